Source: an optimization exercise on an open RTL-to-GDS flow (aim: small area, a short achievable clock period and few clock cycles). Production flows keep margins and buffers that such runs may drop.
The RTL was checked by simulation tests, not by an equivalence proof against the original design.
The runs stand in the order in which they began. Some may have run side by side, so a run need not build on the results above it, and the first need not be the original design.
The series may have gaps, and a smaller design here may also do less where the tests do not look.

<file path="design/flow/constraint.sdc">
create_clock -name core_clock -period 30.0 [get_ports {clk}]
set_input_delay 6.0000 -clock core_clock [delete_from_list [all_inputs] [get_ports {clk}]]
set_output_delay 6.0000 -clock core_clock [all_outputs]
set_load 0.01 [all_outputs]
</file>
<file path="design/flow/config.mk">
export PLATFORM = sky130hd
export DESIGN_NAME = fft_r2c
export DESIGN_NICKNAME = fft_r2c
export VERILOG_FILES = /design/flow/design.v
export SDC_FILE = /design/flow/constraint.sdc
export NUM_CORES = 8
export LEC_CHECK = 0
export CAP_MARGIN = 20
export CORE_MARGIN = 2
export CORE_UTILIZATION = 25
export PLACE_DENSITY = 0.4
export SLEW_MARGIN = 20
export SYNTH_MEMORY_MAX_BITS = 32768
</file>
<file path="design/flow/design.v">
module fp64_add (
    input  wire [63:0] a,
    input  wire [63:0] b,
    input  wire        sub,
    output reg  [63:0] y
);
    localparam [63:0] QNAN = 64'h7FF8_0000_0000_0000;
    wire        sa = a[63];
    wire        sb = b[63] ^ sub;
    wire [10:0] ea = a[62:52];
    wire [10:0] eb = b[62:52];
    wire [51:0] fa = a[51:0];
    wire [51:0] fb = b[51:0];
    wire a_nan = (ea == 11'h7FF) && (fa != 0);
    wire b_nan = (eb == 11'h7FF) && (fb != 0);
    wire a_inf = (ea == 11'h7FF) && (fa == 0);
    wire b_inf = (eb == 11'h7FF) && (fb == 0);
    wire [52:0] ma = {ea != 0, fa};
    wire [52:0] mb = {eb != 0, fb};
    wire [10:0] xa = (ea == 0) ? 11'd1 : ea;
    wire [10:0] xb = (eb == 0) ? 11'd1 : eb;
    wire        a_big = {xa, ma} >= {xb, mb};
    wire        s_big = a_big ? sa : sb;
    wire        s_sml = a_big ? sb : sa;
    wire [10:0] x_big = a_big ? xa : xb;
    wire [10:0] x_sml = a_big ? xb : xa;
    wire [52:0] m_big = a_big ? ma : mb;
    wire [52:0] m_sml = a_big ? mb : ma;
    wire [10:0] d     = x_big - x_sml;
    wire [5:0]  dsh   = (d > 11'd60) ? 6'd60 : d[5:0];
    wire [119:0] wide = {m_sml, 3'b000, 64'd0} >> dsh;
    wire [55:0] al_sml = {wide[119:65], wide[64] | (wide[63:0] != 0)};
    wire [55:0] al_big = {m_big, 3'b000};
    wire        eff_sub = s_big ^ s_sml;
    wire [56:0] sum     = eff_sub ? ({1'b0, al_big} - {1'b0, al_sml})
                                  : ({1'b0, al_big} + {1'b0, al_sml});
    reg  [6:0]  lz;
    integer     i;
    always @(*) begin
        lz = 7'd56;
        for (i = 0; i < 56; i = i + 1)
            if (sum[i]) lz = 7'd55 - i[6:0];
    end
    reg  [55:0] nrm;
    reg  [11:0] ex;
    reg  [6:0]  sh;
    reg  [53:0] mr;
    reg         rnd_up;
    reg  [11:0] ex_r;
    always @(*) begin
        sh = 7'd0;
        if (sum[56]) begin
            nrm = {sum[56:2], sum[1] | sum[0]};
            ex  = {1'b0, x_big} + 12'd1;
        end else begin
            if ({5'd0, lz} > {1'b0, x_big} - 12'd1)
                sh = x_big[6:0] - 7'd1;      
            else
                sh = lz;
            nrm = sum[55:0] << sh;
            ex  = {1'b0, x_big} - {5'd0, sh};
        end
        rnd_up = nrm[2] & (nrm[1] | nrm[0] | nrm[3]);
        mr     = {1'b0, nrm[55:3]} + {53'd0, rnd_up};
        ex_r   = mr[53] ? ex + 12'd1 : ex;
        if (a_nan || b_nan || (a_inf && b_inf && (sa != sb)))
            y = QNAN;
        else if (a_inf)
            y = {sa, 11'h7FF, 52'd0};
        else if (b_inf)
            y = {sb, 11'h7FF, 52'd0};
        else if (sum == 57'd0)
            y = {sa & sb, 63'd0};           
        else if (ex_r >= 12'd2047)
            y = {s_big, 11'h7FF, 52'd0};
        else if (mr[53])
            y = {s_big, ex_r[10:0], 52'd0};
        else
            y = {s_big, mr[52] ? ex_r[10:0] : 11'd0, mr[51:0]};
    end
endmodule
module fp64_mul (
    input  wire [63:0] a,
    input  wire [63:0] b,
    output reg  [63:0] y
);
    localparam [63:0] QNAN = 64'h7FF8_0000_0000_0000;
    wire        sy = a[63] ^ b[63];
    wire [10:0] ea = a[62:52];
    wire [10:0] eb = b[62:52];
    wire [51:0] fa = a[51:0];
    wire [51:0] fb = b[51:0];
    wire a_nan  = (ea == 11'h7FF) && (fa != 0);
    wire b_nan  = (eb == 11'h7FF) && (fb != 0);
    wire a_inf  = (ea == 11'h7FF) && (fa == 0);
    wire b_inf  = (eb == 11'h7FF) && (fb == 0);
    wire a_zero = (ea == 0) && (fa == 0);
    wire b_zero = (eb == 0) && (fb == 0);
    wire [52:0] ma = {ea != 0, fa};
    wire [52:0] mb = {eb != 0, fb};
    wire [10:0] xa = (ea == 0) ? 11'd1 : ea;
    wire [10:0] xb = (eb == 0) ? 11'd1 : eb;
    wire [105:0] prod = ma * mb;
    reg  [6:0]  lz;
    integer     i;
    always @(*) begin
        lz = 7'd106;
        for (i = 0; i < 106; i = i + 1)
            if (prod[i]) lz = 7'd105 - i[6:0];
    end
    wire signed [13:0] ex0 = $signed({3'b000, xa}) + $signed({3'b000, xb})
                           - 14'sd1022 - $signed({7'd0, lz});
    reg  [105:0] nrm;
    reg  [105:0] den;
    reg  [13:0]  dsh;
    reg          stk;
    reg  [13:0]  ex;
    reg          rnd_up;
    reg  [53:0]  mr;
    reg  [13:0]  ex_r;
    always @(*) begin
        nrm = prod << lz;
        if (ex0 < 14'sd1) begin
            dsh = 14'sd1 - ex0;
            if (dsh > 14'd107) dsh = 14'd107;
            den = nrm >> dsh[6:0];
            stk = (nrm & ~({106{1'b1}} << dsh[6:0])) != 0;
            ex  = 14'd1;
        end else begin
            dsh = 14'd0;
            den = nrm;
            stk = 1'b0;
            ex  = ex0;
        end
        rnd_up = den[52] & ((den[51:0] != 0) | stk | den[53]);
        mr     = {1'b0, den[105:53]} + {53'd0, rnd_up};
        ex_r   = mr[53] ? ex + 14'd1 : ex;
        if (a_nan || b_nan || (a_inf && b_zero) || (b_inf && a_zero))
            y = QNAN;
        else if (a_inf || b_inf)
            y = {sy, 11'h7FF, 52'd0};
        else if (a_zero || b_zero)
            y = {sy, 63'd0};
        else if ($signed(ex_r) >= 14'sd2047)
            y = {sy, 11'h7FF, 52'd0};
        else if (mr[53])
            y = {sy, ex_r[10:0], 52'd0};
        else
            y = {sy, mr[52] ? ex_r[10:0] : 11'd0, mr[51:0]};
    end
endmodule
module fft_tw_rom (
    input  wire [7:0]  idx,
    output reg  [63:0] val
);
    always @(*) begin
        case (idx)
            8'd0: val = 64'h0000000000000000;
            8'd1: val = 64'h3f992155f7a3667e;
            8'd2: val = 64'h3fa91f65f10dd814;
            8'd3: val = 64'h3fb2d52092ce19f6;
            8'd4: val = 64'h3fb917a6bc29b42c;
            8'd5: val = 64'h3fbf564e56a9730e;
            8'd6: val = 64'h3fc2c8106e8e613a;
            8'd7: val = 64'h3fc5e214448b3fc6;
            8'd8: val = 64'h3fc8f8b83c69a60a;
            8'd9: val = 64'h3fcc0b826a7e4f63;
            8'd10: val = 64'h3fcf19f97b215f1a;
            8'd11: val = 64'h3fd111d262b1f677;
            8'd12: val = 64'h3fd294062ed59f05;
            8'd13: val = 64'h3fd4135c94176602;
            8'd14: val = 64'h3fd58f9a75ab1fdd;
            8'd15: val = 64'h3fd7088530fa459e;
            8'd16: val = 64'h3fd87de2a6aea963;
            8'd17: val = 64'h3fd9ef7943a8ed8a;
            8'd18: val = 64'h3fdb5d1009e15cc0;
            8'd19: val = 64'h3fdcc66e9931c45d;
            8'd20: val = 64'h3fde2b5d3806f63b;
            8'd21: val = 64'h3fdf8ba4dbf89aba;
            8'd22: val = 64'h3fe073879922ffed;
            8'd23: val = 64'h3fe11eb3541b4b22;
            8'd24: val = 64'h3fe1c73b39ae68c8;
            8'd25: val = 64'h3fe26d054cdd12df;
            8'd26: val = 64'h3fe30ff7fce17035;
            8'd27: val = 64'h3fe3affa292050b9;
            8'd28: val = 64'h3fe44cf325091dd6;
            8'd29: val = 64'h3fe4e6cabbe3e5e9;
            8'd30: val = 64'h3fe57d69348cec9f;
            8'd31: val = 64'h3fe610b7551d2cde;
            8'd32: val = 64'h3fe6a09e667f3bcc;
            8'd33: val = 64'h3fe72d0837efff96;
            8'd34: val = 64'h3fe7b5df226aafaf;
            8'd35: val = 64'h3fe83b0e0bff976d;
            8'd36: val = 64'h3fe8bc806b151741;
            8'd37: val = 64'h3fe93a22499263fb;
            8'd38: val = 64'h3fe9b3e047f38740;
            8'd39: val = 64'h3fea29a7a0462782;
            8'd40: val = 64'h3fea9b66290ea1a3;
            8'd41: val = 64'h3feb090a581501ff;
            8'd42: val = 64'h3feb728345196e3e;
            8'd43: val = 64'h3febd7c0ac6f9529;
            8'd44: val = 64'h3fec38b2f180bdb0;
            8'd45: val = 64'h3fec954b213411f5;
            8'd46: val = 64'h3feced7af43cc773;
            8'd47: val = 64'h3fed4134d14dc93a;
            8'd48: val = 64'h3fed906bcf328d46;
            8'd49: val = 64'h3feddb13b6ccc23c;
            8'd50: val = 64'h3fee212104f686e5;
            8'd51: val = 64'h3fee6288ec48e112;
            8'd52: val = 64'h3fee9f4156c62ddb;
            8'd53: val = 64'h3feed740e7684963;
            8'd54: val = 64'h3fef0a7efb9230d7;
            8'd55: val = 64'h3fef38f3ac64e589;
            8'd56: val = 64'h3fef6297cff75cb0;
            8'd57: val = 64'h3fef8764fa714ba9;
            8'd58: val = 64'h3fefa7557f08a517;
            8'd59: val = 64'h3fefc26470e19fd3;
            8'd60: val = 64'h3fefd88da3d12525;
            8'd61: val = 64'h3fefe9cdad01883a;
            8'd62: val = 64'h3feff621e3796d7e;
            8'd63: val = 64'h3feffd886084cd0d;
            8'd64: val = 64'h3ff0000000000000;
            8'd65: val = 64'h3feffd886084cd0d;
            8'd66: val = 64'h3feff621e3796d7e;
            8'd67: val = 64'h3fefe9cdad01883a;
            8'd68: val = 64'h3fefd88da3d12526;
            8'd69: val = 64'h3fefc26470e19fd3;
            8'd70: val = 64'h3fefa7557f08a517;
            8'd71: val = 64'h3fef8764fa714ba9;
            8'd72: val = 64'h3fef6297cff75cb0;
            8'd73: val = 64'h3fef38f3ac64e589;
            8'd74: val = 64'h3fef0a7efb9230d7;
            8'd75: val = 64'h3feed740e7684963;
            8'd76: val = 64'h3fee9f4156c62ddb;
            8'd77: val = 64'h3fee6288ec48e112;
            8'd78: val = 64'h3fee212104f686e5;
            8'd79: val = 64'h3feddb13b6ccc23c;
            8'd80: val = 64'h3fed906bcf328d46;
            8'd81: val = 64'h3fed4134d14dc93a;
            8'd82: val = 64'h3feced7af43cc774;
            8'd83: val = 64'h3fec954b213411f4;
            8'd84: val = 64'h3fec38b2f180bdb1;
            8'd85: val = 64'h3febd7c0ac6f952a;
            8'd86: val = 64'h3feb728345196e3e;
            8'd87: val = 64'h3feb090a58150201;
            8'd88: val = 64'h3fea9b66290ea1a5;
            8'd89: val = 64'h3fea29a7a0462782;
            8'd90: val = 64'h3fe9b3e047f38741;
            8'd91: val = 64'h3fe93a22499263fc;
            8'd92: val = 64'h3fe8bc806b151742;
            8'd93: val = 64'h3fe83b0e0bff976f;
            8'd94: val = 64'h3fe7b5df226aafae;
            8'd95: val = 64'h3fe72d0837efff96;
            8'd96: val = 64'h3fe6a09e667f3bcd;
            8'd97: val = 64'h3fe610b7551d2ce0;
            8'd98: val = 64'h3fe57d69348ceca1;
            8'd99: val = 64'h3fe4e6cabbe3e5e8;
            8'd100: val = 64'h3fe44cf325091dd6;
            8'd101: val = 64'h3fe3affa292050ba;
            8'd102: val = 64'h3fe30ff7fce17036;
            8'd103: val = 64'h3fe26d054cdd12e0;
            8'd104: val = 64'h3fe1c73b39ae68c8;
            8'd105: val = 64'h3fe11eb3541b4b22;
            8'd106: val = 64'h3fe073879922ffee;
            8'd107: val = 64'h3fdf8ba4dbf89abc;
            8'd108: val = 64'h3fde2b5d3806f63f;
            8'd109: val = 64'h3fdcc66e9931c463;
            8'd110: val = 64'h3fdb5d1009e15cbf;
            8'd111: val = 64'h3fd9ef7943a8ed8b;
            8'd112: val = 64'h3fd87de2a6aea965;
            8'd113: val = 64'h3fd7088530fa45a2;
            8'd114: val = 64'h3fd58f9a75ab1fe2;
            8'd115: val = 64'h3fd4135c94176600;
            8'd116: val = 64'h3fd294062ed59f06;
            8'd117: val = 64'h3fd111d262b1f679;
            8'd118: val = 64'h3fcf19f97b215f21;
            8'd119: val = 64'h3fcc0b826a7e4f6c;
            8'd120: val = 64'h3fc8f8b83c69a617;
            8'd121: val = 64'h3fc5e214448b3fc6;
            8'd122: val = 64'h3fc2c8106e8e613c;
            8'd123: val = 64'h3fbf564e56a97319;
            8'd124: val = 64'h3fb917a6bc29b43c;
            8'd125: val = 64'h3fb2d52092ce1a0c;
            8'd126: val = 64'h3fa91f65f10dd80d;
            8'd127: val = 64'h3f992155f7a36689;
            8'd128: val = 64'h0000000000000000;
            8'd129: val = 64'hbf992155f7a36642;
            8'd130: val = 64'hbfa91f65f10dd7ea;
            8'd131: val = 64'hbfb2d52092ce19fb;
            8'd132: val = 64'hbfb917a6bc29b42b;
            8'd133: val = 64'hbfbf564e56a97307;
            8'd134: val = 64'hbfc2c8106e8e6134;
            8'd135: val = 64'hbfc5e214448b3fbd;
            8'd136: val = 64'hbfc8f8b83c69a60e;
            8'd137: val = 64'hbfcc0b826a7e4f63;
            8'd138: val = 64'hbfcf19f97b215f18;
            8'd139: val = 64'hbfd111d262b1f675;
            8'd140: val = 64'hbfd294062ed59f01;
            8'd141: val = 64'hbfd4135c941765fc;
            8'd142: val = 64'hbfd58f9a75ab1fde;
            8'd143: val = 64'hbfd7088530fa459e;
            8'd144: val = 64'hbfd87de2a6aea961;
            8'd145: val = 64'hbfd9ef7943a8ed87;
            8'd146: val = 64'hbfdb5d1009e15cbb;
            8'd147: val = 64'hbfdcc66e9931c45f;
            8'd148: val = 64'hbfde2b5d3806f63b;
            8'd149: val = 64'hbfdf8ba4dbf89ab8;
            8'd150: val = 64'hbfe073879922ffec;
            8'd151: val = 64'hbfe11eb3541b4b20;
            8'd152: val = 64'hbfe1c73b39ae68c6;
            8'd153: val = 64'hbfe26d054cdd12df;
            8'd154: val = 64'hbfe30ff7fce17034;
            8'd155: val = 64'hbfe3affa292050b8;
            8'd156: val = 64'hbfe44cf325091dd4;
            8'd157: val = 64'hbfe4e6cabbe3e5e7;
            8'd158: val = 64'hbfe57d69348ceca0;
            8'd159: val = 64'hbfe610b7551d2cde;
            8'd160: val = 64'hbfe6a09e667f3bcc;
            8'd161: val = 64'hbfe72d0837efff95;
            8'd162: val = 64'hbfe7b5df226aafad;
            8'd163: val = 64'hbfe83b0e0bff976b;
            8'd164: val = 64'hbfe8bc806b15173e;
            8'd165: val = 64'hbfe93a22499263f8;
            8'd166: val = 64'hbfe9b3e047f38742;
            8'd167: val = 64'hbfea29a7a0462783;
            8'd168: val = 64'hbfea9b66290ea1a3;
            8'd169: val = 64'hbfeb090a581501ff;
            8'd170: val = 64'hbfeb728345196e3d;
            8'd171: val = 64'hbfebd7c0ac6f9529;
            8'd172: val = 64'hbfec38b2f180bdb0;
            8'd173: val = 64'hbfec954b213411f4;
            8'd174: val = 64'hbfeced7af43cc771;
            8'd175: val = 64'hbfed4134d14dc938;
            8'd176: val = 64'hbfed906bcf328d44;
            8'd177: val = 64'hbfeddb13b6ccc23d;
            8'd178: val = 64'hbfee212104f686e5;
            8'd179: val = 64'hbfee6288ec48e112;
            8'd180: val = 64'hbfee9f4156c62dda;
            8'd181: val = 64'hbfeed740e7684963;
            8'd182: val = 64'hbfef0a7efb9230d7;
            8'd183: val = 64'hbfef38f3ac64e588;
            8'd184: val = 64'hbfef6297cff75caf;
            8'd185: val = 64'hbfef8764fa714ba8;
            8'd186: val = 64'hbfefa7557f08a516;
            8'd187: val = 64'hbfefc26470e19fd4;
            8'd188: val = 64'hbfefd88da3d12526;
            8'd189: val = 64'hbfefe9cdad01883a;
            8'd190: val = 64'hbfeff621e3796d7e;
            8'd191: val = 64'hbfeffd886084cd0d;
            8'd192: val = 64'hbff0000000000000;
            default: val = 64'h0000000000000000;
        endcase
    end
endmodule
module fft_r2c (
    input  wire        clk,
    input  wire        rst,
    input  wire        start,
    input  wire [2:0]  lg,
    input  wire [9:0]  x_base,
    input  wire [9:0]  y_base,
    output reg         done,
    output reg         mem_req,
    output reg         mem_we,
    output reg  [9:0]  mem_addr,
    output reg  [63:0] mem_wdata,
    input  wire        mem_gnt,
    input  wire [63:0] mem_rdata
);
    localparam [4:0] S_IDLE = 5'd0,
                     S_TWS  = 5'd1,    
                     S_TWC  = 5'd2,    
                     S_RD0  = 5'd3,    
                     S_RD1  = 5'd4,    
                     S_RD2  = 5'd5,    
                     S_RD3  = 5'd6,    
                     S_C0   = 5'd7,
                     S_C1   = 5'd8,
                     S_C2   = 5'd9,
                     S_C3   = 5'd10,
                     S_C4   = 5'd11,
                     S_C5   = 5'd12,
                     S_WR0  = 5'd13,   
                     S_WR1  = 5'd14,   
                     S_WR2  = 5'd15,   
                     S_WR3  = 5'd16,   
                     S_BCHK = 5'd17,   
                     S_BR0  = 5'd18,   
                     S_BR1  = 5'd19,   
                     S_BR2  = 5'd20,   
                     S_BR3  = 5'd21,   
                     S_BW0  = 5'd22,   
                     S_BW1  = 5'd23,   
                     S_BW2  = 5'd24,   
                     S_BW3  = 5'd25,   
                     S_BNXT = 5'd26;
    reg [4:0]  state;
    reg [3:0]  log2n;
    reg [8:0]  n;
    reg [9:0]  xb, yb;
    reg [7:0]  lmx;        
    reg [7:0]  j;          
    reg [8:0]  p;          
    reg [7:0]  tw_idx;     
    reg [7:0]  tw_step;    
    reg [7:0]  bi;         
    reg [63:0] ra, rb, rc, rd;         
    reg [63:0] t1, t2;
    reg [63:0] m1, m2, m3, m4;
    reg [63:0] tw_s, tw_c;
    reg        rd_pend;
    reg [1:0]  rd_dst;
    wire       last_stage = (lmx == 8'd1);
    wire [8:0] q = p + {1'b0, lmx};
    reg  [7:0] rev8;
    integer    k;
    always @(*)
        for (k = 0; k < 8; k = k + 1)
            rev8[k] = bi[7 - k];
    wire [7:0] br = rev8 >> (4'd8 - log2n);
    wire [7:0]  rom_idx = (state == S_TWC) ? tw_idx + 8'd64 : tw_idx;
    wire [63:0] rom_val;
    fft_tw_rom u_rom (.idx(rom_idx), .val(rom_val));
    reg  [63:0] add_a, add_b, mul_a, mul_b;
    reg         add_sub;
    wire [63:0] add_y, mul_y;
    fp64_add u_add (.a(add_a), .b(add_b), .sub(add_sub), .y(add_y));
    fp64_mul u_mul (.a(mul_a), .b(mul_b), .y(mul_y));
    always @(*) begin
        add_a = ra; add_b = rb; add_sub = 1'b0;
        mul_a = tw_c; mul_b = t1;
        case (state)
            S_C0: begin add_a = ra; add_b = rb; add_sub = 1'b1; end            
            S_C1: begin add_a = rc; add_b = rd; add_sub = 1'b1;                
                        mul_a = tw_c; mul_b = t1; end                          
            S_C2: begin add_a = ra; add_b = rb; add_sub = 1'b0;                
                        mul_a = tw_s; mul_b = t2; end                          
            S_C3: begin add_a = rc; add_b = rd; add_sub = 1'b0;                
                        mul_a = tw_c; mul_b = t2; end                          
            S_C4: begin add_a = m1; add_b = m2; add_sub = 1'b0;                
                        mul_a = tw_s; mul_b = t1; end                          
            S_C5: begin add_a = m3; add_b = m4; add_sub = 1'b1; end            
            default: ;
        endcase
    end
    always @(*) begin
        mem_req   = 1'b0;
        mem_we    = 1'b0;
        mem_addr  = 10'd0;
        mem_wdata = 64'd0;
        case (state)
            S_RD0: begin mem_req = 1'b1; mem_addr = xb + {1'b0, p}; end
            S_RD1: begin mem_req = 1'b1; mem_addr = xb + {1'b0, q}; end
            S_RD2: begin mem_req = 1'b1; mem_addr = yb + {1'b0, p}; end
            S_RD3: begin mem_req = 1'b1; mem_addr = yb + {1'b0, q}; end
            S_WR0: begin mem_req = 1'b1; mem_we = 1'b1; mem_addr = xb + {1'b0, p}; mem_wdata = ra; end
            S_WR1: begin mem_req = 1'b1; mem_we = 1'b1; mem_addr = xb + {1'b0, q}; mem_wdata = rb; end
            S_WR2: begin mem_req = 1'b1; mem_we = 1'b1; mem_addr = yb + {1'b0, p}; mem_wdata = rc; end
            S_WR3: begin mem_req = 1'b1; mem_we = 1'b1; mem_addr = yb + {1'b0, q}; mem_wdata = rd; end
            S_BR0: begin mem_req = 1'b1; mem_addr = xb + {2'b0, bi}; end
            S_BR1: begin mem_req = 1'b1; mem_addr = xb + {2'b0, br}; end
            S_BR2: begin mem_req = 1'b1; mem_addr = yb + {2'b0, bi}; end
            S_BR3: begin mem_req = 1'b1; mem_addr = yb + {2'b0, br}; end
            S_BW0: begin mem_req = 1'b1; mem_we = 1'b1; mem_addr = xb + {2'b0, bi}; mem_wdata = rb; end
            S_BW1: begin mem_req = 1'b1; mem_we = 1'b1; mem_addr = xb + {2'b0, br}; mem_wdata = ra; end
            S_BW2: begin mem_req = 1'b1; mem_we = 1'b1; mem_addr = yb + {2'b0, bi}; mem_wdata = rd; end
            S_BW3: begin mem_req = 1'b1; mem_we = 1'b1; mem_addr = yb + {2'b0, br}; mem_wdata = rc; end
            default: ;
        endcase
    end
    wire granted = mem_req & mem_gnt;
    always @(posedge clk) begin
        if (rst) begin
            state   <= S_IDLE;
            done    <= 1'b0;
            rd_pend <= 1'b0;
        end else begin
            done    <= 1'b0;
            rd_pend <= granted & ~mem_we;
            if (rd_pend) begin
                case (rd_dst)
                    2'd0: ra <= mem_rdata;
                    2'd1: rb <= mem_rdata;
                    2'd2: rc <= mem_rdata;
                    2'd3: rd <= mem_rdata;
                endcase
            end
            case (state)
                S_IDLE: begin
                    if (start) begin
                        log2n   <= {1'b0, lg} + 4'd1;
                        n       <= 9'd2 << lg;
                        xb      <= x_base;
                        yb      <= y_base;
                        lmx     <= 8'd1 << lg;
                        j       <= 8'd0;
                        p       <= 9'd0;
                        tw_idx  <= 8'd0;
                        tw_step <= 8'd128 >> lg;
                        state   <= (lg == 3'd0) ? S_RD0 : S_TWS;
                    end
                end
                S_TWS: begin tw_s <= rom_val; state <= S_TWC; end
                S_TWC: begin tw_c <= rom_val; state <= S_RD0; end
                S_RD0: if (mem_gnt) begin rd_dst <= 2'd0; state <= S_RD1; end
                S_RD1: if (mem_gnt) begin rd_dst <= 2'd1; state <= S_RD2; end
                S_RD2: if (mem_gnt) begin rd_dst <= 2'd2; state <= S_RD3; end
                S_RD3: if (mem_gnt) begin rd_dst <= 2'd3; state <= S_C0;  end
                S_C0: begin t1 <= add_y; state <= S_C1; end
                S_C1: begin t2 <= add_y; m1 <= mul_y; state <= S_C2; end
                S_C2: begin ra <= add_y; m2 <= mul_y; state <= S_C3; end
                S_C3: begin
                    rc <= add_y;
                    m3 <= mul_y;
                    if (last_stage) begin
                        rb    <= t1;
                        rd    <= t2;
                        state <= S_WR0;
                    end else begin
                        state <= S_C4;
                    end
                end
                S_C4: begin rb <= add_y; m4 <= mul_y; state <= S_C5; end
                S_C5: begin rd <= add_y; state <= S_WR0; end
                S_WR0: if (mem_gnt) state <= S_WR1;
                S_WR1: if (mem_gnt) state <= S_WR2;
                S_WR2: if (mem_gnt) state <= S_WR3;
                S_WR3: if (mem_gnt) begin
                    if (p + {lmx, 1'b0} < n) begin
                        p     <= p + {lmx, 1'b0};
                        state <= S_RD0;
                    end else if (last_stage) begin
                        bi    <= 8'd0;
                        state <= S_BCHK;
                    end else if (j + 8'd1 < lmx) begin
                        j      <= j + 8'd1;
                        p      <= {1'b0, j + 8'd1};
                        tw_idx <= tw_idx + tw_step;
                        state  <= S_TWS;
                    end else begin
                        lmx     <= lmx >> 1;
                        j       <= 8'd0;
                        p       <= 9'd0;
                        tw_idx  <= 8'd0;
                        tw_step <= tw_step << 1;
                        state   <= (lmx == 8'd2) ? S_RD0 : S_TWS;
                    end
                end
                S_BCHK: state <= (bi < br) ? S_BR0 : S_BNXT;
                S_BR0: if (mem_gnt) begin rd_dst <= 2'd0; state <= S_BR1; end
                S_BR1: if (mem_gnt) begin rd_dst <= 2'd1; state <= S_BR2; end
                S_BR2: if (mem_gnt) begin rd_dst <= 2'd2; state <= S_BR3; end
                S_BR3: if (mem_gnt) begin rd_dst <= 2'd3; state <= S_BW0; end
                S_BW0: if (mem_gnt) state <= S_BW1;
                S_BW1: if (mem_gnt) state <= S_BW2;
                S_BW2: if (mem_gnt) state <= S_BW3;
                S_BW3: if (mem_gnt) state <= S_BNXT;
                S_BNXT: begin
                    if ({1'b0, bi} + 9'd2 >= n) begin
                        state <= S_IDLE;
                        done  <= 1'b1;
                    end else begin
                        bi    <= bi + 8'd1;
                        state <= S_BCHK;
                    end
                end
                default: state <= S_IDLE;
            endcase
        end
    end
endmodule
</file>
<file path="design/flow/run.sh">
#!/bin/bash
# synth_recipe.tcl (not shown) runs the flow's synth.tcl, then flattens the netlist and writes it again
# the make line also repeats each setting of config.mk as NAME=value (left out here)
make -C /OpenROAD-flow-scripts/flow DESIGN_CONFIG=/design/flow/config.mk WORK_HOME=/design/flow/orfs CLKGATE_MAP_FILE= SYNTH_SCRIPT=/design/flow/synth_recipe.tcl finish
</file>
==> results of run 1 <==
[metrics by stage]
step                hold slack [ns]  utilization  setup WS, ns  area [µm²]
finish                       0.5620       0.2825         2.674      212000
global route                 0.5741       0.2823         1.591      211800
CTS                          0.5348       0.2821         2.950      211700
detailed placement           0.5476       0.2775         3.041      208200
global placement             0.5431       0.2772         2.736      208000
floorplan                    0.5236            -         6.841      188400
[layout make-up]
type | instances | area [µm²]
fillers | 81600 | 538400
clock buffers | 117 | 2715
clock inverters | 77 | 733.2
multi-input cells | 18140 | 149300
flip-flops and latches | 836 | 25040
diodes | 71 | 177.7
well taps | 9920 | 12410
repair buffers | 1359 | 11270
inverters | 2743 | 10310
[kinds of logic after synthesis]
family                     count (synthesis)  synth area share
and+or+nand+nor                         8117            0.1861
muxes                                    755           0.04315
buffers and inverters                   4346           0.08806
xor gates and xnor gates                 402           0.01877
DFF                                      836            0.1329
adders and majority gates               3467            0.3345
AOI/OAI and AO/OA                       5398            0.1966
[Yosys cell counts (391+ instances only)]
master	n	area [µm²]
nor2_1	3579	13430
inv_1	2727	10240
fa_1	2617	52390
nand2_1	2495	9365
clkbuf_1	1270	4767
a21oi_1	1095	5480
o21ai_0	979	4900
ha_1	849	10620
edfxtp_1	829	24890
mux2i_1	524	5245
nand3_1	433	2167
nor3_1	413	2067
o211ai_1	391	2935
[flip-flops by register name (all words and copies together), names as in the netlist, 9 cells and up]
signal  flops
m1         64
p           9
m3         64
rd         64
tw_s       57
rb         64
rc         64
yb         10
ra         64
m4         64
xb         10
t1         64
tw_c       57
t2         64
m2         64
[critical path: cells and delay by family, from the launching register on]
kind | cells | cell delay, ns
AO/OA/AOI/OAI | 23 | 6.01
XOR/XNOR | 1 | 0.48
adder cells (fa/ha/maj) | 13 | 6.09
buffers and inverters | 12 | 3.14
flip-flops | 1 | 0.73
multiplexers | 3 | 1.61
AND/OR/NAND/NOR | 20 | 8.46
[worst max-delay path by stage]
stage / to / cells after the start / start
CTS: m2[51] / 72 / state[3]
detailed placement: m2[51] / 72 / state[3]
global route: m3[51] / 76 / state[3]
floorplan: m1[42] / 88 / state[0]
global placement: m1[35] / 62 / state[3]
finish: m2[51] / 72 / state[3]
[per-layer routing]
layer | global-route usage | up-vias
met1 | 0.4088 | 99460
met2 | 0.4385 | 10360
met3 | 0.05886 | 2025
met5 | 0 | -
met4 | 0.1290 | 38
li1 | - | 79900
==> impl_results.md, run 1 <==
- Reg2reg start: state[3]
- Crit-path most repeated cell: fa_1
- RSZ-0062 raised after global routing: false
- R2r worst-path depth: 72
- Synthesized area: 188400 µm²
- EDFF count, synth: 829
- Overall global routing resource usage: 0.2933
- Yosys reg bits: 836
- Clock Sinks: 836
- TritonCTS buffer count: 107
- Area Growth Syn to Fin: 12.49%
- Routed len/inst: 34.74 µm
- Chip width: 872.2 µm
- Num ports: 168
- Via count: 191800
- First-pass GRT wire length: 1588000 µm
- Count of input and output buffers: 167
- Met2 WL: 489900 µm
- Sequential element share of the synthesized area: 0.1329
- RR Endpoint: m2[51]
- Setup Crit Path Kind: reg -> reg
- Max Freq: 36.60 MHz
- Async set or reset register ratio after synthesis: 0
- CTS tree: done
- Slew Limit Fails: 0
- Die area: 760700 µm²
- Initial antenna violation count: 103
- Largest net degree at the start of global routing: 171
- DRT iter0 DRCs: 25190
- Final hold vios: 0
- Resized Gates After CTS: 0
- Worst-path fanout max: 79
- Startpoint Class: register
- Synth Warn #: 4
- # hold bufs at CTS: 0
- Commonest non-fill, non-tap cell in the layout: nor2_1
- Cells after synthesis: 23320
- Setup bufs post-CTS: 0
- Top routing layer used: met5
- Fraction of layout cells with a size suffix above 1: 0.09226
- Initial Utilization: 0.2511
- Outcome: finished clean
- Min-delay src: t1[50]
- Final Non-Filler Cells: 33260
- Core Region: 750400 µm²
- Setup tns final: 0 ns
- # DRC: 0
- Most frequent cells in the layout: nor2_1, inv_1, fa_1
- Clock Latency Late Sink: 0.93 ns
- Critical Path AT: 27.78 ns
- Clock slew seen by the registers of the worst setup and hold paths: 0.07 ns
- DRT antenna net count: 0
- Max-slew headroom: 0.08378
- Fin crit share: 0.9109
- Deepest clock path buffer count: 4
- Worst R2R Setup Slack: 2.67 ns
- Syn Nets: 26880
- Root buf cell: clkbuf_16
- MaxCap Viol Count: 0
- DP HPWL: 925100 µm
- Drt pass-1 iters: 12
- Metal3 WL: 102900 µm
- CP Capture Type: register
- Hold-critical path depth: 2
- Nets: 26740
- Worst-margin pin slew: 1.340 ns
- WHS Endpoint: rb[50]
- Overflow after GRT: 0
- Post-synth top flop: edfxtp_1
- DIE HEIGHT: 872.2 µm
- FP Rows: 318
- Final clock skew: 0.1543 ns
- Placed cells: 32990
- Critical Path Slowest Stage Cell: nor4b_1
- Worst Path Required: 30.46 ns
- Wirelength, routed: 1156000 µm
- M1 WL: 499900 µm
- Endpoints failing setup: 0
- Clock period minus final worst setup slack: 27.33 ns
- Final Wtd Congestion: 1.029
- Vias in the first global route: 187300
- Vias/cell: 5.766
- Synth Area per Inst: 8.080 µm²
- Hold Crit Class: reg -> reg
- H-tree levels: 3
- Library cells used by synthesis: 138
- Worst path max stage delay: 0.97 ns
Testbench counts, summed over its fixed seeds: cycles 502,008.
Power of run 1 is not shown: default switching activity piles up to over one toggle a cycle in this logic, so the estimate is an artifact.
--- run 2: outline of the changes from run 1 ---
design/flow/design.v: 571 -> 5771 lines; modules unchanged: 1
  fp64_add: edited, 81 -> 132 lines
  pfx_add: new, 35 lines
  lzc64: new, 35 lines
  fp64_mul: edited, 70 -> 105 lines
  fp64_booth: new, 17 lines
  fp64_mul_tree: new, 4970 lines, shown in part
  fft_r2c: edited, 217 -> 274 lines
==> module fp64_add as of run 2 <==
module fp64_add (
    input  wire        clk,
    input  wire        en,
    input  wire        v,
    input  wire [63:0] a,
    input  wire [63:0] b,
    input  wire        sub,
    output reg  [63:0] y
);
    localparam [63:0] QNAN = 64'h7FF8_0000_0000_0000;
    wire        sa = a[63];
    wire        sb = b[63] ^ sub;
    wire [10:0] ea = a[62:52];
    wire [10:0] eb = b[62:52];
    wire        a_max = &ea;
    wire        b_max = &eb;
    wire        a_fz  = a[51:0] == 0;
    wire        b_fz  = b[51:0] == 0;
    wire        a_nan = a_max & ~a_fz;
    wire        b_nan = b_max & ~b_fz;
    wire        a_inf = a_max & a_fz;
    wire        b_inf = b_max & b_fz;
    wire        a_en  = ea != 0;
    wire        b_en  = eb != 0;
    wire [52:0] ma = {a_en, a[51:0]};
    wire [52:0] mb = {b_en, b[51:0]};
    wire [10:0] xa = {ea[10:1], ea[0] | ~a_en};
    wire [10:0] xb = {eb[10:1], eb[0] | ~b_en};
    wire [10:0] dab, dba;
    wire        c_ab;
    pfx_add #(.W(11)) u_dab (.a(xa), .b(~xb), .cin(1'b1), .s(dab), .cout(c_ab));    
    pfx_add #(.W(11)) u_dba (.a(xb), .b(~xa), .cin(1'b1), .s(dba), .cout());
    wire        e_ge = c_ab;
    wire        e_eq = xa == xb;
    wire [10:0] d    = e_ge ? dab : dba;
    wire [5:0]  dsh  = (d[10:6] != 0) ? 6'd63 : d[5:0];
    wire [52:0] mx   = e_ge ? ma : mb;
    wire [52:0] my   = e_ge ? mb : ma;
    wire [10:0] x_big = e_ge ? xa : xb;
    wire [6:0]  tz_a, tz_b;
    reg  [52:0] ra, rb;
    integer     k;
    always @(*)
        for (k = 0; k < 53; k = k + 1) begin
            ra[k] = ma[52 - k];
            rb[k] = mb[52 - k];
        end
    lzc64 u_tza (.x({ra, 11'h7FF}), .n(tz_a));
    lzc64 u_tzb (.x({rb, 11'h7FF}), .n(tz_b));
    wire [6:0]  tz_y  = e_ge ? tz_b : tz_a;
    wire        my_nz = e_ge ? (mb != 0) : (ma != 0);
    wire        stk   = my_nz && ({1'b0, tz_y} + 8'd3 < {2'b00, dsh});
    wire [55:0] al    = {my, 3'b000} >> dsh;
    wire        f_ge;
    pfx_add #(.W(53)) u_fcmp (.a(ma), .b(~mb), .cin(1'b1), .s(), .cout(f_ge));
    wire        swp   = e_eq & ~f_ge;
    wire [52:0] big   = swp ? mb : mx;
    wire [55:0] alf   = swp ? {ma, 3'b000} : {al[55:1], al[0] | stk};
    wire        s_big = swp ? sb : (e_ge ? sa : sb);
    wire        esub  = sa ^ sb;
    reg  [52:0] r1_mb;
    reg  [56:0] r1_al;        
    reg  [10:0] r1_x;
    reg         r1_s, r1_sub, r1_nan, r1_inf, r1_isg, r1_zsg, r1_v;
    always @(posedge clk)
        if (en) begin
            r1_mb  <= big;
            r1_al  <= {esub, alf ^ {56{esub}}};
            r1_x   <= x_big;
            r1_s   <= s_big;
            r1_sub <= esub;
            r1_nan <= a_nan | b_nan | (a_inf & b_inf & (sa != sb));
            r1_inf <= a_inf | b_inf;
            r1_isg <= a_inf ? sa : sb;
            r1_zsg <= sa & sb;
            r1_v   <= v;
        end
    wire [56:0] sum;
    pfx_add #(.W(57)) u_sum (.a({1'b0, r1_mb, 3'b000}), .b(r1_al), .cin(r1_sub), .s(sum), .cout());
    wire [6:0]  lpos = 7'd56 - {1'b0, r1_x[5:0]};
    wire        lon  = (r1_x[10:6] == 0) && (r1_x[5:0] <= 6'd56);
    reg  [55:0] lmask;
    integer     j;
    always @(*)
        for (j = 0; j < 56; j = j + 1)
            lmask[j] = lon && (lpos == j);
    wire [6:0]  lz;
    lzc64 u_lz (.x({sum[55:0] | lmask, 8'hFF}), .n(lz));
    reg  [56:0] r2_sum;
    reg  [5:0]  r2_lz;
    reg  [10:0] r2_x;
    reg         r2_s, r2_nan, r2_inf, r2_isg, r2_zsg, r2_z, r2_v;
    always @(posedge clk)
        if (en) begin
            r2_sum <= sum;
            r2_lz  <= lz[5:0];
            r2_x   <= r1_x;
            r2_s   <= r1_s;
            r2_nan <= r1_nan;
            r2_inf <= r1_inf;
            r2_isg <= r1_isg;
            r2_zsg <= r1_zsg;
            r2_z   <= sum == 0;
            r2_v   <= r1_v;
        end
    wire        top  = r2_sum[56];
    wire [55:0] nrm  = top ? {r2_sum[56:2], r2_sum[1] | r2_sum[0]} : (r2_sum[55:0] << r2_lz);
    wire [11:0] ex0  = top ? {1'b0, r2_x} + 12'd1 : {1'b0, r2_x} - {6'd0, r2_lz};
    wire [11:0] ex1  = top ? {1'b0, r2_x} + 12'd2 : {1'b0, r2_x} - {6'd0, r2_lz} + 12'd1;
    wire        rnd_up = nrm[2] & (nrm[1] | nrm[0] | nrm[3]);
    wire [52:0] inc;
    wire        inc_c;
    pfx_add #(.W(53)) u_inc (.a(nrm[55:3]), .b(53'd0), .cin(1'b1), .s(inc), .cout(inc_c));
    wire        cy   = rnd_up & inc_c;                  
    wire [52:0] mr   = rnd_up ? inc : nrm[55:3];
    wire [11:0] ex_r = cy ? ex1 : ex0;
    reg  [63:0] y3;
    always @(*) begin
        if (r2_nan)
            y3 = QNAN;
        else if (r2_inf)
            y3 = {r2_isg, 11'h7FF, 52'd0};
        else if (r2_z)
            y3 = {r2_zsg, 63'd0};
        else if (ex_r >= 12'd2047)
            y3 = {r2_s, 11'h7FF, 52'd0};
        else
            y3 = {r2_s, (mr[52] | cy) ? ex_r[10:0] : 11'd0, mr[51:0]};
    end
    always @(posedge clk)
        if (en && r2_v) y <= y3;
endmodule
==> module pfx_add as of run 2 <==
module pfx_add #(
    parameter integer W = 64
) (
    input  wire [W-1:0] a,
    input  wire [W-1:0] b,
    input  wire         cin,
    output wire [W-1:0] s,
    output wire         cout
);
    localparam integer L = (W <= 2) ? 1 : (W <= 4) ? 2 : (W <= 8) ? 3 : (W <= 16) ? 4 :
                           (W <= 32) ? 5 : (W <= 64) ? 6 : 7;
    wire [W-1:0] p0 = a ^ b;
    wire [W-1:0] g0 = a & b;
    wire [W-1:0] g [0:L];
    wire [W-1:0] p [0:L];
    assign g[0] = {g0[W-1:1], g0[0] | (p0[0] & cin)};
    assign p[0] = p0;
    genvar l, i;
    generate
        for (l = 0; l < L; l = l + 1) begin : lv
            for (i = 0; i < W; i = i + 1) begin : bt
                if ((i >> l) & 1) begin : cm
                    localparam integer J = ((i >> l) << l) - 1;
                    assign g[l+1][i] = g[l][i] | (p[l][i] & g[l][J]);
                    assign p[l+1][i] = p[l][i] & p[l][J];
                end else begin : th
                    assign g[l+1][i] = g[l][i];
                    assign p[l+1][i] = p[l][i];
                end
            end
        end
    endgenerate
    assign s    = p0 ^ {g[L][W-2:0], cin};
    assign cout = g[L][W-1];
endmodule
==> module lzc64 as of run 2 <==
module lzc64 (
    input  wire [63:0] x,
    output wire [6:0]  n
);
    wire [63:0] z0 = ~x;
    wire [31:0] z1;  wire [31:0]  c1;
    wire [15:0] z2;  wire [31:0]  c2;
    wire [7:0]  z3;  wire [23:0]  c3;
    wire [3:0]  z4;  wire [15:0]  c4;
    wire [1:0]  z5;  wire [9:0]   c5;
    genvar i;
    generate
        for (i = 0; i < 32; i = i + 1) begin : l1
            assign z1[i] = z0[2*i+1] & z0[2*i];
            assign c1[i] = z0[2*i+1];
        end
        for (i = 0; i < 16; i = i + 1) begin : l2
            assign z2[i] = z1[2*i+1] & z1[2*i];
            assign c2[2*i+1:2*i] = z1[2*i+1] ? {1'b1, c1[2*i]} : {1'b0, c1[2*i+1]};
        end
        for (i = 0; i < 8; i = i + 1) begin : l3
            assign z3[i] = z2[2*i+1] & z2[2*i];
            assign c3[3*i+2:3*i] = z2[2*i+1] ? {1'b1, c2[4*i+1:4*i]} : {1'b0, c2[4*i+3:4*i+2]};
        end
        for (i = 0; i < 4; i = i + 1) begin : l4
            assign z4[i] = z3[2*i+1] & z3[2*i];
            assign c4[4*i+3:4*i] = z3[2*i+1] ? {1'b1, c3[6*i+2:6*i]} : {1'b0, c3[6*i+5:6*i+3]};
        end
        for (i = 0; i < 2; i = i + 1) begin : l5
            assign z5[i] = z4[2*i+1] & z4[2*i];
            assign c5[5*i+4:5*i] = z4[2*i+1] ? {1'b1, c4[8*i+3:8*i]} : {1'b0, c4[8*i+7:8*i+4]};
        end
    endgenerate
    assign n = (z5[1] & z5[0]) ? 7'd64 : (z5[1] ? {2'b01, c5[4:0]} : {2'b00, c5[9:5]});
endmodule
==> module fp64_mul as of run 2 <==
module fp64_mul (
    input  wire        clk,
    input  wire        en,
    input  wire        p2,
    input  wire [63:0] a,
    input  wire [13:0] one,
    input  wire [13:0] two,
    input  wire [13:0] neg,
    input  wire [10:0] eb,
    input  wire        sb,
    input  wire        bz,
    output reg  [63:0] y,
    output wire [63:0] yr
);
    localparam [63:0] QNAN = 64'h7FF8_0000_0000_0000;
    wire [10:0] ea = a[62:52];
    wire [52:0] ma = {ea != 0, a[51:0]};
    reg  [54:0] acc_s, acc_c;
    reg         c28, st28;
    wire [82:0] vs, vc;
    fp64_mul_tree u_tree (
        .a(ma), .one(one), .two(two), .neg(neg), .p2(p2),
        .acc_s_g(acc_s & {55{p2}}), .acc_c_g(acc_c & {55{p2}}),
        .vs(vs), .vc(vc)
    );
    wire [27:0] lo;
    wire        lo_c;
    pfx_add #(.W(28)) u_lo (.a(vs[27:0]), .b(vc[27:0]), .cin(1'b0), .s(lo), .cout(lo_c));
    always @(posedge clk)
        if (en) begin
            acc_s <= vs[82:28];
            acc_c <= vc[82:28];
            c28   <= lo_c;
            st28  <= lo != 0;
        end
    wire [77:0] hi;
    pfx_add #(.W(78)) u_hi (.a(vs[77:0]), .b(vc[77:0]), .cin(c28), .s(hi), .cout());
    wire a_max  = &ea;
    wire a_fz   = a[51:0] == 0;
    wire a_nan  = a_max & ~a_fz;
    wire a_inf  = a_max & a_fz;
    wire a_zero = (ea == 0) & a_fz;
    wire [10:0] xa = {ea[10:1], ea[0] | (ea == 0)};
    wire signed [12:0] e1 = $signed({2'b00, xa}) + $signed({2'b00, eb}) - 13'sd1022;
    wire [12:0] rs13 = 13'd1 - e1;
    reg  [56:0] r_m;       
    reg         r_st;      
    reg  [10:0] r_e;       
    reg         r_ge2, r_le0;
    reg  [5:0]  r_rsh;     
    reg         r_s, r_nan, r_inf, r_zero, r_v;
    always @(posedge clk)
        if (en) begin
            r_m    <= hi[77:21];
            r_st   <= st28 | (hi[20:0] != 0);
            r_e    <= e1[10:0];
            r_ge2  <= !e1[12] && (e1 >= 13'sd2);
            r_le0  <= e1[12] || (e1 == 13'sd0);
            r_rsh  <= (rs13[12:6] != 0) ? 6'd63 : rs13[5:0];
            r_s    <= a[63] ^ sb;
            r_nan  <= a_nan | (a_inf & bz);
            r_inf  <= a_inf;
            r_zero <= a_zero | bz;
            r_v    <= p2;
        end
    wire        left = !r_m[56] && r_ge2;
    reg  [56:0] vr;
    reg         str;
    integer     k;
    always @(*) begin
        vr  = r_m;
        str = 1'b0;
        for (k = 0; k < 6; k = k + 1)
            if (r_rsh[k]) begin
                str = str | ((vr & ~({57{1'b1}} << (1 << k))) != 0);
                vr  = vr >> (1 << k);
            end
    end
    wire [52:0] mt  = r_le0 ? vr[56:4]  : (left ? r_m[55:3] : r_m[56:4]);
    wire        g   = r_le0 ? vr[3]     : (left ? r_m[2]    : r_m[3]);
    wire        st  = r_st | (r_le0 ? (str | (vr[2:0] != 0)) : (left ? (r_m[1:0] != 0) : (r_m[2:0] != 0)));
    wire [10:0] ex  = r_le0 ? 11'd1 : (left ? r_e - 11'd1 : r_e);
    wire        rnd_up = g & (st | mt[0]);
    wire [52:0] inc;
    wire        inc_c;
    pfx_add #(.W(53)) u_inc (.a(mt), .b(53'd0), .cin(1'b1), .s(inc), .cout(inc_c));
    wire        cy = rnd_up & inc_c;
    wire [52:0] mr = rnd_up ? inc : mt;
    reg  [63:0] y2;
    always @(*) begin
        if (r_nan)
            y2 = QNAN;
        else if (r_inf)
            y2 = {r_s, 11'h7FF, 52'd0};
        else if (r_zero)
            y2 = {r_s, 63'd0};
        else if (cy)
            y2 = {r_s, ex + 11'd1, 52'd0};
        else
            y2 = {r_s, mr[52] ? ex : 11'd0, mr[51:0]};
    end
    assign yr = y2;
    always @(posedge clk)
        if (en && r_v) y <= y2;
endmodule
==> module fp64_booth as of run 2 <==
module fp64_booth (
    input  wire [63:0] b,
    input  wire        p2,
    output reg  [13:0] one,
    output reg  [13:0] two,
    output reg  [13:0] neg
);
    wire [52:0] mb = {1'b1, b[51:0]};
    wire [28:0] w  = p2 ? {3'b000, mb[52:27]} : {mb[27:0], 1'b0};
    integer     i;
    always @(*)
        for (i = 0; i < 14; i = i + 1) begin
            neg[i] = w[2*i+2];
            one[i] = w[2*i+1] ^ w[2*i];
            two[i] = (w[2*i+2] & ~w[2*i+1] & ~w[2*i]) | (~w[2*i+2] & w[2*i+1] & w[2*i]);
        end
endmodule
==> module fp64_mul_tree as of run 2, first 112 of 4970 lines <==
module fp64_mul_tree (
    input  wire [52:0] a,
    input  wire [13:0] one,
    input  wire [13:0] two,
    input  wire [13:0] neg,
    input  wire        p2,
    input  wire [54:0] acc_s_g,
    input  wire [54:0] acc_c_g,
    output wire [82:0] vs,
    output wire [82:0] vc
);
    wire pp1;
    wire pp2;
    wire pp3;
    wire pp4;
    wire pp5;
    wire pp6;
    wire pp7;
    wire pp8;
    wire pp9;
    wire pp10;
    wire pp11;
    wire pp12;
    wire pp13;
    wire pp14;
    wire pp15;
    wire pp16;
    wire pp17;
    wire pp18;
    wire pp19;
    wire pp20;
    wire pp21;
    wire pp22;
    wire pp23;
    wire pp24;
    wire pp25;
    wire pp26;
    wire pp27;
    wire pp28;
    wire pp29;
    wire pp30;
    wire pp31;
    wire pp32;
    wire pp33;
    wire pp34;
    wire pp35;
    wire pp36;
    wire pp37;
    wire pp38;
    wire pp39;
    wire pp40;
    wire pp41;
    wire pp42;
    wire pp43;
    wire pp44;
    wire pp45;
    wire pp46;
    wire pp47;
    wire pp48;
    wire pp49;
    wire pp50;
    wire pp51;
    wire pp52;
    wire pp53;
    wire pp54;
    wire pp55;
    wire pp56;
    wire pp57;
    wire pp58;
    wire pp59;
    wire pp60;
    wire pp61;
    wire pp62;
    wire pp63;
    wire pp64;
    wire pp65;
    wire pp66;
    wire pp67;
    wire pp68;
    wire pp69;
    wire pp70;
    wire pp71;
    wire pp72;
    wire pp73;
    wire pp74;
    wire pp75;
    wire pp76;
    wire pp77;
    wire pp78;
    wire pp79;
    wire pp80;
    wire pp81;
    wire pp82;
    wire pp83;
    wire pp84;
    wire pp85;
    wire pp86;
    wire pp87;
    wire pp88;
    wire pp89;
    wire pp90;
    wire pp91;
    wire pp92;
    wire pp93;
    wire pp94;
    wire pp95;
    wire pp96;
    wire pp97;
    wire pp98;
    wire pp99;
    wire pp100;
    wire pp101;
==> module fft_r2c as of run 2 <==
module fft_r2c (
    input  wire        clk,
    input  wire        rst,
    input  wire        start,
    input  wire [2:0]  lg,
    input  wire [9:0]  x_base,
    input  wire [9:0]  y_base,
    output reg         done,
    output reg         mem_req,
    output reg         mem_we,
    output reg  [9:0]  mem_addr,
    output reg  [63:0] mem_wdata,
    input  wire        mem_gnt,
    input  wire [63:0] mem_rdata
);
    localparam [1:0] K_BF = 2'd0,    
                     K_L2 = 2'd1,    
                     K_BR = 2'd2;    
    reg  [2:0]  lgr;
    reg  [9:0]  xb, yb;
    reg         run;
    reg         seq_end;
    reg         in_br;
    reg  [2:0]  lm;           
    reg  [6:0]  cnt;          
    reg  [7:0]  bi;           
    reg         cv;           
    reg  [1:0]  ck;
    reg  [7:0]  cp, cq;
    reg  [6:0]  ct;           
    wire [7:0]  low   = (8'd1 << lm) - 8'd1;
    wire [7:0]  cnt8  = {1'b0, cnt};
    wire [7:0]  bf_p  = (cnt8 & low) | ((cnt8 & ~low) << 1);
    wire [7:0]  bf_q  = bf_p | (8'd1 << lm);
    wire [6:0]  bf_t  = (cnt & low[6:0]) << (3'd7 - lm);
    wire [6:0]  nh1   = (7'd1 << lgr) - 7'd1;
    wire [7:0]  nmax  = (8'd2 << lgr) - 8'd1;
    reg  [7:0]  rev8;
    integer     k;
    always @(*)
        for (k = 0; k < 8; k = k + 1)
            rev8[k] = bi[7 - k];
    wire [7:0]  br    = rev8 >> (3'd7 - lgr);
    reg  [2:0]  r;            
    reg         d0v, d1v, d2v, d3b;
    reg  [1:0]  d0k, d1k, d2k;
    reg  [7:0]  d0p, d0q, d1p, d1q, d2q, d3q;
    reg  [6:0]  d0t, d1t, d2t;
    wire d0b = d0v && (d0k != K_BR);
    wire d1b = d1v && (d1k != K_BR);
    wire d2b = d2v && (d2k != K_BR);
    wire d0r = d0v && (d0k == K_BR);
    wire d1r = d1v && (d1k == K_BR);
    wire hz0  = d0b && (cp == d0p || cp == d0q || cq == d0p || cq == d0q);
    wire hz1  = d1b && (cp == d1p || cp == d1q || cq == d1p || cq == d1q);
    wire take = cv && ((ck == K_BR) ? !(d0b || d1b || d2b) : !(hz0 || hz1));
    wire       bnd = (r == 3'd7);
    wire [2:0] r_n = r + 3'd1;
    wire       n0v = bnd ? take : d0v;
    wire [1:0] n0k = bnd ? ck   : d0k;
    wire [7:0] n0p = bnd ? cp   : d0p;
    wire [7:0] n0q = bnd ? cq   : d0q;
    wire [6:0] n0t = bnd ? ct   : d0t;
    wire       n1v = bnd ? d0v  : d1v;
    wire [1:0] n1k = bnd ? d0k  : d1k;
    wire [7:0] n1p = bnd ? d0p  : d1p;
    wire [7:0] n1q = bnd ? d0q  : d1q;
    wire [6:0] n1t = bnd ? d0t  : d1t;
    wire       n2v = bnd ? d1v  : d2v;
    wire [1:0] n2k = bnd ? d1k  : d2k;
    wire [7:0] n2q = bnd ? d1q  : d2q;
    wire [6:0] n2t = bnd ? d1t  : d2t;
    wire       n3b = bnd ? d2b  : d3b;
    wire [7:0] n3q = bnd ? d2q  : d3q;
    wire n1b = n1v && (n1k != K_BR);
    wire n2b = n2v && (n2k != K_BR);
    wire n0r = n0v && (n0k == K_BR);
    wire n1r = n1v && (n1k == K_BR);
    reg        a_req, a_we, a_y;
    reg  [1:0] a_src;
    reg  [7:0] a_el;
    always @(*) begin
        a_req = 1'b0; a_we = r_n[0]; a_y = 1'b0; a_src = 2'd0; a_el = n0p;
        case (r_n)
            3'd0: begin a_req = n0v; a_el = n0p; end
            3'd1: if (n1b)      begin a_req = 1'b1; a_el = n1p; a_src = 2'd0; end
                  else if (n1r) begin a_req = 1'b1; a_el = n1p; a_y = 1'b1; a_src = 2'd3; end
            3'd2: begin a_req = n0v; a_el = n0q; end
            3'd3: if (n3b)      begin a_req = 1'b1; a_el = n3q; a_y = 1'b1; a_src = 2'd2; end
                  else if (n0r) begin a_req = 1'b1; a_el = n0q; a_src = 2'd3; end
            3'd4: begin a_req = n0v; a_el = n0p; a_y = 1'b1; end
            3'd5: if (n1b)      begin a_req = 1'b1; a_el = n1p; a_y = 1'b1; a_src = 2'd0; end
                  else if (n0r) begin a_req = 1'b1; a_el = n0p; a_src = 2'd3; end
            3'd6: begin a_req = n0v; a_el = n0q; a_y = 1'b1; end
            3'd7: if (n2b)      begin a_req = 1'b1; a_el = n2q; a_src = 2'd1; end
                  else if (n0r) begin a_req = 1'b1; a_el = n0q; a_y = 1'b1; a_src = 2'd3; end
        endcase
    end
    wire [9:0] a_addr = (a_y ? yb : xb) + {2'b00, a_el};
    wire rem = cv || !seq_end || d0v || d1b || (d1r && r == 3'd0) || d2b || (d3b && r < 3'd3);
    reg        k_p, k_t1, k_ma, k_mas, k_wa, k_wb;
    reg        k_ao, k_aom, k_bo, k_bom, k_fz, k_fzs;
    reg        k_av, k_sub, k_p2;
    always @(*) begin
        k_p = 0; k_t1 = 0; k_ma = 0; k_mas = 0; k_wa = 0; k_wb = 0;
        k_ao = 0; k_aom = 0; k_bo = 0; k_bom = 0; k_fz = 0; k_fzs = 0;
        k_av = 0; k_sub = 0; k_p2 = !r[0];
        case (r)
            3'd0: begin
                k_p = d0v;
                if (d1b) begin k_av = 1; k_ma = 1; end                
            end
            3'd1: begin
                if (d2b) begin                                        
                    k_wa = 1; k_ao = 1; k_aom = 1; k_bo = 1; k_bom = 1;
                    k_fz = d2k == K_L2; k_fzs = 0;      
                end
            end
            3'd2: begin
                k_p = d0r;
                if (d0b) begin k_ao = 1; k_bo = 1; end                
                if (d1b) begin k_ma = 1; k_mas = 1; end               
                if (d2b) begin k_av = 1; k_sub = 1; end               
            end
            3'd3: begin
                if (d0b) begin k_av = 1; k_sub = 1; end               
            end
            3'd4: begin
                k_p = d0v;
                if (d0b) k_av = 1;                                    
            end
            3'd5: begin
                if (d1b) begin                                        
                    k_ao = 1; k_aom = 1; k_bo = 1; k_bom = 1; k_fz = d1k == K_L2; k_fzs = 1;   
                end
                if (d2b) k_wb = 1;                                    
            end
            3'd6: begin
                k_p = d0r; k_t1 = d0b;
                if (d0b) begin k_ao = 1; k_bo = 1; end                
                if (d1b) begin k_ma = 1; k_av = 1; end                
            end
            3'd7: begin
                if (d0b) begin k_av = 1; k_sub = 1; end               
            end
        endcase
    end
    wire [7:0] k_tw = (r == 3'd0) ? {1'b0, d2t} :
                      (r == 3'd1 || r == 3'd2 || r == 3'd5 || r == 3'd6) ? {1'b0, d1t} + 8'd64 :
                      {1'b0, d1t};
    reg        c_v, c_p, c_t1, c_ma, c_mas, c_wa, c_wb;
    reg        c_ao, c_aom, c_bo, c_bom, c_fz, c_fzs;
    reg        c_av, c_sub, c_p2;
    reg  [63:0] P, T1, MA, AOP, BOP, WA, WB;
    wire [63:0] add_y, mul_y;
    wire [63:0] rom_val;
    wire [13:0] bo_one, bo_two, bo_neg;
    reg  [13:0] b_one, b_two, b_neg;
    reg  [10:0] b_e;
    reg         b_s, b_z;
    fft_tw_rom u_rom (.idx(k_tw), .val(rom_val));
    fp64_booth u_booth (.b(rom_val), .p2(k_p2), .one(bo_one), .two(bo_two), .neg(bo_neg));
    always @(posedge clk) begin
        b_one <= bo_one;
        b_two <= bo_two;
        b_neg <= bo_neg;
        b_e   <= rom_val[62:52];
        b_s   <= rom_val[63];
        b_z   <= rom_val[62:0] == 63'd0;
    end
    wire step = c_v;
    wire [63:0] mul_r;        
    fp64_add u_add (.clk(clk), .en(step), .v(c_av), .a(AOP), .b(BOP), .sub(c_sub), .y(add_y));
    fp64_mul u_mul (.clk(clk), .en(step), .p2(c_p2), .a(MA), .one(b_one), .two(b_two), .neg(b_neg),
                    .eb(b_e), .sb(b_s), .bz(b_z), .y(mul_y), .yr(mul_r));
    always @(posedge clk)
        if (step) begin
            if (c_p)  P   <= mem_rdata;
            if (c_t1) T1  <= add_y;
            if (c_ma) MA  <= c_mas ? add_y : T1;
            if (c_wa) WA  <= add_y;
            if (c_wb) WB  <= add_y;
            if (c_ao) AOP <= c_aom ? mul_y : P;
            if (c_bo) BOP <= c_fz ? {c_fzs, 63'd0} : c_bom ? mul_r : mem_rdata;
        end
    wire adv = !mem_req || mem_gnt;
    always @(posedge clk)
        if (!mem_we)
            mem_wdata <= (a_src == 2'd0) ? add_y : (a_src == 2'd1) ? WA : (a_src == 2'd2) ? WB : P;
    always @(posedge clk) begin
        c_p <= k_p; c_t1 <= k_t1; c_ma <= k_ma; c_mas <= k_mas; c_wa <= k_wa; c_wb <= k_wb;
        c_ao <= k_ao; c_aom <= k_aom; c_bo <= k_bo; c_bom <= k_bom; c_fz <= k_fz; c_fzs <= k_fzs;
        c_av <= k_av; c_sub <= k_sub; c_p2 <= k_p2;
        if (rst) begin
            run     <= 1'b0;
            done    <= 1'b0;
            mem_req <= 1'b0;
            c_v     <= 1'b0;
        end else begin
            done <= 1'b0;
            c_v  <= run && adv;
            if (!run) begin
                mem_req <= 1'b0;
                if (start) begin
                    lgr     <= lg;
                    xb      <= x_base;
                    yb      <= y_base;
                    run     <= 1'b1;
                    r       <= 3'd7;
                    d0v     <= 1'b0;
                    d1v     <= 1'b0;
                    d2v     <= 1'b0;
                    d3b     <= 1'b0;
                    cv      <= 1'b1;
                    ck      <= (lg == 3'd0) ? K_L2 : K_BF;
                    cp      <= 8'd0;
                    cq      <= 8'd1 << lg;
                    ct      <= 7'd0;
                    lm      <= lg;
                    cnt     <= 7'd1;
                    in_br   <= 1'b0;
                    bi      <= 8'd1;
                    seq_end <= (lg == 3'd0);
                end
            end else begin
                if (adv) begin
                    if (!rem) begin
                        run     <= 1'b0;
                        done    <= 1'b1;
                        mem_req <= 1'b0;
                    end else begin
                        r   <= r_n;
                        d0v <= n0v; d0k <= n0k; d0p <= n0p; d0q <= n0q; d0t <= n0t;
                        d1v <= n1v; d1k <= n1k; d1p <= n1p; d1q <= n1q; d1t <= n1t;
                        d2v <= n2v; d2k <= n2k; d2q <= n2q; d2t <= n2t;
                        d3b <= n3b; d3q <= n3q;
                        mem_req   <= a_req;
                        mem_we    <= a_we;
                        mem_addr  <= a_addr;
                    end
                end
                if (adv && bnd && take) begin
                    cv <= 1'b0;
                end else if (!cv && !seq_end) begin
                    if (!in_br) begin
                        cv <= 1'b1;
                        ck <= (lm == 3'd0) ? K_L2 : K_BF;
                        cp <= bf_p;
                        cq <= bf_q;
                        ct <= bf_t;
                        if (cnt == nh1) begin
                            cnt <= 7'd0;
                            if (lm == 3'd0) begin
                                in_br   <= 1'b1;
                                seq_end <= (lgr == 3'd0);
                            end else
                                lm <= lm - 3'd1;
                        end else
                            cnt <= cnt + 7'd1;
                    end else begin
                        if (bi < br) begin
                            cv <= 1'b1;
                            ck <= K_BR;
                            cp <= bi;
                            cq <= br;
                        end
                        if (bi == nmax) seq_end <= 1'b1;
                        bi <= bi + 8'd1;
                    end
                end
            end
        end
    end
endmodule
==> impl_results.md, run 2 <==
- Outcome: finished clean
- Synthesized area: 120500 µm²
- # DRC: 0
- Clock slew seen by the registers of the worst setup and hold paths: 0.06 ns
- Worst Path Required: 30.57 ns
- Post-synth top flop: edfxtp_1
- Synth top cells by count: edfxtp_1, nand2_1, inv_1
- R2r worst-path depth: 22
- Most common cell in the netlist: edfxtp_1
- Drt pass-1 iters: 6
- Cell chain of the critical path: buf_4 -> a22oi_1 -> xnor2_1 -> fa_1 -> inv_1 -> fa_1 -> fa_1 -> fa_1 -> fa_1 -> fa_1 -> ha_1 -> a21o_1 -> a21oi_1 -> o21ai_0 -> a221o_1 -> o211ai_1 -> o22ai_1 -> or4b_2 -> a31oi_1 -> inv_1 -> a21oi_1 -> xnor2_1
- Place WS: 20.21 ns
- Core Region: 481100 µm²
- Hold-critical path depth: 0
- Root buf cell: clkbuf_16
- Worst R2R Setup Slack: 20.01 ns
- Setup bufs post-CTS: 0
- DRT antenna net count: 0
- Final worst slack: 20.01 ns
- Deepest clock path buffer count: 4
- Layout Utilization: 0.2805
- RR Endpoint: u_mul.r_m[49]
- Most frequent cells in the layout: edfxtp_1, nand2_1, inv_1
- Initial Utilization: 0.2505
- H-tree levels: 4
- DRT iter0 DRCs: 14150
- Slew Limit Fails: 0
- CTS tree: done
- Min-delay src: c_av
- Wirelength, routed: 612200 µm
- Max Freq: 100.1 MHz
- WHS Endpoint: u_add.r1_v
- Worst-path fanout max: 29
- Placed cells: 18460
- CP startpoint: b_one[6]
- Cells after synthesis: 12520
- CP Capture Type: register
- Resized Gates After CTS: 0
- DP HPWL: 452000 µm
- Critical Path Slowest Stage Cell: o211ai_1
- Area Growth Syn to Fin: 11.96%
- Startpoint Class: register
- DIE HEIGHT: 698.3 µm
- Reg2reg start: b_one[6]
- Vias/cell: 5.557
- Nets: 13430
- Overflow after GRT: 0
- FP Rows: 255
- Async set or reset register ratio after synthesis: 0
- Setup Crit Path Kind: reg -> reg
- Routed len/inst: 32.62 µm
- Count of input and output buffers: 167
- Fraction of layout cells with a size suffix above 1: 0.1016
- Largest net degree at the start of global routing: 129
- Endpoints failing setup: 0
- Synth Area per Inst: 9.627 µm²
- # fillers: 51080
- Final hold vios: 0
- Final Wtd Congestion: 1.030
- Setup tns final: 0 ns
- Synth Warn #: 10
- MaxCap Viol Count: 0
- RSZ-0062 raised after global routing: false
- Final clock skew: 0.1087 ns
- Commonest non-fill, non-tap cell in the layout: edfxtp_1
- TritonCTS buffer count: 163
- Syn Nets: 13740
- EDFF count, synth: 1199
- Area contributors post-synth: edfxtp_1, fa_1, xnor2_1, a22oi_1, ha_1
- Library cells used by synthesis: 104
- Vias in the first global route: 101400
- Critical Path AT: 10.57 ns
- Sequential element share of the synthesized area: 0.3095
- Clock Latency Late Sink: 0.92 ns
- Yosys reg bits: 1264
- # hold bufs at CTS: 0
- Clock period minus final worst setup slack: 9.994 ns
- Hold Crit Class: reg -> reg
- First-pass GRT wire length: 847500 µm
- Overall global routing resource usage: 0.2428
- Cell taking the most area after synthesis: edfxtp_1
- Worst path max stage delay: 0.81 ns
- Worst-margin pin slew: 1.377 ns
- Die area: 487700 µm²
- CP delay by family, top: adder cells
- Initial antenna violation count: 40
- Crit-path most repeated cell: fa_1
- Max-slew headroom: 0.07408
- Yosys top cell area share: 0.2987
- Num ports: 168
- Chip width: 698.3 µm
- Fin crit share: 0.3331
- Clock Sinks: 1264
- Via count: 104300
- Final Non-Filler Cells: 18770
- CP Buf/Inv Count: 3
## run 2: cell types whose count changed in the layout (fill, tap and decap cells not counted), sizes merged, moves of 289 or more
| cell | delta |
|---|---|
| a21oi | -537 |
| a22oi | +492 |
| buf | -830 |
| edfxtp | +370 |
| fa | -1854 |
| ha | -481 |
| inv | -1716 |
| mux2i | -289 |
| nand2 | -1456 |
| nor2 | -2722 |
| o211ai | -321 |
| o21ai | -456 |
| xnor2 | +522 |
## run 2: how the worst max path moves through the flow
| stage | to | slack, ns | cells after the start |
|---|---|---|---|
| 2_1_floorplan | AOP[0] | 16.80 | 1 |
| 3_3_place_gp | u_mul.r_m[56] | 20.21 | 27 |
| 3_5_place_dp | u_mul.r_m[49] | 20.21 | 22 |
| 4_1_cts | u_mul.r_m[56] | 20.14 | 22 |
| 5_1_grt | u_mul.r_m[49] | 19.85 | 27 |
| 6_report | u_mul.r_m[49] | 20.01 | 22 |
## run 2: per-layer routing
layer / track usage / wire length [µm] / up-vias / share of wire
met1: 0.3281 / 256300 / 53000 / 0.42
met5: 0 / 68 / - / 0.00011
li1: - / - / 44380 / -
met4: 0.1241 / 37970 / 10 / 0.062
met2: 0.3691 / 266000 / 5694 / 0.43
met3: 0.04615 / 51940 / 1225 / 0.085
## run 2: area by class of cell
| type | instances | area, µm² | share of cell area |
|---|---|---|---|
| Multi-Input combinational cell | 9225 | 75700 | 0.5610 |
| Sequential cell | 1264 | 37390 | 0.2771 |
| Tap cell | 6425 | 8039 | 0.05957 |
| Inverter | 1021 | 3835 | 0.02842 |
| Clock buffer | 197 | 4323 | 0.03204 |
| Clock inverter | 98 | 1190 | 0.008818 |
| Timing Repair Buffer | 530 | 4441 | 0.03291 |
| Antenna cell | 10 | 25.02 | 0.0001854 |
## run 2: through the flow
stage / hold WS (ns) / cell area, µm²
after floorplan: 0.3855 / 120500
after global placement: 0.3901 / 129300
after detailed placement: 0.3936 / 129300
after CTS: 0.4082 / 134800
after global routing: 0.4089 / 134900
final: 0.4057 / 134900
## run 2: kinds of logic (layout without fill, tap and decap cells)
group	count (synthesis)	count (layout)	synth area share
compound gates	3135	3135	0.1748
xor+xnor	1195	1195	0.08684
fa+ha+maj	1131	1131	0.1649
buf+inv	2030	1846	0.06560
flops	1264	1264	0.3095
mux	680	680	0.07887
other cells	0	10	0
simple gates	3084	3084	0.1194
Testbench counts for the RTL of run 2, summed over its fixed seeds: cycles 289,368.
Power of run 2 is left out for the same reason.
==> run 3, diff against run 2 <==
--- a/design/flow/design.v
+++ b/design/flow/design.v
@@ -5,7 +5,8 @@
     input  wire [63:0] a,
     input  wire [63:0] b,
     input  wire        sub,
-    output reg  [63:0] y
+    output reg  [63:0] y,
+    output wire [63:0] yr
 );
     localparam [63:0] QNAN = 64'h7FF8_0000_0000_0000;
     wire        sa = a[63];
@@ -127,6 +128,7 @@
         else
             y3 = {r2_s, (mr[52] | cy) ? ex_r[10:0] : 11'd0, mr[51:0]};
     end
+    assign yr = y3;
     always @(posedge clk)
         if (en && r2_v) y <= y3;
 endmodule
@@ -5539,10 +5541,10 @@
             rev8[k] = bi[7 - k];
     wire [7:0]  br    = rev8 >> (3'd7 - lgr);
     reg  [2:0]  r;            
-    reg         d0v, d1v, d2v, d3b;
+    reg         d0v, d1v, d2v;
     reg  [1:0]  d0k, d1k, d2k;
-    reg  [7:0]  d0p, d0q, d1p, d1q, d2q, d3q;
-    reg  [6:0]  d0t, d1t, d2t;
+    reg  [7:0]  d0p, d0q, d1p, d1q, d2q;
+    reg  [6:0]  d0t, d1t;
     wire d0b = d0v && (d0k != K_BR);
     wire d1b = d1v && (d1k != K_BR);
     wire d2b = d2v && (d2k != K_BR);
@@ -5550,7 +5552,7 @@
     wire d1r = d1v && (d1k == K_BR);
     wire hz0  = d0b && (cp == d0p || cp == d0q || cq == d0p || cq == d0q);
     wire hz1  = d1b && (cp == d1p || cp == d1q || cq == d1p || cq == d1q);
-    wire take = cv && ((ck == K_BR) ? !(d0b || d1b || d2b) : !(hz0 || hz1));
+    wire take = cv && ((ck == K_BR) ? !(d0b || d1b) : !(hz0 || hz1));
     wire       bnd = (r == 3'd7);
     wire [2:0] r_n = r + 3'd1;
     wire       n0v = bnd ? take : d0v;
@@ -5566,90 +5568,87 @@
     wire       n2v = bnd ? d1v  : d2v;
     wire [1:0] n2k = bnd ? d1k  : d2k;
     wire [7:0] n2q = bnd ? d1q  : d2q;
-    wire [6:0] n2t = bnd ? d1t  : d2t;
-    wire       n3b = bnd ? d2b  : d3b;
-    wire [7:0] n3q = bnd ? d2q  : d3q;
     wire n1b = n1v && (n1k != K_BR);
     wire n2b = n2v && (n2k != K_BR);
     wire n0r = n0v && (n0k == K_BR);
     wire n1r = n1v && (n1k == K_BR);
-    reg        a_req, a_we, a_y;
-    reg  [1:0] a_src;
+    reg        a_req, a_we, a_y, a_p;
     reg  [7:0] a_el;
     always @(*) begin
-        a_req = 1'b0; a_we = r_n[0]; a_y = 1'b0; a_src = 2'd0; a_el = n0p;
+        a_req = 1'b0; a_we = r_n[0]; a_y = 1'b0; a_p = 1'b0; a_el = n0p;
         case (r_n)
             3'd0: begin a_req = n0v; a_el = n0p; end
-            3'd1: if (n1b)      begin a_req = 1'b1; a_el = n1p; a_src = 2'd0; end
-                  else if (n1r) begin a_req = 1'b1; a_el = n1p; a_y = 1'b1; a_src = 2'd3; end
+            3'd1: if (n1b)      begin a_req = 1'b1; a_el = n1p; end
+                  else if (n1r) begin a_req = 1'b1; a_el = n1p; a_y = 1'b1; a_p = 1'b1; end
             3'd2: begin a_req = n0v; a_el = n0q; end
-            3'd3: if (n3b)      begin a_req = 1'b1; a_el = n3q; a_y = 1'b1; a_src = 2'd2; end
-                  else if (n0r) begin a_req = 1'b1; a_el = n0q; a_src = 2'd3; end
+            3'd3: if (n2b)      begin a_req = 1'b1; a_el = n2q; end
+                  else if (n0r) begin a_req = 1'b1; a_el = n0q; a_p = 1'b1; end
             3'd4: begin a_req = n0v; a_el = n0p; a_y = 1'b1; end
-            3'd5: if (n1b)      begin a_req = 1'b1; a_el = n1p; a_y = 1'b1; a_src = 2'd0; end
-                  else if (n0r) begin a_req = 1'b1; a_el = n0p; a_src = 2'd3; end
+            3'd5: if (n1b)      begin a_req = 1'b1; a_el = n1p; a_y = 1'b1; end
+                  else if (n0r) begin a_req = 1'b1; a_el = n0p; a_p = 1'b1; end
             3'd6: begin a_req = n0v; a_el = n0q; a_y = 1'b1; end
-            3'd7: if (n2b)      begin a_req = 1'b1; a_el = n2q; a_src = 2'd1; end
-                  else if (n0r) begin a_req = 1'b1; a_el = n0q; a_y = 1'b1; a_src = 2'd3; end
+            3'd7: if (n2b)      begin a_req = 1'b1; a_el = n2q; a_y = 1'b1; end
+                  else if (n0r) begin a_req = 1'b1; a_el = n0q; a_y = 1'b1; a_p = 1'b1; end
         endcase
     end
     wire [9:0] a_addr = (a_y ? yb : xb) + {2'b00, a_el};
-    wire rem = cv || !seq_end || d0v || d1b || (d1r && r == 3'd0) || d2b || (d3b && r < 3'd3);
-    reg        k_p, k_t1, k_ma, k_mas, k_wa, k_wb;
+    wire rem = cv || !seq_end || d0v || d1b || (d1r && r == 3'd0) || (d2b && r != 3'd7);
+    reg        k_p, k_t1, k_ma, k_mas;
     reg        k_ao, k_aom, k_bo, k_bom, k_fz, k_fzs;
-    reg        k_av, k_sub, k_p2;
+    reg        k_aw, k_sub, k_p2;
     always @(*) begin
-        k_p = 0; k_t1 = 0; k_ma = 0; k_mas = 0; k_wa = 0; k_wb = 0;
+        k_p = 0; k_t1 = 0; k_ma = 0; k_mas = 0;
         k_ao = 0; k_aom = 0; k_bo = 0; k_bom = 0; k_fz = 0; k_fzs = 0;
-        k_av = 0; k_sub = 0; k_p2 = !r[0];
+        k_aw = 0; k_sub = 0; k_p2 = r[0];
         case (r)
             3'd0: begin
                 k_p = d0v;
-                if (d1b) begin k_av = 1; k_ma = 1; end                
+                if (d1b) k_aw = 1;                                    
+                if (d2b) begin k_ao = 1; k_aom = 1; end               
             end
             3'd1: begin
+                if (d1b) begin k_ma = 1; k_mas = 1; end               
                 if (d2b) begin                                        
-                    k_wa = 1; k_ao = 1; k_aom = 1; k_bo = 1; k_bom = 1;
-                    k_fz = d2k == K_L2; k_fzs = 0;      
+                    k_bo = 1; k_bom = 1; k_fz = d2k == K_L2; k_fzs = 0;    
                 end
             end
             3'd2: begin
                 k_p = d0r;
                 if (d0b) begin k_ao = 1; k_bo = 1; end                
-                if (d1b) begin k_ma = 1; k_mas = 1; end               
-                if (d2b) begin k_av = 1; k_sub = 1; end               
+                if (d2b) begin k_aw = 1; k_sub = 1; end               
             end
             3'd3: begin
-                if (d0b) begin k_av = 1; k_sub = 1; end               
+                k_sub = 1;                                            
             end
             3'd4: begin
                 k_p = d0v;
-                if (d0b) k_av = 1;                                    
+                if (d0b) k_aw = 1;                                    
+                if (d1b) begin k_ao = 1; k_aom = 1; end               
             end
             3'd5: begin
+                if (d0b) k_t1 = 1;                                    
                 if (d1b) begin                                        
-                    k_ao = 1; k_aom = 1; k_bo = 1; k_bom = 1; k_fz = d1k == K_L2; k_fzs = 1;   
+                    k_bo = 1; k_bom = 1; k_fz = d1k == K_L2; k_fzs = 1;    
+                    k_ma = 1;
                 end
-                if (d2b) k_wb = 1;                                    
             end
             3'd6: begin
-                k_p = d0r; k_t1 = d0b;
+                k_p = d0r;
                 if (d0b) begin k_ao = 1; k_bo = 1; end                
-                if (d1b) begin k_ma = 1; k_av = 1; end                
+                if (d1b) k_aw = 1;                                    
             end
             3'd7: begin
-                if (d0b) begin k_av = 1; k_sub = 1; end               
+                k_sub = 1;                                            
+                if (d0b) k_ma = 1;                                    
             end
         endcase
     end
-    wire [7:0] k_tw = (r == 3'd0) ? {1'b0, d2t} :
-                      (r == 3'd1 || r == 3'd2 || r == 3'd5 || r == 3'd6) ? {1'b0, d1t} + 8'd64 :
-                      {1'b0, d1t};
-    reg        c_v, c_p, c_t1, c_ma, c_mas, c_wa, c_wb;
+    wire [7:0] k_tw = r[1] ? {1'b0, d1t} : {1'b0, d1t} + 8'd64;
+    reg        c_v, c_p, c_t1, c_ma, c_mas;
     reg        c_ao, c_aom, c_bo, c_bom, c_fz, c_fzs;
-    reg        c_av, c_sub, c_p2;
-    reg  [63:0] P, T1, MA, AOP, BOP, WA, WB;
-    wire [63:0] add_y, mul_y;
+    reg        c_aw, c_sub, c_p2;
+    reg  [63:0] P, T1, MA, AOP, BOP;
+    wire [63:0] add_y, add_r, mul_y;
     wire [63:0] rom_val;
     wire [13:0] bo_one, bo_two, bo_neg;
     reg  [13:0] b_one, b_two, b_neg;
@@ -5666,28 +5665,25 @@
         b_z   <= rom_val[62:0] == 63'd0;
     end
     wire step = c_v;
-    wire [63:0] mul_r;        
-    fp64_add u_add (.clk(clk), .en(step), .v(c_av), .a(AOP), .b(BOP), .sub(c_sub), .y(add_y));
+    fp64_add u_add (.clk(clk), .en(step), .v(c_aw), .a(AOP), .b(BOP), .sub(c_sub), .y(add_y), .yr(add_r));
     fp64_mul u_mul (.clk(clk), .en(step), .p2(c_p2), .a(MA), .one(b_one), .two(b_two), .neg(b_neg),
-                    .eb(b_e), .sb(b_s), .bz(b_z), .y(mul_y), .yr(mul_r));
+                    .eb(b_e), .sb(b_s), .bz(b_z), .y(mul_y), .yr());
     always @(posedge clk)
         if (step) begin
             if (c_p)  P   <= mem_rdata;
-            if (c_t1) T1  <= add_y;
-            if (c_ma) MA  <= c_mas ? add_y : T1;
-            if (c_wa) WA  <= add_y;
-            if (c_wb) WB  <= add_y;
+            if (c_t1) T1  <= add_r;
+            if (c_ma) MA  <= c_mas ? add_r : T1;
             if (c_ao) AOP <= c_aom ? mul_y : P;
-            if (c_bo) BOP <= c_fz ? {c_fzs, 63'd0} : c_bom ? mul_r : mem_rdata;
+            if (c_bo) BOP <= c_fz ? {c_fzs, 63'd0} : c_bom ? mul_y : mem_rdata;
         end
     wire adv = !mem_req || mem_gnt;
     always @(posedge clk)
         if (!mem_we)
-            mem_wdata <= (a_src == 2'd0) ? add_y : (a_src == 2'd1) ? WA : (a_src == 2'd2) ? WB : P;
+            mem_wdata <= a_p ? P : add_y;
     always @(posedge clk) begin
-        c_p <= k_p; c_t1 <= k_t1; c_ma <= k_ma; c_mas <= k_mas; c_wa <= k_wa; c_wb <= k_wb;
+        c_p <= k_p; c_t1 <= k_t1; c_ma <= k_ma; c_mas <= k_mas;
         c_ao <= k_ao; c_aom <= k_aom; c_bo <= k_bo; c_bom <= k_bom; c_fz <= k_fz; c_fzs <= k_fzs;
-        c_av <= k_av; c_sub <= k_sub; c_p2 <= k_p2;
+        c_aw <= k_aw; c_sub <= k_sub; c_p2 <= k_p2;
         if (rst) begin
             run     <= 1'b0;
             done    <= 1'b0;
@@ -5707,7 +5703,6 @@
                     d0v     <= 1'b0;
                     d1v     <= 1'b0;
                     d2v     <= 1'b0;
-                    d3b     <= 1'b0;
                     cv      <= 1'b1;
                     ck      <= (lg == 3'd0) ? K_L2 : K_BF;
                     cp      <= 8'd0;
@@ -5729,8 +5724,7 @@
                         r   <= r_n;
                         d0v <= n0v; d0k <= n0k; d0p <= n0p; d0q <= n0q; d0t <= n0t;
                         d1v <= n1v; d1k <= n1k; d1p <= n1p; d1q <= n1q; d1t <= n1t;
-                        d2v <= n2v; d2k <= n2k; d2q <= n2q; d2t <= n2t;
-                        d3b <= n3b; d3q <= n3q;
+                        d2v <= n2v; d2k <= n2k; d2q <= n2q;
                         mem_req   <= a_req;
                         mem_we    <= a_we;
                         mem_addr  <= a_addr;
==> impl_results.md, run 3 <==
- Met2 GRT Util: 0.3685
- Most common cell in the netlist: edfxtp_1
- TritonCTS buffer count: 148
- Setup tns final: 0 ns
- Nets: 12960
- Slew Limit Fails: 0
- Yosys reg bits: 1120
- Cells after synthesis: 12100
- EDFF count, synth: 1055
- Clock period minus final worst setup slack: 10.27 ns
- Max Freq: 97.39 MHz
- Final clock skew: 0.1254 ns
- Most frequent cells in the layout: edfxtp_1, inv_1, nand2_1
- Worst Path Required: 30.57 ns
- Overflow after GRT: 0
- Synth top cells by count: edfxtp_1, inv_1, nand2_1
- Area contributors post-synth: edfxtp_1, fa_1, xnor2_1, a22oi_1, ha_1
- Library cells used by synthesis: 109
- Resized Gates After CTS: 0
- CTS tree: done
- Final Wtd Congestion: 1.031
- Fraction of layout cells with a size suffix above 1: 0.09949
- Cell taking the most area after synthesis: edfxtp_1
- Max-slew headroom: 0.1588
- Clock slew seen by the registers of the worst setup and hold paths: 0.06 ns
- Startpoint Class: register
- RSZ-0062 raised after global routing: false
- Num ports: 168
- GR Util met3: 0.04370
- # DRC: 0
- Synth Warn #: 10
- Setup bufs post-CTS: 0
- Hold Crit Class: reg -> reg
- Root buf cell: clkbuf_16
- Outcome: finished clean
- GR Layer Usage met1: 0.3150
- First-pass GRT wire length: 797500 µm
- Core Region: 459500 µm²
- Setup Crit Path Kind: reg -> reg
- Count of input and output buffers: 167
- MaxCap Viol Count: 0
- Sequential element share of the synthesized area: 0.2860
- DP HPWL: 422600 µm
- Largest net degree at the start of global routing: 144
- Overall global routing resource usage: 0.2370
- DRT iter0 DRCs: 11980
- H-tree levels: 4
- Routed len/inst: 31.84 µm
- Initial antenna violation count: 25
- Initial Utilization: 0.2509
- GR peak layer: met2
- Die area: 466700 µm²
- Clock Latency Late Sink: 0.94 ns
- Worst-path fanout max: 26
- Endpoints failing setup: 0
- # hold bufs at CTS: 0
- Via count: 99650
- Vias/cell: 5.533
- Fin crit share: 0.3423
- Yosys top cell area share: 0.2747
- Synthesized area: 115300 µm²
- Area Growth Syn to Fin: 11.25%
- FP Rows: 249
- Chip width: 683.2 µm
- Post-synth top flop: edfxtp_1
- DIE HEIGHT: 683.2 µm
- Clock Sinks: 1120
- Vias in the first global route: 97890
- Worst-margin pin slew: 1.258 ns
- Synth Area per Inst: 9.531 µm²
- Final hold vios: 0
- Commonest non-fill, non-tap cell in the layout: edfxtp_1
- Wirelength, routed: 573400 µm
- Deepest clock path buffer count: 4
- Drt pass-1 iters: 7
- Syn Nets: 13320
- DRT antenna net count: 0
- Async set or reset register ratio after synthesis: 0
- CP Capture Type: register
- Critical Path AT: 10.84 ns
-- run 3: cells by family after synthesis --
kind of cell / count (synthesis) / share of synthesized area
buffers and inverters: 2077 / 0.06986
adder cells (fa/ha/maj): 1133 / 0.1727
AO/OA/AOI/OAI: 3019 / 0.1800
flip-flops: 1120 / 0.2860
XOR/XNOR: 1202 / 0.09130
AND/OR/NAND/NOR: 2856 / 0.1180
multiplexers: 692 / 0.08214
-- run 3: worst paths after layout --
check                                start            end  slack (ns)  cells past startpoint
worst min-delay path            u_add.r1_v     u_add.r2_v        0.40                      0
worst max register to register    b_neg[0]  u_mul.r_m[54]       19.73                     27
worst max-delay path              b_neg[0]  u_mul.r_m[54]       19.73                     27
worst min register to register  u_add.r1_v     u_add.r2_v        0.40                      0
-- run 3: area by class of cell --
class                           count  area, µm²
Timing Repair Buffer              487       4099
Clock inverter                     78      840.8
Fill cell                       48800     331300
Antenna cell                       12      30.03
Clock buffer                      185       4000
Inverter                         1078       4048
Sequential cell                  1120      33070
Tap cell                         6149       7694
Multi-Input combinational cell   8902      74500
-- run 3: through the flow --
stage / area (µm²) / setup slack [ns] / utilization / instances / hold WS, ns
2_1_floorplan: 115300 / 18.29 / - / 12100 / 0.3855
3_3_place_gp: 123300 / 19.79 / 0.2683 / 17730 / 0.3938
3_5_place_dp: 123300 / 19.72 / 0.2684 / 17730 / 0.3906
4_1_cts: 128200 / 19.70 / 0.2789 / 18000 / 0.4039
5_1_grt: 128300 / 19.26 / 0.2791 / 18000 / 0.4196
6_report: 128300 / 19.73 / 0.2791 / 18010 / 0.4009
-- run 3: per-layer routing --
layer,up-vias,part of all wire,wire length (µm)
met2,5058,0.44,254000
met5,-,0.00020,112
met1,50570,0.42,238900
li1,42880,-,-
met4,16,0.061,34740
met3,1122,0.080,45700
-- run 3: critical path, cell delays in order, from the launching register on --
cell and delay [ns]:
dfxtp_1 0.30, buf_4 0.23, inv_2 0.47, buf_4 0.60, xnor2_1 0.20, fa_1 0.56
inv_1 0.05, fa_1 0.47, inv_1 0.05, fa_1 0.47, inv_1 0.05, fa_1 0.51
fa_1 0.60, fa_1 0.47, ha_1 0.35, o21a_1 0.11, o21ai_0 0.15, or2_2 0.39
o21ai_0 0.49, a311oi_1 0.10, a21oi_1 0.83, a21oi_1 0.33, nor4b_1 0.69, o2111ai_1 0.22
a211oi_1 0.55, a21oi_1 0.26, o21ai_0 0.26, xnor2_1 0.09
Testbench counts for the RTL of run 3, summed over its fixed seeds: cycles 288,816.
Power of run 3 is left out for the same reason.
==> run 4, diff against run 3 <==
==> design/flow/flow/run.sh (new file) <==
#!/bin/bash
set -euo pipefail
export SETUP_SLACK_MARGIN=23
bash standard.sh finish > flow_make.log 2>&1
==> design/flow/standard.sh (new file) <==
#!/bin/bash
# synth_recipe.tcl (not shown) runs the flow's synth.tcl, then flattens the netlist and writes it again
# the make line also repeats each setting of config.mk as NAME=value (left out here)
make -C /OpenROAD-flow-scripts/flow DESIGN_CONFIG=/design/flow/config.mk WORK_HOME=/design/flow/orfs CLKGATE_MAP_FILE= SYNTH_SCRIPT=/design/flow/synth_recipe.tcl "${@:-finish}"
removed: design/flow/run.sh
==> impl_results.md, run 4 <==
- CP Capture Type: register
- Hold-critical path depth: 0
- Synth Area per Inst: 9.531 µm²
- # fillers: 48350
- Setup tns final: 0 ns
- Clock Latency Late Sink: 0.91 ns
- Clock Sinks: 1120
- Max Freq: 127.7 MHz
- Area Growth Syn to Fin: 16.97%
- Layout Utilization: 0.2935
- Placed cell area: 123800 µm²
- Largest net degree at the start of global routing: 135
- Sequential element share of the synthesized area: 0.2860
- Cells after synthesis: 12100
- DP HPWL: 430700 µm
- Die area: 466700 µm²
- Worst-margin pin slew: 1.320 ns
- Clock period minus final worst setup slack: 7.834 ns
- Initial Utilization: 0.2509
- Worst path max stage delay: 0.56 ns
- Post-synth top flop: edfxtp_1
- Count of input and output buffers: 167
- DRT iter0 DRCs: 12180
- Critical Path AT: 8.45 ns
- Chip width: 683.2 µm
- Core Region: 459500 µm²
- Reg2reg start: MA[22]
- Synth top cells by count: edfxtp_1, inv_1, nand2_1
- WHS Endpoint: u_add.r2_isg
- Most frequent cells in the layout: edfxtp_1, inv_1, nand2_1
- Startpoint Class: register
- Synth Warn #: 10
- # hold bufs at CTS: 0
- Min-delay src: u_add.r1_isg
- Deepest clock path buffer count: 4
- Cell taking the most area after synthesis: edfxtp_1
- Fraction of layout cells with a size suffix above 1: 0.1571
- Worst R2R Setup Slack: 22.17 ns
- Slew Limit Fails: 0
- Most common cell in the netlist: edfxtp_1
- Outcome: finished clean
- Worst-path fanout max: 29
- Worst Path Required: 30.62 ns
- Placed cells: 17750
- RR Endpoint: u_mul.r_m[31]
- Final Wtd Congestion: 0.9781
- Syn Nets: 13320
- Num ports: 168
- Clock slew seen by the registers of the worst setup and hold paths: 0.07 ns
- # DRC: 0
- Crit-path most repeated cell: fa_1
- Library cells used by synthesis: 109
- Final Non-Filler Cells: 18270
- DIE HEIGHT: 683.2 µm
- Final clock skew: 0.09128 ns
- Vias in the first global route: 101000
- Total area of sequential cells: 33120 µm²
- Drt pass-1 iters: 9
- CTS tree: done
- Nets: 13220
- Routed len/inst: 33.70 µm
- Hold Crit Class: reg -> reg
- Initial antenna violation count: 29
- EDFF count, synth: 1055
- Vias/cell: 5.636
- Commonest non-fill, non-tap cell in the layout: edfxtp_1
- Yosys reg bits: 1120
- Async set or reset register ratio after synthesis: 0
- Endpoints failing setup: 0
- Synthesized area: 115300 µm²
- H-tree levels: 4
- DRT antenna net count: 0
- Max-slew headroom: 0.1126
- Multi-input gate area: 76930 µm²
- Via count: 103000
- Overall global routing resource usage: 0.2540
- Fin crit share: 0.2611
- Overflow after GRT: 0
- R2r worst-path depth: 28
- MaxCap Viol Count: 0
- First-pass GRT wire length: 845300 µm
- Final instance area: 134900 µm²
- RSZ-0062 raised after global routing: true
- Root buf cell: clkbuf_16
- Setup Crit Path Kind: reg -> reg
- TritonCTS buffer count: 151
- Critical Path Slowest Stage Cell: fa_1
- FP Rows: 249
- Yosys top cell area share: 0.2747
- Wirelength, routed: 615600 µm
- Final hold vios: 0
- Area contributors post-synth: edfxtp_1, fa_1, xnor2_1, a22oi_1, ha_1
[run 4: layout make-up]
cell class / instances / share of cell area
flip-flops and latches: 1120 / 0.2456
multi-input cells: 8911 / 0.5703
repair buffers: 731 / 0.06037
inverters: 1078 / 0.03044
clock buffers: 173 / 0.02925
clock inverters: 90 / 0.006735
diodes: 14 / 0.0002597
well taps: 6149 / 0.05704
[run 4: critical path, delay by kind of cell, from the launching register on]
kind	cells	cell delay (ns)
adders and majority gates	7	3.25
AOI/OAI and AO/OA	11	2.64
and+or+nand+nor	2	0.19
buffers and inverters	6	0.64
xor gates and xnor gates	2	0.26
DFF	1	0.43
[run 4: what timing repair did]
action,in CTS,in global routing
gates cloned,39,5
setup buffers,155,38
resized for setup,934,177
pin swaps,172,82
endpoints found under the setup margin,447,399
[run 4: cell families after synthesis]
group                    Yosys count  synth area share
XOR/XNOR                        1202           0.09130
buffers and inverters           2077           0.06986
multiplexers                     692           0.08214
flip-flops                      1120            0.2860
AO/OA/AOI/OAI                   3019            0.1800
adder cells (fa/ha/maj)         1133            0.1727
AND/OR/NAND/NOR                 2856            0.1180
[run 4: worst max-delay path by stage]
stage	from	endpoint	depth (start not counted)
5_1_grt	MA[25]	u_mul.r_m[31]	29
2_1_floorplan	start	lm[0]	5
6_report	MA[22]	u_mul.r_m[31]	28
3_3_place_gp	b_neg[2]	u_mul.r_m[56]	24
3_5_place_dp	b_neg[2]	u_mul.r_m[56]	24
4_1_cts	MA[34]	u_mul.r_m[56]	26
[run 4: through the flow]
step                      setup slack (ns)  hold WS, ns
final                                22.17       0.4124
after global routing                 22.05       0.4225
after CTS                            22.23       0.4146
after detailed placement             20.85       0.4016
after global placement               20.87       0.3913
after floorplan                      22.72       0.3855
[run 4: metal layers]
metal | routed length (µm) | up-vias | GRT usage
li1 | - | 43470 | -
met1 | 254800 | 52770 | 0.3347
met2 | 271400 | 5389 | 0.3945
met3 | 51140 | 1315 | 0.05009
met4 | 38180 | 8 | 0.1306
met5 | 55 | - | 0
Power of run 4 is left out for the same reason.
--- run 5: outline of the changes from run 4 ---
design/flow/design.v: 5765 -> 5012 lines; modules unchanged: 3
  fp64_add: edited, 134 -> 188 lines
  fp64_mul: edited, 105 -> 125 lines
  fp64_mul_tree: edited, 4970 -> 4210 lines, shown in part
  fp64_fa: new, 3 lines
  removed: pfx_add, lzc64
==> module fp64_add as of run 5 <==
module fp64_add (
    input  wire        clk,
    input  wire        en,
    input  wire        v,
    input  wire [63:0] a,
    input  wire [63:0] b,
    input  wire        sub,
    output reg  [63:0] y,
    output wire [63:0] yr
);
    localparam [63:0] QNAN = 64'h7FF8_0000_0000_0000;
    function [95:0] pfx;
        input [95:0] a;
        input [95:0] b;
        input        cin;
        reg   [95:0] p0, g, p;
        integer      l, i;
        begin
            p0   = a ^ b;
            g    = a & b;
            g[0] = g[0] | (p0[0] & cin);
            p    = p0;
            for (l = 0; l < 7; l = l + 1)
                for (i = 0; i < 96; i = i + 1)
                    if ((i >> l) & 1) begin
                        g[i] = g[i] | (p[i] & g[((i >> l) << l) - 1]);
                        p[i] = p[i] & p[((i >> l) << l) - 1];
                    end
            pfx = p0 ^ {g[94:0], cin};
        end
    endfunction
    function [6:0] lzc64;
        input [63:0] x;
        reg   [31:0] z1, c1;
        reg   [15:0] z2;
        reg   [31:0] c2;
        reg   [7:0]  z3;
        reg   [23:0] c3;
        reg   [3:0]  z4;
        reg   [15:0] c4;
        reg   [1:0]  z5;
        reg   [9:0]  c5;
        integer      i;
        begin
            for (i = 0; i < 32; i = i + 1) begin
                z1[i] = ~x[2*i+1] & ~x[2*i];
                c1[i] = ~x[2*i+1];
            end
            for (i = 0; i < 16; i = i + 1) begin
                z2[i] = z1[2*i+1] & z1[2*i];
                c2[2*i+1 -: 2] = z1[2*i+1] ? {1'b1, c1[2*i]} : {1'b0, c1[2*i+1]};
            end
            for (i = 0; i < 8; i = i + 1) begin
                z3[i] = z2[2*i+1] & z2[2*i];
                c3[3*i+2 -: 3] = z2[2*i+1] ? {1'b1, c2[4*i+1 -: 2]} : {1'b0, c2[4*i+3 -: 2]};
            end
            for (i = 0; i < 4; i = i + 1) begin
                z4[i] = z3[2*i+1] & z3[2*i];
                c4[4*i+3 -: 4] = z3[2*i+1] ? {1'b1, c3[6*i+2 -: 3]} : {1'b0, c3[6*i+5 -: 3]};
            end
            for (i = 0; i < 2; i = i + 1) begin
                z5[i] = z4[2*i+1] & z4[2*i];
                c5[5*i+4 -: 5] = z4[2*i+1] ? {1'b1, c4[8*i+3 -: 4]} : {1'b0, c4[8*i+7 -: 4]};
            end
            lzc64 = (z5[1] & z5[0]) ? 7'd64 : (z5[1] ? {2'b01, c5[4:0]} : {2'b00, c5[9:5]});
        end
    endfunction
    wire        sa = a[63];
    wire        sb = b[63] ^ sub;
    wire [10:0] ea = a[62:52];
    wire [10:0] eb = b[62:52];
    wire        a_max = &ea;
    wire        b_max = &eb;
    wire        a_fz  = a[51:0] == 0;
    wire        b_fz  = b[51:0] == 0;
    wire        a_nan = a_max & ~a_fz;
    wire        b_nan = b_max & ~b_fz;
    wire        a_inf = a_max & a_fz;
    wire        b_inf = b_max & b_fz;
    wire        a_en  = ea != 0;
    wire        b_en  = eb != 0;
    wire [52:0] ma = {a_en, a[51:0]};
    wire [52:0] mb = {b_en, b[51:0]};
    wire [10:0] xa = {ea[10:1], ea[0] | ~a_en};
    wire [10:0] xb = {eb[10:1], eb[0] | ~b_en};
    wire [95:0] qab = pfx({85'd0, xa}, {85'd0, ~xb}, 1'b1);
    wire [95:0] qba = pfx({85'd0, xb}, {85'd0, ~xa}, 1'b1);
    wire [10:0] dab = qab[10:0];
    wire [10:0] dba = qba[10:0];
    wire        e_ge = qab[11];                             
    wire        e_eq = xa == xb;
    wire [10:0] d    = e_ge ? dab : dba;
    wire [5:0]  dsh  = (d[10:6] != 0) ? 6'd63 : d[5:0];
    wire [52:0] mx   = e_ge ? ma : mb;
    wire [52:0] my   = e_ge ? mb : ma;
    wire [10:0] x_big = e_ge ? xa : xb;
    reg  [52:0] ra, rb;
    integer     k;
    always @(*)
        for (k = 0; k < 53; k = k + 1) begin
            ra[k] = ma[52 - k];
            rb[k] = mb[52 - k];
        end
    wire [6:0]  tz_a = lzc64({ra, 11'h7FF});
    wire [6:0]  tz_b = lzc64({rb, 11'h7FF});
    wire [6:0]  tz_y  = e_ge ? tz_b : tz_a;
    wire        my_nz = e_ge ? (mb != 0) : (ma != 0);
    wire        stk   = my_nz && ({1'b0, tz_y} + 8'd3 < {2'b00, dsh});
    wire [55:0] al    = {my, 3'b000} >> dsh;
    wire [95:0] qf   = pfx({43'd0, ma}, {43'd0, ~mb}, 1'b1);
    wire        f_ge = qf[53];
    wire        swp   = e_eq & ~f_ge;
    wire [52:0] big   = swp ? mb : mx;
    wire [55:0] alf   = swp ? {ma, 3'b000} : {al[55:1], al[0] | stk};
    wire        s_big = swp ? sb : (e_ge ? sa : sb);
    wire        esub  = sa ^ sb;
    reg  [52:0] r1_mb;
    reg  [56:0] r1_al;        
    reg  [10:0] r1_x;
    reg         r1_s, r1_sub, r1_nan, r1_inf, r1_isg, r1_zsg, r1_v;
    always @(posedge clk)
        if (en) begin
            r1_mb  <= big;
            r1_al  <= {esub, alf ^ {56{esub}}};
            r1_x   <= x_big;
            r1_s   <= s_big;
            r1_sub <= esub;
            r1_nan <= a_nan | b_nan | (a_inf & b_inf & (sa != sb));
            r1_inf <= a_inf | b_inf;
            r1_isg <= a_inf ? sa : sb;
            r1_zsg <= sa & sb;
            r1_v   <= v;
        end
    wire [95:0] qs  = pfx({40'd0, r1_mb, 3'b000}, {39'd0, r1_al}, r1_sub);
    wire [56:0] sum = qs[56:0];
    wire [6:0]  lpos = 7'd56 - {1'b0, r1_x[5:0]};
    wire        lon  = (r1_x[10:6] == 0) && (r1_x[5:0] <= 6'd56);
    reg  [55:0] lmask;
    integer     j;
    always @(*)
        for (j = 0; j < 56; j = j + 1)
            lmask[j] = lon && (lpos == j);
    wire [6:0]  lz = lzc64({sum[55:0] | lmask, 8'hFF});
    reg  [56:0] r2_sum;
    reg  [5:0]  r2_lz;
    reg  [10:0] r2_x;
    reg         r2_s, r2_nan, r2_inf, r2_isg, r2_zsg, r2_z, r2_v;
    always @(posedge clk)
        if (en) begin
            r2_sum <= sum;
            r2_lz  <= lz[5:0];
            r2_x   <= r1_x;
            r2_s   <= r1_s;
            r2_nan <= r1_nan;
            r2_inf <= r1_inf;
            r2_isg <= r1_isg;
            r2_zsg <= r1_zsg;
            r2_z   <= sum == 0;
            r2_v   <= r1_v;
        end
    wire        top  = r2_sum[56];
    wire [55:0] nrm  = top ? {r2_sum[56:2], r2_sum[1] | r2_sum[0]} : (r2_sum[55:0] << r2_lz);
    wire [11:0] ex0  = top ? {1'b0, r2_x} + 12'd1 : {1'b0, r2_x} - {6'd0, r2_lz};
    wire [11:0] ex1  = top ? {1'b0, r2_x} + 12'd2 : {1'b0, r2_x} - {6'd0, r2_lz} + 12'd1;
    wire        rnd_up = nrm[2] & (nrm[1] | nrm[0] | nrm[3]);
    wire [95:0] qi    = pfx({43'd0, nrm[55:3]}, 96'd0, 1'b1);
    wire [52:0] inc   = qi[52:0];
    wire        inc_c = qi[53];
    wire        cy   = rnd_up & inc_c;                  
    wire [52:0] mr   = rnd_up ? inc : nrm[55:3];
    wire [11:0] ex_r = cy ? ex1 : ex0;
    reg  [63:0] y3;
    always @(*) begin
        if (r2_nan)
            y3 = QNAN;
        else if (r2_inf)
            y3 = {r2_isg, 11'h7FF, 52'd0};
        else if (r2_z)
            y3 = {r2_zsg, 63'd0};
        else if (ex_r >= 12'd2047)
            y3 = {r2_s, 11'h7FF, 52'd0};
        else
            y3 = {r2_s, (mr[52] | cy) ? ex_r[10:0] : 11'd0, mr[51:0]};
    end
    assign yr = y3;
    always @(posedge clk)
        if (en && r2_v) y <= y3;
endmodule
==> module fp64_mul, changes in run 5 <==
@@ -13,6 +13,26 @@
     output wire [63:0] yr
 );
     localparam [63:0] QNAN = 64'h7FF8_0000_0000_0000;
+    function [95:0] pfx;
+        input [95:0] a;
+        input [95:0] b;
+        input        cin;
+        reg   [95:0] p0, g, p;
+        integer      l, i;
+        begin
+            p0   = a ^ b;
+            g    = a & b;
+            g[0] = g[0] | (p0[0] & cin);
+            p    = p0;
+            for (l = 0; l < 7; l = l + 1)
+                for (i = 0; i < 96; i = i + 1)
+                    if ((i >> l) & 1) begin
+                        g[i] = g[i] | (p[i] & g[((i >> l) << l) - 1]);
+                        p[i] = p[i] & p[((i >> l) << l) - 1];
+                    end
+            pfx = p0 ^ {g[94:0], cin};
+        end
+    endfunction
     wire [10:0] ea = a[62:52];
     wire [52:0] ma = {ea != 0, a[51:0]};
     reg  [54:0] acc_s, acc_c;
@@ -23,9 +43,9 @@
         .acc_s_g(acc_s & {55{p2}}), .acc_c_g(acc_c & {55{p2}}),
         .vs(vs), .vc(vc)
     );
-    wire [27:0] lo;
-    wire        lo_c;
-    pfx_add #(.W(28)) u_lo (.a(vs[27:0]), .b(vc[27:0]), .cin(1'b0), .s(lo), .cout(lo_c));
+    wire [95:0] ql   = pfx({68'd0, vs[27:0]}, {68'd0, vc[27:0]}, 1'b0);
+    wire [27:0] lo   = ql[27:0];
+    wire        lo_c = ql[28];
     always @(posedge clk)
         if (en) begin
             acc_s <= vs[82:28];
@@ -33,8 +53,8 @@
             c28   <= lo_c;
             st28  <= lo != 0;
         end
-    wire [77:0] hi;
-    pfx_add #(.W(78)) u_hi (.a(vs[77:0]), .b(vc[77:0]), .cin(c28), .s(hi), .cout());
+    wire [95:0] qh  = pfx({18'd0, vs[77:0]}, {18'd0, vc[77:0]}, c28);
+    wire [77:0] hi  = qh[77:0];
     wire a_max  = &ea;
     wire a_fz   = a[51:0] == 0;
     wire a_nan  = a_max & ~a_fz;
@@ -81,9 +101,9 @@
     wire        st  = r_st | (r_le0 ? (str | (vr[2:0] != 0)) : (left ? (r_m[1:0] != 0) : (r_m[2:0] != 0)));
     wire [10:0] ex  = r_le0 ? 11'd1 : (left ? r_e - 11'd1 : r_e);
     wire        rnd_up = g & (st | mt[0]);
-    wire [52:0] inc;
-    wire        inc_c;
-    pfx_add #(.W(53)) u_inc (.a(mt), .b(53'd0), .cin(1'b1), .s(inc), .cout(inc_c));
+    wire [95:0] qi    = pfx({43'd0, mt}, 96'd0, 1'b1);
+    wire [52:0] inc   = qi[52:0];
+    wire        inc_c = qi[53];
     wire        cy = rnd_up & inc_c;
     wire [52:0] mr = rnd_up ? inc : mt;
     reg  [63:0] y2;
==> module fp64_mul_tree, changes in run 5, first 35 of 2389 lines <==
@@ -3179,1628 +3179,868 @@
     assign c772 = pp21 & pp74;
     assign s773 = pp22 ^ pp75;
     assign c774 = pp22 & pp75;
-    assign s775 = pp23 ^ pp76 ^ pp129;
-    assign c776 = (pp23 & pp76) | (pp23 & pp129) | (pp76 & pp129);
+    fp64_fa u_s775 (.a(pp23), .b(pp76), .c(pp129), .s(s775), .co(c776));
     assign s777 = pp182 ^ pp235;
     assign c778 = pp182 & pp235;
-    assign s779 = pp24 ^ pp77 ^ pp130;
-    assign c780 = (pp24 & pp77) | (pp24 & pp130) | (pp77 & pp130);
+    fp64_fa u_s779 (.a(pp24), .b(pp77), .c(pp130), .s(s779), .co(c780));
     assign s781 = pp183 ^ pp236;
     assign c782 = pp183 & pp236;
-    assign s783 = pp25 ^ pp78 ^ pp131;
-    assign c784 = (pp25 & pp78) | (pp25 & pp131) | (pp78 & pp131);
-    assign s785 = pp184 ^ pp237 ^ pp290;
-    assign c786 = (pp184 & pp237) | (pp184 & pp290) | (pp237 & pp290);
+    fp64_fa u_s783 (.a(pp25), .b(pp78), .c(pp131), .s(s783), .co(c784));
+    fp64_fa u_s785 (.a(pp184), .b(pp237), .c(pp290), .s(s785), .co(c786));
     assign s787 = pp343 ^ pp396;
     assign c788 = pp343 & pp396;
-    assign s789 = pp26 ^ pp79 ^ pp132;
-    assign c790 = (pp26 & pp79) | (pp26 & pp132) | (pp79 & pp132);
-    assign s791 = pp185 ^ pp238 ^ pp291;
-    assign c792 = (pp185 & pp238) | (pp185 & pp291) | (pp238 & pp291);
+    fp64_fa u_s789 (.a(pp26), .b(pp79), .c(pp132), .s(s789), .co(c790));
+    fp64_fa u_s791 (.a(pp185), .b(pp238), .c(pp291), .s(s791), .co(c792));
     assign s793 = pp344 ^ pp397;
     assign c794 = pp344 & pp397;
-    assign s795 = pp27 ^ pp80 ^ pp133;
-    assign c796 = (pp27 & pp80) | (pp27 & pp133) | (pp80 & pp133);
-    assign s797 = pp186 ^ pp239 ^ pp292;
-    assign c798 = (pp186 & pp239) | (pp186 & pp292) | (pp239 & pp292);
-    assign s799 = pp345 ^ pp398 ^ pp451;
==> module fp64_fa as of run 5 <==
module fp64_fa (input wire a, input wire b, input wire c, output wire s, output wire co);
    assign {co, s} = {1'b0, a} + {1'b0, b} + {1'b0, c};
endmodule
==> impl_results.md, run 5 <==
- DRT iter0 DRCs: 12020
- Syn Nets: 12820
- FP Rows: 247
- Final instance area: 131300 µm²
- # fillers: 47350
- Routed len/inst: 33.44 µm
- Chip width: 677.7 µm
- Synthesized area: 113500 µm²
- Commonest non-fill, non-tap cell in the layout: edfxtp_1
- Cells after synthesis: 11580
- Wirelength, routed: 587600 µm
- Met2 WL: 260400 µm
- RSZ-0062 raised after global routing: true
- Min-delay src: c_aw
- First-pass GRT wire length: 806600 µm
- Synth top cells by count: edfxtp_1, nand2_1, nor2_1
- Nets: 12690
- Final Wtd Congestion: 0.9818
- Setup Crit Path Kind: reg -> reg
- Clock Sinks: 1120
- TritonCTS buffer count: 146
- Crit-path most repeated cell: fa_1
- Async set or reset register ratio after synthesis: 0
- # hold bufs at CTS: 0
- Critical Path AT: 8.32 ns
- Overall global routing resource usage: 0.2455
- Critical Path Slowest Stage Cell: fa_1
- Yosys top cell area share: 0.2792
- Worst-margin pin slew: 1.293 ns
- Top routing layer used: met5
- Setup tns final: 0 ns
- Via count: 99450
- Hold Crit Class: reg -> reg
- Count of input and output buffers: 167
- DP HPWL: 417000 µm
- Clock slew seen by the registers of the worst setup and hold paths: 0.06 ns
- Yosys reg bits: 1120
- Largest net degree at the start of global routing: 122
- Worst-path fanout max: 13
- CP startpoint: b_two[0]
- Metal3 WL: 46550 µm
- Max-slew headroom: 0.1349
- Post-synth top flop: edfxtp_1
- CP Buf/Inv Count: 3
- Hold Slack: 0.4044 ns
- Deepest clock path buffer count: 4
- CP Capture Type: register
- DRT antenna net count: 0
- Slew Limit Fails: 0
- Num ports: 168
- Clock period minus final worst setup slack: 7.754 ns
- Library cells used by synthesis: 116
- M1 WL: 247300 µm
- H-tree levels: 4
- Root buf cell: clkbuf_16
- Fraction of layout cells with a size suffix above 1: 0.1568
- Most frequent cells in the layout: edfxtp_1, nand2_1, nor2_1
- Most common cell in the netlist: edfxtp_1
- Reg2reg start: b_two[0]
- DIE HEIGHT: 677.7 µm
- Cell taking the most area after synthesis: edfxtp_1
- Die area: 459300 µm²
- Core Region: 452100 µm²
- Vias in the first global route: 97100
- Worst path max stage delay: 0.60 ns
- Synth Warn #: 5
- Final clock skew: 0.07899 ns
- Synth Area per Inst: 9.797 µm²
- CTS tree: done
- Startpoint Class: register
- Clock Latency Late Sink: 0.88 ns
- Endpoints failing setup: 0
- Fin crit share: 0.2585
- Worst Path Required: 30.57 ns
- MaxCap Viol Count: 0
- CP delay by family, top: adder cells
- EDFF count, synth: 1055
- Placed cell area: 121500 µm²
- Outcome: finished clean
- Area Growth Syn to Fin: 15.73%
- Area contributors post-synth: edfxtp_1, fa_1, xor2_1, a22oi_1, ha_1
- Drt pass-1 iters: 6
- Vias/cell: 5.660
- Max Freq: 129.0 MHz
- Final hold vios: 0
- Initial antenna violation count: 43
- Overflow after GRT: 0
- Sequential element share of the synthesized area: 0.2907
- # DRC: 0
- Initial Utilization: 0.2510
-- run 5: kinds of logic after synthesis --
kind of cell	count (synthesis)	share of synthesized area
buffers and inverters	1545	0.05467
AO/OA/AOI/OAI	2999	0.1795
XOR/XNOR	1163	0.08977
multiplexers	783	0.09190
adder cells (fa/ha/maj)	1147	0.1778
flip-flops	1120	0.2907
AND/OR/NAND/NOR	2825	0.1157
-- run 5: path summary, 6_finish.rpt --
kind	end	slack, ns	depth (start not counted)
max	u_mul.r_m[49]	22.25	25
min	u_add.r1_v	0.40	0
max reg2reg	u_mul.r_m[49]	22.25	25
min reg2reg	u_add.r1_v	0.40	0
-- run 5: layout make-up --
type | instances | area (µm²) | share of cell area
tap | 5976 | 7477 | 0.05694
clock inverter | 90 | 838.3 | 0.006383
inverter | 578 | 2203 | 0.01678
clock buffer | 175 | 3890 | 0.02962
multi-input combinational | 8924 | 76720 | 0.5842
antenna | 27 | 67.56 | 0.0005145
sequential | 1120 | 33110 | 0.2521
timing repair buffer | 682 | 7028 | 0.05351
-- run 5: stage by stage --
step           std cells    util  worst slack (ns)
6_report           17570  0.2905             22.25
3_5_place_dp       17070  0.2688             21.35
4_1_cts            17480  0.2871             22.25
2_1_floorplan      11580       -             22.89
5_1_grt            17560  0.2904             22.01
3_3_place_gp       17070  0.2687             21.38
-- run 5: timing repair --
action | 4_1_cts | 5_1_grt
setup endpoints to repair | 367 | 353
pin swaps | 145 | 100
cloned | 16 | 8
setup buffers | 127 | 52
gates resized for setup | 813 | 212
-- run 5: layer usage --
metal	track usage	up-vias
met2	0.3816	5229
met4	0.1145	18
met3	0.04237	1091
li1	-	42080
met5	0.001145	-
met1	0.3310	51040
Testbench counts for the RTL of run 5, summed over its fixed seeds: cycles 288,816.
Power of run 5 is left out for the same reason.
==> run 6, diff against run 5 <==
--- a/design/flow/design.v
+++ b/design/flow/design.v
@@ -241,8 +241,7 @@
             c28   <= lo_c;
             st28  <= lo != 0;
         end
-    wire [95:0] qh  = pfx({18'd0, vs[77:0]}, {18'd0, vc[77:0]}, c28);
-    wire [77:0] hi  = qh[77:0];
+    wire [95:0] qh  = pfx({75'd0, vs[20:0]}, {75'd0, vc[20:0]}, c28);
     wire a_max  = &ea;
     wire a_fz   = a[51:0] == 0;
     wire a_nan  = a_max & ~a_fz;
@@ -251,7 +250,8 @@
     wire [10:0] xa = {ea[10:1], ea[0] | (ea == 0)};
     wire signed [12:0] e1 = $signed({2'b00, xa}) + $signed({2'b00, eb}) - 13'sd1022;
     wire [12:0] rs13 = 13'd1 - e1;
-    reg  [56:0] r_m;       
+    reg  [56:0] r_ms, r_mc;  
+    reg         r_c49;     
     reg         r_st;      
     reg  [10:0] r_e;       
     reg         r_ge2, r_le0;
@@ -259,8 +259,10 @@
     reg         r_s, r_nan, r_inf, r_zero, r_v;
     always @(posedge clk)
         if (en) begin
-            r_m    <= hi[77:21];
-            r_st   <= st28 | (hi[20:0] != 0);
+            r_ms   <= vs[77:21];
+            r_mc   <= vc[77:21];
+            r_c49  <= qh[21];
+            r_st   <= st28 | (qh[20:0] != 0);
             r_e    <= e1[10:0];
             r_ge2  <= !e1[12] && (e1 >= 13'sd2);
             r_le0  <= e1[12] || (e1 == 13'sd0);
@@ -271,6 +273,8 @@
             r_zero <= a_zero | bz;
             r_v    <= p2;
         end
+    wire [95:0] qm  = pfx({39'd0, r_ms}, {39'd0, r_mc}, r_c49);
+    wire [56:0] r_m = qm[56:0];            
     wire        left = !r_m[56] && r_ge2;
     reg  [56:0] vr;
     reg         str;
==> impl_results.md, run 6 <==
- Outcome: finished clean
- Endpoints failing setup: 0
- Drt pass-1 iters: 9
- RSZ-0062 raised after global routing: true
- EDFF count, synth: 1013
- # hold bufs at CTS: 0
- CP delay by family, top: flip-flops
- DRT antenna net count: 0
- Vias in the first global route: 104200
- Fraction of layout cells with a size suffix above 1: 0.1331
- Count of input and output buffers: 167
- Overflow after GRT: 0
- Chip width: 684.2 µm
- CP Capture Type: primary output
- Cell chain of the critical path: buf_2
- Max Freq: 131.2 MHz
- Root buf cell: clkbuf_16
- MaxCap Viol Count: 0
- Synthesized area: 115700 µm²
- Final clock skew: 0.1253 ns
- Yosys top cell area share: 0.2630
- Vias/cell: 5.755
- Setup Crit Path Kind: reg -> out
- Wirelength, routed: 633200 µm
- Synth Warn #: 5
- Max-slew headroom: 0.1979
- Worst-path fanout max: 1
- Synth top cells by count: edfxtp_1, nand2_1, nor2_1
- Nets: 13450
- Critical Path Slowest Stage Cell: edfxtp_1
- Hold Crit Class: reg -> reg
- Setup tns final: 0 ns
- First-pass GRT wire length: 873900 µm
- Layout Utilization: 0.2870
- Critical Path AT: 1.62 ns
- Largest net degree at the start of global routing: 117
- CP Buf/Inv Count: 1
- Synth Area per Inst: 9.309 µm²
- Yosys reg bits: 1078
- Most frequent cells in the layout: edfxtp_1, nand2_1, nor2_1
- Cells after synthesis: 12420
- Core Region: 460200 µm²
- Cell taking the most area after synthesis: edfxtp_1
- Clock slew seen by the registers of the worst setup and hold paths: 0.06 ns
- Startpoint Class: register
- Slew Limit Fails: 0
- Worst-margin pin slew: 1.196 ns
- FP Rows: 249
- Deepest clock path buffer count: 4
- Initial Utilization: 0.2513
- Sequential element share of the synthesized area: 0.2743
- DRT iter0 DRCs: 12810
- Num ports: 168
- Overall global routing resource usage: 0.2605
- Commonest non-fill, non-tap cell in the layout: edfxtp_1
- # DRC: 0
- Library cells used by synthesis: 109
- CTS tree: done
- Async set or reset register ratio after synthesis: 0
- DP HPWL: 457200 µm
- Post-synth top flop: edfxtp_1
- Worst Path Required: 24.00 ns
- Final hold vios: 0
- Initial antenna violation count: 39
- Most common cell in the netlist: edfxtp_1
- Clock Sinks: 1078
- DIE HEIGHT: 684.2 µm
- Syn Nets: 13670
- Area contributors post-synth: edfxtp_1, fa_1, xor2_1, a22oi_1, ha_1
- Fin crit share: 0.2541
- Via count: 106400
- Clock Latency Late Sink: 0.95 ns
- H-tree levels: 4
- Routed len/inst: 34.25 µm
- TritonCTS buffer count: 148
- Area Growth Syn to Fin: 14.20%
- Worst path max stage delay: 0.57 ns
- Die area: 468100 µm²
- Clock period minus final worst setup slack: 7.622 ns
- Final Wtd Congestion: 1.024
-- run 6: layout make-up --
class / count / area [µm²]
diodes: 20 / 50.05
clock buffers: 168 / 3842
clock inverters: 95 / 997.2
fillers: 48650 / 328100
inverters: 717 / 2705
multi-input cells: 9600 / 79190
flip-flops and latches: 1078 / 31840
well taps: 6149 / 7694
repair buffers: 659 / 5761
-- run 6: per-stage QoR --
stage	cells	setup WS [ns]	hold slack (ns)	cell area, µm²
final	18490	22.38	0.4127	132100
after global routing	18470	22.29	0.4187	132000
after CTS	18410	22.19	0.4111	130700
after detailed placement	18060	20.69	0.3963	124100
after global placement	18060	20.79	0.3911	124100
after floorplan	12420	22.86	0.3855	115800
-- run 6: path summary, 6_finish.rpt --
kind,startpoint,end,slack (ns),depth (start not counted)
worst max-delay path,mem_wdata[39],mem_wdata[39],22.38,1
worst min-delay path,c_aw,u_add.r1_v,0.41,0
worst max register to register,u_mul.r_mc[20],u_mul.y[53],23.16,20
worst min register to register,c_aw,u_add.r1_v,0.41,0
-- run 6: cells by family (layout without fill, tap and decap cells) --
logic type      Yosys count  count (layout)  share of synthesized area
other cells               0              20                          0
simple gates           3251            3257                     0.1313
buf+inv                1753            1639                    0.05807
fa+ha+maj              1158            1158                     0.1760
flops                  1078            1078                     0.2743
compound gates         3344            3345                     0.1986
xor+xnor               1142            1142                    0.08648
mux                     698             698                    0.07529
-- run 6: routing by layer --
metal  GRT usage  routed length, µm  vias up
met1      0.3464             264000    54370
li1            -                  -    44950
met3     0.04937              52140     1313
met2      0.4060             280400     5719
met5           0                173        -
met4      0.1253              36440       26
-- run 6: repair_timing --
item | in CTS | in global routing
hold endpoints to repair | 0 | 0
gates cloned | 17 | 0
setup buffers | 75 | 50
gates resized for setup | 565 | 210
endpoints found under the setup margin | 448 | 262
pin swaps | 46 | 70
Testbench counts for the RTL of run 6, summed over its fixed seeds: cycles 288,816.
Power of run 6 is left out for the same reason.
==> run 7, diff against run 6 <==
--- a/design/flow/design.v
+++ b/design/flow/design.v
@@ -4765,18 +4765,24 @@
 );
     localparam [1:0] K_BF = 2'd0,    
                      K_L2 = 2'd1,    
-                     K_BR = 2'd2;    
+                     K_LB = 2'd2;    
+    localparam [1:0] R_N  = 2'd0,    
+                     R_A  = 2'd1,
+                     R_C  = 2'd2,
+                     R_D  = 2'd3;
     reg  [2:0]  lgr;
     reg  [9:0]  xb, yb;
     reg         run;
     reg         seq_end;
-    reg         in_br;
+    reg         in_lb;        
+    reg         lb2;          
     reg  [2:0]  lm;           
     reg  [6:0]  cnt;          
-    reg  [7:0]  bi;           
+    reg  [5:0]  lk;           
+    reg  [1:0]  lsub;         
     reg         cv;           
-    reg  [1:0]  ck;
-    reg  [7:0]  cp, cq;
+    reg  [1:0]  ck, crl;
+    reg  [7:0]  cp, cq, cs;
     reg  [6:0]  ct;           
     wire [7:0]  low   = (8'd1 << lm) - 8'd1;
     wire [7:0]  cnt8  = {1'b0, cnt};
@@ -4784,77 +4790,117 @@
     wire [7:0]  bf_q  = bf_p | (8'd1 << lm);
     wire [6:0]  bf_t  = (cnt & low[6:0]) << (3'd7 - lm);
     wire [6:0]  nh1   = (7'd1 << lgr) - 7'd1;
-    wire [7:0]  nmax  = (8'd2 << lgr) - 8'd1;
-    reg  [7:0]  rev8;
-    integer     k;
-    always @(*)
-        for (k = 0; k < 8; k = k + 1)
-            rev8[k] = bi[7 - k];
-    wire [7:0]  br    = rev8 >> (3'd7 - lgr);
+    wire [7:0]  half  = 8'd1 << lgr;               
+    wire [6:0]  q4    = half[7:1];                 
+    function [7:0] revn;
+        input [7:0] v;
+        input [2:0] l;
+        reg   [7:0] r8;
+        integer     i;
+        begin
+            for (i = 0; i < 8; i = i + 1)
+                r8[i] = v[7 - i];
+            revn = r8 >> (3'd7 - l);
+        end
+    endfunction
+    wire [7:0]  k2    = {1'b0, lk, 1'b0};                  
+    wire [7:0]  rk    = revn(k2, lgr);                     
+    wire [5:0]  kp    = rk[6:1];                           
+    reg  [6:0]  lb_b;
+    reg  [1:0]  lb_r;
+    always @(*) begin
+        lb_b = {1'b0, lk}; lb_r = R_A;
+        if (!lb2)
+            case (lsub)
+                2'd0: begin lb_b = {1'b0, lk};      lb_r = R_A; end
+                2'd1: begin lb_b = {1'b0, kp};      lb_r = R_N; end
+                2'd2: begin lb_b = {1'b0, lk} + q4; lb_r = R_C; end
+                2'd3: begin lb_b = {1'b0, kp} + q4; lb_r = R_D; end
+            endcase
+        else begin
+            lb_b = lsub[0] ? {1'b0, lk} + q4 : {1'b0, lk};
+            lb_r = R_N;
+        end
+    end
+    wire [7:0]  lb_p  = {lb_b, 1'b0};
+    wire [7:0]  lb_s  = revn(lb_p, lgr);
+    wire        lk_last = ({1'b0, lk} == q4 - 7'd1);
     reg  [2:0]  r;            
     reg         d0v, d1v, d2v;
-    reg  [1:0]  d0k, d1k, d2k;
-    reg  [7:0]  d0p, d0q, d1p, d1q, d2q;
+    reg  [1:0]  d0k, d1k, d2k, d0l, d1l;
+    reg  [7:0]  d0p, d0q, d1p, d1q, d2q, d0s, d1s;
     reg  [6:0]  d0t, d1t;
-    wire d0b = d0v && (d0k != K_BR);
-    wire d1b = d1v && (d1k != K_BR);
-    wire d2b = d2v && (d2k != K_BR);
-    wire d0r = d0v && (d0k == K_BR);
-    wire d1r = d1v && (d1k == K_BR);
+    reg         hcv;          
+    reg  [7:0]  hct;          
+    wire d0b = d0v && (d0k != K_LB);                   
+    wire d1b = d1v && (d1k != K_LB);
+    wire d2b = d2v && (d2k != K_LB);
+    wire d0l2 = d0v && (d0k == K_LB);
+    wire d1l2 = d1v && (d1k == K_LB);
     wire hz0  = d0b && (cp == d0p || cp == d0q || cq == d0p || cq == d0q);
     wire hz1  = d1b && (cp == d1p || cp == d1q || cq == d1p || cq == d1q);
-    wire take = cv && ((ck == K_BR) ? !(d0b || d1b) : !(hz0 || hz1));
+    wire take = cv && ((ck == K_LB) ? !(d0b || d1b || (lb2 && d0l2 && d0l == R_D && crl == R_N))
+                                    : !(hz0 || hz1));
     wire       bnd = (r == 3'd7);
     wire [2:0] r_n = r + 3'd1;
     wire       n0v = bnd ? take : d0v;
     wire [1:0] n0k = bnd ? ck   : d0k;
+    wire [1:0] n0l = bnd ? crl  : d0l;
     wire [7:0] n0p = bnd ? cp   : d0p;
     wire [7:0] n0q = bnd ? cq   : d0q;
+    wire [7:0] n0s = bnd ? cs   : d0s;
     wire [6:0] n0t = bnd ? ct   : d0t;
     wire       n1v = bnd ? d0v  : d1v;
     wire [1:0] n1k = bnd ? d0k  : d1k;
+    wire [1:0] n1l = bnd ? d0l  : d1l;
     wire [7:0] n1p = bnd ? d0p  : d1p;
     wire [7:0] n1q = bnd ? d0q  : d1q;
+    wire [7:0] n1s = bnd ? d0s  : d1s;
     wire [6:0] n1t = bnd ? d0t  : d1t;
     wire       n2v = bnd ? d1v  : d2v;
     wire [1:0] n2k = bnd ? d1k  : d2k;
     wire [7:0] n2q = bnd ? d1q  : d2q;
-    wire n1b = n1v && (n1k != K_BR);
-    wire n2b = n2v && (n2k != K_BR);
-    wire n0r = n0v && (n0k == K_BR);
-    wire n1r = n1v && (n1k == K_BR);
-    reg        a_req, a_we, a_y, a_p;
+    wire n1b  = n1v && (n1k != K_LB);
+    wire n2b  = n2v && (n2k != K_LB);
+    wire n1lb = n1v && (n1k == K_LB);
+    wire fl   = hcv && (!n1v || (n1lb && n1l == R_A));
+    reg        a_req, a_we, a_y;
+    reg  [1:0] a_src;
     reg  [7:0] a_el;
     always @(*) begin
-        a_req = 1'b0; a_we = r_n[0]; a_y = 1'b0; a_p = 1'b0; a_el = n0p;
-        case (r_n)
-            3'd0: begin a_req = n0v; a_el = n0p; end
-            3'd1: if (n1b)      begin a_req = 1'b1; a_el = n1p; end
-                  else if (n1r) begin a_req = 1'b1; a_el = n1p; a_y = 1'b1; a_p = 1'b1; end
-            3'd2: begin a_req = n0v; a_el = n0q; end
-            3'd3: if (n2b)      begin a_req = 1'b1; a_el = n2q; end
-                  else if (n0r) begin a_req = 1'b1; a_el = n0q; a_p = 1'b1; end
-            3'd4: begin a_req = n0v; a_el = n0p; a_y = 1'b1; end
-            3'd5: if (n1b)      begin a_req = 1'b1; a_el = n1p; a_y = 1'b1; end
-                  else if (n0r) begin a_req = 1'b1; a_el = n0p; a_p = 1'b1; end
-            3'd6: begin a_req = n0v; a_el = n0q; a_y = 1'b1; end
-            3'd7: if (n2b)      begin a_req = 1'b1; a_el = n2q; a_y = 1'b1; end
-                  else if (n0r) begin a_req = 1'b1; a_el = n0q; a_y = 1'b1; a_p = 1'b1; end
+        a_req = 1'b0; a_we = r_n[0]; a_y = r_n[2]; a_src = 2'd0; a_el = n0p;
+        case (r_n[1:0])
+            2'd0: begin a_req = n0v; a_el = n0p; end                   
+            2'd2: begin a_req = n0v; a_el = n0q; end                   
+            2'd1:                                                      
+                if (n1b)       begin a_req = 1'b1; a_el = n1p; end
+                else if (n1lb) begin
+                    a_req = 1'b1;
+                    if (n1l == R_C) begin a_el = {n1s[7:1], 1'b0} | half; a_src = r_n[2] ? 2'd2 : 2'd1; end
+                    else a_el = n1s;
+                end
+            2'd3:                                                      
+                if (n2b)       begin a_req = 1'b1; a_el = n2q; end
+                else if (n1lb && n1l != R_A) begin a_req = 1'b1; a_el = n1s | half; end
+                else if (fl)   begin a_req = 1'b1; a_el = hct; a_src = r_n[2] ? 2'd2 : 2'd1; end
         endcase
     end
     wire [9:0] a_addr = (a_y ? yb : xb) + {2'b00, a_el};
-    wire rem = cv || !seq_end || d0v || d1b || (d1r && r == 3'd0) || (d2b && r != 3'd7);
-    reg        k_p, k_t1, k_ma, k_mas;
+    wire rem = cv || !seq_end || d0v || d1b || (d1l2 && (r != 3'd7 || d1l == R_C)) ||
+               (d2b && r != 3'd7) || hcv;
+    reg        k_p, k_t1, k_t1y, k_ma, k_mas, k_may;
     reg        k_ao, k_aom, k_bo, k_bom, k_fz, k_fzs;
     reg        k_aw, k_sub, k_p2;
     always @(*) begin
-        k_p = 0; k_t1 = 0; k_ma = 0; k_mas = 0;
+        k_p = 0; k_t1 = 0; k_t1y = 0; k_ma = 0; k_mas = 0; k_may = 0;
         k_ao = 0; k_aom = 0; k_bo = 0; k_bom = 0; k_fz = 0; k_fzs = 0;
         k_aw = 0; k_sub = 0; k_p2 = r[0];
         case (r)
             3'd0: begin
                 k_p = d0v;
                 if (d1b) k_aw = 1;                                    
+                if (d1l2) k_aw = 1;                                   
+                if (d1l2 && d1l == R_C) begin k_t1 = 1; k_t1y = 1; end     
                 if (d2b) begin k_ao = 1; k_aom = 1; end               
             end
             3'd1: begin
@@ -4864,9 +4910,10 @@
                 end
             end
             3'd2: begin
-                k_p = d0r;
-                if (d0b) begin k_ao = 1; k_bo = 1; end                
+                if (d0v) begin k_ao = 1; k_bo = 1; end                
                 if (d2b) begin k_aw = 1; k_sub = 1; end               
+                if (d1l2) begin k_aw = 1; k_sub = 1; end              
+                if (d1l2 && d1l == R_A) begin k_t1 = 1; k_t1y = 1; end     
             end
             3'd3: begin
                 k_sub = 1;                                            
@@ -4874,7 +4921,9 @@
             3'd4: begin
                 k_p = d0v;
                 if (d0b) k_aw = 1;                                    
+                if (d0l2) k_aw = 1;                                   
                 if (d1b) begin k_ao = 1; k_aom = 1; end               
+                if (d1l2 && d1l == R_C) begin k_ma = 1; k_may = 1; end     
             end
             3'd5: begin
                 if (d0b) k_t1 = 1;                                    
@@ -4884,9 +4933,10 @@
                 end
             end
             3'd6: begin
-                k_p = d0r;
-                if (d0b) begin k_ao = 1; k_bo = 1; end                
+                if (d0v) begin k_ao = 1; k_bo = 1; end                
                 if (d1b) k_aw = 1;                                    
+                if (d0l2) begin k_aw = 1; k_sub = 1; end              
+                if (d1l2 && d1l == R_A) begin k_ma = 1; k_may = 1; end     
             end
             3'd7: begin
                 k_sub = 1;                                            
@@ -4895,7 +4945,7 @@
         endcase
     end
     wire [7:0] k_tw = r[1] ? {1'b0, d1t} : {1'b0, d1t} + 8'd64;
-    reg        c_v, c_p, c_t1, c_ma, c_mas;
+    reg        c_v, c_p, c_t1, c_t1y, c_ma, c_mas, c_may;
     reg        c_ao, c_aom, c_bo, c_bom, c_fz, c_fzs;
     reg        c_aw, c_sub, c_p2;
     reg  [63:0] P, T1, MA, AOP, BOP;
@@ -4922,17 +4972,17 @@
     always @(posedge clk)
         if (step) begin
             if (c_p)  P   <= mem_rdata;
-            if (c_t1) T1  <= add_r;
-            if (c_ma) MA  <= c_mas ? add_r : T1;
+            if (c_t1) T1  <= c_t1y ? add_y : add_r;
+            if (c_ma) MA  <= c_may ? add_y : c_mas ? add_r : T1;
             if (c_ao) AOP <= c_aom ? mul_y : P;
             if (c_bo) BOP <= c_fz ? {c_fzs, 63'd0} : c_bom ? mul_y : mem_rdata;
         end
     wire adv = !mem_req || mem_gnt;
     always @(posedge clk)
         if (!mem_we)
-            mem_wdata <= a_p ? P : add_y;
+            mem_wdata <= (a_src == 2'd1) ? T1 : (a_src == 2'd2) ? MA : add_y;
     always @(posedge clk) begin
-        c_p <= k_p; c_t1 <= k_t1; c_ma <= k_ma; c_mas <= k_mas;
+        c_p <= k_p; c_t1 <= k_t1; c_t1y <= k_t1y; c_ma <= k_ma; c_mas <= k_mas; c_may <= k_may;
         c_ao <= k_ao; c_aom <= k_aom; c_bo <= k_bo; c_bom <= k_bom; c_fz <= k_fz; c_fzs <= k_fzs;
         c_aw <= k_aw; c_sub <= k_sub; c_p2 <= k_p2;
         if (rst) begin
@@ -4954,15 +5004,19 @@
                     d0v     <= 1'b0;
                     d1v     <= 1'b0;
                     d2v     <= 1'b0;
+                    hcv     <= 1'b0;
                     cv      <= 1'b1;
                     ck      <= (lg == 3'd0) ? K_L2 : K_BF;
+                    crl     <= R_N;
                     cp      <= 8'd0;
                     cq      <= 8'd1 << lg;
                     ct      <= 7'd0;
                     lm      <= lg;
                     cnt     <= 7'd1;
-                    in_br   <= 1'b0;
-                    bi      <= 8'd1;
+                    in_lb   <= 1'b0;
+                    lb2     <= 1'b0;
+                    lk      <= 6'd0;
+                    lsub    <= 2'd0;
                     seq_end <= (lg == 3'd0);
                 end
             end else begin
@@ -4973,9 +5027,16 @@
                         mem_req <= 1'b0;
                     end else begin
                         r   <= r_n;
-                        d0v <= n0v; d0k <= n0k; d0p <= n0p; d0q <= n0q; d0t <= n0t;
-                        d1v <= n1v; d1k <= n1k; d1p <= n1p; d1q <= n1q; d1t <= n1t;
+                        d0v <= n0v; d0k <= n0k; d0l <= n0l; d0p <= n0p; d0q <= n0q; d0s <= n0s; d0t <= n0t;
+                        d1v <= n1v; d1k <= n1k; d1l <= n1l; d1p <= n1p; d1q <= n1q; d1s <= n1s; d1t <= n1t;
                         d2v <= n2v; d2k <= n2k; d2q <= n2q;
+                        if (bnd) begin
+                            if (d1l2 && d1l == R_C) begin
+                                hcv <= 1'b1;
+                                hct <= d1s;
+                            end else if (!d1v || (d1l2 && d1l == R_A))
+                                hcv <= 1'b0;                  
+                        end
                         mem_req   <= a_req;
                         mem_we    <= a_we;
                         mem_addr  <= a_addr;
@@ -4984,30 +5045,48 @@
                 if (adv && bnd && take) begin
                     cv <= 1'b0;
                 end else if (!cv && !seq_end) begin
-                    if (!in_br) begin
-                        cv <= 1'b1;
-                        ck <= (lm == 3'd0) ? K_L2 : K_BF;
-                        cp <= bf_p;
-                        cq <= bf_q;
-                        ct <= bf_t;
+                    if (!in_lb) begin
+                        cv  <= 1'b1;
+                        ck  <= K_BF;
+                        crl <= R_N;
+                        cp  <= bf_p;
+                        cq  <= bf_q;
+                        ct  <= bf_t;
                         if (cnt == nh1) begin
                             cnt <= 7'd0;
-                            if (lm == 3'd0) begin
-                                in_br   <= 1'b1;
-                                seq_end <= (lgr == 3'd0);
-                            end else
+                            if (lm == 3'd1)
+                                in_lb <= 1'b1;
+                            else
                                 lm <= lm - 3'd1;
                         end else
                             cnt <= cnt + 7'd1;
                     end else begin
-                        if (bi < br) begin
-                            cv <= 1'b1;
-                            ck <= K_BR;
-                            cp <= bi;
-                            cq <= br;
+                        if (!lb2 ? ({1'b0, lk} < {1'b0, kp}) : (lk == kp)) begin
+                            cv  <= 1'b1;
+                            ck  <= K_LB;
+                            crl <= lb_r;
+                            cp  <= lb_p;
+                            cq  <= lb_p | 8'd1;
+                            cs  <= lb_s;
+                            ct  <= 7'd0;
+                            if (lsub == (lb2 ? 2'd1 : 2'd3)) begin
+                                lsub <= 2'd0;
+                                lk   <= lk + 6'd1;
+                                if (lk_last) begin
+                                    lk  <= 6'd0;
+                                    lb2 <= 1'b1;
+                                    if (lb2) seq_end <= 1'b1;
+                                end
+                            end else
+                                lsub <= lsub + 2'd1;
+                        end else begin
+                            lk <= lk + 6'd1;
+                            if (lk_last) begin
+                                lk  <= 6'd0;
+                                lb2 <= 1'b1;
+                                if (lb2) seq_end <= 1'b1;
+                            end
                         end
-                        if (bi == nmax) seq_end <= 1'b1;
-                        bi <= bi + 8'd1;
                     end
                 end
             end
==> impl_results.md, run 7 <==
- Outcome: finished clean
- Initial antenna violation count: 47
- Cell taking the most area after synthesis: edfxtp_1
- Post-synth top flop: edfxtp_1
- DRT antenna net count: 0
- Synth Warn #: 5
- Most common cell in the netlist: edfxtp_1
- Initial Utilization: 0.2512
- Fraction of layout cells with a size suffix above 1: 0.1377
- Synthesized area: 121200 µm²
- Layout Utilization: 0.2881
- TritonCTS buffer count: 146
- Library cells used by synthesis: 111
- Clock Latency Late Sink: 0.91 ns
- Overall global routing resource usage: 0.2524
- FP Rows: 255
- Endpoints failing setup: 0
- Vias/cell: 5.727
- Die area: 490300 µm²
- Vias in the first global route: 108200
- Num ports: 168
- Routed len/inst: 33.09 µm
- Setup Crit Path Kind: reg -> out
- Startpoint Class: register
- DIE HEIGHT: 700.2 µm
- CP delay by family, top: flip-flops
- Setup tns final: 0 ns
- Via count: 111400
- Largest net degree at the start of global routing: 160
- First-pass GRT wire length: 891700 µm
- Area contributors post-synth: edfxtp_1, fa_1, xor2_1, a22oi_1, mux2i_1
- Wirelength, routed: 643800 µm
- Overflow after GRT: 0
- Critical Path Slowest Stage Cell: edfxtp_1
- Final clock skew: 0.07560 ns
- Sequential element share of the synthesized area: 0.2715
- EDFF count, synth: 1051
- Final Wtd Congestion: 1.016
- Placed cell area: 129900 µm²
- H-tree levels: 4
- Yosys top cell area share: 0.2604
- Cell chain of the critical path: buf_6
- Max-slew headroom: 0.1366
- Core Region: 482400 µm²
- CP Capture Type: primary output
- Count of input and output buffers: 167
- Worst path max stage delay: 0.53 ns
- Synth top cells by count: edfxtp_1, nand2_1, nor2_1
- Worst Path Required: 24.00 ns
- Commonest non-fill, non-tap cell in the layout: edfxtp_1
- Fin crit share: 0.2529
- CTS tree: done
- Final hold vios: 0
- Clock period minus final worst setup slack: 7.587 ns
- Clock slew seen by the registers of the worst setup and hold paths: 0.06 ns
- Critical Path AT: 1.59 ns
- Nets: 14150
- Root buf cell: clkbuf_16
- Worst-margin pin slew: 1.283 ns
- # DRC: 0
- Max Freq: 131.8 MHz
- Async set or reset register ratio after synthesis: 0
- Hold Crit Class: reg -> reg
- Final instance area: 139000 µm²
- Drt pass-1 iters: 9
- Worst-path fanout max: 1
- DP HPWL: 463900 µm
- Area Growth Syn to Fin: 14.70%
- Yosys reg bits: 1118
- Slew Limit Fails: 0
- Deepest clock path buffer count: 4
- DRT iter0 DRCs: 14040
- Cells after synthesis: 13100
- CP Buf/Inv Count: 1
- MaxCap Viol Count: 0
- RSZ-0062 raised after global routing: true
- Syn Nets: 14370
- Most frequent cells in the layout: edfxtp_1, nand2_1, nor2_1
- Clock Sinks: 1118
- Synth Area per Inst: 9.248 µm²
- Chip width: 700.2 µm
run 7: cell types whose count changed after synthesis, moves of 43 or more:
cell	change
o21ai_0	-68
clkbuf_1	+67
a21oi_1	+175
nand2_1	+47
nor2_1	+94
nor3b_1	+56
xnor2_1	+45
nand3_1	-43
a221o_1	+61
mux2i_1	+208
inv_1	+58
run 7: final cells by class:
class | count | area (µm²)
fill | 51220 | 343400
multi-input combinational | 10130 | 83620
sequential | 1118 | 33020
tap | 6425 | 8039
timing repair buffer | 716 | 6528
clock buffer | 177 | 3841
inverter | 775 | 2934
clock inverter | 87 | 937.1
antenna | 26 | 65.06
run 7: per-stage QoR:
step / setup slack, ns / hold slack, ns / cells
floorplan: 22.53 / 0.3855 / 13100
global placement: 19.92 / 0.3881 / 18980
detailed placement: 19.94 / 0.4057 / 18980
CTS: 22.30 / 0.3674 / 19350
global route: 22.35 / 0.3751 / 19440
finish: 22.41 / 0.3691 / 19460
run 7: routing by layer:
layer | track usage | wire length [µm] | up-vias | share of wire
li1 | - | - | 47450 | -
met3 | 0.04871 | 56500 | 1094 | 0.088
met1 | 0.3539 | 279800 | 56920 | 0.43
met4 | 0.09672 | 28880 | 2 | 0.045
met5 | 0 | 18 | - | 0.000028
met2 | 0.3819 | 278600 | 5967 | 0.43
run 7: path summary, 6_finish.rpt:
| kind | start | end | slack (ns) | cells after the start |
|---|---|---|---|---|
| setup / recovery | mem_wdata[60] | mem_wdata[60] | 22.41 | 1 |
| hold / removal | cs[0] | d0s[0] | 0.37 | 0 |
| setup reg to reg | u_mul.r_ms[0] | u_mul.y[48] | 22.86 | 30 |
| hold reg to reg | cs[0] | d0s[0] | 0.37 | 0 |
run 7: timing repair:
action,CTS,global route
gates cloned,16,13
pin swaps,74,126
hold buffers,0,0
endpoints found under the setup margin,448,344
setup buffers,90,70
resized for setup,650,309
run 7: kinds of logic after synthesis:
kind of cell	after synthesis	share of synthesized area
compound gates	3524	0.2013
xor+xnor	1169	0.08449
fa+ha+maj	1174	0.1697
buf+inv	1868	0.05935
flops	1118	0.2715
mux	840	0.08062
simple gates	3410	0.1331
Testbench counts for the RTL of run 7, summed over its fixed seeds: cycles 258,288.
Power of run 7 is left out for the same reason.
==> run 8, diff against run 7 <==
--- a/design/flow/design.v
+++ b/design/flow/design.v
@@ -198,7 +198,8 @@
     input  wire        sb,
     input  wire        bz,
     output reg  [63:0] y,
-    output wire [63:0] yr
+    output wire [63:0] yr,
+    output wire        sn
 );
     localparam [63:0] QNAN = 64'h7FF8_0000_0000_0000;
     function [95:0] pfx;
@@ -250,11 +251,12 @@
     wire [10:0] xa = {ea[10:1], ea[0] | (ea == 0)};
     wire signed [12:0] e1 = $signed({2'b00, xa}) + $signed({2'b00, eb}) - 13'sd1022;
     wire [12:0] rs13 = 13'd1 - e1;
+    assign sn = !a_max && !a_zero && !bz && (e1[12] || e1 == 13'sd0);
     reg  [56:0] r_ms, r_mc;  
     reg         r_c49;     
     reg         r_st;      
     reg  [10:0] r_e;       
-    reg         r_ge2, r_le0;
+    reg         r_ge2, r_le0, r_sn;
     reg  [5:0]  r_rsh;     
     reg         r_s, r_nan, r_inf, r_zero, r_v;
     always @(posedge clk)
@@ -266,6 +268,7 @@
             r_e    <= e1[10:0];
             r_ge2  <= !e1[12] && (e1 >= 13'sd2);
             r_le0  <= e1[12] || (e1 == 13'sd0);
+            r_sn   <= sn;
             r_rsh  <= (rs13[12:6] != 0) ? 6'd63 : rs13[5:0];
             r_s    <= a[63] ^ sb;
             r_nan  <= a_nan | (a_inf & bz);
@@ -288,32 +291,41 @@
                 vr  = vr >> (1 << k);
             end
     end
-    wire [52:0] mt  = r_le0 ? vr[56:4]  : (left ? r_m[55:3] : r_m[56:4]);
-    wire        g   = r_le0 ? vr[3]     : (left ? r_m[2]    : r_m[3]);
-    wire        st  = r_st | (r_le0 ? (str | (vr[2:0] != 0)) : (left ? (r_m[1:0] != 0) : (r_m[2:0] != 0)));
-    wire [10:0] ex  = r_le0 ? 11'd1 : (left ? r_e - 11'd1 : r_e);
+    reg  [53:0] s_m;       
+    reg         s_st, s_s, s_pend;
+    always @(posedge clk) begin
+        s_m    <= vr[56:3];
+        s_s    <= r_s;
+        s_st   <= r_st | str | (vr[2:0] != 0);
+        s_pend <= en && r_v && r_sn;
+    end
+    wire [52:0] mt  = s_pend ? s_m[53:1] : (left ? r_m[55:3] : r_m[56:4]);
+    wire        g   = s_pend ? s_m[0]    : (left ? r_m[2]    : r_m[3]);
+    wire        st  = s_pend ? s_st : (r_st | (left ? (r_m[1:0] != 0) : (r_m[2:0] != 0)));
+    wire [10:0] ex  = s_pend ? 11'd1 : (left ? r_e - 11'd1 : r_e);
     wire        rnd_up = g & (st | mt[0]);
     wire [95:0] qi    = pfx({43'd0, mt}, 96'd0, 1'b1);
     wire [52:0] inc   = qi[52:0];
     wire        inc_c = qi[53];
     wire        cy = rnd_up & inc_c;
     wire [52:0] mr = rnd_up ? inc : mt;
+    wire        sg = s_pend ? s_s : r_s;
     reg  [63:0] y2;
     always @(*) begin
-        if (r_nan)
+        if (r_nan && !s_pend)
             y2 = QNAN;
-        else if (r_inf)
-            y2 = {r_s, 11'h7FF, 52'd0};
-        else if (r_zero)
-            y2 = {r_s, 63'd0};
+        else if (r_inf && !s_pend)
+            y2 = {sg, 11'h7FF, 52'd0};
+        else if (r_zero && !s_pend)
+            y2 = {sg, 63'd0};
         else if (cy)
-            y2 = {r_s, ex + 11'd1, 52'd0};
+            y2 = {sg, ex + 11'd1, 52'd0};
         else
-            y2 = {r_s, mr[52] ? ex : 11'd0, mr[51:0]};
+            y2 = {sg, mr[52] ? ex : 11'd0, mr[51:0]};
     end
     assign yr = y2;
     always @(posedge clk)
-        if (en && r_v) y <= y2;
+        if ((en && r_v && !r_sn) || s_pend) y <= y2;
 endmodule
 module fp64_booth (
     input  wire [63:0] b,
@@ -4947,9 +4959,10 @@
     wire [7:0] k_tw = r[1] ? {1'b0, d1t} : {1'b0, d1t} + 8'd64;
     reg        c_v, c_p, c_t1, c_t1y, c_ma, c_mas, c_may;
     reg        c_ao, c_aom, c_bo, c_bom, c_fz, c_fzs;
-    reg        c_aw, c_sub, c_p2;
+    reg        c_aw, c_sub, c_p2, c_mv;
     reg  [63:0] P, T1, MA, AOP, BOP;
     wire [63:0] add_y, add_r, mul_y;
+    wire        mul_sn;
     wire [63:0] rom_val;
     wire [13:0] bo_one, bo_two, bo_neg;
     reg  [13:0] b_one, b_two, b_neg;
@@ -4968,7 +4981,7 @@
     wire step = c_v;
     fp64_add u_add (.clk(clk), .en(step), .v(c_aw), .a(AOP), .b(BOP), .sub(c_sub), .y(add_y), .yr(add_r));
     fp64_mul u_mul (.clk(clk), .en(step), .p2(c_p2), .a(MA), .one(b_one), .two(b_two), .neg(b_neg),
-                    .eb(b_e), .sb(b_s), .bz(b_z), .y(mul_y), .yr());
+                    .eb(b_e), .sb(b_s), .bz(b_z), .y(mul_y), .yr(), .sn(mul_sn));
     always @(posedge clk)
         if (step) begin
             if (c_p)  P   <= mem_rdata;
@@ -4978,6 +4991,9 @@
             if (c_bo) BOP <= c_fz ? {c_fzs, 63'd0} : c_bom ? mul_y : mem_rdata;
         end
     wire adv = !mem_req || mem_gnt;
+    reg  bub, bub_req;
+    wire bub_want = bub_req || (c_v && c_p2 && c_mv && mul_sn);
+    wire go       = adv && !(bub_want && !bub);     
     always @(posedge clk)
         if (!mem_we)
             mem_wdata <= (a_src == 2'd1) ? T1 : (a_src == 2'd2) ? MA : add_y;
@@ -4985,14 +5001,17 @@
         c_p <= k_p; c_t1 <= k_t1; c_t1y <= k_t1y; c_ma <= k_ma; c_mas <= k_mas; c_may <= k_may;
         c_ao <= k_ao; c_aom <= k_aom; c_bo <= k_bo; c_bom <= k_bom; c_fz <= k_fz; c_fzs <= k_fzs;
         c_aw <= k_aw; c_sub <= k_sub; c_p2 <= k_p2;
+        c_mv <= (r == 3'd0) ? d2b : d1b;       
         if (rst) begin
             run     <= 1'b0;
             done    <= 1'b0;
             mem_req <= 1'b0;
             c_v     <= 1'b0;
+            bub     <= 1'b0;
+            bub_req <= 1'b0;
         end else begin
             done <= 1'b0;
-            c_v  <= run && adv;
+            c_v  <= run && adv && !bub;
             if (!run) begin
                 mem_req <= 1'b0;
                 if (start) begin
@@ -5020,7 +5039,15 @@
                     seq_end <= (lg == 3'd0);
                 end
             end else begin
-                if (adv) begin
+                if (bub) begin
+                    bub <= 1'b0;
+                end else if (adv && bub_want) begin
+                    bub     <= 1'b1;
+                    bub_req <= 1'b0;
+                    mem_req <= 1'b0;
+                end else if (c_v && c_p2 && c_mv && mul_sn)
+                    bub_req <= 1'b1;
+                if (go) begin
                     if (!rem) begin
                         run     <= 1'b0;
                         done    <= 1'b1;
@@ -5042,7 +5069,7 @@
                         mem_addr  <= a_addr;
                     end
                 end
-                if (adv && bnd && take) begin
+                if (go && bnd && take) begin
                     cv <= 1'b0;
                 end else if (!cv && !seq_end) begin
                     if (!in_lb) begin
==> impl_results.md, run 8 <==
- Worst-margin pin slew: 1.284 ns
- CP Capture Type: primary output
- Syn Nets: 14250
- H-tree levels: 4
- CTS tree: done
- Worst R2R Setup Slack: 23.11 ns
- Async set or reset register ratio after synthesis: 0
- Reg2reg start: b_one[5]
- Library cells used by synthesis: 105
- DRT iter0 DRCs: 12990
- Clock Latency Late Sink: 0.90 ns
- Critical path depth: 1
- Area contributors post-synth: edfxtp_1, fa_1, xor2_1, a22oi_1, ha_1
- Fin crit share: 0.2540
- Root buf cell: clkbuf_16
- # fillers: 50880
- Critical Path Slowest Stage Cell: edfxtp_1
- Final hold vios: 0
- Slew Limit Fails: 0
- Hold Crit Class: reg -> reg
- Core Region: 477700 µm²
- Outcome: finished clean
- Cells after synthesis: 12980
- Yosys reg bits: 1178
- Chip width: 695.8 µm
- Num ports: 168
- Largest family of logic cells by synthesized area: compound AO/OA/AOI/OAI gates
- Placed cell area: 128300 µm²
- Setup Crit Path Kind: reg -> out
- Final Wtd Congestion: 0.9944
- Vias/cell: 5.544
- Cell chain of the critical path: buf_2
- Hold-critical path depth: 0
- Min-delay src: u_mul.r_s
- Clock slew seen by the registers of the worst setup and hold paths: 0.06 ns
- MaxCap Viol Count: 0
- Mux share of post-synthesis cell area: 0.07512
- Synthesized area: 119700 µm²
- Overall global routing resource usage: 0.2403
- Drt pass-1 iters: 7
- Compound-gate portion of the synthesized area: 0.1873
- DIE HEIGHT: 695.8 µm
- Yosys top cell area share: 0.2638
- DRT antenna net count: 0
- Initial Utilization: 0.2505
- Clock Sinks: 1178
- EDFF count, synth: 1051
- CP Buf/Inv Count: 1
- CP delay by family, top: flip-flops
- Adder-Cell Fraction of Synth Area: 0.1718
- Max Freq: 131.2 MHz
- Synth Area per Inst: 9.217 µm²
- Final clock skew: 0.06547 ns
- Most common cell in the netlist: nand2_1
- Routed len/inst: 31.25 µm
- R2r worst-path depth: 18
- Deepest clock path buffer count: 4
- Startpoint Class: register
- First-pass GRT wire length: 837000 µm
- WHS Endpoint: u_mul.s_s
- Largest net degree at the start of global routing: 155
- Cell taking the most area after synthesis: edfxtp_1
- Simple-Gate Fraction of Synth Area: 0.1355
- Commonest non-fill, non-tap cell in the layout: nand2_1
- Wirelength, routed: 601500 µm
- Synth Warn #: 5
- Xor and xnor area share after synthesis: 0.08579
- Setup tns final: 0 ns
- Critical Path AT: 1.62 ns
- Nets: 13960
- Worst path max stage delay: 0.53 ns
- Clock period minus final worst setup slack: 7.621 ns
- RR Endpoint: u_mul.st28
- Area Growth Syn to Fin: 12.94%
- Worst-path fanout max: 1
- Overflow after GRT: 0
- TritonCTS buffer count: 158
- Vias in the first global route: 104300
- Initial antenna violation count: 38
- Total area of sequential cells: 34230 µm²
- Multi-input gate area: 79230 µm²
- Die area: 484200 µm²
- # DRC: 0
- Fraction of layout cells with a size suffix above 1: 0.1052
- Via count: 106700
- Most frequent cells in the layout: nand2_1, edfxtp_1, nor2_1
- Count of input and output buffers: 167
- Endpoints failing setup: 0
- RSZ-0062 raised after global routing: true
- Sequential element share of the synthesized area: 0.2850
- DP HPWL: 434400 µm
- Worst Path Required: 24.00 ns
- Max-slew headroom: 0.1348
- Post-synth top flop: edfxtp_1
- FP Rows: 254
- Synth top cells by count: nand2_1, edfxtp_1, nor2_1
- Final instance area: 135100 µm²
## run 8: cell count changes after synthesis, moves of 39 or more
cell / delta
nand2_1: +148
a221o_1: -44
mux2i_1: -81
a211oi_1: -41
dfxtp_1: +60
mux2_2: -44
nor2_1: -52
o21ai_0: +158
inv_1: +39
o31ai_2: -39
## run 8: cell type report
cell class	count	share of cell area
diodes	29	0.0005370
clock buffers	188	0.03120
clock inverters	92	0.007241
inverters	812	0.02262
multi-input cells	9947	0.5864
flip-flops and latches	1178	0.2533
well taps	6400	0.05926
repair buffers	601	0.03946
## run 8: worst max path at each step
stage,startpoint,endpoint,slack (ns)
2_1_floorplan,mem_gnt,d0k[0],22.26
3_3_place_gp,mem_gnt,r[0],21.37
3_5_place_dp,mem_gnt,r[1],21.40
4_1_cts,mem_wdata[60],mem_wdata[60],22.24
5_1_grt,mem_we,mem_we,22.30
6_report,mem_wdata[60],mem_wdata[60],22.38
## run 8: kinds of logic (layout without fill, tap and decap cells)
| logic type | after synthesis | count (layout) |
|---|---|---|
| compound gates | 3393 | 3393 |
| xor+xnor | 1172 | 1172 |
| fa+ha+maj | 1174 | 1174 |
| buf+inv | 1861 | 1693 |
| flops | 1178 | 1178 |
| mux | 739 | 739 |
| other cells | 0 | 29 |
| simple gates | 3464 | 3469 |
## run 8: per-stage QoR
step,hold WS (ns),util,cells,setup WS [ns]
floorplan,0.3489,-,12980,22.26
global placement,0.3578,0.2686,18850,21.37
detailed placement,0.3712,0.2687,18860,21.40
CTS,0.3750,0.2813,19180,22.24
global route,0.3965,0.2828,19230,22.30
finish,0.3772,0.2829,19250,22.38
## run 8: timing repair
action,in CTS,in global routing
gates resized for setup,478,92
setup endpoints to repair,436,347
cloned,11,2
setup buffers,35,33
hold buffers,0,0
pin swaps,16,28
## run 8: routing by layer
| layer | track usage | vias up | share of wire |
|---|---|---|---|
| met5 | 0 | - | 0.00011 |
| met3 | 0.04907 | 1105 | 0.083 |
| met2 | 0.3657 | 5433 | 0.43 |
| met1 | 0.3332 | 53960 | 0.44 |
| met4 | 0.09205 | 10 | 0.045 |
| li1 | - | 46200 | - |
Testbench counts for the RTL of run 8, summed over its fixed seeds: cycles 258,288.
Power of run 8 is left out for the same reason.
==> run 9, diff against run 8 <==
==> design/flow/flow/run.sh (replaced) <==
#!/bin/bash
set -euo pipefail
export SETUP_SLACK_MARGIN=22.6
bash standard.sh finish > flow_make.log 2>&1
==> impl_results.md, run 9 <==
- First-pass GRT wire length: 832200 µm
- Deepest clock path buffer count: 4
- # DRC: 0
- Max-slew headroom: 0.1263
- TritonCTS buffer count: 154
- Chip width: 695.8 µm
- Clock period minus final worst setup slack: 7.977 ns
- RSZ-0062 raised after global routing: true
- EDFF count, synth: 1051
- Overall global routing resource usage: 0.2392
- Place WS: 21.08 ns
- Initial Utilization: 0.2505
- Core Region: 477700 µm²
- Area Growth Syn to Fin: 11.97%
- Clock slew seen by the registers of the worst setup and hold paths: 0.06 ns
- Drt pass-1 iters: 6
- Clock Latency Late Sink: 0.94 ns
- Synth Area per Inst: 9.217 µm²
- Area contributors post-synth: edfxtp_1, fa_1, xor2_1, a22oi_1, ha_1
- Yosys reg bits: 1178
- Nets: 13910
- Via count: 105600
- Async set or reset register ratio after synthesis: 0
- Min-delay src: u_mul.r_s
- Fraction of layout cells with a size suffix above 1: 0.09739
- Worst Path Required: 24.00 ns
- Final Wtd Congestion: 0.9792
- Initial antenna violation count: 36
- CTS tree: done
- Most common cell in the netlist: nand2_1
- Final worst slack: 22.02 ns
- Total area of sequential cells: 34220 µm²
- Max Freq: 125.4 MHz
- Vias in the first global route: 103400
- Yosys top cell area share: 0.2638
- Overflow after GRT: 0
- Cell taking the most area after synthesis: edfxtp_1
- H-tree levels: 4
- Cells after synthesis: 12980
- Root buf cell: clkbuf_16
- DRT antenna net count: 0
- Startpoint Class: register
- Hold-critical path depth: 0
- Worst path max stage delay: 0.83 ns
- Post-synth top flop: edfxtp_1
- Sequential element share of the synthesized area: 0.2850
- Outcome: finished clean
- RR Endpoint: u_add.r1_al[51]
- WHS Endpoint: u_mul.s_s
- Synth top cells by count: nand2_1, edfxtp_1, nor2_1
- Fin crit share: 0.2659
- Worst R2R Setup Slack: 22.84 ns
- DIE HEIGHT: 695.8 µm
- Routed len/inst: 31.10 µm
- Reg2reg start: BOP[54]
- Clock Sinks: 1178
- Setup tns final: 0 ns
- FP Rows: 254
- Count of input and output buffers: 167
- CP Buf/Inv Count: 1
- Vias/cell: 5.501
- Num ports: 168
- Critical Path AT: 1.98 ns
- # hold bufs at CTS: 0
- MaxCap Viol Count: 0
- Synth Warn #: 5
- Cell chain of the critical path: buf_2
- Largest net degree at the start of global routing: 161
- Worst-margin pin slew: 1.297 ns
- Syn Nets: 14250
- # fillers: 50810
- Synthesized area: 119700 µm²
- Wirelength, routed: 597100 µm
- Hold Crit Class: reg -> reg
- Critical Path Slowest Stage Cell: edfxtp_1
- DRT iter0 DRCs: 12280
- Setup Crit Path Kind: reg -> out
- Final hold vios: 0
- Library cells used by synthesis: 105
- Die area: 484200 µm²
- Worst-path fanout max: 9
- CP delay by family, top: flip-flops
- Slew Limit Fails: 0
- Final clock skew: 0.1118 ns
- Most frequent cells in the layout: nand2_1, edfxtp_1, nor2_1
- R2r worst-path depth: 25
- Multi-input gate area: 78980 µm²
- Endpoints failing setup: 0
- Commonest non-fill, non-tap cell in the layout: nand2_1
- DP HPWL: 435600 µm
- Hold Slack: 0.3775 ns
- CP Capture Type: primary output
## run 9: cell counts after synthesis
No cell type changed its count.
## run 9: worst max path at each step
stage	startpoint	slack (ns)	end	cells past startpoint
global placement	mem_gnt	21.08	d1q[5]	6
CTS	mem_wdata[11]	22.00	mem_wdata[11]	1
detailed placement	mem_gnt	21.08	d1q[5]	6
global route	mem_wdata[11]	21.98	mem_wdata[11]	1
finish	mem_wdata[12]	22.02	mem_wdata[12]	1
floorplan	mem_gnt	22.26	d0k[0]	5
## run 9: final cells by class
cell class / instances / share of cell area
antenna: 36 / 0.0006724
clock buffer: 196 / 0.03150
clock inverter: 80 / 0.006276
inverter: 812 / 0.02279
multi-input combinational: 9948 / 0.5895
sequential: 1178 / 0.2554
tap: 6400 / 0.05977
timing repair buffer: 549 / 0.03406
## run 9: layer usage
layer  up-vias  track usage  share of wire
met5         -            0        0.00014
met4        12      0.08457          0.042
met3      1018      0.04972          0.083
met2      5103       0.3631           0.43
met1     53410       0.3345           0.44
li1      46080            -              -
## run 9: worst register-to-register path: cells and delay by family, from the launching register on
family,cells,cell delay [ns]
AOI/OAI and AO/OA,4,1.24
xor gates and xnor gates,1,0.20
adders and majority gates,3,1.09
buffers and inverters,3,0.57
DFF,1,0.52
and+or+nand+nor,14,3.23
## run 9: repair_timing
| item | 4_1_cts | 5_1_grt |
|---|---|---|
| setup endpoints to repair | 312 | 308 |
| setup buffers | 16 | 8 |
| gates cloned | 7 | 1 |
| resized for setup | 370 | 72 |
| pin swaps | 4 | 8 |
## run 9: per-stage QoR
stage	std cells	utilization	area (µm²)
2_1_floorplan	12980	-	119700
3_3_place_gp	18850	0.2686	128300
3_5_place_dp	18850	0.2687	128300
4_1_cts	19150	0.2794	133500
5_1_grt	19180	0.2804	133900
6_report	19200	0.2805	134000
## run 9: logic make-up (layout without fill, tap and decap cells)
kind of cell / count (synthesis) / after routing / share of synthesized area
simple gates: 3464 / 3470 / 0.1355
compound gates: 3393 / 3393 / 0.1873
buf+inv: 1861 / 1637 / 0.05945
flops: 1178 / 1178 / 0.2850
fa+ha+maj: 1174 / 1174 / 0.1718
xor+xnor: 1172 / 1172 / 0.08579
mux: 739 / 739 / 0.07512
other cells: 0 / 36 / 0
Power of run 9 is left out for the same reason.
==> run 10, diff against run 9 <==
--- a/design/flow/design.v
+++ b/design/flow/design.v
@@ -87,10 +87,12 @@
     wire [95:0] qba = pfx({85'd0, xb}, {85'd0, ~xa}, 1'b1);
     wire [10:0] dab = qab[10:0];
     wire [10:0] dba = qba[10:0];
-    wire        e_ge = qab[11];                             
+    wire [95:0] qge  = pfx({85'd0, ea}, {85'd0, ~eb}, 1'b1);
+    wire        e_ge = qge[11];                             
     wire        e_eq = xa == xb;
-    wire [10:0] d    = e_ge ? dab : dba;
-    wire [5:0]  dsh  = (d[10:6] != 0) ? 6'd63 : d[5:0];
+    wire [5:0]  sab  = (dab[10:6] != 0) ? 6'd63 : dab[5:0];
+    wire [5:0]  sba  = (dba[10:6] != 0) ? 6'd63 : dba[5:0];
+    wire [5:0]  dsh  = e_ge ? sab : sba;
     wire [52:0] mx   = e_ge ? ma : mb;
     wire [52:0] my   = e_ge ? mb : ma;
     wire [10:0] x_big = e_ge ? xa : xb;
@@ -103,9 +105,9 @@
         end
     wire [6:0]  tz_a = lzc64({ra, 11'h7FF});
     wire [6:0]  tz_b = lzc64({rb, 11'h7FF});
-    wire [6:0]  tz_y  = e_ge ? tz_b : tz_a;
-    wire        my_nz = e_ge ? (mb != 0) : (ma != 0);
-    wire        stk   = my_nz && ({1'b0, tz_y} + 8'd3 < {2'b00, dsh});
+    wire        stk_b = (mb != 0) && ({1'b0, tz_b} + 8'd3 < {2'b00, sab});
+    wire        stk_a = (ma != 0) && ({1'b0, tz_a} + 8'd3 < {2'b00, sba});
+    wire        stk   = e_ge ? stk_b : stk_a;
     wire [55:0] al    = {my, 3'b000} >> dsh;
     wire [95:0] qf   = pfx({43'd0, ma}, {43'd0, ~mb}, 1'b1);
     wire        f_ge = qf[53];
@@ -4851,7 +4853,7 @@
     wire d1l2 = d1v && (d1k == K_LB);
     wire hz0  = d0b && (cp == d0p || cp == d0q || cq == d0p || cq == d0q);
     wire hz1  = d1b && (cp == d1p || cp == d1q || cq == d1p || cq == d1q);
-    wire take = cv && ((ck == K_LB) ? !(d0b || d1b || (lb2 && d0l2 && d0l == R_D && crl == R_N))
+    wire take = cv && ((ck == K_LB) ? !(d0b || (lb2 && d0l2 && d0l == R_D && crl == R_N))
                                     : !(hz0 || hz1));
     wire       bnd = (r == 3'd7);
     wire [2:0] r_n = r + 3'd1;
==> design/flow/flow/run.sh (replaced) <==
#!/bin/bash
set -euo pipefail
export SETUP_SLACK_MARGIN=23
bash standard.sh finish > flow_make.log 2>&1
==> impl_results.md, run 10 <==
- Worst Path Required: 24.00 ns
- CP Buf/Inv Count: 1
- Compound-gate portion of the synthesized area: 0.1869
- Cell chain of the critical path: buf_2
- Largest family of logic cells by synthesized area: compound AO/OA/AOI/OAI gates
- Worst-margin pin slew: 1.296 ns
- DRT antenna net count: 0
- Fraction of layout cells with a size suffix above 1: 0.1086
- Synth top cells by count: edfxtp_1, nand2_1, nor2_1
- Adder-Cell Fraction of Synth Area: 0.1720
- Root buf cell: clkbuf_16
- Syn Nets: 14130
- Clock period minus final worst setup slack: 7.627 ns
- Simple-Gate Fraction of Synth Area: 0.1326
- Hold Crit Class: reg -> reg
- CTS tree: done
- Fin crit share: 0.2542
- Multi-input gate area: 79790 µm²
- FP Rows: 254
- Most common cell in the netlist: edfxtp_1
- Area contributors post-synth: edfxtp_1, fa_1, xor2_1, a22oi_1, ha_1
- Library cells used by synthesis: 109
- Die area: 485600 µm²
- # hold bufs at CTS: 0
- Commonest non-fill, non-tap cell in the layout: edfxtp_1
- DRT iter0 DRCs: 13250
- Final clock skew: 0.1258 ns
- Synthesized area: 120000 µm²
- Yosys top cell area share: 0.2630
- Worst path max stage delay: 0.53 ns
- Final hold vios: 0
- DP HPWL: 435800 µm
- CP Capture Type: primary output
- # fillers: 50680
- Cells after synthesis: 12860
- Wirelength, routed: 601400 µm
- Yosys reg bits: 1178
- Area Growth Syn to Fin: 12.80%
- Worst R2R Setup Slack: 23.16 ns
- H-tree levels: 4
- Hold-critical path depth: 0
- Critical Path AT: 1.63 ns
- Setup tns final: 0 ns
- Vias/cell: 5.592
- WHS Endpoint: u_mul.s_s
- MaxCap Viol Count: 0
- Overall global routing resource usage: 0.2387
- Count of input and output buffers: 167
- Reg2reg start: MA[12]
- Xor and xnor area share after synthesis: 0.08626
- Nets: 13820
- Slew Limit Fails: 0
- Synth Warn #: 5
- Cell taking the most area after synthesis: edfxtp_1
- Max Freq: 131.1 MHz
- Startpoint Class: register
- Final Wtd Congestion: 0.9865
- Outcome: finished clean
- Num ports: 168
- # DRC: 0
- First-pass GRT wire length: 835200 µm
- Most frequent cells in the layout: edfxtp_1, nand2_1, nor2_1
- RR Endpoint: u_mul.st28
- Critical Path Slowest Stage Cell: edfxtp_1
- Total area of sequential cells: 34230 µm²
- Clock Latency Late Sink: 0.94 ns
- Worst-path fanout max: 2
- Drt pass-1 iters: 6
- DIE HEIGHT: 696.9 µm
- Clock slew seen by the registers of the worst setup and hold paths: 0.06 ns
- CP delay by family, top: flip-flops
- Vias in the first global route: 103500
- Via count: 106800
- Post-synth top flop: edfxtp_1
- Initial antenna violation count: 47
- Clock Sinks: 1178
- TritonCTS buffer count: 153
- Mux share of post-synthesis cell area: 0.07877
- RSZ-0062 raised after global routing: true
- Overflow after GRT: 0
- Setup Crit Path Kind: reg -> out
- Routed len/inst: 31.50 µm
- Synth Area per Inst: 9.331 µm²
- Chip width: 696.9 µm
- Max-slew headroom: 0.1245
- Sequential element share of the synthesized area: 0.2842
- Min-delay src: u_mul.r_s
- Deepest clock path buffer count: 4
- Core Region: 478300 µm²
- EDFF count, synth: 1051
- Async set or reset register ratio after synthesis: 0
- R2r worst-path depth: 20
- Endpoints failing setup: 0
- Initial Utilization: 0.2509
- Largest net degree at the start of global routing: 127
-- run 10: cell type report --
type                       count  area share
tap                         6400     0.05915
clock buffer                 182     0.02955
timing repair buffer         605     0.04050
sequential                  1178      0.2529
multi-input combinational   9864      0.5894
clock inverter                87    0.007246
antenna                       28   0.0005176
inverter                     748     0.02076
-- run 10: through the flow --
| step | hold WS (ns) | setup slack, ns | util | cell area (µm²) | std cells |
|---|---|---|---|---|---|
| after floorplan | 0.3489 | 22.67 | - | 120100 | 12860 |
| after global placement | 0.3543 | 21.54 | 0.2684 | 128400 | 18690 |
| after detailed placement | 0.3614 | 21.50 | 0.2685 | 128400 | 18690 |
| after CTS | 0.3711 | 22.24 | 0.2806 | 134200 | 19000 |
| after global routing | 0.3864 | 22.28 | 0.2829 | 135300 | 19070 |
| final | 0.3708 | 22.37 | 0.2830 | 135400 | 19090 |
-- run 10: worst max-delay path by stage --
stage | start | endpoint | slack [ns] | cells past startpoint
2_1_floorplan | mem_gnt | hct[0] | 22.67 | 5
3_3_place_gp | rst | hct[2] | 21.54 | 6
3_5_place_dp | rst | hct[2] | 21.50 | 6
4_1_cts | mem_we | mem_we | 22.24 | 1
5_1_grt | mem_we | mem_we | 22.28 | 1
6_report | mem_we | mem_we | 22.37 | 1
-- run 10: metal layers --
| metal | GRT usage | vias up | share of wire |
|---|---|---|---|
| met5 | 0 | - | 0.00027 |
| met4 | 0.09121 | 28 | 0.045 |
| met1 | 0.3339 | 54030 | 0.44 |
| met2 | 0.3561 | 5585 | 0.43 |
| met3 | 0.05383 | 1145 | 0.090 |
| li1 | - | 45970 | - |
-- run 10: kinds of logic after synthesis --
logic type / count (synthesis)
flip-flops: 1178
AND/OR/NAND/NOR: 3374
buffers and inverters: 1826
multiplexers: 787
XOR/XNOR: 1182
adder cells (fa/ha/maj): 1181
AO/OA/AOI/OAI: 3334
-- run 10: repair_timing --
action,CTS,global route
resized for setup,455,118
pin swaps,12,44
hold endpoints to repair,0,0
cloned,14,6
endpoints found under the setup margin,398,423
setup buffers,31,52
Testbench counts for the RTL of run 10, summed over its fixed seeds: cycles 257,760.
Power of run 10 is not shown: the default activity estimate is doubtful for this run.
==> run 11, diff against run 10 <==
--- a/design/flow/design.v
+++ b/design/flow/design.v
@@ -4839,6 +4839,7 @@
     wire [7:0]  lb_p  = {lb_b, 1'b0};
     wire [7:0]  lb_s  = revn(lb_p, lgr);
     wire        lk_last = ({1'b0, lk} == q4 - 7'd1);
+    wire        lb_grp  = !lb2 ? ({1'b0, lk} < {1'b0, kp}) : (lk == kp);    
     reg  [2:0]  r;            
     reg         d0v, d1v, d2v;
     reg  [1:0]  d0k, d1k, d2k, d0l, d1l;
@@ -5071,51 +5072,51 @@
                         mem_addr  <= a_addr;
                     end
                 end
-                if (go && bnd && take) begin
+                if (go && bnd && take)
                     cv <= 1'b0;
-                end else if (!cv && !seq_end) begin
+                if (!seq_end) begin
                     if (!in_lb) begin
-                        cv  <= 1'b1;
-                        ck  <= K_BF;
-                        crl <= R_N;
-                        cp  <= bf_p;
-                        cq  <= bf_q;
-                        ct  <= bf_t;
-                        if (cnt == nh1) begin
-                            cnt <= 7'd0;
-                            if (lm == 3'd1)
-                                in_lb <= 1'b1;
-                            else
-                                lm <= lm - 3'd1;
-                        end else
-                            cnt <= cnt + 7'd1;
-                    end else begin
-                        if (!lb2 ? ({1'b0, lk} < {1'b0, kp}) : (lk == kp)) begin
+                        if (!cv) begin
                             cv  <= 1'b1;
-                            ck  <= K_LB;
-                            crl <= lb_r;
-                            cp  <= lb_p;
-                            cq  <= lb_p | 8'd1;
-                            cs  <= lb_s;
-                            ct  <= 7'd0;
-                            if (lsub == (lb2 ? 2'd1 : 2'd3)) begin
-                                lsub <= 2'd0;
-                                lk   <= lk + 6'd1;
-                                if (lk_last) begin
-                                    lk  <= 6'd0;
-                                    lb2 <= 1'b1;
-                                    if (lb2) seq_end <= 1'b1;
-                                end
+                            ck  <= K_BF;
+                            crl <= R_N;
+                            cp  <= bf_p;
+                            cq  <= bf_q;
+                            ct  <= bf_t;
+                            if (cnt == nh1) begin
+                                cnt <= 7'd0;
+                                if (lm == 3'd1)
+                                    in_lb <= 1'b1;
+                                else
+                                    lm <= lm - 3'd1;
                             end else
-                                lsub <= lsub + 2'd1;
-                        end else begin
-                            lk <= lk + 6'd1;
+                                cnt <= cnt + 7'd1;
+                        end
+                    end else if (!lb_grp) begin
+                        lk <= lk + 6'd1;
+                        if (lk_last) begin
+                            lk  <= 6'd0;
+                            lb2 <= 1'b1;
+                            if (lb2) seq_end <= 1'b1;
+                        end
+                    end else if (!cv) begin
+                        cv  <= 1'b1;
+                        ck  <= K_LB;
+                        crl <= lb_r;
+                        cp  <= lb_p;
+                        cq  <= lb_p | 8'd1;
+                        cs  <= lb_s;
+                        ct  <= 7'd0;
+                        if (lsub == (lb2 ? 2'd1 : 2'd3)) begin
+                            lsub <= 2'd0;
+                            lk   <= lk + 6'd1;
                             if (lk_last) begin
                                 lk  <= 6'd0;
                                 lb2 <= 1'b1;
                                 if (lb2) seq_end <= 1'b1;
                             end
-                        end
+                        end else
+                            lsub <= lsub + 2'd1;
                     end
                 end
             end
==> impl_results.md, run 11 <==
- Clock period minus final worst setup slack: 7.902 ns
- Critical Path Slowest Stage Cell: edfxtp_1
- Final clock skew: 0.1539 ns
- Fin crit share: 0.2634
- Largest net degree at the start of global routing: 155
- Multi-input gate area: 81220 µm²
- Synthesized area: 121700 µm²
- Final Wtd Congestion: 0.9838
- Worst path max stage delay: 0.76 ns
- Worst-margin pin slew: 1.300 ns
- Yosys reg bits: 1178
- Area contributors post-synth: edfxtp_1, fa_1, xor2_1, a22oi_1, ha_1
- # DRC: 0
- Endpoints failing setup: 0
- MaxCap Viol Count: 0
- Via count: 108200
- Slew Limit Fails: 0
- Overall global routing resource usage: 0.2391
- Cell chain of the critical path: buf_2
- Chip width: 701.6 µm
- Final hold vios: 0
- Worst Path Required: 24.00 ns
- Drt pass-1 iters: 6
- Commonest non-fill, non-tap cell in the layout: nand2_1
- Setup tns final: 0 ns
- Initial antenna violation count: 31
- Startpoint Class: register
- RSZ-0062 raised after global routing: true
- Outcome: finished clean
- Root buf cell: clkbuf_16
- Cells after synthesis: 12990
- Max Freq: 126.5 MHz
- DRT iter0 DRCs: 13740
- Post-synth top flop: edfxtp_1
- Syn Nets: 14270
- First-pass GRT wire length: 849700 µm
- Setup Crit Path Kind: reg -> out
- Sequential element share of the synthesized area: 0.2803
- Overflow after GRT: 0
- Num ports: 168
- # hold bufs at CTS: 0
- Most frequent cells in the layout: nand2_1, edfxtp_1, nor2_1
- Hold Crit Class: reg -> reg
- Deepest clock path buffer count: 4
- Yosys top cell area share: 0.2594
- TritonCTS buffer count: 161
- CP delay by family, top: flip-flops
- Worst-path fanout max: 7
- Wirelength, routed: 609700 µm
- DP HPWL: 441600 µm
- Initial Utilization: 0.2507
- Synth Warn #: 5
- Fraction of layout cells with a size suffix above 1: 0.1141
- Critical Path AT: 1.90 ns
- Core Region: 485300 µm²
- Vias/cell: 5.627
- Final worst slack: 22.10 ns
- CTS tree: done
- CP Buf/Inv Count: 1
- Placed cell area: 130100 µm²
- Nets: 13910
- Hold Slack: 0.3848 ns
- Count of input and output buffers: 167
- DRT antenna net count: 0
- Routed len/inst: 31.70 µm
- FP Rows: 256
- Area Growth Syn to Fin: 12.29%
- Async set or reset register ratio after synthesis: 0
- Clock Sinks: 1178
- CP Capture Type: primary output
- Most common cell in the netlist: nand2_1
- Die area: 492300 µm²
- Cell taking the most area after synthesis: edfxtp_1
- Synth Area per Inst: 9.364 µm²
- DIE HEIGHT: 701.6 µm
- Total area of sequential cells: 34240 µm²
- EDFF count, synth: 1051
- Synth top cells by count: nand2_1, edfxtp_1, nor2_1
- H-tree levels: 4
- # fillers: 51480
- Vias in the first global route: 105400
- Max-slew headroom: 0.1301
- Clock Latency Late Sink: 0.96 ns
- Place WS: 21.39 ns
- Clock slew seen by the registers of the worst setup and hold paths: 0.07 ns
- Library cells used by synthesis: 118
- Final instance area: 136600 µm²
==> run 11: changes by cell type after synthesis, sizes merged, moves of 44 or more <==
cell   change
nor2      +70
nand2     +59
o211a     +57
a211o     +47
nor3b     -46
nor3      -44
==> run 11: stage by stage <==
stage	util	std cells
final	0.2815	19230
after global routing	0.2815	19220
after CTS	0.2795	19180
after detailed placement	0.2682	18870
after global placement	0.2681	18870
after floorplan	-	12990
==> run 11: cell type report <==
type | instances | area share
Multi-Input combinational cell | 9977 | 0.5945
Sequential cell | 1178 | 0.2506
Tap cell | 6450 | 0.05907
Timing Repair Buffer | 557 | 0.03503
Clock buffer | 190 | 0.03125
Inverter | 762 | 0.02098
Clock inverter | 100 | 0.008260
Antenna cell | 18 | 0.0003297
==> run 11: kinds of logic after synthesis <==
group,Yosys count,share of synthesized area
buffers and inverters,1842,0.05921
DFF,1178,0.2803
and+or+nand+nor,3377,0.1296
AOI/OAI and AO/OA,3378,0.1918
xor gates and xnor gates,1196,0.08609
adders and majority gates,1181,0.1697
muxes,842,0.08326
==> run 11: repair_timing <==
action,4_1_cts,5_1_grt
cloned,2,2
pin swaps,7,13
gates resized for setup,395,140
endpoints found under the setup margin,461,365
setup buffers,17,32
==> run 11: final timing paths <==
path	startpoint	depth (start not counted)	slack [ns]	end
worst min register to register	u_mul.r_s	0	0.38	u_mul.s_s
worst max register to register	b_one[6]	16	23.17	u_mul.st28
worst min-delay path	u_mul.r_s	0	0.38	u_mul.s_s
worst max-delay path	mem_wdata[4]	1	22.10	mem_wdata[4]
==> run 11: metal layers <==
layer	part of all wire	vias to the layer above	GRT usage
li1	-	46450	-
met1	0.44	55020	0.3387
met2	0.43	5585	0.3584
met3	0.086	1144	0.04640
met4	0.044	18	0.08923
met5	0.00052	-	0
Testbench counts for the RTL of run 11, summed over its fixed seeds: cycles 256,800.
Power of run 11 is not shown: the default activity estimate is doubtful for this run.
==> run 12, diff against run 11 <==
--- a/design/flow/config.mk
+++ b/design/flow/config.mk
@@ -7,7 +7,7 @@
 export LEC_CHECK = 0
 export CAP_MARGIN = 20
 export CORE_MARGIN = 2
-export CORE_UTILIZATION = 25
-export PLACE_DENSITY = 0.4
+export CORE_UTILIZATION = 40
+export PLACE_DENSITY = 0.55
 export SLEW_MARGIN = 20
 export SYNTH_MEMORY_MAX_BITS = 32768
==> impl_results.md, run 12 <==
- Slew Limit Fails: 0
- Max Freq: 132.0 MHz
- Die area: 308600 µm²
- Hold Crit Class: reg -> reg
- Worst-margin pin slew: 1.266 ns
- Endpoints failing setup: 0
- Worst Path Required: 24.00 ns
- Setup tns final: 0 ns
- Yosys top cell area share: 0.2594
- Routed len/inst: 36.44 µm
- Outcome: finished clean
- Wirelength, routed: 610100 µm
- Cell taking the most area after synthesis: edfxtp_1
- RSZ-0062 raised after global routing: true
- Chip width: 555.5 µm
- Clock period minus final worst setup slack: 7.576 ns
- Vias in the first global route: 108800
- Yosys reg bits: 1178
- Synth Warn #: 5
- Largest net degree at the start of global routing: 149
- H-tree levels: 4
- Critical path depth: 1
- Final clock skew: 0.1261 ns
- Most frequent cells in the layout: nand2_1, edfxtp_1, nor2_1
- Worst path max stage delay: 0.49 ns
- Core Region: 302800 µm²
- DRT antenna net count: 0
- Overall global routing resource usage: 0.3845
- Library cells used by synthesis: 118
- Startpoint Class: register
- RR Endpoint: u_mul.y[22]
- # hold bufs at CTS: 0
- Post-synth top flop: edfxtp_1
- Fin crit share: 0.2525
- Area Growth Syn to Fin: 9.373%
- Clock slew seen by the registers of the worst setup and hold paths: 0.06 ns
- Reg2reg start: u_mul.r_ms[43]
- CP Capture Type: primary output
- FP Rows: 202
- EDFF count, synth: 1051
- Via count: 111800
- Most common cell in the netlist: nand2_1
- DRT iter0 DRCs: 15340
- CTS tree: done
- Critical Path AT: 1.58 ns
- Critical Path Slowest Stage Cell: edfxtp_1
- MaxCap Viol Count: 0
- Async set or reset register ratio after synthesis: 0
- Initial Utilization: 0.4019
- Num ports: 168
- Drt pass-1 iters: 7
- Clock Latency Late Sink: 0.91 ns
- TritonCTS buffer count: 153
- Cell chain of the critical path: buf_2
- Overflow after GRT: 0
- CP Buf/Inv Count: 1
- CP startpoint: mem_wdata[56]
- R2r worst-path depth: 17
- Vias/cell: 6.677
- Commonest non-fill, non-tap cell in the layout: nand2_1
- Cells after synthesis: 12990
- # DRC: 0
- Fraction of layout cells with a size suffix above 1: 0.1123
- Syn Nets: 14270
- CP delay by family, top: flip-flops
- Synth Area per Inst: 9.364 µm²
- Count of input and output buffers: 167
- First-pass GRT wire length: 852500 µm
- Root buf cell: clkbuf_16
- Crit path to: mem_wdata[56]
- Deepest clock path buffer count: 4
- Sequential element share of the synthesized area: 0.2803
- Final hold vios: 0
- Final Wtd Congestion: 1.014
- Synthesized area: 121700 µm²
- Max-slew headroom: 0.1518
- Synth top cells by count: nand2_1, edfxtp_1, nor2_1
- Nets: 13890
- DIE HEIGHT: 555.5 µm
- Initial antenna violation count: 59
- DP HPWL: 440200 µm
- Worst R2R Setup Slack: 23.19 ns
- Area contributors post-synth: edfxtp_1, fa_1, xor2_1, a22oi_1, ha_1
- Clock Sinks: 1178
- Setup Crit Path Kind: reg -> out
- Worst-path fanout max: 1
[run 12: logic make-up (layout without fill, tap and decap cells)]
family / after synthesis / in the layout / synth area share
AND/OR/NAND/NOR: 3377 / 3379 / 0.1296
buffers and inverters: 1842 / 1581 / 0.05921
multiplexers: 842 / 842 / 0.08326
adder cells (fa/ha/maj): 1181 / 1181 / 0.1697
flip-flops: 1178 / 1178 / 0.2803
other: 0 / 28 / 0
AO/OA/AOI/OAI: 3378 / 3381 / 0.1918
XOR/XNOR: 1196 / 1196 / 0.08609
[run 12: area by class of cell]
| cell class | instances | area [µm²] |
|---|---|---|
| flip-flops and latches | 1178 | 34230 |
| multi-input cells | 9979 | 81240 |
| inverters | 762 | 2865 |
| diodes | 28 | 70.07 |
| clock buffers | 192 | 4125 |
| fillers | 29260 | 169700 |
| well taps | 3978 | 4977 |
| clock inverters | 84 | 942.2 |
| repair buffers | 543 | 4628 |
[run 12: worst min-delay path by stage]
| stage | from | endpoint | cells after the start |
|---|---|---|---|
| final | c_aw | u_add.r1_v | 0 |
| after global routing | c_aw | u_add.r1_v | 0 |
| after CTS | c_aw | u_add.r1_v | 0 |
| after detailed placement | u_mul.r_s | u_mul.s_s | 0 |
| after global placement | u_mul.r_s | u_mul.s_s | 0 |
| after floorplan | u_mul.r_s | u_mul.s_s | 0 |
[run 12: what timing repair did]
action / 4_1_cts / 5_1_grt
gates cloned: 5 / 1
setup buffers: 21 / 20
setup endpoints to repair: 416 / 355
pin swaps: 11 / 11
resized for setup: 387 / 123
hold endpoints to repair: 0 / 0
[run 12: per-layer routing]
layer,track usage,vias to the layer above,wire length [µm]
met5,0.004845,-,260
met4,0.2167,36,42350
met3,0.1091,1690,68700
li1,-,46420,-
met1,0.5108,56330,243900
met2,0.5585,7329,254900
[run 12: per-stage QoR]
| stage | utilization | instances | instance area [µm²] | hold WS [ns] | setup slack [ns] |
|---|---|---|---|---|---|
| after floorplan | - | 12990 | 121800 | 0.3489 | 22.42 |
| after global placement | 0.4195 | 16390 | 127000 | 0.3584 | 21.64 |
| after detailed placement | 0.4195 | 16390 | 127000 | 0.3607 | 21.64 |
| after CTS | 0.4369 | 16690 | 132300 | 0.3288 | 22.42 |
| after global routing | 0.4393 | 16720 | 133000 | 0.3322 | 22.42 |
| final | 0.4395 | 16740 | 133100 | 0.3272 | 22.42 |
Power of run 12 is not shown: the default activity estimate is doubtful for this run.

==> separate check: timing with driven ports <==
Ports are ideal in the flow. The routed layouts listed here were re-timed in OpenROAD. Step 1 (the two cells are an assumption about what drives the block):
set clk [get_ports {clk}]
set_driving_cell -lib_cell sky130_fd_sc_hd__clkbuf_16 $clk
set_driving_cell -lib_cell sky130_fd_sc_hd__buf_2 [delete_from_list [all_inputs] $clk]
Step 2 adds t to the input delays and takes it off the output delays; t is the mean of the earliest and latest rising clock arrival at the registers after step 1. Input paths then give back, and output paths get back, about the clock's delay inside the block. Slacks: ideal / step 1 / step 2; pairs: ideal / step 1.
run | shift t [ns] | setup WS [ns] | worst setup path at the end | latest minus earliest clock arrival (ns)
run 1 | 0.963 | 2.674 / 2.674 / 2.674 | register to register | 0.154 / 0.154
run 2 | 0.986 | 20.006 / 20.006 / 20.006 | register to register | 0.109 / 0.110
run 3 | 0.986 | 19.732 / 19.732 / 19.732 | register to register | 0.129 / 0.129
run 4 | 0.981 | 22.167 / 22.167 / 22.167 | register to register | 0.095 / 0.096
run 5 | 0.949 | 22.246 / 22.182 / 22.137 | input to register | 0.081 / 0.082
run 6 | 0.994 | 22.378 / 22.261 / 22.162 | input to register | 0.145 / 0.145
run 7 | 0.992 | 22.413 / 22.295 / 22.077 | input to register | 0.077 / 0.077
run 8 | 0.982 | 22.379 / 22.266 / 22.141 | input to register | 0.078 / 0.077
run 9 | 0.995 | 22.023 / 21.910 / 21.702 | input to register | 0.112 / 0.112
run 10 | 0.981 | 22.373 / 22.259 / 22.111 | input to register | 0.148 / 0.148
run 11 | 1.001 | 22.098 / 21.979 / 22.149 | input to register | 0.160 / 0.160
run 12 | 0.946 | 22.424 / 22.321 / 22.198 | input to register | 0.133 / 0.133
After both steps every run listed still meets setup and hold. The setup slack of run 7, which loses most, moves by -0.118 ns with the drivers and by -0.336 ns with both steps.
